Source: an optimization exercise on an open RTL-to-GDS flow (aim: small area, a short achievable clock period and few clock cycles). Production flows keep margins and buffers that such runs may drop. In this exercise RTL edits were held to simulation tests only and were not proved equivalent to the original. Runs are listed by start time; runs that overlapped did not see each other's results, and the first one shown may already differ from the original design. The series may have gaps, and a smaller design here may also do less where the tests do not look. Power and IR drop assume default switching activity.

==> design.v <==
module lutic (
    input  wire        clk,
    input  wire        rst,
    input  wire        reg_wr,
    input  wire [11:0] reg_addr,
    input  wire [31:0] reg_wdata,
    output reg  [31:0] reg_rdata,
    output wire        irq,
    output reg         mem_req,
    output reg         mem_we,
    output reg  [1:0]  mem_size,
    output reg  [31:0] mem_addr,
    output reg  [31:0] mem_wdata,
    input  wire        mem_ready,
    input  wire [31:0] mem_rdata
);
    localparam [31:0] ID_VALUE = 32'h534C0007;
    localparam [3:0] OPC_NOP      = 4'h0;
    localparam [3:0] OPC_VALIDATE = 4'h1;
    localparam [3:0] OPC_UNLOCK   = 4'h2;
    localparam [3:0] OPC_COMPOSE  = 4'h3;
    localparam [3:0] OPC_GATHER   = 4'h4;
    localparam [3:0] OPC_LUTREAD  = 4'h5;
    localparam [3:0] OPC_MAPPIXEL = 4'h6;
    localparam [3:0] OPC_MAPROW   = 4'h7;
    localparam [3:0] OPC_MAPPLANE = 4'h8;
    localparam [3:0] OPC_APPLY    = 4'h9;
    localparam [7:0] F_CFG_ARITY       = 8'h01;
    localparam [7:0] F_CFG_DEPTH       = 8'h02;
    localparam [7:0] F_CFG_LUT_WIDTH   = 8'h03;
    localparam [7:0] F_CFG_LUT_PLANES  = 8'h04;
    localparam [7:0] F_CFG_NDST        = 8'h05;
    localparam [7:0] F_CFG_ROUTE       = 8'h06;
    localparam [7:0] F_CFG_LUT_ADDR    = 8'h07;
    localparam [7:0] F_FMT_CONTAINER   = 8'h10;
    localparam [7:0] F_FMT_SUBSAMPLING = 8'h11;
    localparam [7:0] F_FMT_DIM         = 8'h12;
    localparam [7:0] F_FMT_BOUNDS      = 8'h13;
    localparam [7:0] F_CS_DST_FORMAT   = 8'h20;
    localparam [7:0] F_CMD_ILLEGAL     = 8'h30;
    localparam [7:0] F_CMD_NOT_VALID   = 8'h31;
    localparam [7:0] F_CMD_POS_RANGE   = 8'h32;
    localparam [7:0] F_CMD_IDX_RANGE   = 8'h33;
    localparam [7:0] F_FRM_ALIGN       = 8'h40;
    localparam [7:0] F_FRM_STRIDE      = 8'h41;
    localparam [7:0] F_FRM_RANGE       = 8'h42;
    localparam [7:0] F_EXE_SAMPLE      = 8'h50;
    localparam [2:0] S_IDLE = 3'd0;
    localparam [2:0] S_PRE  = 3'd1;    
    localparam [2:0] S_FRM  = 3'd2;    
    localparam [2:0] S_ADDR = 3'd3;    
    localparam [2:0] S_REQ  = 3'd4;    
    localparam [2:0] S_DATA = 3'd5;    
    localparam [1:0] OP_G = 2'd0;      
    localparam [1:0] OP_F = 2'd1;      
    localparam [1:0] OP_W = 2'd2;      
    reg  [2:0]   ctrl_ie;
    reg          st_busy, st_done, st_fault, st_werr, st_cfg_valid;
    reg  [7:0]   fault_code;
    reg  [15:0]  pos_x, pos_y;
    reg  [23:0]  idx_r;
    reg  [31:0]  result_r;
    reg  [47:0]  samp_r;               
    reg  [31:0]  fault_pos;
    reg  [7:0]   fault_unit;
    reg  [1:0]   fault_slot, fault_lane;
    reg          fault_posv, fault_addrv;
    reg  [31:0]  fault_addr;
    reg  [1:0]   cfg_arity, cfg_srccw, cfg_dstcw, cfg_dstfmt, cfg_ndst;
    reg  [2:0]   cfg_lutnpl;
    reg  [4:0]   cfg_depth;
    reg  [24:0]  lut_width;
    reg  [5:0]   pk_lane;
    reg  [5:0]   dst_lutpl;
    reg  [26:0]  route;                
    reg  [127:0] lutp;                 
    reg  [47:0]  dp_w, dp_h;           
    reg  [11:0]  dp_ss;                
    reg  [95:0]  dp_base, dp_stride;
    reg  [95:0]  sp_w, sp_h;           
    reg  [23:0]  sp_ss;
    reg  [191:0] sp_base, sp_stride;
    assign irq = (st_done & ctrl_ie[0]) | (st_fault & ctrl_ie[1]) | (st_werr & ctrl_ie[2]);
    reg  [2:0]   state;
    reg  [31:0]  cur;                  
    reg  [3:0]   fi;                   
    reg  [1:0]   op;
    reg  [1:0]   grp;                  
    reg  [1:0]   k;                    
    reg  [1:0]   c;                    
    reg  [1:0]   d_cur;                
    reg  [15:0]  x, y;                 
    reg  [47:0]  g_s;                  
    reg  [95:0]  v;                    
    wire [3:0]  opc    = cur[3:0];
    wire [1:0]  cmd_d  = cur[5:4];
    wire [1:0]  cmp_a  = cur[7:6];
    wire [4:0]  cmp_b  = cur[12:8];
    wire        is_packed = (cfg_dstfmt == 2'd1) || (cfg_dstfmt == 2'd2);
    wire [2:0]  lanes  = (cfg_dstfmt == 2'd2) ? 3'd4 : 3'd3;
    wire [2:0]  pix_c  = is_packed ? lanes : 3'd1;
    wire        sblg   = cfg_srccw[0];
    wire [1:0]  dblg   = cfg_dstcw;
    wire [1:0]  A      = cfg_arity;
    wire [4:0]  B      = cfg_depth;
    wire        uniform_plan = !is_packed && (cfg_ndst == 2'd3) &&
                               (dp_w[15:0] == dp_w[31:16]) && (dp_w[15:0] == dp_w[47:32]) &&
                               (dp_h[15:0] == dp_h[31:16]) && (dp_h[15:0] == dp_h[47:32]) &&
                               (dp_ss[3:0] == dp_ss[7:4]) && (dp_ss[3:0] == dp_ss[11:8]);
    wire        pix_major = (opc == OPC_APPLY) && uniform_plan;
    function automatic dp_used(input [1:0] dd, input pk, input [1:0] nd);
        dp_used = pk ? (dd == 2'd0) : ({1'b0, dd} < {1'b0, nd});
    endfunction
    function automatic [2:0] route_of(input [26:0] rt, input [1:0] dd, input [1:0] kk);
        route_of = rt[(dd * 9 + kk * 3) +: 3];
    endfunction
    function automatic is_depth(input [4:0] b);
        is_depth = (b == 5'd8) || (b == 5'd10) || (b == 5'd12) || (b == 5'd14) || (b == 5'd16);
    endfunction
    function automatic [23:0] compose(input [47:0] s, input [1:0] a, input [4:0] b);
        reg [47:0] t;
        begin
            t = {32'd0, s[15:0]};
            if (a >= 2'd2) t = t | ({32'd0, s[31:16]} << b);
            if (a == 2'd3) t = t | ({32'd0, s[47:32]} << (b + b));
            compose = t[23:0];
        end
    endfunction
    reg        vf;
    reg [7:0]  v_code, v_unit;
    reg [1:0]  v_slot, v_lane;
    integer    vd, vk, vp;
    reg [2:0]  vj;
    reg [17:0] vxs, vys;
    reg [4:0]  vab;
    reg [33:0] vend;
    always @* begin
        vf = 1'b0; v_code = 8'd0; v_unit = 8'd0; v_slot = 2'd0; v_lane = 2'd0;
        vj = 3'd0; vxs = 18'd0; vys = 18'd0; vend = 34'd0;
        vab = B * A;
        if (A == 2'd0) begin vf = 1'b1; v_code = F_CFG_ARITY; end
        if (!vf && (!is_depth(B) || (A == 2'd2 && B > 5'd12) || (A == 2'd3 && B > 5'd8))) begin
            vf = 1'b1; v_code = F_CFG_DEPTH;
        end
        if (!vf && ((cfg_srccw != ((B == 5'd8) ? 2'd0 : 2'd1)) || cfg_dstcw == 2'd3)) begin
            vf = 1'b1; v_code = F_FMT_CONTAINER;
        end
        if (!vf && (cfg_dstfmt == 2'd3 || (is_packed && cfg_dstcw == 2'd2))) begin
            vf = 1'b1; v_code = F_CS_DST_FORMAT;
        end
        if (!vf && is_packed && dp_ss[3:0] != 4'd0) begin
            vf = 1'b1; v_code = F_CS_DST_FORMAT; v_unit = 8'h01;
        end
        if (!vf && ((!is_packed && cfg_ndst != 2'd1 && cfg_ndst != 2'd3) || (is_packed && cfg_ndst != 2'd1))) begin
            vf = 1'b1; v_code = F_CFG_NDST;
        end
        if (!vf && (lut_width != (25'd1 << vab))) begin
            vf = 1'b1; v_code = F_CFG_LUT_WIDTH;
        end
        if (!vf && ((cfg_lutnpl != 3'd1 && cfg_lutnpl != 3'd3 && cfg_lutnpl != 3'd4) ||
                    (is_packed && cfg_lutnpl < 3'd3))) begin
            vf = 1'b1; v_code = F_CFG_LUT_PLANES;
        end
        if (is_packed) begin
            for (vp = 0; vp < 3; vp = vp + 1) begin
                if (!vf && {1'b0, pk_lane[2*vp +: 2]} >= cfg_lutnpl) begin
                    vf = 1'b1; v_code = F_CFG_LUT_PLANES; v_lane = vp[1:0];
                end
            end
        end
        if (!is_packed) begin
            for (vd = 0; vd < 3; vd = vd + 1) begin
                if (!vf && dp_used(vd[1:0], is_packed, cfg_ndst) && {1'b0, dst_lutpl[2*vd +: 2]} >= cfg_lutnpl) begin
                    vf = 1'b1; v_code = F_CFG_LUT_PLANES; v_unit = 8'h01 + vd[7:0];
                end
            end
        end
        for (vd = 0; vd < 3; vd = vd + 1)
            for (vk = 0; vk < 3; vk = vk + 1)
                if (!vf && dp_used(vd[1:0], is_packed, cfg_ndst) && vk < A &&
                    route_of(route, vd[1:0], vk[1:0]) >= 3'd6) begin
                    vf = 1'b1; v_code = F_CFG_ROUTE; v_unit = 8'h01 + vd[7:0]; v_slot = vk[1:0];
                end
        for (vd = 0; vd < 3; vd = vd + 1)
            if (!vf && dp_used(vd[1:0], is_packed, cfg_ndst) &&
                (dp_ss[4*vd +: 2] == 2'd3 || dp_ss[4*vd+2 +: 2] == 2'd3)) begin
                vf = 1'b1; v_code = F_FMT_SUBSAMPLING; v_unit = 8'h01 + vd[7:0];
            end
        for (vd = 0; vd < 3; vd = vd + 1)
            for (vk = 0; vk < 3; vk = vk + 1) begin
                vj = route_of(route, vd[1:0], vk[1:0]);
                if (!vf && dp_used(vd[1:0], is_packed, cfg_ndst) && vk < A &&
                    (sp_ss[4*vj +: 2] == 2'd3 || sp_ss[4*vj+2 +: 2] == 2'd3)) begin
                    vf = 1'b1; v_code = F_FMT_SUBSAMPLING; v_unit = 8'h10 + {5'd0, vj};
                end
            end
        for (vd = 0; vd < 3; vd = vd + 1)
            if (!vf && dp_used(vd[1:0], is_packed, cfg_ndst) &&
                (dp_w[16*vd +: 16] == 16'd0 || dp_h[16*vd +: 16] == 16'd0)) begin
                vf = 1'b1; v_code = F_FMT_DIM; v_unit = 8'h01 + vd[7:0];
            end
        for (vd = 0; vd < 3; vd = vd + 1)
            for (vk = 0; vk < 3; vk = vk + 1) begin
                vj = route_of(route, vd[1:0], vk[1:0]);
                if (!vf && dp_used(vd[1:0], is_packed, cfg_ndst) && vk < A &&
                    (sp_w[16*vj +: 16] == 16'd0 || sp_h[16*vj +: 16] == 16'd0)) begin
                    vf = 1'b1; v_code = F_FMT_DIM; v_unit = 8'h10 + {5'd0, vj};
                end
            end
        for (vd = 0; vd < 3; vd = vd + 1)
            for (vk = 0; vk < 3; vk = vk + 1) begin
                vj  = route_of(route, vd[1:0], vk[1:0]);
                vxs = ({2'b00, dp_w[16*vd +: 16] - 16'd1} << dp_ss[4*vd +: 2]) >> sp_ss[4*vj +: 2];
                vys = ({2'b00, dp_h[16*vd +: 16] - 16'd1} << dp_ss[4*vd+2 +: 2]) >> sp_ss[4*vj+2 +: 2];
                if (!vf && dp_used(vd[1:0], is_packed, cfg_ndst) && vk < A &&
                    (vxs >= {2'b00, sp_w[16*vj +: 16]} || vys >= {2'b00, sp_h[16*vj +: 16]})) begin
                    vf = 1'b1; v_code = F_FMT_BOUNDS; v_unit = 8'h01 + vd[7:0]; v_slot = vk[1:0];
                end
            end
        for (vp = 0; vp < 4; vp = vp + 1) begin
            vend = {2'b00, lutp[32*vp +: 32]} + ({9'd0, lut_width} << dblg);
            if (!vf && vp < cfg_lutnpl &&
                (((lutp[32*vp +: 2] & ((2'd1 << dblg) - 2'd1)) != 2'd0) || vend > 34'h1_0000_0000)) begin
                vf = 1'b1; v_code = F_CFG_LUT_ADDR; v_unit = 8'h20 + vp[7:0];
            end
        end
    end
    reg        pf;
    reg [7:0]  p_code, p_unit;
    reg        p_posv;
    reg        cf;                     
    reg [1:0]  cf_slot;
    integer    ck;
    always @* begin
        pf = 1'b0; p_code = 8'd0; p_unit = 8'd0; p_posv = 1'b0;
        if (opc >= 4'hA) pf = 1'b1;
        else if ((opc == OPC_NOP || opc == OPC_VALIDATE || opc == OPC_UNLOCK || opc == OPC_APPLY) && cur[31:4] != 28'd0) pf = 1'b1;
        else if (opc == OPC_COMPOSE && (cur[31:13] != 19'd0 || cur[5:4] != 2'd0)) pf = 1'b1;
        else if (opc >= OPC_GATHER && opc <= OPC_MAPPLANE && cur[31:6] != 26'd0) pf = 1'b1;
        if (pf) p_code = F_CMD_ILLEGAL;
        if (!pf && opc >= OPC_GATHER && opc <= OPC_APPLY && !st_cfg_valid) begin
            pf = 1'b1; p_code = F_CMD_NOT_VALID;
        end
        if (!pf && opc == OPC_COMPOSE &&
            (cmp_a == 2'd0 || !is_depth(cmp_b) || (cmp_a == 2'd2 && cmp_b > 5'd12) || (cmp_a == 2'd3 && cmp_b > 5'd8))) begin
            pf = 1'b1; p_code = F_CMD_ILLEGAL;
        end
        if (!pf && (opc == OPC_GATHER || opc == OPC_MAPPIXEL || opc == OPC_MAPROW || opc == OPC_MAPPLANE) &&
            ((!is_packed && cmd_d >= cfg_ndst) || (is_packed && cmd_d != 2'd0))) begin
            pf = 1'b1; p_code = F_CMD_ILLEGAL;
        end
        if (!pf && opc == OPC_LUTREAD && {1'b0, cmd_d} >= cfg_lutnpl) begin
            pf = 1'b1; p_code = F_CMD_ILLEGAL;
        end
        if (!pf && (opc == OPC_GATHER || opc == OPC_MAPPIXEL) &&
            (pos_x >= dp_w[16*cmd_d +: 16] || pos_y >= dp_h[16*cmd_d +: 16])) begin
            pf = 1'b1; p_code = F_CMD_POS_RANGE; p_unit = 8'h01 + {6'd0, cmd_d}; p_posv = 1'b1;
        end
        if (!pf && opc == OPC_MAPROW && pos_y >= dp_h[16*cmd_d +: 16]) begin
            pf = 1'b1; p_code = F_CMD_POS_RANGE; p_unit = 8'h01 + {6'd0, cmd_d}; p_posv = 1'b1;
        end
        if (!pf && opc == OPC_LUTREAD && {1'b0, idx_r} >= lut_width) begin
            pf = 1'b1; p_code = F_CMD_IDX_RANGE; p_unit = 8'h20 + {6'd0, cmd_d};
        end
        cf = 1'b0; cf_slot = 2'd0;
        for (ck = 0; ck < 3; ck = ck + 1)
            if (!cf && ck < cmp_a && ({16'd0, samp_r[16*ck +: 16]} >> cmp_b) != 32'd0) begin
                cf = 1'b1; cf_slot = ck[1:0];
            end
    end
    reg        f_isdp, f_en;
    reg [1:0]  f_dd, f_kk;
    reg [3:0]  f_q, f_r;
    reg [2:0]  f_j;
    reg [15:0] f_w, f_h;
    reg [31:0] f_base, f_stride;
    reg [1:0]  f_nlg;
    reg [17:0] f_wc;
    always @* begin
        f_isdp = (fi < 4'd3);
        f_q    = (fi - 4'd3) / 4'd3;
        f_r    = (fi - 4'd3) % 4'd3;
        f_dd   = f_isdp ? fi[1:0] : f_q[1:0];
        f_kk   = f_isdp ? 2'd0    : f_r[1:0];
        f_j    = route_of(route, f_dd, f_kk);
        if (opc == OPC_APPLY)
            f_en = dp_used(f_dd, is_packed, cfg_ndst) && (f_isdp || f_kk < A);
        else
            f_en = (f_dd == cmd_d) && (f_isdp ? (opc != OPC_GATHER) : (f_kk < A));
        if (f_isdp) begin
            f_w = dp_w[16*f_dd +: 16]; f_h = dp_h[16*f_dd +: 16];
            f_base = dp_base[32*f_dd +: 32]; f_stride = dp_stride[32*f_dd +: 32];
            f_nlg = dblg;
            f_wc = {2'b00, f_w} * pix_c;
        end else begin
            f_w = sp_w[16*f_j +: 16]; f_h = sp_h[16*f_j +: 16];
            f_base = sp_base[32*f_j +: 32]; f_stride = sp_stride[32*f_j +: 32];
            f_nlg = {1'b0, sblg};
            f_wc = {2'b00, f_w};
        end
    end
    wire [1:0]  dg     = pix_major ? grp : d_cur;        
    wire [2:0]  g_j    = route_of(route, dg, k);
    wire [1:0]  g_dx   = dp_ss[4*dg +: 2];
    wire [1:0]  g_dy   = dp_ss[4*dg+2 +: 2];
    wire [17:0] g_xs   = ({2'b00, x} << g_dx) >> sp_ss[4*g_j +: 2];
    wire [17:0] g_ys   = ({2'b00, y} << g_dy) >> sp_ss[4*g_j+2 +: 2];
    wire [1:0]  f_p    = (opc == OPC_LUTREAD) ? cmd_d :
                         is_packed ? pk_lane[2*c +: 2] : dst_lutpl[2*dg +: 2];
    wire [23:0] cur_idx = compose(g_s, A, B);
    wire [23:0] f_i    = (opc == OPC_LUTREAD) ? idx_r : cur_idx;
    wire [1:0]  w_d    = is_packed ? 2'd0 : (pix_major ? c : d_cur);
    wire [15:0] pl_h   = dp_h[16*w_d +: 16];
    wire [15:0] w_row  = is_packed ? (pl_h - 16'd1 - y) : y;
    wire [17:0] w_col  = is_packed ? ({2'b00, x} * lanes + {16'd0, c}) : {2'b00, x};
    reg  [15:0] m_row;
    reg  [31:0] m_stride;
    wire [47:0] m_prod = m_row * m_stride;
    always @* begin
        if (state == S_FRM) begin
            m_row = f_h - 16'd1; m_stride = f_stride;
        end else if (op == OP_G) begin
            m_row = g_ys[15:0]; m_stride = sp_stride[32*g_j +: 32];
        end else begin
            m_row = w_row; m_stride = dp_stride[32*w_d +: 32];
        end
    end
    wire [51:0] f_ext  = ({4'd0, m_prod} + {34'd0, f_wc}) << f_nlg;
    wire [51:0] f_end  = {20'd0, f_base} + f_ext;
    wire        f_bad_align  = (f_base[1:0] & ((2'd1 << f_nlg) - 2'd1)) != 2'd0;
    wire        f_bad_stride = f_stride < {14'd0, f_wc};
    wire        f_bad_range  = f_end > 52'h1_0000_0000;
    reg  [31:0] acc_addr;
    reg  [1:0]  acc_size;
    always @* begin
        case (op)
            OP_G: begin
                acc_addr = sp_base[32*g_j +: 32] + ((m_prod[31:0] + {14'd0, g_xs}) << sblg);
                acc_size = {1'b0, sblg};
            end
            OP_F: begin
                acc_addr = lutp[32*f_p +: 32] + ({8'd0, f_i} << dblg);
                acc_size = dblg;
            end
            default: begin
                acc_addr = dp_base[32*w_d +: 32] + ((m_prod[31:0] + {14'd0, w_col}) << dblg);
                acc_size = dblg;
            end
        endcase
    end
    wire [31:0] rd_val = (mem_size == 2'd0) ? {24'd0, mem_rdata[7:0]} :
                         (mem_size == 2'd1) ? {16'd0, mem_rdata[15:0]} : mem_rdata;
    wire        rd_out_of_range = ({16'd0, rd_val[15:0]} >> B) != 32'd0;
    reg  [47:0] g_s_new;
    always @* begin
        g_s_new = g_s;
        g_s_new[16*k +: 16] = rd_val[15:0];
    end
    reg        n_done;
    reg [1:0]  n_op, n_grp, n_k, n_c, n_d;
    reg [15:0] n_x, n_y;
    reg        pix_end;
    wire [1:0] pl_d  = (is_packed || pix_major) ? 2'd0 : d_cur;
    wire [15:0] pl_w = dp_w[16*pl_d +: 16];
    wire [15:0] pl_hh = dp_h[16*pl_d +: 16];
    always @* begin
        n_done = 1'b0; n_op = op; n_grp = grp; n_k = k; n_c = c; n_d = d_cur;
        n_x = x; n_y = y; pix_end = 1'b0;
        case (op)
            OP_G: begin
                if ({1'b0, k} + 3'd1 < {1'b0, A}) n_k = k + 2'd1;
                else if (opc == OPC_GATHER) n_done = 1'b1;
                else begin n_op = OP_F; n_c = 2'd0; end
            end
            OP_F: begin
                if (opc == OPC_LUTREAD) n_done = 1'b1;
                else if (is_packed && c != 2'd2) n_c = c + 2'd1;
                else if (pix_major && grp != 2'd2) begin
                    n_grp = grp + 2'd1; n_op = OP_G; n_k = 2'd0;
                end else begin
                    n_op = OP_W; n_c = 2'd0;
                end
            end
            default: begin
                if ((is_packed || pix_major) && c != 2'd2) n_c = c + 2'd1;
                else pix_end = 1'b1;
            end
        endcase
        if (pix_end) begin
            n_op = OP_G; n_k = 2'd0; n_c = 2'd0; n_grp = 2'd0;
            if (opc == OPC_MAPPIXEL) n_done = 1'b1;
            else if (opc == OPC_MAPROW) begin
                if (x + 16'd1 < pl_w) n_x = x + 16'd1;
                else n_done = 1'b1;
            end else begin
                if (x + 16'd1 < pl_w) n_x = x + 16'd1;
                else begin
                    n_x = 16'd0;
                    if (is_packed) begin
                        if (y != 16'd0) n_y = y - 16'd1;
                        else n_done = 1'b1;
                    end else if (y + 16'd1 < pl_hh) n_y = y + 16'd1;
                    else if (opc == OPC_APPLY && !pix_major && {1'b0, d_cur} + 3'd1 < {1'b0, cfg_ndst}) begin
                        n_d = d_cur + 2'd1; n_y = 16'd0;
                    end else n_done = 1'b1;
                end
            end
        end
    end
    wire [9:0] wa = reg_addr[11:2];
    wire       is_pln = (wa >= 10'h010 && wa <= 10'h016) || (wa >= 10'h018 && wa <= 10'h01B) ||
                        (wa >= 10'h020 && wa <= 10'h02B && wa[1] == 1'b0) ||
                        (wa >= 10'h040 && wa <= 10'h057 && wa[1] == 1'b0);
    wire       is_frm = (wa >= 10'h020 && wa <= 10'h02B && wa[1] == 1'b1) ||
                        (wa >= 10'h040 && wa <= 10'h057 && wa[1] == 1'b1);
    wire       is_opr = (wa == 10'h004) || (wa == 10'h005) || (wa >= 10'h008 && wa <= 10'h00A);
    wire       is_cmd = (wa == 10'h003);
    wire       wr_ok  = is_cmd ? (!st_busy && !st_fault) :
                        is_pln ? (!st_busy && !st_cfg_valid) :
                        (is_frm || is_opr) ? !st_busy : 1'b0;
    wire       wr_err = (is_cmd || is_pln || is_frm || is_opr) && !wr_ok;
    task automatic raise(input [7:0] code, input [7:0] unit, input [1:0] slot, input [1:0] lane,
                         input posv, input [31:0] pos, input addrv, input [31:0] addr);
        begin
            fault_code  <= code;
            fault_unit  <= unit;
            fault_slot  <= slot;
            fault_lane  <= lane;
            fault_posv  <= posv;
            fault_pos   <= posv ? pos : 32'd0;
            fault_addrv <= addrv;
            fault_addr  <= addrv ? addr : 32'd0;
            st_fault    <= 1'b1;
            st_busy     <= 1'b0;
            state       <= S_IDLE;
        end
    endtask
    task automatic complete;
        begin
            st_busy <= 1'b0;
            st_done <= 1'b1;
            state   <= S_IDLE;
        end
    endtask
    integer wi;
    always @(posedge clk) begin
        if (rst) begin
            ctrl_ie <= 3'd0;
            st_busy <= 1'b0; st_done <= 1'b0; st_fault <= 1'b0; st_werr <= 1'b0; st_cfg_valid <= 1'b0;
            fault_code <= 8'd0; fault_unit <= 8'd0; fault_slot <= 2'd0; fault_lane <= 2'd0;
            fault_posv <= 1'b0; fault_addrv <= 1'b0; fault_pos <= 32'd0; fault_addr <= 32'd0;
            pos_x <= 16'd0; pos_y <= 16'd0; idx_r <= 24'd0; result_r <= 32'd0; samp_r <= 48'd0;
            cfg_arity <= 2'd0; cfg_srccw <= 2'd0; cfg_dstcw <= 2'd0; cfg_dstfmt <= 2'd0;
            cfg_ndst <= 2'd0; cfg_lutnpl <= 3'd0; cfg_depth <= 5'd0; lut_width <= 25'd0;
            pk_lane <= 6'h24; dst_lutpl <= 6'd0; route <= 27'd0; lutp <= 128'd0;
            dp_w <= 48'd0; dp_h <= 48'd0; dp_ss <= 12'd0; dp_base <= 96'd0; dp_stride <= 96'd0;
            sp_w <= 96'd0; sp_h <= 96'd0; sp_ss <= 24'd0; sp_base <= 192'd0; sp_stride <= 192'd0;
            state <= S_IDLE; cur <= 32'd0; fi <= 4'd0; op <= OP_G; grp <= 2'd0; k <= 2'd0; c <= 2'd0;
            d_cur <= 2'd0; x <= 16'd0; y <= 16'd0; g_s <= 48'd0; v <= 96'd0;
            mem_req <= 1'b0; mem_we <= 1'b0; mem_size <= 2'd0; mem_addr <= 32'd0; mem_wdata <= 32'd0;
        end else begin
            if (reg_wr) begin
                if (wr_err) st_werr <= 1'b1;
                if (wa == 10'h001) ctrl_ie <= reg_wdata[2:0];
                if (wa == 10'h002) begin
                    if (reg_wdata[1]) st_done <= 1'b0;
                    if (reg_wdata[3]) st_werr <= 1'b0;
                    if (reg_wdata[2]) begin
                        st_fault <= 1'b0; fault_code <= 8'd0; fault_unit <= 8'd0; fault_slot <= 2'd0;
                        fault_lane <= 2'd0; fault_posv <= 1'b0; fault_addrv <= 1'b0;
                        fault_pos <= 32'd0; fault_addr <= 32'd0;
                    end
                end
                if (wr_ok) begin
                    case (wa)
                        10'h003: begin
                            cur <= reg_wdata; st_busy <= 1'b1; st_done <= 1'b0; state <= S_PRE;
                        end
                        10'h004: begin pos_x <= reg_wdata[15:0]; pos_y <= reg_wdata[31:16]; end
                        10'h005: idx_r <= reg_wdata[23:0];
                        10'h008: samp_r[15:0]  <= reg_wdata[15:0];
                        10'h009: samp_r[31:16] <= reg_wdata[15:0];
                        10'h00A: samp_r[47:32] <= reg_wdata[15:0];
                        10'h010: begin
                            cfg_arity <= reg_wdata[1:0]; cfg_srccw <= reg_wdata[3:2];
                            cfg_dstcw <= reg_wdata[5:4]; cfg_dstfmt <= reg_wdata[7:6];
                            cfg_ndst <= reg_wdata[9:8]; cfg_lutnpl <= reg_wdata[12:10];
                            cfg_depth <= reg_wdata[20:16];
                        end
                        10'h011: lut_width <= reg_wdata[24:0];
                        10'h012: pk_lane <= reg_wdata[5:0];
                        10'h013: dst_lutpl <= reg_wdata[5:0];
                        10'h014: route[8:0]   <= {reg_wdata[10:8], reg_wdata[6:4], reg_wdata[2:0]};
                        10'h015: route[17:9]  <= {reg_wdata[10:8], reg_wdata[6:4], reg_wdata[2:0]};
                        10'h016: route[26:18] <= {reg_wdata[10:8], reg_wdata[6:4], reg_wdata[2:0]};
                        10'h018: lutp[31:0]   <= reg_wdata;
                        10'h019: lutp[63:32]  <= reg_wdata;
                        10'h01A: lutp[95:64]  <= reg_wdata;
                        10'h01B: lutp[127:96] <= reg_wdata;
                        default: begin
                            for (wi = 0; wi < 3; wi = wi + 1)
                                if (wa[9:2] == 8'h08 + wi[7:0]) begin
                                    case (wa[1:0])
                                        2'd0: begin dp_w[16*wi +: 16] <= reg_wdata[15:0]; dp_h[16*wi +: 16] <= reg_wdata[31:16]; end
                                        2'd1: dp_ss[4*wi +: 4] <= reg_wdata[3:0];
                                        2'd2: dp_base[32*wi +: 32] <= reg_wdata;
                                        default: dp_stride[32*wi +: 32] <= reg_wdata;
                                    endcase
                                end
                            for (wi = 0; wi < 6; wi = wi + 1)
                                if (wa[9:2] == 8'h10 + wi[7:0]) begin
                                    case (wa[1:0])
                                        2'd0: begin sp_w[16*wi +: 16] <= reg_wdata[15:0]; sp_h[16*wi +: 16] <= reg_wdata[31:16]; end
                                        2'd1: sp_ss[4*wi +: 4] <= reg_wdata[3:0];
                                        2'd2: sp_base[32*wi +: 32] <= reg_wdata;
                                        default: sp_stride[32*wi +: 32] <= reg_wdata;
                                    endcase
                                end
                        end
                    endcase
                end
            end
            case (state)
                S_PRE: begin
                    if (pf)
                        raise(p_code, p_unit, 2'd0, 2'd0, p_posv, {pos_y, pos_x}, 1'b0, 32'd0);
                    else begin
                        op <= OP_G; grp <= 2'd0; k <= 2'd0; c <= 2'd0; fi <= 4'd0;
                        d_cur <= (opc == OPC_APPLY) ? 2'd0 : cmd_d;
                        x <= (opc == OPC_GATHER || opc == OPC_MAPPIXEL) ? pos_x : 16'd0;
                        y <= (opc == OPC_GATHER || opc == OPC_MAPPIXEL || opc == OPC_MAPROW) ? pos_y :
                             is_packed ? dp_h[15:0] - 16'd1 : 16'd0;
                        case (opc)
                            OPC_VALIDATE: begin
                                if (vf) raise(v_code, v_unit, v_slot, v_lane, 1'b0, 32'd0, 1'b0, 32'd0);
                                else begin st_cfg_valid <= 1'b1; complete(); end
                            end
                            OPC_UNLOCK: begin st_cfg_valid <= 1'b0; complete(); end
                            OPC_COMPOSE: begin
                                if (cf) raise(F_EXE_SAMPLE, 8'd0, cf_slot, 2'd0, 1'b0, 32'd0, 1'b0, 32'd0);
                                else begin idx_r <= compose(samp_r, cmp_a, cmp_b); complete(); end
                            end
                            OPC_LUTREAD: begin op <= OP_F; state <= S_ADDR; end
                            OPC_GATHER, OPC_MAPPIXEL, OPC_MAPROW, OPC_MAPPLANE, OPC_APPLY:
                                state <= S_FRM;
                            default: complete();    
                        endcase
                    end
                end
                S_FRM: begin
                    if (f_en && f_bad_align)
                        raise(F_FRM_ALIGN, f_isdp ? 8'h01 + {6'd0, f_dd} : 8'h10 + {5'd0, f_j},
                              2'd0, 2'd0, 1'b0, 32'd0, 1'b0, 32'd0);
                    else if (f_en && f_bad_stride)
                        raise(F_FRM_STRIDE, f_isdp ? 8'h01 + {6'd0, f_dd} : 8'h10 + {5'd0, f_j},
                              2'd0, 2'd0, 1'b0, 32'd0, 1'b0, 32'd0);
                    else if (f_en && f_bad_range)
                        raise(F_FRM_RANGE, f_isdp ? 8'h01 + {6'd0, f_dd} : 8'h10 + {5'd0, f_j},
                              2'd0, 2'd0, 1'b0, 32'd0, 1'b0, 32'd0);
                    else if (fi == 4'd11)
                        state <= S_ADDR;
                    else
                        fi <= fi + 4'd1;
                end
                S_ADDR: begin
                    mem_req   <= 1'b1;
                    mem_we    <= (op == OP_W);
                    mem_size  <= acc_size;
                    mem_addr  <= acc_addr;
                    mem_wdata <= v[32*c +: 32];
                    state     <= S_REQ;
                end
                S_REQ: begin
                    if (mem_ready) begin
                        mem_req <= 1'b0;
                        if (mem_we) begin
                            if (n_done) begin
                                if (opc == OPC_MAPPIXEL) begin
                                    samp_r   <= {(A == 2'd3) ? g_s[47:32] : 16'd0,
                                                 (A >= 2'd2) ? g_s[31:16] : 16'd0, g_s[15:0]};
                                    idx_r    <= cur_idx;
                                    result_r <= v[31:0];
                                end
                                complete();
                            end else begin
                                op <= n_op; grp <= n_grp; k <= n_k; c <= n_c; d_cur <= n_d;
                                x <= n_x; y <= n_y;
                                state <= S_ADDR;
                            end
                        end else
                            state <= S_DATA;
                    end
                end
                S_DATA: begin
                    if (op == OP_G && rd_out_of_range)
                        raise(F_EXE_SAMPLE, 8'h10 + {5'd0, g_j}, k, 2'd0, 1'b1, {y, x}, 1'b1, mem_addr);
                    else begin
                        if (op == OP_G)
                            g_s <= g_s_new;
                        else if (is_packed)
                            v[32*c +: 32] <= rd_val;
                        else
                            v[32*grp +: 32] <= rd_val;
                        if (n_done) begin
                            if (opc == OPC_GATHER)
                                samp_r <= {(A == 2'd3) ? g_s_new[47:32] : 16'd0,
                                           (A >= 2'd2) ? g_s_new[31:16] : 16'd0, g_s_new[15:0]};
                            if (opc == OPC_LUTREAD)
                                result_r <= rd_val;
                            complete();
                        end else begin
                            op <= n_op; grp <= n_grp; k <= n_k; c <= n_c; d_cur <= n_d;
                            x <= n_x; y <= n_y;
                            state <= S_ADDR;
                        end
                    end
                end
                default: ;
            endcase
        end
    end
    integer ri;
    always @* begin
        reg_rdata = 32'd0;
        case (wa)
            10'h000: reg_rdata = ID_VALUE;
            10'h001: reg_rdata = {29'd0, ctrl_ie};
            10'h002: reg_rdata = {16'd0, fault_code, 3'd0, st_cfg_valid, st_werr, st_fault, st_done, st_busy};
            10'h004: reg_rdata = {pos_y, pos_x};
            10'h005: reg_rdata = {8'd0, idx_r};
            10'h006: reg_rdata = result_r;
            10'h008: reg_rdata = {16'd0, samp_r[15:0]};
            10'h009: reg_rdata = {16'd0, samp_r[31:16]};
            10'h00A: reg_rdata = {16'd0, samp_r[47:32]};
            10'h00C: reg_rdata = fault_pos;
            10'h00D: reg_rdata = {18'd0, fault_addrv, fault_posv, fault_lane, fault_slot, fault_unit};
            10'h00E: reg_rdata = fault_addr;
            10'h010: reg_rdata = {11'd0, cfg_depth, 3'd0, cfg_lutnpl, cfg_ndst, cfg_dstfmt, cfg_dstcw, cfg_srccw, cfg_arity};
            10'h011: reg_rdata = {7'd0, lut_width};
            10'h012: reg_rdata = {26'd0, pk_lane};
            10'h013: reg_rdata = {26'd0, dst_lutpl};
            10'h014: reg_rdata = {21'd0, route[8:6], 1'b0, route[5:3], 1'b0, route[2:0]};
            10'h015: reg_rdata = {21'd0, route[17:15], 1'b0, route[14:12], 1'b0, route[11:9]};
            10'h016: reg_rdata = {21'd0, route[26:24], 1'b0, route[23:21], 1'b0, route[20:18]};
            10'h018: reg_rdata = lutp[31:0];
            10'h019: reg_rdata = lutp[63:32];
            10'h01A: reg_rdata = lutp[95:64];
            10'h01B: reg_rdata = lutp[127:96];
            default: begin
                for (ri = 0; ri < 3; ri = ri + 1)
                    if (wa[9:2] == 8'h08 + ri[7:0])
                        case (wa[1:0])
                            2'd0: reg_rdata = {dp_h[16*ri +: 16], dp_w[16*ri +: 16]};
                            2'd1: reg_rdata = {28'd0, dp_ss[4*ri +: 4]};
                            2'd2: reg_rdata = dp_base[32*ri +: 32];
                            default: reg_rdata = dp_stride[32*ri +: 32];
                        endcase
                for (ri = 0; ri < 6; ri = ri + 1)
                    if (wa[9:2] == 8'h10 + ri[7:0])
                        case (wa[1:0])
                            2'd0: reg_rdata = {sp_h[16*ri +: 16], sp_w[16*ri +: 16]};
                            2'd1: reg_rdata = {28'd0, sp_ss[4*ri +: 4]};
                            2'd2: reg_rdata = sp_base[32*ri +: 32];
                            default: reg_rdata = sp_stride[32*ri +: 32];
                        endcase
            end
        endcase
    end
endmodule
==> run.sh <==
#!/bin/bash
# synth_recipe.tcl (not shown) runs the flow's synth.tcl, then flattens the netlist and writes it again
# the make line also repeats each setting of config.mk as NAME=value (left out here)
make -C /OpenROAD-flow-scripts/flow DESIGN_CONFIG=/design/flow/config.mk WORK_HOME=/design/flow/orfs CLKGATE_MAP_FILE= SYNTH_SCRIPT=/design/flow/synth_recipe.tcl finish
==> config.mk <==
export PLATFORM = sky130hd
export DESIGN_NAME = lutic
export DESIGN_NICKNAME = lutic
export VERILOG_FILES = /design/flow/design.v
export SDC_FILE = /design/flow/constraint.sdc
export NUM_CORES = 4
export LEC_CHECK = 0
export CAP_MARGIN = 20
export CELL_PAD_IN_SITES_DETAIL_PLACEMENT = 1
export CELL_PAD_IN_SITES_GLOBAL_PLACEMENT = 2
export CORE_MARGIN = 2
export CORE_UTILIZATION = 25
export PLACE_DENSITY = 0.55
export SLEW_MARGIN = 20
==> constraint.sdc <==
create_clock -name core_clock -period 22.0 [get_ports {clk}]
set_input_delay 4.4000 -clock core_clock [delete_from_list [all_inputs] [get_ports {clk}]]
set_output_delay 4.4000 -clock core_clock [all_outputs]
set_load 0.01 [all_outputs]
==> results of run 1 <==
[placed cells by master, fill, tap and decap left out, types with 223 or more instances in the layout]
cell type	Yosys	routed
a211oi_1	325	298
a21o_1	284	284
a21oi_1	2964	2915
a22oi_1	328	326
buf_4	4	1467
clkbuf_16	0	223
dfxtp_1	1633	1571
fa_1	451	451
ha_1	943	937
inv_1	815	810
mux2i_1	1576	1566
mux4_2	552	552
nand2_1	4521	4494
nand3_1	445	443
nor2_1	1972	1906
nor3_1	334	293
o21ai_0	1109	1074
o22ai_1	278	251
xnor2_1	295	292
[final cells by class]
cell class,count,share of cell area (%)
Antenna cell,152,0.187
Clock inverter,82,0.504
Multi-Input combinational cell,19400,66.1
Tap cell,9330,5.73
Sequential cell,1633,16.1
Clock buffer,325,3.16
Timing Repair Buffer,1686,6.73
Inverter,832,1.53
[logic make-up after synthesis]
kind of cell / count (synthesis)
AO/OA/AOI/OAI: 6753
adder cells (fa/ha/maj): 1394
buffers and inverters: 3086
flip-flops: 1633
multiplexers: 2327
XOR/XNOR: 419
AND/OR/NAND/NOR: 8481
[flip-flops by register name (all words and copies together), names as in the netlist, 48 cells and up]
name / cells
sp_h: 96
dp_w: 48
dp_base: 96
dp_stride: 96
samp_r: 48
g_s: 48
lutp: 128
dp_h: 48
sp_base: 192
v: 96
sp_stride: 192
sp_w: 96
[routing by layer]
| layer | GRT usage (%) | vias up | part of all wire (%) | routed length, um |
|---|---|---|---|---|
| met2 | 51.6 | 10700 | 41 | 547000 |
| met1 | 45.7 | 105000 | 41 | 544000 |
| met5 | 0.0267 | - | 0.045 | 590 |
| met3 | 8.68 | 2859 | 9.1 | 121000 |
| li1 | - | 85300 | - | - |
| met4 | 24.7 | 86 | 8.5 | 112000 |
[worst paths after layout]
path / start / endpoint / slack, ns / cells after the start
setup / recovery: cfg_dstfmt[0]$_SDFFE_PP0P_ / fault_pos[17]$_SDFF_PP0_ / 0.80 / 84
hold reg to reg: cur[24]$_SDFFE_PP0P_ / cur[24]$_SDFFE_PP0P_ / 0.46 / 2
setup reg to reg: cfg_dstfmt[0]$_SDFFE_PP0P_ / fault_pos[17]$_SDFF_PP0_ / 0.80 / 84
hold / removal: cur[24]$_SDFFE_PP0P_ / cur[24]$_SDFFE_PP0P_ / 0.46 / 2
[metrics by stage]
| stage | setup WS, ns | area (um2) |
|---|---|---|
| 4_1_cts | 0.00657 | 203000 |
| 6_report | 0.798 | 204000 |
| 3_5_place_dp | -0.327 | 195000 |
| 5_1_grt | -0.000421 | 204000 |
| 2_1_floorplan | 1.99 | 177000 |
| 3_3_place_gp | -0.159 | 195000 |
[what timing repair did]
action	in CTS	in global routing
setup buffers	8	16
pin swaps	4	7
setup endpoints to repair	93	94
gates cloned	0	1
gates resized for setup	4	41
[worst max-delay path, delay by kind of cell (launching register included)]
family / cells / cell delay [ns]
xor+xnor: 1 / 0.10
fa+ha+maj: 12 / 4.84
mux: 2 / 0.86
simple gates: 31 / 6.42
buf+inv: 16 / 2.36
flops: 1 / 0.32
compound gates: 22 / 6.03
==> impl_metrics.tcl, run 1 <==
set metrics [dict create \
    cp.arrival_ns 22.16 \
    hold_path.class "flop to flop" \
    seq_area_um2 32800 \
    status "timing/DRC/antenna clean" \
    die-area_um2 714000 \
    cp_max_fo 66 \
    fin_tns_setup_ns 0 \
    die_h_um 845 \
    crit_required_ns 22.95 \
    setup_viol 0 \
    yosysSeqAreaShare_pct 18.5 \
    slew_headroom_pct 8.92 \
    clkLatencyLatePin_ns 1.11 \
    wirelength_mm 1330 \
    ant_nets 0 \
    dpl.cell_count 32800 \
    holdWs_ns 0.455 \
    synth.avg_cell_area_um2 7.34 \
    io_pins 181 \
    cts_made_buffers 223 \
    async_reset_ff_share_pct 0 \
    die_x_um 845 \
    post-route-min-period_ns 21.20 \
    cts_num_sinks 1633 \
    synth.area.top_cells "dfxtp_1, nand2_1, mux2i_1" \
    synth_simple_gate_area_share_pct 20.5 \
    initial_utilization_pct 25.0 \
    netlist_instances 24100 \
    cp-end-kind "flop" \
    cp_slowest_stage_delay_ns 0.84 \
    synth-adder-area-share_pct 11.8 \
    criticalPathCategory "flop to flop" \
    synth_flop_cell "dfxtp_1" \
    synth_mux_area_share_pct 17.2 \
    synth_top_area_share_pct 18.5 \
    grt_use_total_pct 35.4 \
    syn_to_final_growth_pct 15.3 \
    final.setup_skew_ns 0.105 \
    gp_congestion 1.01 \
    drt_iter0_drc 24900 \
    cts_tree "done" \
    cts_root_buf "clkbuf_16" \
    synth_top_area_cell "dfxtp_1" \
    synth_seq_cells 1633 \
    fmax_ghz 0.0472 \
    min_period_over_period_pct 96.4 \
    synth.most_common_cell "nand2_1" \
    grt-ovfl-total 0 \
    cts_max_level 4 \
    filler_cell_count 84900 \
    portBuffers 178 \
    syn-num-nets 25600 \
    cp_common_cell "buf_4" \
    num_vias 204000 \
    synthTopCellsByCount "nand2_1, a21oi_1, nor2_1" \
    drive_above_1_share_pct 13.4 \
    drc 0 \
    clockBufferDepth 4 \
    grt_max_degree 175 \
    core_um2 707000 \
    slowest_stage "o221ai_1" \
    utilization_pct 28.8 \
    final_cells 33400 \
    synth_cell_types 109 \
    multi_input_area_um2 135000 \
    synth_edf_count 0 \
    nNetsFinal 25200 \
    start_kind "flop" \
    syn_area_um2 177000 \
    yosysWarnings 1 \
    worstMarginPinSlew_ns 1.37 \
    synth_comb_area_leader "compound AO/OA/AOI/OAI gates" \
    cap_violations 0 \
    synth-compound-area-share_pct 23.4 \
    cts_hold_buf 0 \
    dpl.hpwl_mm 991 \
    grt_pass1_vias 194000 \
    synth_xor_area_share_pct 2.07 \
    finalHoldViolCount 0 \
    grt_pass1_wl_mm 1760 \
    via_per_inst 6.09 \
    path_clk_slew_ns 0.06 \
    grt_antenna_before_repair 202 \
    dr.pass1.iters 7 \
    rows 309 \
    post_drt_wl_per_cell_um 39.7 \
    slew_viol_final 0 \
]
Testbench counts, summed over its fixed seeds: cycles 349,877.
Power of run 1 is not shown: the default activity estimate is doubtful for this run.
==> inputs of run 2 (changes only) <==
==> design.v (replaced) <==
module lutic (
    input  wire        clk,
    input  wire        rst,
    input  wire        reg_wr,
    input  wire [11:0] reg_addr,
    input  wire [31:0] reg_wdata,
    output reg  [31:0] reg_rdata,
    output wire        irq,
    output reg         mem_req,
    output reg         mem_we,
    output reg  [1:0]  mem_size,
    output reg  [31:0] mem_addr,
    output reg  [31:0] mem_wdata,
    input  wire        mem_ready,
    input  wire [31:0] mem_rdata
);
    localparam [31:0] ID_VALUE = 32'h534C0007;
    localparam [3:0] OPC_NOP      = 4'h0;
    localparam [3:0] OPC_VALIDATE = 4'h1;
    localparam [3:0] OPC_UNLOCK   = 4'h2;
    localparam [3:0] OPC_COMPOSE  = 4'h3;
    localparam [3:0] OPC_GATHER   = 4'h4;
    localparam [3:0] OPC_LUTREAD  = 4'h5;
    localparam [3:0] OPC_MAPPIXEL = 4'h6;
    localparam [3:0] OPC_MAPROW   = 4'h7;
    localparam [3:0] OPC_MAPPLANE = 4'h8;
    localparam [3:0] OPC_APPLY    = 4'h9;
    localparam [7:0] F_CFG_ARITY       = 8'h01;
    localparam [7:0] F_CFG_DEPTH       = 8'h02;
    localparam [7:0] F_CFG_LUT_WIDTH   = 8'h03;
    localparam [7:0] F_CFG_LUT_PLANES  = 8'h04;
    localparam [7:0] F_CFG_NDST        = 8'h05;
    localparam [7:0] F_CFG_ROUTE       = 8'h06;
    localparam [7:0] F_CFG_LUT_ADDR    = 8'h07;
    localparam [7:0] F_FMT_CONTAINER   = 8'h10;
    localparam [7:0] F_FMT_SUBSAMPLING = 8'h11;
    localparam [7:0] F_FMT_DIM         = 8'h12;
    localparam [7:0] F_FMT_BOUNDS      = 8'h13;
    localparam [7:0] F_CS_DST_FORMAT   = 8'h20;
    localparam [7:0] F_CMD_ILLEGAL     = 8'h30;
    localparam [7:0] F_CMD_NOT_VALID   = 8'h31;
    localparam [7:0] F_CMD_POS_RANGE   = 8'h32;
    localparam [7:0] F_CMD_IDX_RANGE   = 8'h33;
    localparam [7:0] F_FRM_ALIGN       = 8'h40;
    localparam [7:0] F_FRM_STRIDE      = 8'h41;
    localparam [7:0] F_FRM_RANGE       = 8'h42;
    localparam [7:0] F_EXE_SAMPLE      = 8'h50;
    localparam [2:0] S_IDLE = 3'd0;
    localparam [2:0] S_PRE  = 3'd1;    
    localparam [2:0] S_VAL  = 3'd2;    
    localparam [2:0] S_FRM  = 3'd3;    
    localparam [2:0] S_PI   = 3'd4;    
    localparam [2:0] S_RUN  = 3'd5;    
    localparam [2:0] S_END  = 3'd6;    
    localparam [1:0] OP_G = 2'd0;      
    localparam [1:0] OP_F = 2'd1;      
    localparam [1:0] OP_W = 2'd2;      
    reg  [2:0]   ctrl_ie;
    reg          st_busy, st_done, st_fault, st_werr, st_cfg_valid;
    reg  [7:0]   fault_code;
    reg  [15:0]  pos_x, pos_y;
    reg  [23:0]  idx_r;
    reg  [31:0]  result_r;
    reg  [47:0]  samp_r;               
    reg  [31:0]  fault_pos;            
    reg  [7:0]   fault_unit;
    reg  [1:0]   fault_slot, fault_lane;
    reg          fault_posv, fault_addrv;
    reg  [31:0]  fault_addr;           
    reg  [1:0]   cfg_arity, cfg_srccw, cfg_dstcw, cfg_dstfmt, cfg_ndst;
    reg  [2:0]   cfg_lutnpl;
    reg  [4:0]   cfg_depth;
    reg  [24:0]  lut_width;
    reg  [5:0]   pk_lane;
    reg  [5:0]   dst_lutpl;
    reg  [26:0]  route;                
    reg  [127:0] lutp;                 
    reg  [143:0] pw, ph;               
    reg  [35:0]  pss;                  
    reg  [287:0] pbase, pstride;
    assign irq = (st_done & ctrl_ie[0]) | (st_fault & ctrl_ie[1]) | (st_werr & ctrl_ie[2]);
    function automatic [31:0] sel32(input [287:0] v, input [3:0] u);
        integer i;
        begin
            sel32 = 32'd0;
            for (i = 0; i < 9; i = i + 1)
                sel32 = sel32 | ({32{u == i}} & v[32*i +: 32]);
        end
    endfunction
    function automatic [15:0] sel16(input [143:0] v, input [3:0] u);
        integer i;
        begin
            sel16 = 16'd0;
            for (i = 0; i < 9; i = i + 1)
                sel16 = sel16 | ({16{u == i}} & v[16*i +: 16]);
        end
    endfunction
    function automatic [3:0] sel4(input [35:0] v, input [3:0] u);
        integer i;
        begin
            sel4 = 4'd0;
            for (i = 0; i < 9; i = i + 1)
                sel4 = sel4 | ({4{u == i}} & v[4*i +: 4]);
        end
    endfunction
    function automatic dp_used(input [1:0] dd, input pk, input [1:0] nd);
        dp_used = pk ? (dd == 2'd0) : ({1'b0, dd} < {1'b0, nd});
    endfunction
    function automatic [2:0] route_of(input [26:0] rt, input [1:0] dd, input [1:0] kk);
        reg [8:0] r9;
        begin
            r9 = (dd == 2'd0) ? rt[8:0] : (dd == 2'd1) ? rt[17:9] : rt[26:18];
            route_of = (kk == 2'd0) ? r9[2:0] : (kk == 2'd1) ? r9[5:3] : r9[8:6];
        end
    endfunction
    function automatic is_depth(input [4:0] b);
        is_depth = (b == 5'd8) || (b == 5'd10) || (b == 5'd12) || (b == 5'd14) || (b == 5'd16);
    endfunction
    function automatic [23:0] compose(input [47:0] s, input [1:0] a, input [4:0] b);
        reg [23:0] t1;
        begin
            case (b)
                5'd8:    t1 = {s[31:16], 8'd0};
                5'd10:   t1 = {s[29:16], 10'd0};
                default: t1 = {s[27:16], 12'd0};
            endcase
            compose = {8'd0, s[15:0]} | ((a >= 2'd2) ? t1 : 24'd0) |
                      ((a == 2'd3) ? {s[39:32], 16'd0} : 24'd0);
        end
    endfunction
    function automatic [3:0] msb16(input [15:0] v);
        integer i;
        begin
            msb16 = 4'd0;
            for (i = 0; i < 16; i = i + 1)
                if (v[i]) msb16 = i[3:0];
        end
    endfunction
    function automatic [4:0] blen16(input [15:0] v);
        integer i;
        begin
            blen16 = 5'd0;
            for (i = 0; i < 16; i = i + 1)
                if (v[i]) blen16 = i[4:0] + 5'd1;
        end
    endfunction
    function automatic [5:0] blen32(input [31:0] v);
        integer i;
        begin
            blen32 = 6'd0;
            for (i = 0; i < 32; i = i + 1)
                if (v[i]) blen32 = i[5:0] + 6'd1;
        end
    endfunction
    wire        is_packed = (cfg_dstfmt == 2'd1) || (cfg_dstfmt == 2'd2);
    wire [2:0]  lanes  = (cfg_dstfmt == 2'd2) ? 3'd4 : 3'd3;
    wire [2:0]  pix_c  = is_packed ? lanes : 3'd1;
    wire        sblg   = cfg_srccw[0];
    wire [1:0]  dblg   = cfg_dstcw;
    wire [1:0]  A      = cfg_arity;
    wire [4:0]  B      = cfg_depth;
    wire [15:0] dpw0 = pw[16*6 +: 16], dpw1 = pw[16*7 +: 16], dpw2 = pw[16*8 +: 16];
    wire [15:0] dph0 = ph[16*6 +: 16], dph1 = ph[16*7 +: 16], dph2 = ph[16*8 +: 16];
    wire [3:0]  dps0 = pss[4*6 +: 4],  dps1 = pss[4*7 +: 4],  dps2 = pss[4*8 +: 4];
    wire        uniform_plan = !is_packed && (cfg_ndst == 2'd3) &&
                               (dpw0 == dpw1) && (dpw0 == dpw2) &&
                               (dph0 == dph1) && (dph0 == dph2) &&
                               (dps0 == dps1) && (dps0 == dps2);
    reg  [8:0]  p_ss3, p_dz;
    integer     pi_;
    always @* begin
        for (pi_ = 0; pi_ < 9; pi_ = pi_ + 1) begin
            p_ss3[pi_] = (pss[4*pi_ +: 2] == 2'd3) || (pss[4*pi_+2 +: 2] == 2'd3);
            p_dz[pi_]  = (pw[16*pi_ +: 16] == 16'd0) || (ph[16*pi_ +: 16] == 16'd0);
        end
    end
    reg  [2:0]   state;
    reg  [3:0]   opc;                  
    reg  [1:0]   cmd_d, cmp_a;
    reg  [4:0]   cmp_b;
    reg          cmd_bad;              
    reg  [1:0]   op, grp, k, c, d_cur;
    reg          pixmaj;               
    reg  [47:0]  g_s;                  
    reg  [95:0]  v;                    
    reg  [287:0] ptr;                  
    reg  [8:0]   pend;                 
    reg  [15:0]  edone;                
    reg  [1:0]   ms;                   
    reg  [3:0]   mi;                   
    reg  [33:0]  acc;
    reg          ck_v;                 
    reg  [7:0]   ck_code, ck_unit;
    reg  [1:0]   ck_slot, ck_lane;
    reg          ovf;
    reg          dfresh, dgat;         
    reg  [1:0]   dslot, dk;
    reg  [2:0]   dj;
    wire [15:0]  wx = fault_pos[15:0];
    wire [15:0]  wy = fault_pos[31:16];
    localparam integer NV = 47;
    reg  [NV-1:0] vc;                  
    reg  [7:0]    vcode [0:NV-1];
    reg  [7:0]    vunit [0:NV-1];
    reg  [1:0]    vslot [0:NV-1];
    reg  [1:0]    vlane [0:NV-1];
    reg           vf;
    reg  [7:0]    v_code, v_unit;
    reg  [1:0]    v_slot, v_lane;
    reg  [NV-1:0] vfirst;
    reg           vseen;
    integer       vd, vk, vp, vi, vn;
    reg  [2:0]    vj;
    reg  [4:0]    vab;
    always @* begin
        for (vi = 0; vi < NV; vi = vi + 1) begin
            vc[vi] = 1'b0; vcode[vi] = 8'd0; vunit[vi] = 8'd0; vslot[vi] = 2'd0; vlane[vi] = 2'd0;
        end
        vab = B * A;
        vj = 3'd0;
        vc[0] = (A == 2'd0);                                    vcode[0] = F_CFG_ARITY;
        vc[1] = !is_depth(B) || (A == 2'd2 && B > 5'd12) || (A == 2'd3 && B > 5'd8);
                                                                vcode[1] = F_CFG_DEPTH;
        vc[2] = (cfg_srccw != ((B == 5'd8) ? 2'd0 : 2'd1)) || cfg_dstcw == 2'd3;
                                                                vcode[2] = F_FMT_CONTAINER;
        vc[3] = cfg_dstfmt == 2'd3 || (is_packed && cfg_dstcw == 2'd2);
                                                                vcode[3] = F_CS_DST_FORMAT;
        vc[4] = is_packed && dps0 != 4'd0;                      vcode[4] = F_CS_DST_FORMAT; vunit[4] = 8'h01;
        vc[5] = (!is_packed && cfg_ndst != 2'd1 && cfg_ndst != 2'd3) || (is_packed && cfg_ndst != 2'd1);
                                                                vcode[5] = F_CFG_NDST;
        vc[6] = lut_width != (25'd1 << vab);                    vcode[6] = F_CFG_LUT_WIDTH;
        vc[7] = (cfg_lutnpl != 3'd1 && cfg_lutnpl != 3'd3 && cfg_lutnpl != 3'd4) ||
                (is_packed && cfg_lutnpl < 3'd3);               vcode[7] = F_CFG_LUT_PLANES;
        for (vp = 0; vp < 3; vp = vp + 1) begin
            vc[8+vp] = is_packed && {1'b0, pk_lane[2*vp +: 2]} >= cfg_lutnpl;
            vcode[8+vp] = F_CFG_LUT_PLANES; vlane[8+vp] = vp[1:0];
        end
        for (vd = 0; vd < 3; vd = vd + 1) begin
            vc[11+vd] = !is_packed && dp_used(vd[1:0], is_packed, cfg_ndst) && {1'b0, dst_lutpl[2*vd +: 2]} >= cfg_lutnpl;
            vcode[11+vd] = F_CFG_LUT_PLANES; vunit[11+vd] = 8'h01 + vd[7:0];
        end
        for (vd = 0; vd < 3; vd = vd + 1)
            for (vk = 0; vk < 3; vk = vk + 1) begin
                vn = 14 + 3*vd + vk;
                vc[vn] = dp_used(vd[1:0], is_packed, cfg_ndst) && vk < A && route_of(route, vd[1:0], vk[1:0]) >= 3'd6;
                vcode[vn] = F_CFG_ROUTE; vunit[vn] = 8'h01 + vd[7:0]; vslot[vn] = vk[1:0];
            end
        for (vd = 0; vd < 3; vd = vd + 1) begin
            vc[23+vd] = dp_used(vd[1:0], is_packed, cfg_ndst) && p_ss3[6+vd];
            vcode[23+vd] = F_FMT_SUBSAMPLING; vunit[23+vd] = 8'h01 + vd[7:0];
            vc[35+vd] = dp_used(vd[1:0], is_packed, cfg_ndst) && p_dz[6+vd];
            vcode[35+vd] = F_FMT_DIM; vunit[35+vd] = 8'h01 + vd[7:0];
        end
        for (vd = 0; vd < 3; vd = vd + 1)
            for (vk = 0; vk < 3; vk = vk + 1) begin
                vj = route_of(route, vd[1:0], vk[1:0]);
                vn = 3*vd + vk;
                vc[26+vn] = dp_used(vd[1:0], is_packed, cfg_ndst) && vk < A && p_ss3[vj];
                vcode[26+vn] = F_FMT_SUBSAMPLING; vunit[26+vn] = 8'h10 + {5'd0, vj};
                vc[38+vn] = dp_used(vd[1:0], is_packed, cfg_ndst) && vk < A && p_dz[vj];
                vcode[38+vn] = F_FMT_DIM; vunit[38+vn] = 8'h10 + {5'd0, vj};
            end
        vseen = 1'b0;
        for (vi = 0; vi < NV; vi = vi + 1) begin
            vfirst[vi] = vc[vi] && !vseen;
            vseen = vseen | vc[vi];
        end
        vf = |vc;
        v_code = 8'd0; v_unit = 8'd0; v_slot = 2'd0; v_lane = 2'd0;
        for (vi = 0; vi < NV; vi = vi + 1) begin
            v_code = v_code | ({8{vfirst[vi]}} & vcode[vi]);
            v_unit = v_unit | ({8{vfirst[vi]}} & vunit[vi]);
            v_slot = v_slot | ({2{vfirst[vi]}} & vslot[vi]);
            v_lane = v_lane | ({2{vfirst[vi]}} & vlane[vi]);
        end
    end
    reg        pf;
    reg [7:0]  p_code, p_unit;
    reg        p_posv;
    reg        cf;                     
    reg [1:0]  cf_slot;
    integer    ck;
    wire [15:0] cmd_w = sel16(pw, 4'd6 + {2'd0, cmd_d});
    wire [15:0] cmd_h = sel16(ph, 4'd6 + {2'd0, cmd_d});
    always @* begin
        pf = cmd_bad; p_code = cmd_bad ? F_CMD_ILLEGAL : 8'd0; p_unit = 8'd0; p_posv = 1'b0;
        if (!pf && opc >= OPC_GATHER && opc <= OPC_APPLY && !st_cfg_valid) begin
            pf = 1'b1; p_code = F_CMD_NOT_VALID;
        end
        if (!pf && opc == OPC_COMPOSE &&
            (cmp_a == 2'd0 || !is_depth(cmp_b) || (cmp_a == 2'd2 && cmp_b > 5'd12) || (cmp_a == 2'd3 && cmp_b > 5'd8))) begin
            pf = 1'b1; p_code = F_CMD_ILLEGAL;
        end
        if (!pf && (opc == OPC_GATHER || opc == OPC_MAPPIXEL || opc == OPC_MAPROW || opc == OPC_MAPPLANE) &&
            ((!is_packed && cmd_d >= cfg_ndst) || (is_packed && cmd_d != 2'd0))) begin
            pf = 1'b1; p_code = F_CMD_ILLEGAL;
        end
        if (!pf && opc == OPC_LUTREAD && {1'b0, cmd_d} >= cfg_lutnpl) begin
            pf = 1'b1; p_code = F_CMD_ILLEGAL;
        end
        if (!pf && (opc == OPC_GATHER || opc == OPC_MAPPIXEL) &&
            (pos_x >= cmd_w || pos_y >= cmd_h)) begin
            pf = 1'b1; p_code = F_CMD_POS_RANGE; p_unit = 8'h01 + {6'd0, cmd_d}; p_posv = 1'b1;
        end
        if (!pf && opc == OPC_MAPROW && pos_y >= cmd_h) begin
            pf = 1'b1; p_code = F_CMD_POS_RANGE; p_unit = 8'h01 + {6'd0, cmd_d}; p_posv = 1'b1;
        end
        if (!pf && opc == OPC_LUTREAD && {1'b0, idx_r} >= lut_width) begin
            pf = 1'b1; p_code = F_CMD_IDX_RANGE; p_unit = 8'h20 + {6'd0, cmd_d};
        end
        cf = 1'b0; cf_slot = 2'd0;
        for (ck = 0; ck < 3; ck = ck + 1)
            if (!cf && ck < cmp_a && ({16'd0, samp_r[16*ck +: 16]} >> cmp_b) != 32'd0) begin
                cf = 1'b1; cf_slot = ck[1:0];
            end
    end
    wire [1:0]  dg     = pixmaj ? grp : d_cur;        
    wire [1:0]  w_d    = pixmaj ? c : d_cur;          
    wire [3:0]  walk_u = 4'd6 + {2'd0, d_cur};
    wire [15:0] walk_w = sel16(pw, walk_u);
    wire [15:0] walk_h = sel16(ph, walk_u);
    wire [3:0]  walk_ss = sel4(pss, walk_u);
    wire [1:0]  wdx    = walk_ss[1:0];
    wire [1:0]  wdy    = walk_ss[3:2];
    reg  [5:0]  src_used;
    integer     ud, uk;
    always @* begin
        src_used = 6'd0;
        for (ud = 0; ud < 3; ud = ud + 1)
            for (uk = 0; uk < 3; uk = uk + 1)
                if ((pixmaj || ud == d_cur) && uk < A)
                    src_used = src_used | (6'd1 << route_of(route, ud[1:0], uk[1:0]));
    end
    wire [2:0]  dst_used = (opc == OPC_GATHER) ? 3'b000 : pixmaj ? 3'b111 : (3'b001 << d_cur);
    reg  [5:0]  src_nz;
    integer     nj;
    reg  [1:0]  nsy;
    reg  [15:0] ny1;
    always @* begin
        ny1 = wy + 16'd1;
        for (nj = 0; nj < 6; nj = nj + 1) begin
            nsy = pss[4*nj+2 +: 2];
            if (wdy >= nsy)
                src_nz[nj] = 1'b1;
            else if (is_packed)
                src_nz[nj] = (nsy == 2'd1) ? (wy[0] == 1'b0) : (wy[1:0] == 2'd0);
            else
                src_nz[nj] = ((nsy - wdy) == 2'd1) ? (ny1[0] == 1'b0) : (ny1[1:0] == 2'd0);
        end
    end
    reg  [15:0] e_en;
    integer     ei;
    always @* begin
        e_en = 16'd0;
        if (state == S_VAL) begin
            for (ei = 0; ei < 9; ei = ei + 1)
                e_en[3+ei] = dp_used(ei / 3, is_packed, cfg_ndst) && (ei % 3) < A;
            for (ei = 0; ei < 4; ei = ei + 1)
                e_en[12+ei] = ei < cfg_lutnpl;
        end else if (state == S_FRM) begin
            for (ei = 0; ei < 3; ei = ei + 1)
                e_en[ei] = (opc == OPC_APPLY) ? dp_used(ei, is_packed, cfg_ndst)
                                              : (ei == cmd_d && opc != OPC_GATHER);
            for (ei = 0; ei < 9; ei = ei + 1)
                e_en[3+ei] = ((opc == OPC_APPLY) ? dp_used(ei / 3, is_packed, cfg_ndst) : (ei / 3 == cmd_d)) &&
                             (ei % 3) < A;
        end else begin
            e_en[8:0] = {dst_used, src_used};
        end
    end
    reg  [3:0]  e;
    reg         e_v;
    reg  [3:0]  au_r;                  
    wire [15:0] e_rem  = e_en & ~edone & ~({15'd0, e_v} << e);
    reg  [3:0]  e_nx;
    integer     ej;
    always @* begin
        e_nx = 4'd0;
        for (ej = 15; ej >= 0; ej = ej - 1)
            if (e_rem[ej]) e_nx = ej[3:0];
    end
    wire        e_nx_any = (e_rem != 16'd0);
    function automatic [3:0] ent_dk(input [3:0] en);
        case (en)
            4'd0:  ent_dk = {2'd0, 2'd0};
            4'd1:  ent_dk = {2'd1, 2'd0};
            4'd2:  ent_dk = {2'd2, 2'd0};
            4'd3:  ent_dk = {2'd0, 2'd0};
            4'd4:  ent_dk = {2'd0, 2'd1};
            4'd5:  ent_dk = {2'd0, 2'd2};
            4'd6:  ent_dk = {2'd1, 2'd0};
            4'd7:  ent_dk = {2'd1, 2'd1};
            4'd8:  ent_dk = {2'd1, 2'd2};
            4'd9:  ent_dk = {2'd2, 2'd0};
            4'd10: ent_dk = {2'd2, 2'd1};
            default: ent_dk = {2'd2, 2'd2};
        endcase
    endfunction
    wire [3:0]  e_dk   = ent_dk(e);
    wire [1:0]  e_d    = e_dk[3:2];
    wire [1:0]  e_k    = e_dk[1:0];
    wire        e_isdp = (e < 4'd3);
    wire [2:0]  e_j    = route_of(route, e_d, e_k);
    wire [1:0]  e_p    = e[1:0];
    wire [3:0]  nx_dk  = ent_dk(e_nx);
    wire [2:0]  nx_j   = route_of(route, nx_dk[3:2], nx_dk[1:0]);
    wire [3:0]  au_nx  = (state == S_PI) ? e_nx :
                         (state == S_FRM && e_nx < 4'd3) ? 4'd6 + {2'd0, nx_dk[3:2]} : {1'b0, nx_j};
    reg  [3:0]  pu;
    integer     pj;
    always @* begin
        pu = 4'd0;
        for (pj = 8; pj >= 0; pj = pj - 1)
            if (pend[pj]) pu = pj[3:0];
    end
    reg  [3:0]  au;
    always @* begin
        if (state == S_RUN) au = pu;
        else                au = au_r;
    end
    wire [15:0] a_w      = sel16(pw, au);
    wire [15:0] a_h      = sel16(ph, au);
    wire [3:0]  a_ss     = sel4(pss, au);
    wire [31:0] a_base   = sel32(pbase, au);
    wire [31:0] a_stride = sel32(pstride, au);
    wire [31:0] a_ptr    = sel32(ptr, au);
    wire        a_isdp   = (au >= 4'd6);
    wire [17:0] pi_ys  = ({2'b00, wy} << wdy) >> a_ss[3:2];
    wire [15:0] pi_row = a_isdp ? (is_packed ? (a_h - 16'd1 - wy) : wy) : pi_ys[15:0];
    wire [15:0] m_val  = (state == S_PI) ? pi_row : (a_h - 16'd1);
    wire [3:0]  m_msb  = msb16(m_val);
    wire        m_zero = (m_val == 16'd0);
    wire        m_bit  = m_val[mi];
    wire [1:0]  f_nlg   = a_isdp ? dblg : {1'b0, sblg};
    wire [17:0] f_wc    = a_isdp ? ((cfg_dstfmt == 2'd2) ? {a_w, 2'b00} :
                                    (cfg_dstfmt == 2'd1) ? ({2'b00, a_w} + {1'b0, a_w, 1'b0}) : {2'b00, a_w})
                                 : {2'b00, a_w};
    wire        f_bad_align  = (a_base[1:0] & ((2'd1 << f_nlg) - 2'd1)) != 2'd0;
    wire        f_bad_stride = a_stride < {14'd0, f_wc};
    wire [6:0]  f_e     = {2'b00, blen16(a_h)} + {1'b0, blen32(a_stride)} + {5'd0, f_nlg};
    wire [31:0] f_lowm  = ~(32'hFFFFFFFF << f_e[4:0]);
    wire        f_quick = (f_e <= 7'd31) && !(&(a_base | f_lowm));
    wire [3:0]  b_du   = 4'd6 + {2'd0, e_d};
    wire [15:0] b_dw   = sel16(pw, b_du);
    wire [15:0] b_dh   = sel16(ph, b_du);
    wire [3:0]  b_dss  = sel4(pss, b_du);
    wire [17:0] b_xs   = ({2'b00, b_dw - 16'd1} << b_dss[1:0]) >> a_ss[1:0];
    wire [17:0] b_ys   = ({2'b00, b_dh - 16'd1} << b_dss[3:2]) >> a_ss[3:2];
    wire        b_bad  = (b_xs >= {2'b00, a_w}) || (b_ys >= {2'b00, a_h});
    wire [31:0] l_base = (e_p == 2'd0) ? lutp[31:0] : (e_p == 2'd1) ? lutp[63:32] :
                         (e_p == 2'd2) ? lutp[95:64] : lutp[127:96];
    wire        l_misal = (l_base[1:0] & ((2'd1 << dblg) - 2'd1)) != 2'd0;
    wire [1:0]  r_s    = (wdy >= a_ss[3:2]) ? (wdy - a_ss[3:2]) : 2'd0;
    wire [31:0] r_step = (a_isdp ? a_stride : (a_stride << r_s)) << f_nlg;
    wire        e_fin = e_v && ((ms == 2'd3) ||
                                (ms == 2'd0 && ((state == S_FRM) ? f_quick : m_zero)));
    reg  [35:0] alu_a, alu_b;
    reg         alu_ci;
    always @* begin
        alu_a = {2'b00, acc}; alu_b = 36'd0; alu_ci = 1'b0;
        case (state)
            S_RUN: begin
                alu_a = {4'd0, a_ptr};
                if (!a_isdp && is_packed) begin
                    alu_b = {4'hF, ~r_step}; alu_ci = 1'b1;
                end else
                    alu_b = {4'd0, r_step};
            end
            S_VAL: begin
                alu_a = {9'd0, lut_width, 2'b00} >> (2'd2 - dblg);
                alu_b = {4'd0, l_base};
            end
            default: begin                                    
                case (ms)
                    2'd0: begin alu_a = 36'd0; alu_b = {4'd0, a_base}; end
                    2'd1: begin alu_a = {1'b0, acc, 1'b0}; alu_b = m_bit ? {4'd0, a_stride} : 36'd0; end
                    2'd2: begin alu_a = {2'b00, acc}; alu_b = {18'd0, f_wc}; end
                    default: begin
                        alu_a = {2'b00, acc} << f_nlg;
                        alu_b = {4'd0, a_base};
                    end
                endcase
            end
        endcase
    end
    wire [35:0] alu_s    = alu_a + alu_b + {35'd0, alu_ci};
    wire        alu_big  = (alu_s > 36'h1_0000_0000);      
    wire        alu_ovf  = (alu_s[35:33] != 3'd0);
    wire [15:0] rd16   = sblg ? mem_rdata[15:0] : {8'd0, mem_rdata[7:0]};
    wire [15:0] bmask  = 16'hFFFF << B;
    wire        rd_bad = dfresh && dgat && ((rd16 & bmask) != 16'd0);
    wire [31:0] rd_val = (dblg == 2'd0) ? {24'd0, mem_rdata[7:0]} :
                         (dblg == 2'd1) ? {16'd0, mem_rdata[15:0]} : mem_rdata;
    reg  [47:0] gs_new;
    reg  [95:0] v_new;
    always @* begin
        gs_new = g_s;
        v_new  = v;
        if (dfresh && dgat)  gs_new[16*dslot +: 16] = rd16;
        if (dfresh && !dgat) v_new[32*dslot +: 32] = rd_val;
    end
    wire [2:0]  j_cur  = route_of(route, dg, k);
    wire [1:0]  sx_j   = pss[4*j_cur +: 2];
    wire [17:0] xs     = ({2'b00, wx} << wdx) >> sx_j;
    wire [3:0]  u_bus  = (op == OP_W) ? 4'd6 + {2'd0, w_d} : {1'b0, j_cur};
    wire [31:0] ptr_bus = sel32(ptr, u_bus);
    wire [1:0]  f_p    = (opc == OPC_LUTREAD) ? cmd_d :
                         is_packed ? pk_lane[2*c +: 2] : dst_lutpl[2*dg +: 2];
    wire [31:0] lutp_bus = (f_p == 2'd0) ? lutp[31:0] : (f_p == 2'd1) ? lutp[63:32] :
                           (f_p == 2'd2) ? lutp[95:64] : lutp[127:96];
    wire [23:0] idx_cur = (opc == OPC_LUTREAD) ? idx_r : compose(gs_new, A, B);
    wire [17:0] x3     = {2'b00, wx} + {1'b0, wx, 1'b0};
    wire [17:0] col    = !is_packed ? {2'b00, wx} :
                         ((cfg_dstfmt == 2'd2) ? {wx, 2'b00} : x3) + {16'd0, c};
    reg  [25:0] opb;
    always @* begin
        case (op)
            OP_G:    opb = {7'd0, xs, 1'b0} >> !sblg;
            OP_F:    opb = {idx_cur, 2'b00} >> (2'd2 - dblg);
            default: opb = {6'd0, col, 2'b00} >> (2'd2 - dblg);
        endcase
    end
    wire [31:0] opa = (op == OP_F) ? lutp_bus : ptr_bus;
    wire        stall = (op == OP_G) ? pend[j_cur] : (op == OP_W) ? pend[6 + w_d] : 1'b0;
    wire        run_req = (state == S_RUN) && !stall && !rd_bad;
    wire        hs = run_req && mem_ready;
    wire [1:0]  wl = (is_packed || pixmaj) ? c : 2'd0;
    always @* begin
        mem_req   = run_req;
        mem_we    = (op == OP_W);
        mem_size  = (op == OP_G) ? {1'b0, sblg} : dblg;
        mem_addr  = opa + {6'd0, opb};
        mem_wdata = (dfresh && !dgat && dslot == wl) ? mem_rdata : v[32*wl +: 32];
    end
    reg        n_done, n_plane;
    reg [1:0]  n_op, n_grp, n_k, n_c, n_d;
    reg [15:0] n_x, n_y;
    reg        pix_end, row_chg;
    wire       last_col = (wx + 16'd1 >= walk_w);
    wire       multi_row = (opc == OPC_MAPPLANE) || (opc == OPC_APPLY);
    wire       more_rows = is_packed ? (wy != 16'd0) : (wy + 16'd1 < walk_h);
    wire       last_g = (op == OP_G) && ({1'b0, k} + 3'd1 >= {1'b0, A}) && (!pixmaj || grp == 2'd2);
    always @* begin
        n_done = 1'b0; n_plane = 1'b0; n_op = op; n_grp = grp; n_k = k; n_c = c; n_d = d_cur;
        n_x = wx; n_y = wy; pix_end = 1'b0; row_chg = 1'b0;
        case (op)
            OP_G: begin
                if ({1'b0, k} + 3'd1 < {1'b0, A}) n_k = k + 2'd1;
                else if (opc == OPC_GATHER) n_done = 1'b1;
                else begin n_op = OP_F; n_c = 2'd0; end
            end
            OP_F: begin
                if (opc == OPC_LUTREAD) n_done = 1'b1;
                else if (is_packed && c != 2'd2) n_c = c + 2'd1;
                else if (pixmaj && grp != 2'd2) begin
                    n_grp = grp + 2'd1; n_op = OP_G; n_k = 2'd0;
                end else begin
                    n_op = OP_W; n_c = 2'd0;
                end
            end
            default: begin
                if ((is_packed || pixmaj) && c != 2'd2) n_c = c + 2'd1;
                else pix_end = 1'b1;
            end
        endcase
        if (pix_end) begin
            n_op = OP_G; n_k = 2'd0; n_c = 2'd0; n_grp = 2'd0;
            if (opc == OPC_MAPPIXEL) n_done = 1'b1;
            else if (!last_col) n_x = wx + 16'd1;
            else if (!multi_row) n_done = 1'b1;
            else begin
                n_x = 16'd0;
                if (more_rows) begin
                    row_chg = 1'b1;
                    n_y = is_packed ? wy - 16'd1 : wy + 16'd1;
                end else if (opc == OPC_APPLY && !pixmaj && !is_packed && {1'b0, d_cur} + 3'd1 < {1'b0, cfg_ndst}) begin
                    n_plane = 1'b1; n_d = d_cur + 2'd1; n_y = 16'd0;
                end else n_done = 1'b1;
            end
        end
    end
    wire [5:0] set_src = (hs && last_g && last_col && multi_row && more_rows) ? (src_used & src_nz) : 6'd0;
    wire [2:0] set_dst = (hs && row_chg) ? dst_used : 3'd0;
    wire [8:0] clr_p   = (pend != 9'd0) ? (9'd1 << pu) : 9'd0;
    wire [9:0] wa = reg_addr[11:2];
    wire       is_pln = (wa >= 10'h010 && wa <= 10'h016) || (wa >= 10'h018 && wa <= 10'h01B) ||
                        (wa >= 10'h020 && wa <= 10'h02B && wa[1] == 1'b0) ||
                        (wa >= 10'h040 && wa <= 10'h057 && wa[1] == 1'b0);
    wire       is_frm = (wa >= 10'h020 && wa <= 10'h02B && wa[1] == 1'b1) ||
                        (wa >= 10'h040 && wa <= 10'h057 && wa[1] == 1'b1);
    wire       is_opr = (wa == 10'h004) || (wa == 10'h005) || (wa >= 10'h008 && wa <= 10'h00A);
    wire       is_cmd = (wa == 10'h003);
    wire       wr_ok  = is_cmd ? (!st_busy && !st_fault) :
                        is_pln ? (!st_busy && !st_cfg_valid) :
                        (is_frm || is_opr) ? !st_busy : 1'b0;
    wire       wr_err = (is_cmd || is_pln || is_frm || is_opr) && !wr_ok;
    wire       wr_dp = (wa[9:2] >= 8'h08) && (wa[9:2] <= 8'h0A);
    wire       wr_sp = (wa[9:2] >= 8'h10) && (wa[9:2] <= 8'h15);
    wire [3:0] wr_u  = wr_dp ? (4'd6 + {2'd0, wa[3:2]}) : {1'b0, wa[4:2]};
    wire [3:0] w_opc = reg_wdata[3:0];
    wire       w_bad = (w_opc >= 4'hA) ||
                       ((w_opc == OPC_NOP || w_opc == OPC_VALIDATE || w_opc == OPC_UNLOCK || w_opc == OPC_APPLY) && reg_wdata[31:4] != 28'd0) ||
                       (w_opc == OPC_COMPOSE && (reg_wdata[31:13] != 19'd0 || reg_wdata[5:4] != 2'd0)) ||
                       (w_opc >= OPC_GATHER && w_opc <= OPC_MAPPLANE && reg_wdata[31:6] != 26'd0);
    task automatic raise(input [7:0] code, input [7:0] unit, input [1:0] slot, input [1:0] lane,
                         input posv, input addrv);
        begin
            fault_code  <= code;
            fault_unit  <= unit;
            fault_slot  <= slot;
            fault_lane  <= lane;
            fault_posv  <= posv;
            fault_addrv <= addrv;
            st_fault    <= 1'b1;
            st_busy     <= 1'b0;
            state       <= S_IDLE;
        end
    endtask
    task automatic complete;
        begin
            st_busy <= 1'b0;
            st_done <= 1'b1;
            state   <= S_IDLE;
        end
    endtask
    wire [31:0] wd  = reg_wdata & {32{~rst}};
    wire        hwe = reg_wr && wr_ok;
    always @(posedge clk) begin
        if (rst || (reg_wr && wa == 10'h001)) ctrl_ie <= wd[2:0];
        if (rst || (hwe && wa == 10'h004)) begin pos_x <= wd[15:0]; pos_y <= wd[31:16]; end
        if (rst || (hwe && wa == 10'h010)) begin
            cfg_arity <= wd[1:0]; cfg_srccw <= wd[3:2];
            cfg_dstcw <= wd[5:4]; cfg_dstfmt <= wd[7:6];
            cfg_ndst <= wd[9:8]; cfg_lutnpl <= wd[12:10];
            cfg_depth <= wd[20:16];
        end
        if (rst || (hwe && wa == 10'h011)) lut_width <= wd[24:0];
        if (rst || (hwe && wa == 10'h012)) pk_lane <= rst ? 6'h24 : wd[5:0];
        if (rst || (hwe && wa == 10'h013)) dst_lutpl <= wd[5:0];
        if (rst || (hwe && wa == 10'h014)) route[8:0]   <= {wd[10:8], wd[6:4], wd[2:0]};
        if (rst || (hwe && wa == 10'h015)) route[17:9]  <= {wd[10:8], wd[6:4], wd[2:0]};
        if (rst || (hwe && wa == 10'h016)) route[26:18] <= {wd[10:8], wd[6:4], wd[2:0]};
        if (rst || (hwe && wa == 10'h018)) lutp[31:0]   <= wd;
        if (rst || (hwe && wa == 10'h019)) lutp[63:32]  <= wd;
        if (rst || (hwe && wa == 10'h01A)) lutp[95:64]  <= wd;
        if (rst || (hwe && wa == 10'h01B)) lutp[127:96] <= wd;
        for (wi = 0; wi < 9; wi = wi + 1) begin
            if (rst || (hwe && (wr_dp || wr_sp) && wr_u == wi && wa[1:0] == 2'd0)) begin
                pw[16*wi +: 16] <= wd[15:0]; ph[16*wi +: 16] <= wd[31:16];
            end
            if (rst || (hwe && (wr_dp || wr_sp) && wr_u == wi && wa[1:0] == 2'd1)) pss[4*wi +: 4] <= wd[3:0];
            if (rst || (hwe && (wr_dp || wr_sp) && wr_u == wi && wa[1:0] == 2'd2)) pbase[32*wi +: 32] <= wd;
            if (rst || (hwe && (wr_dp || wr_sp) && wr_u == wi && wa[1:0] == 2'd3)) pstride[32*wi +: 32] <= wd;
        end
    end
    integer wi;
    always @(posedge clk) begin
        if (rst) begin
            st_busy <= 1'b0; st_done <= 1'b0; st_fault <= 1'b0; st_werr <= 1'b0; st_cfg_valid <= 1'b0;
            fault_code <= 8'd0; fault_unit <= 8'd0; fault_slot <= 2'd0; fault_lane <= 2'd0;
            fault_posv <= 1'b0; fault_addrv <= 1'b0;
            idx_r <= 24'd0; result_r <= 32'd0; samp_r <= 48'd0;
            state <= S_IDLE; dfresh <= 1'b0; dgat <= 1'b0; pend <= 9'd0;
        end else begin
            if (reg_wr) begin
                if (wr_err) st_werr <= 1'b1;
                if (wa == 10'h002) begin
                    if (reg_wdata[1]) st_done <= 1'b0;
                    if (reg_wdata[3]) st_werr <= 1'b0;
                    if (reg_wdata[2]) begin
                        st_fault <= 1'b0; fault_code <= 8'd0; fault_unit <= 8'd0; fault_slot <= 2'd0;
                        fault_lane <= 2'd0; fault_posv <= 1'b0; fault_addrv <= 1'b0;
                    end
                end
                if (wr_ok) begin
                    case (wa)
                        10'h003: begin
                            opc <= w_opc; cmd_d <= reg_wdata[5:4]; cmp_a <= reg_wdata[7:6];
                            cmp_b <= reg_wdata[12:8]; cmd_bad <= w_bad;
                            st_busy <= 1'b1; st_done <= 1'b0; state <= S_PRE;
                        end
                        10'h005: idx_r <= reg_wdata[23:0];
                        10'h008: samp_r[15:0]  <= reg_wdata[15:0];
                        10'h009: samp_r[31:16] <= reg_wdata[15:0];
                        10'h00A: samp_r[47:32] <= reg_wdata[15:0];
                        default: ;
                    endcase
                end
            end
            case (state)
                S_PRE: begin
                    op <= OP_G; grp <= 2'd0; k <= 2'd0; c <= 2'd0; ms <= 2'd0;
                    edone <= 16'd0; e_v <= 1'b0; pend <= 9'd0; dfresh <= 1'b0;
                    ck_v <= vf; ck_code <= v_code; ck_unit <= v_unit; ck_slot <= v_slot; ck_lane <= v_lane;
                    d_cur <= (opc == OPC_APPLY) ? 2'd0 : cmd_d;
                    pixmaj <= (opc == OPC_APPLY) && uniform_plan;
                    fault_pos[15:0] <= (opc == OPC_GATHER || opc == OPC_MAPPIXEL) ? pos_x : 16'd0;
                    fault_pos[31:16] <= (opc == OPC_GATHER || opc == OPC_MAPPIXEL || opc == OPC_MAPROW) ? pos_y :
                                        is_packed ? dph0 - 16'd1 : 16'd0;
                    if (pf) begin
                        raise(p_code, p_unit, 2'd0, 2'd0, p_posv, 1'b0);
                        fault_pos <= {pos_y, pos_x};
                    end else begin
                        case (opc)
                            OPC_VALIDATE: state <= S_VAL;
                            OPC_UNLOCK: begin st_cfg_valid <= 1'b0; complete(); end
                            OPC_COMPOSE: begin
                                if (cf) raise(F_EXE_SAMPLE, 8'd0, cf_slot, 2'd0, 1'b0, 1'b0);
                                else begin idx_r <= compose(samp_r, cmp_a, cmp_b); complete(); end
                            end
                            OPC_LUTREAD: begin op <= OP_F; state <= S_RUN; end
                            OPC_GATHER, OPC_MAPPIXEL, OPC_MAPROW, OPC_MAPPLANE, OPC_APPLY: begin
                                state <= S_FRM; ck_v <= 1'b0;
                            end
                            default: complete();    
                        endcase
                    end
                end
                S_VAL: begin
                    ck_v <= e_v && ((e < 4'd12) ? b_bad : (l_misal || alu_big));
                    ck_code <= (e < 4'd12) ? F_FMT_BOUNDS : F_CFG_LUT_ADDR;
                    ck_unit <= (e < 4'd12) ? 8'h01 + {6'd0, e_d} : 8'h20 + {6'd0, e_p};
                    ck_slot <= (e < 4'd12) ? e_k : 2'd0;
                    ck_lane <= 2'd0;
                    if (!e_v && !e_nx_any && !ck_v) begin st_cfg_valid <= 1'b1; complete(); end
                    e <= e_nx; au_r <= au_nx; e_v <= e_nx_any;
                    if (e_v) edone[e] <= 1'b1;
                    if (ck_v) raise(ck_code, ck_unit, ck_slot, ck_lane, 1'b0, 1'b0);
                end
                S_FRM: begin
                    ck_v <= e_v && (((ms == 2'd0) && (f_bad_align || f_bad_stride)) || ((ms == 2'd3) && (ovf || alu_big)));
                    ck_code <= (ms == 2'd3) ? F_FRM_RANGE : f_bad_align ? F_FRM_ALIGN : F_FRM_STRIDE;
                    ck_unit <= a_isdp ? 8'h01 + {6'd0, e_d} : 8'h10 + {5'd0, e_j};
                    ck_slot <= 2'd0; ck_lane <= 2'd0;
                    if (!e_v || e_fin) begin
                        e <= e_nx; au_r <= au_nx; e_v <= e_nx_any;
                        if (e_v) edone[e] <= 1'b1;
                        if (!e_nx_any) begin
                            state <= S_PI; edone <= 16'd0; e_v <= 1'b0; ms <= 2'd0;
                        end
                    end
                    if (e_v) case (ms)
                        2'd0: begin
                            if (!f_quick) begin
                                ovf <= 1'b0;
                                acc <= m_zero ? 34'd0 : {2'b00, a_stride};
                                mi  <= m_msb - 4'd1;
                                ms  <= (m_msb == 4'd0) ? 2'd2 : 2'd1;
                            end
                        end
                        2'd1: begin
                            acc <= alu_s[33:0];
                            if (alu_ovf) ovf <= 1'b1;
                            mi <= mi - 4'd1;
                            if (mi == 4'd0) ms <= 2'd2;
                        end
                        2'd2: begin
                            acc <= alu_s[33:0];
                            if (alu_ovf) ovf <= 1'b1;
                            ms <= 2'd3;
                        end
                        default: ms <= 2'd0;
                    endcase
                    if (ck_v) raise(ck_code, ck_unit, ck_slot, ck_lane, 1'b0, 1'b0);
                end
                S_PI: begin
                    ck_v <= 1'b0;
                    if (!e_v || e_fin) begin
                        e <= e_nx; au_r <= au_nx; e_v <= e_nx_any;
                        if (e_v) edone[e] <= 1'b1;
                        if (!e_nx_any) state <= S_RUN;
                    end
                    if (e_v) case (ms)
                        2'd0: begin
                            if (m_zero)
                                ptr[32*e +: 32] <= alu_s[31:0];
                            else begin
                                acc <= {2'b00, a_stride};
                                mi  <= m_msb - 4'd1;
                                ms  <= (m_msb == 4'd0) ? 2'd3 : 2'd1;
                            end
                        end
                        2'd1: begin
                            acc <= alu_s[33:0];
                            mi <= mi - 4'd1;
                            if (mi == 4'd0) ms <= 2'd3;
                        end
                        default: begin
                            ptr[32*e +: 32] <= alu_s[31:0];
                            ms <= 2'd0;
                        end
                    endcase
                    if (ck_v) raise(ck_code, ck_unit, ck_slot, ck_lane, 1'b0, 1'b0);
                end
                S_RUN: begin
                    if (rd_bad)
                        raise(F_EXE_SAMPLE, 8'h10 + {5'd0, dj}, dk, 2'd0, 1'b1, 1'b1);
                    else begin
                        g_s <= gs_new;
                        v   <= v_new;
                        if (pend != 9'd0) ptr[32*pu +: 32] <= alu_s[31:0];
                        pend <= (pend & ~clr_p) | {set_dst, set_src};
                        dfresh <= hs && (op != OP_W);
                        if (hs) begin
                            dgat <= (op == OP_G); dslot <= (op == OP_G) ? k : (is_packed ? c : grp);
                            dj <= j_cur; dk <= k;
                            if (op == OP_G) fault_addr <= mem_addr;
                            if (n_done) begin
                                if (op == OP_W) begin
                                    if (opc == OPC_MAPPIXEL) begin
                                        samp_r   <= {(A == 2'd3) ? g_s[47:32] : 16'd0,
                                                     (A >= 2'd2) ? g_s[31:16] : 16'd0, g_s[15:0]};
                                        idx_r    <= compose(g_s, A, B);
                                        result_r <= v_new[31:0];
                                    end
                                    complete();
                                end else
                                    state <= S_END;
                            end else begin
                                op <= n_op; grp <= n_grp; k <= n_k; c <= n_c; d_cur <= n_d;
                                fault_pos <= {n_y, n_x};
                                if (n_plane) begin
                                    state <= S_PI; edone <= 16'd0; e_v <= 1'b0; ms <= 2'd0;
                                end
                            end
                        end
                    end
                end
                S_END: begin
                    dfresh <= 1'b0;
                    if (rd_bad)
                        raise(F_EXE_SAMPLE, 8'h10 + {5'd0, dj}, dk, 2'd0, 1'b1, 1'b1);
                    else begin
                        if (opc == OPC_GATHER)
                            samp_r <= {(A == 2'd3) ? gs_new[47:32] : 16'd0,
                                       (A >= 2'd2) ? gs_new[31:16] : 16'd0, gs_new[15:0]};
                        else
                            result_r <= rd_val;
                        complete();
                    end
                end
                default: ;
            endcase
        end
    end
    integer ri;
    reg     ph_hit;
    always @* begin
        reg_rdata =
            ({32{wa == 10'h000}} & ID_VALUE) |
            ({32{wa == 10'h001}} & {29'd0, ctrl_ie}) |
            ({32{wa == 10'h002}} & {16'd0, fault_code, 3'd0, st_cfg_valid, st_werr, st_fault, st_done, st_busy}) |
            ({32{wa == 10'h004}} & {pos_y, pos_x}) |
            ({32{wa == 10'h005}} & {8'd0, idx_r}) |
            ({32{wa == 10'h006}} & result_r) |
            ({32{wa == 10'h008}} & {16'd0, samp_r[15:0]}) |
            ({32{wa == 10'h009}} & {16'd0, samp_r[31:16]}) |
            ({32{wa == 10'h00A}} & {16'd0, samp_r[47:32]}) |
            ({32{wa == 10'h00C && fault_posv}} & fault_pos) |
            ({32{wa == 10'h00D}} & {18'd0, fault_addrv, fault_posv, fault_lane, fault_slot, fault_unit}) |
            ({32{wa == 10'h00E && fault_addrv}} & fault_addr) |
            ({32{wa == 10'h010}} & {11'd0, cfg_depth, 3'd0, cfg_lutnpl, cfg_ndst, cfg_dstfmt, cfg_dstcw, cfg_srccw, cfg_arity}) |
            ({32{wa == 10'h011}} & {7'd0, lut_width}) |
            ({32{wa == 10'h012}} & {26'd0, pk_lane}) |
            ({32{wa == 10'h013}} & {26'd0, dst_lutpl}) |
            ({32{wa == 10'h014}} & {21'd0, route[8:6], 1'b0, route[5:3], 1'b0, route[2:0]}) |
            ({32{wa == 10'h015}} & {21'd0, route[17:15], 1'b0, route[14:12], 1'b0, route[11:9]}) |
            ({32{wa == 10'h016}} & {21'd0, route[26:24], 1'b0, route[23:21], 1'b0, route[20:18]}) |
            ({32{wa == 10'h018}} & lutp[31:0]) |
            ({32{wa == 10'h019}} & lutp[63:32]) |
            ({32{wa == 10'h01A}} & lutp[95:64]) |
            ({32{wa == 10'h01B}} & lutp[127:96]);
        for (ri = 0; ri < 9; ri = ri + 1) begin
            ph_hit = (ri < 6) ? (wa[9:2] == 8'h10 + ri) : (wa[9:2] == 8'h08 + ri - 6);
            reg_rdata = reg_rdata |
                ({32{ph_hit && wa[1:0] == 2'd0}} & {ph[16*ri +: 16], pw[16*ri +: 16]}) |
                ({32{ph_hit && wa[1:0] == 2'd1}} & {28'd0, pss[4*ri +: 4]}) |
                ({32{ph_hit && wa[1:0] == 2'd2}} & pbase[32*ri +: 32]) |
                ({32{ph_hit && wa[1:0] == 2'd3}} & pstride[32*ri +: 32]);
        end
    end
endmodule
--- a/config.mk
+++ b/config.mk
@@ -5,10 +5,11 @@
 export SDC_FILE = /design/flow/constraint.sdc
 export NUM_CORES = 4
 export LEC_CHECK = 0
-export CAP_MARGIN = 20
+export CAP_MARGIN = 35
 export CELL_PAD_IN_SITES_DETAIL_PLACEMENT = 1
 export CELL_PAD_IN_SITES_GLOBAL_PLACEMENT = 2
 export CORE_MARGIN = 2
 export CORE_UTILIZATION = 25
 export PLACE_DENSITY = 0.55
-export SLEW_MARGIN = 20
+export SETUP_SLACK_MARGIN = 5
+export SLEW_MARGIN = 35
==> impl_metrics.tcl, run 2 <==
set metrics [dict create \
    pwr_density_cell_nw_per_um2 80.7 \
    synthTopCellsByCount "edfxtp_1, nand2_1, nor2_1" \
    worstReg2RegStart "state[0]$_SDFF_PP0_" \
    final_cell_area_um2 153000 \
    die_h_um 725 \
    dr.pass1.iters 8 \
    synth_top_area_share_pct 40.6 \
    synth_flop_cell "edfxtp_1" \
    synth_edf_count 1755 \
    criticalPathCategory "flop to flop" \
    crit_required_ns 22.79 \
    cap_violations 0 \
    critical_path_cell_count 49 \
    utilization_pct 29.6 \
    post-route-min-period_ns 16.20 \
    min_period_over_period_pct 73.6 \
    p_total_w 0.0124 \
    grt_use_total_pct 37.1 \
    top_layer_used "met5" \
    cts_hold_buf 0 \
    fmax_ghz 0.0617 \
    final.setup_skew_ns 0.0920 \
    synth_top_area_cell "edfxtp_1" \
    dpl.hpwl_mm 738 \
    synth_cell_types 110 \
    cp.buffers_inverters 6 \
    path_clk_slew_ns 0.07 \
    reg2reg_slack_ns 5.80 \
    rsz0062_at_grt "no" \
    yosysSeqAreaShare_pct 42.9 \
    grt_pass1_vias 130000 \
    netlist_instances 13700 \
    clockBufferDepth 4 \
    post_drt_wl_per_cell_um 48.8 \
    drc 0 \
    portBuffers 178 \
    placed_area_um2 144000 \
    wl_met1_mm 389 \
    cts_num_sinks 1904 \
    cts_tree "done" \
    async_reset_ff_share_pct 0 \
    synth_seq_cells 1904 \
    crit_end "ck_v$_DFFE_PP_" \
    via_per_inst 6.73 \
    slowest_stage "nand2_2" \
    final_common_cell "edfxtp_1" \
    total_leakage_power_nw 52.9 \
    syn-num-nets 14100 \
    final_cell_mix "edfxtp_1, nand2_1, a21oi_1, nor2_1, a221oi_1" \
    synth.avg_cell_area_um2 9.49 \
    slew_viol_final 0 \
    status "timing/DRC/antenna clean" \
    ant_nets 0 \
    core_um2 517000 \
    synth.most_common_cell "edfxtp_1" \
    cp_max_fo 31 \
    rows 264 \
    num_vias 141000 \
    cts_made_buffers 245 \
    post-cts-setup-buffers 0 \
    gp_congestion 1.06 \
    cts_resized 0 \
    hold_path.class "flop to flop" \
    cp-end-kind "flop" \
    worstMarginPinSlew_ns 1.29 \
    met3_length_mm 139 \
    nNetsFinal 14200 \
    start_kind "flop" \
    io_pins 181 \
    cts_root_buf "clkbuf_16" \
    yosysWarnings 5 \
    clkLatencyLatePin_ns 1.08 \
    cts_max_level 4 \
    grt_max_degree 144 \
    wirelength_mm 1020 \
    synth.area.top_cells "edfxtp_1, a221oi_1, mux2i_1" \
    grt-ovfl-total 0 \
    setup_viol 0 \
    finalHoldViolCount 0 \
    cp_slowest_stage_delay_ns 0.90 \
    die_x_um 725 \
    cp.arrival_ns 16.99 \
    peakVddDrop_mv 0.0801 \
    reg.largest.list "pbase (288), pstride (288), ptr (288)" \
    r2r_end "ck_v$_DFFE_PP_" \
    drive_above_1_share_pct 13.4 \
    drt_iter0_drc 26000 \
    slew_headroom_pct 14.3 \
    cp_common_cell "buf_4" \
    initial_utilization_pct 25.1 \
    grt_pass1_wl_mm 1320 \
    cp_top_family "compound AO/OA/AOI/OAI gates" \
    die-area_um2 525000 \
    syn_area_um2 130000 \
    grt_antenna_before_repair 210 \
    wl_met2_mm 402 \
    startpoint "state[0]$_SDFF_PP0_" \
    r2r_cells 49 \
    fin_tns_setup_ns 0 \
    syn_to_final_growth_pct 18.0 \
]
## run 2: power by group
part	leakage, nW	switching (W)	total (W)	internal (W)
Clock	3.92	0.00194	0.00432	0.00238
Sequential	17.8	0.000327	0.00454	0.00421
Combinational	31.2	0.00251	0.00351	0.00101
## run 2: worst reg2reg max path, delay by kind of cell (launching register included)
family | cells | cell delay [ns]
adders and majority gates | 4 | 1.64
muxes | 1 | 0.22
DFF | 1 | 0.31
xor gates and xnor gates | 2 | 0.63
and+or+nand+nor | 12 | 4.43
AOI/OAI and AO/OA | 24 | 6.34
buffers and inverters | 6 | 2.41
## run 2: worst min path at each step
stage                             startpoint                  endpoint  slack (ns)  cells past startpoint
floorplan           fault_unit[4]$_SDFF_PP0_  fault_unit[4]$_SDFF_PP0_        0.43                      2
global placement    fault_code[7]$_SDFF_PP0_  fault_code[7]$_SDFF_PP0_        0.44                      1
detailed placement  fault_unit[4]$_SDFF_PP0_  fault_unit[4]$_SDFF_PP0_        0.44                      2
CTS                 fault_unit[4]$_SDFF_PP0_  fault_unit[4]$_SDFF_PP0_        0.46                      2
global route        fault_code[7]$_SDFF_PP0_  fault_code[7]$_SDFF_PP0_        0.48                      1
finish              fault_unit[4]$_SDFF_PP0_  fault_unit[4]$_SDFF_PP0_        0.46                      2
## run 2: metal layers
layer,up-vias,GRT usage (%)
met5,-,1.08
li1,54100,-
met3,2813,16.0
met4,90,27.3
met1,72900,45.9
met2,11100,50.8
## run 2: stage by stage
| stage | instances | hold slack, ns | setup slack (ns) |
|---|---|---|---|
| after floorplan | 13700 | 0.429 | 6.70 |
| after global placement | 20300 | 0.442 | 5.83 |
| after detailed placement | 20300 | 0.443 | 5.89 |
| after CTS | 20800 | 0.456 | 5.85 |
| after global routing | 20900 | 0.476 | 5.25 |
| final | 20900 | 0.462 | 5.80 |
## run 2: logic make-up after synthesis
| family | share of synthesized area [%] |
|---|---|
| AOI/OAI and AO/OA | 26.4 |
| buffers and inverters | 4.83 |
| DFF | 42.9 |
| and+or+nand+nor | 14.1 |
| muxes | 6.28 |
| adders and majority gates | 3.73 |
| xor gates and xnor gates | 1.79 |
## run 2: final cells by class
cell class                 instances  area (um2)
clock buffer                     310        6600
sequential                      1904       55700
inverter                         396        1490
fill                           58400      364000
clock inverter                   149        1470
tap                             6916        8650
antenna                          105         263
timing repair buffer             997        8670
multi-input combinational      10200       70300
Testbench counts for the RTL of run 2, summed over its fixed seeds: cycles 135,289.
==> inputs of run 3 (changes only) <==
--- a/design.v
+++ b/design.v
@@ -45,13 +45,20 @@
     localparam [7:0] F_FRM_STRIDE      = 8'h41;
     localparam [7:0] F_FRM_RANGE       = 8'h42;
     localparam [7:0] F_EXE_SAMPLE      = 8'h50;
-    localparam [2:0] S_IDLE = 3'd0;
-    localparam [2:0] S_PRE  = 3'd1;    
-    localparam [2:0] S_VAL  = 3'd2;    
-    localparam [2:0] S_FRM  = 3'd3;    
-    localparam [2:0] S_PI   = 3'd4;    
-    localparam [2:0] S_RUN  = 3'd5;    
-    localparam [2:0] S_END  = 3'd6;    
+    localparam integer I_IDLE = 0;
+    localparam integer I_PRE = 1;
+    localparam integer I_VAL = 2;
+    localparam integer I_FRM = 3;
+    localparam integer I_PI = 4;
+    localparam integer I_RUN = 5;
+    localparam integer I_END = 6;
+    localparam [6:0] S_IDLE = 7'd1;
+    localparam [6:0] S_PRE = 7'd2;
+    localparam [6:0] S_VAL = 7'd4;
+    localparam [6:0] S_FRM = 7'd8;
+    localparam [6:0] S_PI = 7'd16;
+    localparam [6:0] S_RUN = 7'd32;
+    localparam [6:0] S_END = 7'd64;
     localparam [1:0] OP_G = 2'd0;      
     localparam [1:0] OP_F = 2'd1;      
     localparam [1:0] OP_W = 2'd2;      
@@ -103,6 +110,30 @@
                 sel4 = sel4 | ({4{u == i}} & v[4*i +: 4]);
         end
     endfunction
+    function automatic [31:0] selo32(input [287:0] v, input [8:0] oh);
+        integer i;
+        begin
+            selo32 = 32'd0;
+            for (i = 0; i < 9; i = i + 1)
+                selo32 = selo32 | ({32{oh[i]}} & v[32*i +: 32]);
+        end
+    endfunction
+    function automatic [15:0] selo16(input [143:0] v, input [8:0] oh);
+        integer i;
+        begin
+            selo16 = 16'd0;
+            for (i = 0; i < 9; i = i + 1)
+                selo16 = selo16 | ({16{oh[i]}} & v[16*i +: 16]);
+        end
+    endfunction
+    function automatic [3:0] selo4(input [35:0] v, input [8:0] oh);
+        integer i;
+        begin
+            selo4 = 4'd0;
+            for (i = 0; i < 9; i = i + 1)
+                selo4 = selo4 | ({4{oh[i]}} & v[4*i +: 4]);
+        end
+    endfunction
     function automatic dp_used(input [1:0] dd, input pk, input [1:0] nd);
         dp_used = pk ? (dd == 2'd0) : ({1'b0, dd} < {1'b0, nd});
     endfunction
@@ -128,6 +159,26 @@
                       ((a == 2'd3) ? {s[39:32], 16'd0} : 24'd0);
         end
     endfunction
+    function automatic [3:0] low16(input [15:0] v);
+        reg [7:0] a; reg [3:0] b; reg [1:0] c; reg i3, i2, i1, i0;
+        begin
+            i3 = ~|v[7:0];  a = i3 ? v[15:8] : v[7:0];
+            i2 = ~|a[3:0];  b = i2 ? a[7:4] : a[3:0];
+            i1 = ~|b[1:0];  c = i1 ? b[3:2] : b[1:0];
+            i0 = ~c[0];
+            low16 = {i3, i2, i1, i0};
+        end
+    endfunction
+    function automatic [3:0] msb16t(input [15:0] v);
+        reg [7:0] a; reg [3:0] b; reg [1:0] c; reg i3, i2, i1, i0;
+        begin
+            i3 = |v[15:8];  a = i3 ? v[15:8] : v[7:0];
+            i2 = |a[7:4];   b = i2 ? a[7:4] : a[3:0];
+            i1 = |b[3:2];   c = i1 ? b[3:2] : b[1:0];
+            i0 = c[1];
+            msb16t = {i3, i2, i1, i0};
+        end
+    endfunction
     function automatic [3:0] msb16(input [15:0] v);
         integer i;
         begin
@@ -174,7 +225,7 @@
             p_dz[pi_]  = (pw[16*pi_ +: 16] == 16'd0) || (ph[16*pi_ +: 16] == 16'd0);
         end
     end
-    reg  [2:0]   state;
+    reg  [6:0]   state;
     reg  [3:0]   opc;                  
     reg  [1:0]   cmd_d, cmp_a;
     reg  [4:0]   cmp_b;
@@ -186,9 +237,11 @@
     reg  [287:0] ptr;                  
     reg  [8:0]   pend;                 
     reg  [15:0]  edone;                
-    reg  [1:0]   ms;                   
+    reg  [2:0]   ms;                   
     reg  [3:0]   mi;                   
-    reg  [33:0]  acc;
+    reg  [35:0]  xa, xb;               
+    reg          xci, xk;              
+    reg  [8:0]   xu;
     reg          ck_v;                 
     reg  [7:0]   ck_code, ck_unit;
     reg  [1:0]   ck_slot, ck_lane;
@@ -352,12 +405,12 @@
     integer     ei;
     always @* begin
         e_en = 16'd0;
-        if (state == S_VAL) begin
+        if (state[I_VAL]) begin
             for (ei = 0; ei < 9; ei = ei + 1)
                 e_en[3+ei] = dp_used(ei / 3, is_packed, cfg_ndst) && (ei % 3) < A;
             for (ei = 0; ei < 4; ei = ei + 1)
                 e_en[12+ei] = ei < cfg_lutnpl;
-        end else if (state == S_FRM) begin
+        end else if (state[I_FRM]) begin
             for (ei = 0; ei < 3; ei = ei + 1)
                 e_en[ei] = (opc == OPC_APPLY) ? dp_used(ei, is_packed, cfg_ndst)
                                               : (ei == cmd_d && opc != OPC_GATHER);
@@ -370,14 +423,12 @@
     end
     reg  [3:0]  e;
     reg         e_v;
-    reg  [3:0]  au_r;                  
-    wire [15:0] e_rem  = e_en & ~edone & ~({15'd0, e_v} << e);
+    wire [15:0] e_cur  = e_v ? (16'd1 << e) : 16'd0;
+    wire [15:0] e_rem  = e_en & ~edone & ~e_cur;
     reg  [3:0]  e_nx;
     integer     ej;
     always @* begin
-        e_nx = 4'd0;
-        for (ej = 15; ej >= 0; ej = ej - 1)
-            if (e_rem[ej]) e_nx = ej[3:0];
+        e_nx = low16(e_rem);
     end
     wire        e_nx_any = (e_rem != 16'd0);
     function automatic [3:0] ent_dk(input [3:0] en);
@@ -404,31 +455,31 @@
     wire [1:0]  e_p    = e[1:0];
     wire [3:0]  nx_dk  = ent_dk(e_nx);
     wire [2:0]  nx_j   = route_of(route, nx_dk[3:2], nx_dk[1:0]);
-    wire [3:0]  au_nx  = (state == S_PI) ? e_nx :
-                         (state == S_FRM && e_nx < 4'd3) ? 4'd6 + {2'd0, nx_dk[3:2]} : {1'b0, nx_j};
-    reg  [3:0]  pu;
-    integer     pj;
-    always @* begin
-        pu = 4'd0;
-        for (pj = 8; pj >= 0; pj = pj - 1)
-            if (pend[pj]) pu = pj[3:0];
-    end
-    reg  [3:0]  au;
-    always @* begin
-        if (state == S_RUN) au = pu;
-        else                au = au_r;
-    end
-    wire [15:0] a_w      = sel16(pw, au);
-    wire [15:0] a_h      = sel16(ph, au);
-    wire [3:0]  a_ss     = sel4(pss, au);
-    wire [31:0] a_base   = sel32(pbase, au);
-    wire [31:0] a_stride = sel32(pstride, au);
-    wire [31:0] a_ptr    = sel32(ptr, au);
-    wire        a_isdp   = (au >= 4'd6);
+    wire [3:0]  au_nx  = state[I_PI] ? e_nx :
+                         (state[I_FRM] && e_nx < 4'd3) ? 4'd6 + {2'd0, nx_dk[3:2]} : {1'b0, nx_j};
+    function automatic [8:0] lowoh9(input [8:0] v);
+        integer i;
+        reg seen;
+        begin
+            seen = 1'b0;
+            for (i = 0; i < 9; i = i + 1) begin
+                lowoh9[i] = v[i] & ~seen;
+                seen = seen | v[i];
+            end
+        end
+    endfunction
+    reg  [8:0]  au;
+    wire [15:0] a_w      = selo16(pw, au);
+    wire [15:0] a_h      = selo16(ph, au);
+    wire [3:0]  a_ss     = selo4(pss, au);
+    wire [31:0] a_base   = selo32(pbase, au);
+    wire [31:0] a_stride = selo32(pstride, au);
+    wire [31:0] a_ptr    = selo32(ptr, au);
+    wire        a_isdp   = |au[8:6];
     wire [17:0] pi_ys  = ({2'b00, wy} << wdy) >> a_ss[3:2];
     wire [15:0] pi_row = a_isdp ? (is_packed ? (a_h - 16'd1 - wy) : wy) : pi_ys[15:0];
-    wire [15:0] m_val  = (state == S_PI) ? pi_row : (a_h - 16'd1);
-    wire [3:0]  m_msb  = msb16(m_val);
+    wire [15:0] m_val  = state[I_PI] ? pi_row : (a_h - 16'd1);
+    wire [3:0]  m_msb  = msb16t(m_val);
     wire        m_zero = (m_val == 16'd0);
     wire        m_bit  = m_val[mi];
     wire [1:0]  f_nlg   = a_isdp ? dblg : {1'b0, sblg};
@@ -437,9 +488,7 @@
                                  : {2'b00, a_w};
     wire        f_bad_align  = (a_base[1:0] & ((2'd1 << f_nlg) - 2'd1)) != 2'd0;
     wire        f_bad_stride = a_stride < {14'd0, f_wc};
-    wire [6:0]  f_e     = {2'b00, blen16(a_h)} + {1'b0, blen32(a_stride)} + {5'd0, f_nlg};
-    wire [31:0] f_lowm  = ~(32'hFFFFFFFF << f_e[4:0]);
-    wire        f_quick = (f_e <= 7'd31) && !(&(a_base | f_lowm));
+    wire        f_quick = (a_stride[31:16] == 16'd0) && (a_h[15:12] == 4'd0) && (a_base[31:30] != 2'b11);
     wire [3:0]  b_du   = 4'd6 + {2'd0, e_d};
     wire [15:0] b_dw   = sel16(pw, b_du);
     wire [15:0] b_dh   = sel16(ph, b_du);
@@ -452,40 +501,13 @@
     wire        l_misal = (l_base[1:0] & ((2'd1 << dblg) - 2'd1)) != 2'd0;
     wire [1:0]  r_s    = (wdy >= a_ss[3:2]) ? (wdy - a_ss[3:2]) : 2'd0;
     wire [31:0] r_step = (a_isdp ? a_stride : (a_stride << r_s)) << f_nlg;
-    wire        e_fin = e_v && ((ms == 2'd3) ||
-                                (ms == 2'd0 && ((state == S_FRM) ? f_quick : m_zero)));
-    reg  [35:0] alu_a, alu_b;
-    reg         alu_ci;
-    always @* begin
-        alu_a = {2'b00, acc}; alu_b = 36'd0; alu_ci = 1'b0;
-        case (state)
-            S_RUN: begin
-                alu_a = {4'd0, a_ptr};
-                if (!a_isdp && is_packed) begin
-                    alu_b = {4'hF, ~r_step}; alu_ci = 1'b1;
-                end else
-                    alu_b = {4'd0, r_step};
-            end
-            S_VAL: begin
-                alu_a = {9'd0, lut_width, 2'b00} >> (2'd2 - dblg);
-                alu_b = {4'd0, l_base};
-            end
-            default: begin                                    
-                case (ms)
-                    2'd0: begin alu_a = 36'd0; alu_b = {4'd0, a_base}; end
-                    2'd1: begin alu_a = {1'b0, acc, 1'b0}; alu_b = m_bit ? {4'd0, a_stride} : 36'd0; end
-                    2'd2: begin alu_a = {2'b00, acc}; alu_b = {18'd0, f_wc}; end
-                    default: begin
-                        alu_a = {2'b00, acc} << f_nlg;
-                        alu_b = {4'd0, a_base};
-                    end
-                endcase
-            end
-        endcase
-    end
-    wire [35:0] alu_s    = alu_a + alu_b + {35'd0, alu_ci};
-    wire        alu_big  = (alu_s > 36'h1_0000_0000);      
-    wire        alu_ovf  = (alu_s[35:33] != 3'd0);
+    wire        e_fin = e_v && (state[I_VAL] ? ((e < 4'd12) || (ms == 3'd1)) :
+                                state[I_FRM] ? ((ms == 3'd0 && f_quick) || (ms == 3'd4)) :
+                                (ms == 3'd3));
+    wire [35:0] alu_s    = xa + xb + {35'd0, xci};
+    wire        alu_big  = (|alu_s[35:33]) | (alu_s[32] & (|alu_s[31:0]));    
+    wire        alu_ovf  = |alu_s[35:33];
+    wire [35:0] lw_sh    = {9'd0, lut_width, 2'b00} >> (2'd2 - dblg);
     wire [15:0] rd16   = sblg ? mem_rdata[15:0] : {8'd0, mem_rdata[7:0]};
     wire [15:0] bmask  = 16'hFFFF << B;
     wire        rd_bad = dfresh && dgat && ((rd16 & bmask) != 16'd0);
@@ -508,7 +530,7 @@
                          is_packed ? pk_lane[2*c +: 2] : dst_lutpl[2*dg +: 2];
     wire [31:0] lutp_bus = (f_p == 2'd0) ? lutp[31:0] : (f_p == 2'd1) ? lutp[63:32] :
                            (f_p == 2'd2) ? lutp[95:64] : lutp[127:96];
-    wire [23:0] idx_cur = (opc == OPC_LUTREAD) ? idx_r : compose(gs_new, A, B);
+    wire [23:0] idx_cur = (opc == OPC_LUTREAD) ? idx_r : compose(g_s, A, B);
     wire [17:0] x3     = {2'b00, wx} + {1'b0, wx, 1'b0};
     wire [17:0] col    = !is_packed ? {2'b00, wx} :
                          ((cfg_dstfmt == 2'd2) ? {wx, 2'b00} : x3) + {16'd0, c};
@@ -521,15 +543,49 @@
         endcase
     end
     wire [31:0] opa = (op == OP_F) ? lutp_bus : ptr_bus;
+    wire [31:0] ad_gw = opa + {6'd0, opb};              
+    reg  [31:0] fpart;
+    reg  [47:0] gs_part;
+    always @* begin
+        gs_part = gs_new;
+        if (A == 2'd1) gs_part[15:0]  = 16'd0;
+        if (A == 2'd2) gs_part[31:16] = 16'd0;
+        if (A == 2'd3) gs_part[47:32] = 16'd0;
+    end
+    wire [1:0]  fp_nx   = is_packed ? pk_lane[1:0] : dst_lutpl[2*dg +: 2];
+    wire [31:0] lutp_nx = (fp_nx == 2'd0) ? lutp[31:0] : (fp_nx == 2'd1) ? lutp[63:32] :
+                          (fp_nx == 2'd2) ? lutp[95:64] : lutp[127:96];
+    wire [31:0] fpart_nx = lutp_nx + ({8'd0, compose(gs_part, A, B)} << dblg);
+    wire [4:0]  fsh     = ((A == 2'd1) ? 5'd0 : (A == 2'd2) ? B : 5'd16) + {3'd0, dblg};
+    reg  [33:0] rd_sh;
+    always @* begin
+        case (fsh)
+            5'd0:  rd_sh = {18'd0, rd16};
+            5'd1:  rd_sh = {17'd0, rd16, 1'd0};
+            5'd2:  rd_sh = {16'd0, rd16, 2'd0};
+            5'd8:  rd_sh = {10'd0, rd16, 8'd0};
+            5'd9:  rd_sh = {9'd0, rd16, 9'd0};
+            5'd10: rd_sh = {8'd0, rd16, 10'd0};
+            5'd11: rd_sh = {7'd0, rd16, 11'd0};
+            5'd12: rd_sh = {6'd0, rd16, 12'd0};
+            5'd13: rd_sh = {5'd0, rd16, 13'd0};
+            5'd14: rd_sh = {4'd0, rd16, 14'd0};
+            5'd16: rd_sh = {2'd0, rd16, 16'd0};
+            5'd17: rd_sh = {1'd0, rd16, 17'd0};
+            default: rd_sh = {rd16, 18'd0};
+        endcase
+    end
+    wire [31:0] ad_f    = fpart + rd_sh[31:0];
+    wire        ffresh  = dfresh && dgat && (op == OP_F);
     wire        stall = (op == OP_G) ? pend[j_cur] : (op == OP_W) ? pend[6 + w_d] : 1'b0;
-    wire        run_req = (state == S_RUN) && !stall && !rd_bad;
+    wire        run_req = state[I_RUN] && !stall && !rd_bad;
     wire        hs = run_req && mem_ready;
     wire [1:0]  wl = (is_packed || pixmaj) ? c : 2'd0;
     always @* begin
         mem_req   = run_req;
         mem_we    = (op == OP_W);
         mem_size  = (op == OP_G) ? {1'b0, sblg} : dblg;
-        mem_addr  = opa + {6'd0, opb};
+        mem_addr  = ffresh ? ad_f : ad_gw;
         mem_wdata = (dfresh && !dgat && dslot == wl) ? mem_rdata : v[32*wl +: 32];
     end
     reg        n_done, n_plane;
@@ -581,7 +637,8 @@
     end
     wire [5:0] set_src = (hs && last_g && last_col && multi_row && more_rows) ? (src_used & src_nz) : 6'd0;
     wire [2:0] set_dst = (hs && row_chg) ? dst_used : 3'd0;
-    wire [8:0] clr_p   = (pend != 9'd0) ? (9'd1 << pu) : 9'd0;
+    wire [8:0] clr_p   = xk ? xu : 9'd0;
+    wire [8:0] pend_nx = (pend & ~clr_p) | {set_dst, set_src};
     wire [9:0] wa = reg_addr[11:2];
     wire       is_pln = (wa >= 10'h010 && wa <= 10'h016) || (wa >= 10'h018 && wa <= 10'h01B) ||
                         (wa >= 10'h020 && wa <= 10'h02B && wa[1] == 1'b0) ||
@@ -654,6 +711,7 @@
         end
     end
     integer wi;
+    always @(posedge clk) fpart <= fpart_nx;
     always @(posedge clk) begin
         if (rst) begin
             st_busy <= 1'b0; st_done <= 1'b0; st_fault <= 1'b0; st_werr <= 1'b0; st_cfg_valid <= 1'b0;
@@ -687,9 +745,9 @@
                     endcase
                 end
             end
-            case (state)
-                S_PRE: begin
-                    op <= OP_G; grp <= 2'd0; k <= 2'd0; c <= 2'd0; ms <= 2'd0;
+            case (1'b1)
+                state[I_PRE]: begin
+                    op <= OP_G; grp <= 2'd0; k <= 2'd0; c <= 2'd0; ms <= 3'd0;
                     edone <= 16'd0; e_v <= 1'b0; pend <= 9'd0; dfresh <= 1'b0;
                     ck_v <= vf; ck_code <= v_code; ck_unit <= v_unit; ck_slot <= v_slot; ck_lane <= v_lane;
                     d_cur <= (opc == OPC_APPLY) ? 2'd0 : cmd_d;
@@ -708,7 +766,7 @@
                                 if (cf) raise(F_EXE_SAMPLE, 8'd0, cf_slot, 2'd0, 1'b0, 1'b0);
                                 else begin idx_r <= compose(samp_r, cmp_a, cmp_b); complete(); end
                             end
-                            OPC_LUTREAD: begin op <= OP_F; state <= S_RUN; end
+                            OPC_LUTREAD: begin op <= OP_F; state <= S_RUN; au <= 9'd0; xk <= 1'b0; end
                             OPC_GATHER, OPC_MAPPIXEL, OPC_MAPROW, OPC_MAPPLANE, OPC_APPLY: begin
                                 state <= S_FRM; ck_v <= 1'b0;
                             end
@@ -716,95 +774,105 @@
                         endcase
                     end
                 end
-                S_VAL: begin
-                    ck_v <= e_v && ((e < 4'd12) ? b_bad : (l_misal || alu_big));
+                state[I_VAL]: begin
+                    ck_v <= e_v && ((e < 4'd12) ? b_bad : ((ms == 3'd1) && (l_misal || alu_big)));
                     ck_code <= (e < 4'd12) ? F_FMT_BOUNDS : F_CFG_LUT_ADDR;
                     ck_unit <= (e < 4'd12) ? 8'h01 + {6'd0, e_d} : 8'h20 + {6'd0, e_p};
                     ck_slot <= (e < 4'd12) ? e_k : 2'd0;
                     ck_lane <= 2'd0;
                     if (!e_v && !e_nx_any && !ck_v) begin st_cfg_valid <= 1'b1; complete(); end
-                    e <= e_nx; au_r <= au_nx; e_v <= e_nx_any;
-                    if (e_v) edone[e] <= 1'b1;
+                    if (!e_v || e_fin) begin
+                        e <= e_nx; au <= 9'd1 << au_nx; e_v <= e_nx_any; ms <= 3'd0;
+                        if (e_v) edone[e] <= 1'b1;
+                    end else begin
+                        xa <= lw_sh; xb <= {4'd0, l_base}; xci <= 1'b0; ms <= 3'd1;
+                    end
                     if (ck_v) raise(ck_code, ck_unit, ck_slot, ck_lane, 1'b0, 1'b0);
                 end
-                S_FRM: begin
-                    ck_v <= e_v && (((ms == 2'd0) && (f_bad_align || f_bad_stride)) || ((ms == 2'd3) && (ovf || alu_big)));
-                    ck_code <= (ms == 2'd3) ? F_FRM_RANGE : f_bad_align ? F_FRM_ALIGN : F_FRM_STRIDE;
+                state[I_FRM]: begin
+                    ck_v <= e_v && (((ms == 3'd0) && (f_bad_align || f_bad_stride)) || ((ms == 3'd4) && (ovf || alu_big)));
+                    ck_code <= (ms == 3'd4) ? F_FRM_RANGE : f_bad_align ? F_FRM_ALIGN : F_FRM_STRIDE;
                     ck_unit <= a_isdp ? 8'h01 + {6'd0, e_d} : 8'h10 + {5'd0, e_j};
                     ck_slot <= 2'd0; ck_lane <= 2'd0;
                     if (!e_v || e_fin) begin
-                        e <= e_nx; au_r <= au_nx; e_v <= e_nx_any;
+                        e <= e_nx; au <= 9'd1 << au_nx; e_v <= e_nx_any; ms <= 3'd0;
                         if (e_v) edone[e] <= 1'b1;
                         if (!e_nx_any) begin
-                            state <= S_PI; edone <= 16'd0; e_v <= 1'b0; ms <= 2'd0;
+                            state <= S_PI; edone <= 16'd0; e_v <= 1'b0;
                         end
-                    end
-                    if (e_v) case (ms)
-                        2'd0: begin
-                            if (!f_quick) begin
-                                ovf <= 1'b0;
-                                acc <= m_zero ? 34'd0 : {2'b00, a_stride};
-                                mi  <= m_msb - 4'd1;
-                                ms  <= (m_msb == 4'd0) ? 2'd2 : 2'd1;
-                            end
+                    end else case (ms)
+                        3'd0: begin
+                            ovf <= 1'b0;
+                            xa  <= m_zero ? 36'd0 : {4'd0, a_stride}; xb <= 36'd0; xci <= 1'b0;
+                            mi  <= m_msb - 4'd1;
+                            ms  <= (m_msb == 4'd0) ? 3'd2 : 3'd1;
                         end
-                        2'd1: begin
-                            acc <= alu_s[33:0];
+                        3'd1: begin
                             if (alu_ovf) ovf <= 1'b1;
+                            xa <= {alu_s[34:0], 1'b0}; xb <= m_bit ? {4'd0, a_stride} : 36'd0;
                             mi <= mi - 4'd1;
-                            if (mi == 4'd0) ms <= 2'd2;
+                            if (mi == 4'd0) ms <= 3'd2;
                         end
-                        2'd2: begin
-                            acc <= alu_s[33:0];
+                        3'd2: begin
                             if (alu_ovf) ovf <= 1'b1;
-                            ms <= 2'd3;
+                            xa <= alu_s; xb <= {18'd0, f_wc}; ms <= 3'd3;
+                        end
+                        default: begin
+                            if (alu_ovf) ovf <= 1'b1;
+                            xa <= alu_s << f_nlg; xb <= {4'd0, a_base}; ms <= 3'd4;
                         end
-                        default: ms <= 2'd0;
                     endcase
                     if (ck_v) raise(ck_code, ck_unit, ck_slot, ck_lane, 1'b0, 1'b0);
                 end
-                S_PI: begin
+                state[I_PI]: begin
                     ck_v <= 1'b0;
                     if (!e_v || e_fin) begin
-                        e <= e_nx; au_r <= au_nx; e_v <= e_nx_any;
+                        e <= e_nx; au <= 9'd1 << au_nx; e_v <= e_nx_any; ms <= 3'd0;
                         if (e_v) edone[e] <= 1'b1;
-                        if (!e_nx_any) state <= S_RUN;
-                    end
-                    if (e_v) case (ms)
-                        2'd0: begin
-                            if (m_zero)
-                                ptr[32*e +: 32] <= alu_s[31:0];
-                            else begin
-                                acc <= {2'b00, a_stride};
-                                mi  <= m_msb - 4'd1;
-                                ms  <= (m_msb == 4'd0) ? 2'd3 : 2'd1;
+                        if (!e_nx_any) begin state <= S_RUN; au <= 9'd0; xk <= 1'b0; end
+                        if (e_v)
+                            for (wi = 0; wi < 9; wi = wi + 1) if (au[wi]) ptr[32*wi +: 32] <= alu_s[31:0];
+                    end else case (ms)
+                        3'd0: begin
+                            xci <= 1'b0;
+                            if (m_zero) begin
+                                xa <= 36'd0; xb <= {4'd0, a_base}; ms <= 3'd3;
+                            end else begin
+                                xa <= {4'd0, a_stride}; xb <= 36'd0;
+                                mi <= m_msb - 4'd1;
+                                ms <= (m_msb == 4'd0) ? 3'd2 : 3'd1;
                             end
                         end
-                        2'd1: begin
-                            acc <= alu_s[33:0];
+                        3'd1: begin
+                            xa <= {alu_s[34:0], 1'b0}; xb <= m_bit ? {4'd0, a_stride} : 36'd0;
                             mi <= mi - 4'd1;
-                            if (mi == 4'd0) ms <= 2'd3;
+                            if (mi == 4'd0) ms <= 3'd2;
                         end
                         default: begin
-                            ptr[32*e +: 32] <= alu_s[31:0];
-                            ms <= 2'd0;
+                            xa <= alu_s << f_nlg; xb <= {4'd0, a_base}; ms <= 3'd3;
                         end
                     endcase
                     if (ck_v) raise(ck_code, ck_unit, ck_slot, ck_lane, 1'b0, 1'b0);
                 end
-                S_RUN: begin
+                state[I_RUN]: begin
                     if (rd_bad)
                         raise(F_EXE_SAMPLE, 8'h10 + {5'd0, dj}, dk, 2'd0, 1'b1, 1'b1);
                     else begin
                         g_s <= gs_new;
                         v   <= v_new;
-                        if (pend != 9'd0) ptr[32*pu +: 32] <= alu_s[31:0];
-                        pend <= (pend & ~clr_p) | {set_dst, set_src};
+                        if (xk)
+                            for (wi = 0; wi < 9; wi = wi + 1) if (xu[wi]) ptr[32*wi +: 32] <= alu_s[31:0];
+                        xa  <= {4'd0, a_ptr};
+                        xb  <= (!a_isdp && is_packed) ? {4'hF, ~r_step} : {4'd0, r_step};
+                        xci <= !a_isdp && is_packed;
+                        xu  <= au; xk <= |au;
+                        pend <= pend_nx;
+                        au <= lowoh9(pend_nx & ~au);
                         dfresh <= hs && (op != OP_W);
                         if (hs) begin
                             dgat <= (op == OP_G); dslot <= (op == OP_G) ? k : (is_packed ? c : grp);
                             dj <= j_cur; dk <= k;
-                            if (op == OP_G) fault_addr <= mem_addr;
+                            if (op == OP_G) fault_addr <= ad_gw;
                             if (n_done) begin
                                 if (op == OP_W) begin
                                     if (opc == OPC_MAPPIXEL) begin
@@ -820,13 +888,13 @@
                                 op <= n_op; grp <= n_grp; k <= n_k; c <= n_c; d_cur <= n_d;
                                 fault_pos <= {n_y, n_x};
                                 if (n_plane) begin
-                                    state <= S_PI; edone <= 16'd0; e_v <= 1'b0; ms <= 2'd0;
+                                    state <= S_PI; edone <= 16'd0; e_v <= 1'b0; ms <= 3'd0;
                                 end
                             end
                         end
                     end
                 end
-                S_END: begin
+                state[I_END]: begin
                     dfresh <= 1'b0;
                     if (rd_bad)
                         raise(F_EXE_SAMPLE, 8'h10 + {5'd0, dj}, dk, 2'd0, 1'b1, 1'b1);
==> impl_metrics.tcl, run 3 <==
set metrics [dict create \
    status "timing/DRC/antenna clean" \
    cts_made_buffers 244 \
    post_drt_wl_per_cell_um 46.5 \
    cts_tree "done" \
    synth_seq_cells 1991 \
    cts_num_sinks 1991 \
    synth.most_common_cell "edfxtp_1" \
    drt_iter0_drc 23100 \
    clkLatencyLatePin_ns 1.05 \
    dpl.hpwl_mm 704 \
    wirelength_mm 962 \
    drive_above_1_share_pct 12.3 \
    cp-end-kind "output pin" \
    portBuffers 178 \
    final_cell_mix "edfxtp_1, nand2_1, nor2_1, a21oi_1, buf_4" \
    drc 0 \
    cap_violations 0 \
    setup_viol 0 \
    rsz0062_at_grt "no" \
    synth_top_area_cell "edfxtp_1" \
    post-route-min-period_ns 16.25 \
    grt_pass1_vias 126000 \
    synth.area.top_cells "edfxtp_1, ha_1, a22oi_1" \
    dr.pass1.iters 12 \
    slew_viol_final 0 \
    slowest_stage "clkinv_1" \
    ant_nets 0 \
    syn-num-nets 13900 \
    fin_tns_setup_ns 0 \
    cp_max_fo 18 \
    post-cts-setup-buffers 0 \
    via_per_inst 6.54 \
    synth_cell_types 118 \
    pre_cts_ws_ns 6.87 \
    fmax_ghz 0.0615 \
    io_pins 181 \
    cts_root_buf "clkbuf_16" \
    gp_congestion 1.02 \
    synth.avg_cell_area_um2 9.73 \
    worstMarginPinSlew_ns 1.16 \
    clockBufferDepth 4 \
    grt-ovfl-total 0 \
    die_h_um 727 \
    path_clk_slew_ns 0.07 \
    hold_path.class "flop to flop" \
    finalHoldViolCount 0 \
    cts_hold_buf 0 \
    grt_max_degree 90 \
    min_period_over_period_pct 73.9 \
    die_x_um 727 \
    grt_antenna_before_repair 131 \
    nNetsFinal 13900 \
    syn_to_final_growth_pct 17.3 \
    cts_max_level 4 \
    die-area_um2 529000 \
    core_um2 521000 \
    grt_use_total_pct 34.8 \
    setup_slack_ns 5.75 \
    peakVddDrop_mv 0.0721 \
    criticalPathCategory "flop to output pin" \
    netlist_instances 13500 \
    final.setup_skew_ns 0.111 \
    yosysSeqAreaShare_pct 44.3 \
    reg.largest.list "pbase (288), pstride (288), ptr (288)" \
    grt_pass1_wl_mm 1250 \
    yosysWarnings 5 \
    slew_headroom_pct 21.6 \
    initial_utilization_pct 25.1 \
    final_common_cell "edfxtp_1" \
    pwr_density_cell_nw_per_um2 73.1 \
    async_reset_ff_share_pct 0 \
    total_leakage_power_nw 53.1 \
    syn_area_um2 131000 \
    synthTopCellsByCount "edfxtp_1, nand2_1, nor2_1" \
    num_vias 135000 \
    cts_resized 0 \
    cp_common_cell "nor2_1" \
    synth_flop_cell "edfxtp_1" \
    rows 265 \
    crit_required_ns 17.60 \
    synth_edf_count 1807 \
    reg2reg_slack_ns 11.65 \
    synth_top_area_share_pct 41.5 \
    cp.arrival_ns 11.85 \
    cp_slowest_stage_delay_ns 0.79 \
    start_kind "flop" \
]
-- run 3: cell types whose count changed after synthesis, sizes merged, moves of 85 or more --
| cell | delta |
|---|---|
| a22oi | +164 |
| a21oi | -180 |
| a222oi | +101 |
| a221oi | -359 |
| nand2 | -172 |
| a211oi | +85 |
-- run 3: logic make-up after synthesis --
logic type               after synthesis  share of synthesized area [%]
adder cells (fa/ha/maj)              418                           4.11
flip-flops                          1991                           44.3
buffers and inverters               1613                           4.70
AO/OA/AOI/OAI                       4661                           25.5
AND/OR/NAND/NOR                     3826                           13.7
XOR/XNOR                             312                           2.10
multiplexers                         631                           5.59
-- run 3: path summary, 6_finish.rpt --
| check | cells after the start | to | start |
|---|---|---|---|
| setup / recovery | 32 | mem_addr[29] | d_cur[0]$_DFFE_PP_ |
| hold / removal | 1 | fault_unit[7]$_SDFF_PP0_ | fault_unit[7]$_SDFF_PP0_ |
| setup reg to reg | 27 | ms[1]$_SDFFCE_PP0P_ | au[3]$_SDFFCE_PP0P_ |
| hold reg to reg | 1 | fault_unit[7]$_SDFF_PP0_ | fault_unit[7]$_SDFF_PP0_ |
-- run 3: layout make-up --
type                       instances  area (um2)
antenna                           82         205
clock buffer                     300        6440
clock inverter                   154        1690
fill                           58500      367000
inverter                         474        1780
multi-input combinational       9848       69000
sequential                      1991       58000
tap                             6942        8690
timing repair buffer             884        7690
-- run 3: power breakdown --
| group | internal (W) | switching (W) | leakage (nW) |
|---|---|---|---|
| combinational | 0.000679 | 0.00154 | 30.6 |
| sequential | 0.00435 | 0.000334 | 18.5 |
| clock | 0.00241 | 0.00191 | 3.93 |
-- run 3: critical path, delay by kind of cell, from the launching register on --
family | cells | cell delay, ns
mux | 2 | 0.42
fa+ha+maj | 2 | 0.90
xor+xnor | 1 | 0.60
flops | 1 | 0.64
buf+inv | 5 | 2.43
simple gates | 9 | 2.55
compound gates | 13 | 3.19
-- run 3: stage by stage --
stage | utilization, % | power (W) | hold slack, ns | cell area (um2) | cells
3_3_place_gp | 27.6 | 0.00684 | 0.443 | 144000 | 20100
6_report | 29.5 | 0.0112 | 0.476 | 153000 | 20700
4_1_cts | 29.4 | 0.0111 | 0.465 | 153000 | 20600
5_1_grt | 29.4 | 0.0114 | 0.482 | 153000 | 20600
3_5_place_dp | 27.8 | 0.00686 | 0.446 | 145000 | 20100
2_1_floorplan | - | 0.00566 | 0.424 | 131000 | 13500
-- run 3: layer usage --
layer	wire (um)	global-route usage [%]	share of wire, %	vias to the layer above
li1	-	-	-	53000
met5	408	0	0.042	-
met4	80300	23.9	8.4	56
met1	374000	44.0	39	70000
met3	118000	12.2	12	2309
met2	388000	49.4	40	9892
Testbench counts for the RTL of run 3, summed over its fixed seeds: cycles 135,736.
==> inputs of run 4 (changes only) <==
--- a/design.v
+++ b/design.v
@@ -521,11 +521,13 @@
         if (dfresh && dgat)  gs_new[16*dslot +: 16] = rd16;
         if (dfresh && !dgat) v_new[32*dslot +: 32] = rd_val;
     end
-    wire [2:0]  j_cur  = route_of(route, dg, k);
-    wire [1:0]  sx_j   = pss[4*j_cur +: 2];
+    reg  [8:0]  ub;
+    reg  [2:0]  jr;
+    reg  [1:0]  sxr;
+    wire [2:0]  j_cur  = jr;
+    wire [1:0]  sx_j   = sxr;
     wire [17:0] xs     = ({2'b00, wx} << wdx) >> sx_j;
-    wire [3:0]  u_bus  = (op == OP_W) ? 4'd6 + {2'd0, w_d} : {1'b0, j_cur};
-    wire [31:0] ptr_bus = sel32(ptr, u_bus);
+    wire [31:0] ptr_bus = selo32(ptr, ub);
     wire [1:0]  f_p    = (opc == OPC_LUTREAD) ? cmd_d :
                          is_packed ? pk_lane[2*c +: 2] : dst_lutpl[2*dg +: 2];
     wire [31:0] lutp_bus = (f_p == 2'd0) ? lutp[31:0] : (f_p == 2'd1) ? lutp[63:32] :
@@ -557,27 +559,10 @@
                           (fp_nx == 2'd2) ? lutp[95:64] : lutp[127:96];
     wire [31:0] fpart_nx = lutp_nx + ({8'd0, compose(gs_part, A, B)} << dblg);
     wire [4:0]  fsh     = ((A == 2'd1) ? 5'd0 : (A == 2'd2) ? B : 5'd16) + {3'd0, dblg};
-    reg  [33:0] rd_sh;
-    always @* begin
-        case (fsh)
-            5'd0:  rd_sh = {18'd0, rd16};
-            5'd1:  rd_sh = {17'd0, rd16, 1'd0};
-            5'd2:  rd_sh = {16'd0, rd16, 2'd0};
-            5'd8:  rd_sh = {10'd0, rd16, 8'd0};
-            5'd9:  rd_sh = {9'd0, rd16, 9'd0};
-            5'd10: rd_sh = {8'd0, rd16, 10'd0};
-            5'd11: rd_sh = {7'd0, rd16, 11'd0};
-            5'd12: rd_sh = {6'd0, rd16, 12'd0};
-            5'd13: rd_sh = {5'd0, rd16, 13'd0};
-            5'd14: rd_sh = {4'd0, rd16, 14'd0};
-            5'd16: rd_sh = {2'd0, rd16, 16'd0};
-            5'd17: rd_sh = {1'd0, rd16, 17'd0};
-            default: rd_sh = {rd16, 18'd0};
-        endcase
-    end
-    wire [31:0] ad_f    = fpart + rd_sh[31:0];
+    wire [31:0] ad_f;
+    lutic_fadd u_fadd (.base(fpart), .smp(rd16), .sh(fsh), .sum(ad_f));
     wire        ffresh  = dfresh && dgat && (op == OP_F);
-    wire        stall = (op == OP_G) ? pend[j_cur] : (op == OP_W) ? pend[6 + w_d] : 1'b0;
+    wire        stall = (op != OP_F) && ((pend & ub) != 9'd0);
     wire        run_req = state[I_RUN] && !stall && !rd_bad;
     wire        hs = run_req && mem_ready;
     wire [1:0]  wl = (is_packed || pixmaj) ? c : 2'd0;
@@ -711,7 +696,19 @@
         end
     end
     integer wi;
-    always @(posedge clk) fpart <= fpart_nx;
+    wire [1:0]  v_op  = hs ? n_op  : op;
+    wire [1:0]  v_k   = hs ? n_k   : k;
+    wire [1:0]  v_c   = hs ? n_c   : c;
+    wire [1:0]  v_grp = hs ? n_grp : grp;
+    wire [1:0]  v_d   = hs ? n_d   : d_cur;
+    wire [2:0]  v_j   = route_of(route, pixmaj ? v_grp : v_d, v_k);
+    wire [1:0]  v_wd  = pixmaj ? v_c : v_d;
+    always @(posedge clk) begin
+        fpart <= fpart_nx;
+        jr    <= v_j;
+        sxr   <= pss[4*v_j +: 2];
+        ub    <= (v_op == OP_W) ? (9'd64 << v_wd) : (9'd1 << v_j);
+    end
     always @(posedge clk) begin
         if (rst) begin
             st_busy <= 1'b0; st_done <= 1'b0; st_fault <= 1'b0; st_werr <= 1'b0; st_cfg_valid <= 1'b0;
@@ -948,3 +945,29 @@
         end
     end
 endmodule
+module lutic_fadd (
+    input  wire [31:0] base,
+    input  wire [15:0] smp,
+    input  wire [4:0]  sh,
+    output wire [31:0] sum
+);
+    reg [33:0] x;
+    always @* begin
+        case (sh)
+            5'd0:  x = {18'd0, smp};
+            5'd1:  x = {17'd0, smp, 1'd0};
+            5'd2:  x = {16'd0, smp, 2'd0};
+            5'd8:  x = {10'd0, smp, 8'd0};
+            5'd9:  x = {9'd0, smp, 9'd0};
+            5'd10: x = {8'd0, smp, 10'd0};
+            5'd11: x = {7'd0, smp, 11'd0};
+            5'd12: x = {6'd0, smp, 12'd0};
+            5'd13: x = {5'd0, smp, 13'd0};
+            5'd14: x = {4'd0, smp, 14'd0};
+            5'd16: x = {2'd0, smp, 16'd0};
+            5'd17: x = {1'd0, smp, 17'd0};
+            default: x = {smp, 18'd0};
+        endcase
+    end
+    assign sum = base + x[31:0];
+endmodule
--- a/config.mk
+++ b/config.mk
@@ -13,3 +13,4 @@
 export PLACE_DENSITY = 0.55
 export SETUP_SLACK_MARGIN = 5
 export SLEW_MARGIN = 35
+export SYNTH_HIERARCHICAL = 1
==> impl_metrics.tcl, run 4 <==
set metrics [dict create \
    status "timing/DRC/antenna clean" \
    synth_comb_area_leader "compound AO/OA/AOI/OAI gates" \
    cts_hold_buf 0 \
    synth_flop_cell "edfxtp_1" \
    final_cell_mix "edfxtp_1, nand2_1, nor2_1, a21oi_1, a22oi_1" \
    die-area_um2 530000 \
    synth_cell_types 106 \
    via_per_inst 6.56 \
    rows 265 \
    synth_simple_gate_area_share_pct 14.5 \
    post-route-min-period_ns 15.85 \
    synth_mux_area_share_pct 5.08 \
    drt_iter0_drc 24300 \
    min_period_over_period_pct 72.0 \
    path_clk_slew_ns 0.06 \
    die_x_um 728 \
    drive_above_1_share_pct 12.4 \
    placed_area_um2 145000 \
    crit_required_ns 17.60 \
    slew_viol_final 0 \
    cp_slowest_stage_delay_ns 0.88 \
    io_pins 181 \
    post_drt_wl_per_cell_um 46.7 \
    initial_utilization_pct 25.1 \
    cp.arrival_ns 11.45 \
    hold_depth 0 \
    start_kind "flop" \
    multi_input_area_um2 69000 \
    yosysWarnings 12 \
    cts_max_level 5 \
    r2r_cells 31 \
    syn_to_final_growth_pct 17.6 \
    synth_seq_cells 2005 \
    pre_cts_ws_ns 7.19 \
    slew_headroom_pct 25.1 \
    clkLatencyLatePin_ns 1.01 \
    synth-compound-area-share_pct 25.2 \
    hold_path.class "flop to flop" \
    die_h_um 728 \
    cts_root_buf "clkbuf_16" \
    grt_max_degree 71 \
    synth_top_area_cell "edfxtp_1" \
    portBuffers 178 \
    met3_length_mm 119 \
    wl_met2_mm 393 \
    grt_antenna_before_repair 149 \
    synth_xor_area_share_pct 2.14 \
    fin_tns_setup_ns 0 \
    finalHoldViolCount 0 \
    cp_max_fo 37 \
    reg.largest.list "pbase (288), pstride (288), ptr (288)" \
    cap_violations 0 \
    syn-num-nets 14000 \
    final.setup_skew_ns 0.0637 \
    utilization_pct 29.6 \
    grt-ovfl-total 0 \
    drc 0 \
    criticalPathCategory "flop to output pin" \
    worstMarginPinSlew_ns 1.12 \
    slowest_stage "clkinv_1" \
    gp_congestion 1.04 \
    holdWs_ns 0.402 \
    power_frac_seq_pct 41.7 \
    filler_cell_count 58800 \
    internal_power_w 0.00751 \
    final_common_cell "edfxtp_1" \
    num_vias 137000 \
    synth.avg_cell_area_um2 9.68 \
    cp_common_cell "a21oi_1" \
    power.share.clock_pct 39.5 \
    comb_power_share_pct 18.8 \
    netlist_instances 13500 \
    core_um2 522000 \
    wirelength_mm 973 \
    syn_area_um2 131000 \
    dpl.hpwl_mm 708 \
    switchingPower_w 0.00373 \
    grt_pass1_wl_mm 1270 \
    yosysSeqAreaShare_pct 44.4 \
    cp-end-kind "output pin" \
    nNetsFinal 14100 \
    cts_made_buffers 264 \
    pwr_density_cell_nw_per_um2 72.9 \
    top_layer_used "met5" \
    dr.pass1.iters 11 \
    peakVddDrop_mv 0.0587 \
    grt_pass1_vias 128000 \
    setup_slack_ns 6.15 \
    synth_edf_count 1807 \
    rsz0062_at_grt "no" \
    setup_viol 0 \
    grt_use_total_pct 35.2 \
    cts_resized 0 \
    synth.area.top_cells "edfxtp_1, a22oi_1, ha_1" \
    switching_share_pct 33.2 \
    synth_top_area_share_pct 41.4 \
    ant_nets 0 \
    final_cell_area_um2 154000 \
    cts_num_sinks 2005 \
    synthTopCellsByCount "edfxtp_1, nand2_1, nor2_1" \
    cts_tree "done" \
    wl_met1_mm 373 \
    async_reset_ff_share_pct 0 \
    synth.most_common_cell "edfxtp_1" \
    synth-adder-area-share_pct 4.07 \
    clockBufferDepth 4 \
    fmax_ghz 0.0631 \
    seq_area_um2 58300 \
    total_leakage_power_nw 53.5 \
    post-cts-setup-buffers 0 \
]
-- run 4: cell type report --
cell class	instances	area share (%)
clock inverter	130	0.782
clock buffer	345	4.63
sequential	2005	37.8
timing repair buffer	935	5.19
tap	6942	5.63
multi-input combinational	9952	44.7
antenna	107	0.174
inverter	426	1.04
-- run 4: cell families after synthesis --
| group | Yosys count |
|---|---|
| DFF | 2005 |
| adders and majority gates | 414 |
| AOI/OAI and AO/OA | 4574 |
| muxes | 585 |
| xor gates and xnor gates | 320 |
| and+or+nand+nor | 4059 |
| buffers and inverters | 1574 |
-- run 4: through the flow --
stage / power, W / instances
4_1_cts: 0.0111 / 20700
2_1_floorplan: 0.00565 / 13500
6_report: 0.0112 / 20800
5_1_grt: 0.0114 / 20800
3_3_place_gp: 0.00674 / 20200
3_5_place_dp: 0.00676 / 20200
-- run 4: critical path, delay by kind of cell, from the launching register on --
kind | cells | cell delay [ns]
compound gates | 14 | 4.64
xor+xnor | 1 | 0.57
fa+ha+maj | 2 | 0.48
buf+inv | 6 | 3.26
flops | 1 | 0.68
mux | 1 | 0.32
simple gates | 4 | 0.42
-- run 4: Yosys stat by module (local to each module, per instance) --
module | flip-flops and latches | cells
lutic | 2005 | 13100
lutic_fadd | 0 | 424
-- run 4: path summary, 6_finish.rpt --
kind	start	end	slack [ns]
max	c[0]$_SDFFCE_PP0P_	mem_addr[28]	6.15
min	jr[0]$_DFF_P_	dj[0]$_DFFE_PP_	0.40
max reg2reg	au[5]$_SDFFCE_PP0P_	ck_v$_DFFE_PP_	11.95
min reg2reg	jr[0]$_DFF_P_	dj[0]$_DFFE_PP_	0.40
-- run 4: power groups by stage --
| stage | clock [W] | combinational (W) | sequential [W] |
|---|---|---|---|
| 3_5_place_dp | 0 | 0.00203 | 0.00473 |
| 4_1_cts | 0.00445 | 0.00204 | 0.00465 |
| 6_report | 0.00445 | 0.00211 | 0.00468 |
| 5_1_grt | 0.00457 | 0.00220 | 0.00468 |
| 3_3_place_gp | 0 | 0.00200 | 0.00473 |
| 2_1_floorplan | 0 | 0.00111 | 0.00455 |
-- run 4: per-layer routing --
| metal | GRT usage (%) | vias up |
|---|---|---|
| met3 | 12.5 | 2592 |
| met4 | 25.4 | 58 |
| met2 | 50.2 | 10100 |
| li1 | - | 53600 |
| met1 | 43.7 | 70500 |
| met5 | 0.526 | - |
Testbench counts for the RTL of run 4, summed over its fixed seeds: cycles 135,736.

static timing again, ports no longer ideal:
In the flow no input, the clock included, has a driving cell. The finished layouts below were timed again as built, in two steps.
Step 1 (the two cells are an assumption about what drives the block):
set clk [get_ports {clk}]
set_driving_cell -lib_cell sky130_fd_sc_hd__clkbuf_16 $clk
set_driving_cell -lib_cell sky130_fd_sc_hd__buf_2 [delete_from_list [all_inputs] $clk]
Step 2 times the ports against the registers' clock, not the clock port: input delays grow and output delays shrink by t, the midpoint of the rising clock arrivals with the driver on.
Slacks: ideal / step 1 / step 2; pairs: ideal / step 1.
run	shift t [ns]	setup WS [ns]	pins driven straight from the clock port
run 1	1.168	0.798 / 0.798 / 0.798	1
run 2	1.159	5.804 / 5.804 / 5.804	1
run 3	1.121	5.748 / 5.625 / 6.746	1
run 4	1.114	6.151 / 6.013 / 6.732	1
After both steps every run listed still meets setup and hold.
